Context: an optimization exercise on an open-source flow, tuned for small area, a short achievable clock period and few clock cycles. The choices shown serve that exercise and are no tape-out recipe.
The RTL was checked by simulation tests, not by an equivalence proof against the original design.
Order is by start time. A run may have started before the one above it ended, and the first run may already hold edits.
Some runs may be left out. An edit can pass the tests and still lose a function that they never use.

$ cat design/flow/config.mk
export PLATFORM = sky130hd
export DESIGN_NAME = festy_core
export DESIGN_NICKNAME = festy_core
export VERILOG_FILES = /design/flow/design.v
export SDC_FILE = /design/flow/constraint.sdc
export NUM_CORES = 4
export LEC_CHECK = 0
export CAP_MARGIN = 20
export CORE_MARGIN = 2
export CORE_UTILIZATION = 40
export PLACE_DENSITY = 0.6
export SLEW_MARGIN = 20
$ cat design/flow/constraint.sdc
create_clock -name core_clock -period 10.0 [get_ports {clk}]
set_input_delay 2.0000 -clock core_clock [delete_from_list [all_inputs] [get_ports {clk}]]
set_output_delay 2.0000 -clock core_clock [all_outputs]
set_load 0.01 [all_outputs]
$ cat design/flow/design.v
module festy_core (
    input  wire        clk,
    input  wire        rst,
    input  wire        cmd_valid,
    input  wire [31:0] cmd_word,
    input  wire [31:0] arg_base,
    input  wire [31:0] arg_len,
    input  wire        crc_we,
    input  wire [31:0] crc_wdata,
    output reg         busy,
    output reg         done,
    output reg         err,
    output reg         illcmd,
    output reg  [3:0]  errcode,
    output reg  [31:0] errparam,
    output reg  [31:0] result_len,
    output reg  [31:0] crc_reg,
    output reg         ib_re,
    output reg  [24:0] ib_addr,
    input  wire [7:0]  ib_rdata,
    output reg         ob_re,
    output reg         ob_we,
    output reg  [24:0] ob_addr,
    output reg  [7:0]  ob_wdata,
    input  wire [7:0]  ob_rdata
);
    localparam [31:0] MARKER = 32'h434F4D50;
    localparam [32:0] CAP    = 33'h2000000;
    localparam [1:0] OP_CRC = 2'd1, OP_HDEC = 2'd2, OP_DECOMP = 2'd3;
    localparam [3:0] E_BTS = 4'd1, E_UNSUP = 4'd2, E_TREE = 4'd3, E_TRAIL = 4'd4,
                     E_TRUNC = 4'd5, E_LEN = 4'd6, E_CRC = 4'd7, E_NOSECT = 4'd8;
    localparam [4:0]
        S_IDLE     = 5'd0,
        S_CRC      = 5'd1,    
        S_CRC_W    = 5'd2,    
        S_SCAN     = 5'd3,
        S_SCAN_W   = 5'd4,
        S_HDR      = 5'd5,
        S_HDR_W    = 5'd6,
        S_COPY     = 5'd7,
        S_COPY_W   = 5'd8,
        S_HI       = 5'd9,    
        S_HI_W     = 5'd10,
        S_HB       = 5'd11,   
        S_HB_S     = 5'd12,   
        S_HB_C     = 5'd13,   
        S_LENCHK   = 5'd14,
        S_CRCCHK   = 5'd15,
        S_HEND     = 5'd16;   
    reg [4:0]  state;
    reg [1:0]  op;
    reg        crc_sel;
    reg [31:0] crc_base, crc_len, crc_idx;
    reg        crc_phase_b;
    reg [31:0] fbase, flen, probe, offset, cpidx;
    reg [31:0] explen, expcrc;
    reg [31:0] word;
    reg [3:0]  rcnt;
    reg [31:0] sbase, slen, obase;
    reg [23:0] outlen, outpos;
    reg [7:0]  extra, entry, root;
    reg [9:0]  magidx;
    reg [8:0]  pos, pnext;
    reg [31:0] chunk;
    reg [1:0]  bytek;
    reg [7:0]  mask;
    reg        bit_b;
    reg        wt;        
    function [31:0] crc_byte;
        input [31:0] r;
        input [7:0]  b;
        reg   [31:0] w;
        integer i;
        begin
            w = {24'd0, r[7:0] ^ b};
            for (i = 0; i < 8; i = i + 1)
                w = w[0] ? ((w >> 1) ^ 32'hEDB88320) : (w >> 1);
            crc_byte = (r >> 8) ^ w;
        end
    endfunction
    wire cmd_ok = (cmd_word == 32'h1) || (cmd_word == 32'h5) ||
                  (cmd_word == 32'h2) || (cmd_word == 32'h3);
    wire [32:0] arg_end = {1'b0, arg_base} + {1'b0, arg_len};
    wire [8:0]  p_adv  = pos + {3'd0, entry[5:0]} + 9'd1;
    wire        leaf   = bit_b ? entry[6] : entry[7];
    wire [31:0] slen_minus_chunk = slen - chunk;
    task finish_ok;
        begin
            busy  <= 1'b0;
            done  <= 1'b1;
            err   <= 1'b0;
            state <= S_IDLE;
        end
    endtask
    task fail;
        input [3:0]  code;
        input [31:0] param;
        begin
            busy       <= 1'b0;
            done       <= 1'b1;
            err        <= 1'b1;
            errcode    <= code;
            errparam   <= param;
            result_len <= 32'd0;
            state      <= S_IDLE;
        end
    endtask
    always @(posedge clk) begin
        ib_re <= 1'b0;
        ob_re <= 1'b0;
        ob_we <= 1'b0;
        if (rst) begin
            state       <= S_IDLE;
            wt          <= 1'b0;
            op          <= 2'd0;
            busy        <= 1'b0;
            done        <= 1'b0;
            err         <= 1'b0;
            illcmd      <= 1'b0;
            errcode     <= 4'd0;
            errparam    <= 32'd0;
            result_len  <= 32'd0;
            crc_reg     <= 32'hFFFFFFFF;
            crc_sel     <= 1'b0;
            crc_base    <= 32'd0;
            crc_len     <= 32'd0;
            crc_idx     <= 32'd0;
            crc_phase_b <= 1'b0;
            ib_addr     <= 25'd0;
            ob_addr     <= 25'd0;
            ob_wdata    <= 8'd0;
        end else begin
            case (state)
            S_IDLE: begin
                if (cmd_valid) begin
                    if (!cmd_ok || arg_end > CAP) begin
                        illcmd <= 1'b1;
                    end else begin
                        busy     <= 1'b1;
                        done     <= 1'b0;
                        err      <= 1'b0;
                        errcode  <= 4'd0;
                        errparam <= 32'd0;
                        op       <= cmd_word[1:0];
                        case (cmd_word[1:0])
                        OP_CRC: begin
                            crc_sel     <= cmd_word[2];
                            crc_base    <= arg_base;
                            crc_len     <= arg_len;
                            crc_idx     <= 32'd0;
                            crc_phase_b <= 1'b0;
                            state       <= S_CRC;
                        end
                        OP_HDEC: begin
                            sbase <= arg_base;
                            slen  <= arg_len;
                            obase <= 32'd0;
                            rcnt  <= 4'd0;
                            state <= S_HI;
                        end
                        default: begin
                            fbase <= arg_base;
                            flen  <= arg_len;
                            probe <= 32'd0;
                            rcnt  <= 4'd0;
                            state <= S_SCAN;
                        end
                        endcase
                    end
                end else if (crc_we) begin
                    crc_reg <= crc_wdata;
                end
            end
            S_CRC: begin
                if (crc_idx < crc_len) begin
                    if (crc_sel) begin
                        ob_re   <= 1'b1;
                        ob_addr <= crc_base[24:0] + crc_idx[24:0];
                    end else begin
                        ib_re   <= 1'b1;
                        ib_addr <= crc_base[24:0] + crc_idx[24:0];
                    end
                    state <= S_CRC_W;
                end else if (op == OP_CRC) begin
                    finish_ok;
                end else if (!crc_phase_b) begin
                    crc_sel     <= 1'b1;
                    crc_base    <= offset;
                    crc_len     <= {8'd0, outlen};
                    crc_idx     <= 32'd0;
                    crc_phase_b <= 1'b1;
                end else begin
                    state <= S_CRCCHK;
                end
            end
            S_CRC_W: begin
                if (!wt) begin
                    wt <= 1'b1;    
                end else begin
                wt <= 1'b0;
                crc_reg <= crc_byte(crc_reg, crc_sel ? ob_rdata : ib_rdata);
                crc_idx <= crc_idx + 32'd1;
                state   <= S_CRC;
                end
            end
            S_SCAN: begin
                if (rcnt == 4'd0 && (probe > 32'd1024 || probe + 32'd4 > flen)) begin
                    fail(E_NOSECT, 32'd0);
                end else if (rcnt == 4'd4) begin
                    rcnt <= 4'd0;
                    if (word == MARKER) begin
                        offset <= probe;
                        state  <= S_HDR;
                    end else begin
                        probe <= probe + 32'd64;
                    end
                end else begin
                    ib_re   <= 1'b1;
                    ib_addr <= fbase[24:0] + probe[24:0] + {21'd0, rcnt};
                    state   <= S_SCAN_W;
                end
            end
            S_SCAN_W: begin
                if (!wt) begin
                    wt <= 1'b1;    
                end else begin
                wt <= 1'b0;
                word  <= {ib_rdata, word[31:8]};
                rcnt  <= rcnt + 4'd1;
                state <= S_SCAN;
                end
            end
            S_HDR: begin
                if (rcnt == 4'd0 && flen < offset + 32'd17) begin
                    fail(E_BTS, 32'd0);
                end else if (rcnt == 4'd9) begin
                    if (word[31:24] != 8'h28) begin
                        fail(E_UNSUP, 32'd0);
                    end else begin
                        cpidx <= 32'd0;
                        state <= S_COPY;
                    end
                end else begin
                    ib_re   <= 1'b1;
                    ib_addr <= fbase[24:0] + offset[24:0] + 25'd8 + {21'd0, rcnt};
                    state   <= S_HDR_W;
                end
            end
            S_HDR_W: begin
                if (!wt) begin
                    wt <= 1'b1;    
                end else begin
                wt <= 1'b0;
                word  <= {ib_rdata, word[31:8]};
                rcnt  <= rcnt + 4'd1;
                if (rcnt == 4'd3) explen <= {ib_rdata, word[31:8]};
                if (rcnt == 4'd7) expcrc <= {ib_rdata, word[31:8]};
                state <= S_HDR;
                end
            end
            S_COPY: begin
                if (cpidx < offset) begin
                    ib_re   <= 1'b1;
                    ib_addr <= fbase[24:0] + cpidx[24:0];
                    state   <= S_COPY_W;
                end else begin
                    sbase <= fbase + offset + 32'd16;
                    slen  <= flen - offset - 32'd16;
                    obase <= offset;
                    rcnt  <= 4'd0;
                    state <= S_HI;
                end
            end
            S_COPY_W: begin
                if (!wt) begin
                    wt <= 1'b1;    
                end else begin
                wt <= 1'b0;
                ob_we    <= 1'b1;
                ob_addr  <= cpidx[24:0];
                ob_wdata <= ib_rdata;
                cpidx    <= cpidx + 32'd1;
                state    <= S_COPY;
                end
            end
            S_HI: begin
                if (rcnt == 4'd0 && slen <= 32'd6) begin
                    fail(E_BTS, 32'd0);
                end else if (rcnt == 4'd6) begin
                    if (slen <= {22'd0, magidx}) begin
                        fail(E_UNSUP, 32'd0);
                    end else begin
                        pos    <= 9'd0;
                        entry  <= root;
                        outpos <= 24'd0;
                        chunk  <= {22'd0, magidx};
                        bytek  <= 2'd3;
                        mask   <= 8'h80;
                        state  <= S_HB;
                    end
                end else begin
                    ib_re   <= 1'b1;
                    ib_addr <= sbase[24:0] + {21'd0, rcnt};
                    state   <= S_HI_W;
                end
            end
            S_HI_W: begin
                if (!wt) begin
                    wt <= 1'b1;    
                end else begin
                wt <= 1'b0;
                rcnt  <= rcnt + 4'd1;
                state <= S_HI;
                case (rcnt)
                4'd0: if (ib_rdata != 8'h28) fail(E_UNSUP, 32'd0);
                4'd1: outlen[7:0]   <= ib_rdata;
                4'd2: outlen[15:8]  <= ib_rdata;
                4'd3: outlen[23:16] <= ib_rdata;
                4'd4: begin
                    extra  <= ib_rdata;
                    magidx <= 10'd6 + {1'b0, ib_rdata, 1'b0};
                end
                default: root <= ib_rdata;
                endcase
                end
            end
            S_HB: begin
                if (chunk + 32'd4 > slen) begin
                    fail(E_TRUNC, {8'd0, outlen - outpos});
                end else begin
                    ib_re   <= 1'b1;
                    ib_addr <= sbase[24:0] + chunk[24:0] + {23'd0, bytek};
                    state   <= S_HB_S;
                end
            end
            S_HB_S: begin
                if (!wt) begin
                    wt <= 1'b1;    
                end else begin
                wt <= 1'b0;
                bit_b <= |(ib_rdata & mask);
                pnext <= p_adv;
                if (p_adv > {1'b0, extra}) begin
                    fail(E_TREE, 32'd0);
                end else begin
                    ib_re   <= 1'b1;
                    ib_addr <= sbase[24:0] + 25'd4 + {15'd0, p_adv, 1'b0} +
                               {24'd0, |(ib_rdata & mask)};
                    state   <= S_HB_C;
                end
                end
            end
            S_HB_C: begin
                if (!wt) begin
                    wt <= 1'b1;    
                end else begin
                wt <= 1'b0;
                if (leaf) begin
                    ob_we    <= 1'b1;
                    ob_addr  <= obase[24:0] + {1'b0, outpos};
                    ob_wdata <= ib_rdata;
                    outpos   <= outpos + 24'd1;
                    if (outpos + 24'd1 == outlen) begin
                        state <= (op == OP_HDEC || slen_minus_chunk != 32'd4) ? S_HEND : S_LENCHK;
                    end else begin
                        entry <= root;
                        pos   <= 9'd0;
                    end
                end else begin
                    entry <= ib_rdata;
                    pos   <= pnext;
                end
                if (!(leaf && outpos + 24'd1 == outlen)) begin
                    if (mask == 8'h01) begin
                        mask <= 8'h80;
                        if (bytek == 2'd0) begin
                            bytek <= 2'd3;
                            chunk <= chunk + 32'd4;
                        end else begin
                            bytek <= bytek - 2'd1;
                        end
                    end else begin
                        mask <= mask >> 1;
                    end
                    state <= S_HB;
                end
                end
            end
            S_HEND: begin
                if (slen_minus_chunk != 32'd4) begin
                    fail(E_TRAIL, slen_minus_chunk - 32'd4);
                end else begin
                    result_len <= {8'd0, outlen};
                    finish_ok;
                end
            end
            S_LENCHK: begin
                if ({8'd0, outlen} != explen) begin
                    fail(E_LEN, 32'd0);
                end else begin
                    crc_reg     <= 32'hFFFFFFFF;
                    crc_sel     <= 1'b0;
                    crc_base    <= fbase;
                    crc_len     <= offset;
                    crc_idx     <= 32'd0;
                    crc_phase_b <= 1'b0;
                    state       <= S_CRC;
                end
            end
            S_CRCCHK: begin
                if (~crc_reg != expcrc) begin
                    fail(E_CRC, 32'd0);
                end else begin
                    result_len <= offset + {8'd0, outlen};
                    finish_ok;
                end
            end
            default: state <= S_IDLE;
            endcase
        end
    end
endmodule
$ cat design/flow/run.sh
#!/bin/bash
# synth_recipe.tcl (not shown) runs the flow's synth.tcl, then flattens the netlist and writes it again
# the make line also repeats each setting of config.mk as NAME=value (left out here)
make -C /OpenROAD-flow-scripts/flow DESIGN_CONFIG=/design/flow/config.mk WORK_HOME=/design/flow/orfs CLKGATE_MAP_FILE= SYNTH_SCRIPT=/design/flow/synth_recipe.tcl finish
==> notes.md, run 1 <==
| Metric | Reported | Unit |
| --- | --- | --- |
| Startpoint kind of the worst setup timing path | input port | - |
| Syn Inst Count | 6048 | - |
| Worst Path Class, Setup | input port to flip-flop | - |
| Maximum number of pins on one net before global-route repair | 77 | - |
| Post-detailed-route wirelength per cell | 29.3 | um |
| TritonCTS Sinks | 722 | - |
| Worst r2r src | chunk[4]$_DFFE_PP_ | - |
| Number of clock buffers inserted by TritonCTS | 87 | - |
| Final count of pins violating max slew | 0 | - |
| Kind of end point of the critical path | flip-flop | - |
| Footprint of the multi-input gates | 33100 | um^2 |
| Global placement routability congestion | 1.03 | - |
| Total wirelength of the detailed-routed design | 239000 | um |
| Slowest stage cell on the critical path | nor2_4 | - |
| Instance count on the critical path | 15 | - |
| Status | complete, no violations | - |
| Number of violations reported at the end of detailed-routing iteration 0 | 6402 | - |
| Count of different cell masters after synthesis | 106 | - |
| Max stage delay on crit path | 680 | ps |
| Synth-to-layout area growth | 15.5 | % |
| Reg2Reg Capture Point | result_len[31]$_SDFFE_PP0P_ | - |
| Worst endpoint required time | 10560 | ps |
| Number of cells traversed by the worst hold path | 2 | - |
| Post-route design area | 62900 | um^2 |
| Number of antenna violations at the first check in global routing | 21 | - |
| Transition time of the tightest slew-check pin | 1360 | ps |
| CORE AREA | 135000 | um^2 |
| Number of global-route vias before repair | 46500 | - |
| Synthesized area divided by synthesized cell count | 9.01 | um^2 |
| Endpoint of the worst hold-timing path | result_len[2]$_SDFFE_PP0P_ | - |
| Post-synthesis async set-or-reset flop share | 0 | % |
| Number of max-cap violations | 0 | - |
| RSZ-0062 raised after global routing | false | - |
| Buffers added on ports | 312 | - |
| Largest delay share family, worst path | compound AO/OA/AOI/OAI gates | - |
| Count of TritonRoute iterations in the first routing pass | 8 | - |
| Overall die height | 373 | um |
| Time the worst path needs with I/O delays and setup | 7480 | ps |
| Hold violation total from the final report | 0 | - |
| Effective utilization at floorplan | 40.3 | % |
| Critical Path Fanout Max | 34 | - |
| Yosys reg bits | 722 | - |
| Synthesized area | 54500 | um^2 |
| Layout cell share with drive strength beyond 1 | 5.78 | % |
| Max Freq | 134 | MHz |
| Worst-Skew Late Latency | 720 | ps |
| Number of hold-repair buffers added at the cts stage | 0 | - |
| Die width | 373 | um |
| Path class of the lowest-slack min-delay path | flip-flop to flip-flop | - |
| Post-DP HPWL | 191000 | um |
| Count of yosys warnings during synthesis | 1 | - |
| Dpl cells | 8000 | - |
| Slew HR | 9.31 | % |
| Arrival time of data at the critical path endpoint | 8040 | ps |
| Residual antenna-violating net count after detailed routing | 0 | - |
| Ordered cell list for the critical path | clkdlybuf4s50_1 > ha_1 > a21oi_1 > o21ai_0 > o21ai_0 > a21boi_1 > a21o_1 > mux2i_1 > or4_1 > a2111oi_4 > o211ai_2 > buf_4 > nor2_4 > buf_4 > a311oi_1 | - |
| H-tree level count | 3 | - |
| Total global routing track utilization | 33.3 | % |
| Post-cts sizing count | 0 | - |
| Final setup violating endpoints | 0 | - |
| Via count of the routed design | 50600 | - |
| Reg-to-reg setup timing slack | 3200 | ps |
| CTS Buffer Depth | 3 | - |
| Number of enable flip-flop cells after synthesis | 458 | - |
| Final clock skew | 35.8 | ps |
| Die Outline Area | 139000 | um^2 |
| Clock-pin slew of the registers on the worst-case setup and hold paths | 60 | ps |
| Number of remaining DRC errors | 0 | - |
| Portion of the post-synthesis area used by sequential elements | 34.9 | % |
| Number of fill cells in the layout | 13000 | - |
| Total Neg Setup Slack | 0 | ps |
| Clk Tree Root Cell | clkbuf_16 | - |
| Fin nets | 7062 | - |
| Wire length of the first global-routing pass | 337000 | um |
| Via density | 6.19 | - |
| Buffers & Inverters on Critical Path | 3 | - |
| Primary FF master, synth | edfxtp_1 | - |
| Hold Slack | 457 | ps |
| Post-route non-filler standard cell count | 8174 | - |
| Placed standard-cell area | 59800 | um^2 |
| FF-to-FF path depth | 18 | - |
| Start point of the worst hold path | result_len[2]$_SDFFE_PP0P_ | - |
| Row count | 135 | - |
| Setup fix buffers added after clock tree synthesis | 0 | - |
| Clock tree from TritonCTS | built | - |
| Final clock period utilization by the worst path | 74.8 | % |
| Number of I/O pins | 313 | - |
| Total congestion overflow | 0 | - |
| Sequential cell area | 19000 | um^2 |
[tightest hold or removal path, stage by stage, from the launching register on]
cell and delay (ps):
dfxtp_1 310, nand2_1 50, a21oi_1 50
[cells by family (layout without fill, tap and decap cells)]
group	after synthesis	after routing	synth area share, %
fa+ha+maj	604	604	14.3
mux	48	48	0.912
xor+xnor	545	545	8.76
other cells	0	8	0
compound gates	1691	1691	20.5
flops	722	722	34.9
simple gates	1778	1778	15.9
buf+inv	660	997	4.68
[layout by cell type (no fill, tap or decap), types with 96 or more instances in the layout]
cell,Yosys,layout
dfxtp_1,264,264
nor3_1,149,143
clkdlybuf4s50_1,0,311
a22oi_1,102,102
nor2_1,482,477
edfxtp_1,458,458
a211oi_1,122,121
xor2_1,221,221
o21ai_0,294,292
xnor2_1,324,324
inv_1,418,418
ha_1,573,573
a21o_1,117,117
a21oi_1,472,469
nand3_1,145,143
nand2_1,448,446
buf_4,1,96
[synth_stat cells, types with 56 or more instances]
library cell | n | area share, %
clkbuf_1 | 192 | 1.3
xor2_1 | 221 | 3.6
nor2_1 | 482 | 3.3
nand2_1 | 448 | 3.1
and2_1 | 75 | 0.86
o22ai_1 | 69 | 0.79
inv_1 | 418 | 2.9
nor4_1 | 56 | 0.64
a211oi_1 | 122 | 1.7
a21o_1 | 117 | 1.6
dfxtp_1 | 264 | 9.7
o21ai_0 | 294 | 2.7
ha_1 | 573 | 13
a21oi_1 | 472 | 4.3
xnor2_1 | 324 | 5.2
nor3_1 | 149 | 1.4
o211ai_1 | 66 | 0.91
nand4_1 | 91 | 1.0
and3_1 | 69 | 0.79
a22oi_1 | 102 | 1.4
edfxtp_1 | 458 | 25
nand3_1 | 145 | 1.3
[metal layers]
metal | up-vias | track usage [%] | part of all wire, %
met5 | - | 0 | 0.049
met4 | 16 | 17.8 | 6.2
met3 | 514 | 7.84 | 11
met2 | 2863 | 48.8 | 42
met1 | 24400 | 45.1 | 41
li1 | 22800 | - | -
[worst max path at each step]
stage | end | slack [ps] | from
global route | crc_base[13]$_SDFFE_PP0P_ | 2380 | arg_len[15]
detailed placement | crc_base[23]$_SDFFE_PP0P_ | 1970 | arg_len[15]
finish | crc_base[23]$_SDFFE_PP0P_ | 2520 | arg_len[15]
CTS | crc_base[23]$_SDFFE_PP0P_ | 2700 | arg_len[15]
global placement | crc_base[22]$_SDFFE_PP0P_ | 1980 | arg_len[14]
floorplan | fbase[0]$_DFFE_PP_ | 250 | arg_base[6]
[layout make-up]
class,count,share of cell area [%]
clock buffers,103,3.69
clock inverters,61,1.19
flip-flops and latches,722,30.3
multi-input cells,4666,52.6
well taps,1781,3.54
diodes,8,0.0318
repair buffers,411,6.17
inverters,422,2.52
[metrics by stage]
step	worst slack, ps	util, %
6_report	2520	46.5
5_1_grt	2380	46.5
4_1_cts	2700	46.5
3_5_place_dp	1970	44.2
3_3_place_gp	1980	44.2
2_1_floorplan	249	-
Testbench counts, summed over its fixed seeds: cycles 1,308,608.
Power of run 1 is not shown: the default activity estimate is doubtful for this run.
==> run 2, diff against run 1 <==
==> design/flow/design.v (replaced) <==
module festy_core (
    input  wire        clk,
    input  wire        rst,
    input  wire        cmd_valid,
    input  wire [31:0] cmd_word,
    input  wire [31:0] arg_base,
    input  wire [31:0] arg_len,
    input  wire        crc_we,
    input  wire [31:0] crc_wdata,
    output reg         busy,
    output reg         done,
    output reg         err,
    output reg         illcmd,
    output reg  [3:0]  errcode,
    output reg  [31:0] errparam,
    output reg  [31:0] result_len,
    output reg  [31:0] crc_reg,
    output reg         ib_re,
    output reg  [24:0] ib_addr,
    input  wire [7:0]  ib_rdata,
    output reg         ob_re,
    output reg         ob_we,
    output reg  [24:0] ob_addr,
    output reg  [7:0]  ob_wdata,
    input  wire [7:0]  ob_rdata
);
    localparam [3:0] E_BTS = 4'd1, E_UNSUP = 4'd2, E_TREE = 4'd3, E_TRAIL = 4'd4,
                     E_TRUNC = 4'd5, E_LEN = 4'd6, E_CRC = 4'd7, E_NOSECT = 4'd8;
    localparam [3:0]
        S_IDLE = 4'd0,
        S_CRC  = 4'd1,    
        S_SCAN = 4'd2,    
        S_HDR  = 4'd3,    
        S_CHK  = 4'd4,    
        S_COPY = 4'd5,    
        S_PRE  = 4'd6,    
        S_PRE2 = 4'd7,    
        S_DEC  = 4'd8,    
        S_END  = 4'd9;    
    reg [3:0]  state;
    reg        isdec;         
    reg        crc_sel;       
    reg [24:0] ra;            
    reg [25:0] rc;            
    reg        dv;            
    reg        cpv;           
    reg [24:0] base;          
    reg [25:0] n;             
    reg [10:0] off;           
    reg [1:0]  k;             
    reg [3:0]  h;             
    reg [10:0] cc;            
    reg [7:0]  src0;
    reg [23:0] outlen;
    reg [7:0]  extra, root;
    reg        lenbad;
    reg [31:0] expcrc;
    reg [31:0] acc;           
    reg [24:0] r0;            
    reg [24:0] q2;            
    reg [8:0]  pcur;          
    reg        pend;          
    reg        pleaf;         
    reg        ovf;           
    reg [24:0] wp;            
    reg [23:0] rem;           
    reg [7:0]  cb;            
    reg [3:0]  ck;            
    reg [7:0]  nb;            
    reg        nv;
    reg        fin;           
    reg [1:0]  cpos;          
    reg [25:0] crem;          
    reg [24:0] fp;            
    reg [1:0]  fk;            
    function [31:0] crc_byte;
        input [31:0] r;
        input [7:0]  b;
        reg   [31:0] w;
        integer i;
        begin
            w = {24'd0, r[7:0] ^ b};
            for (i = 0; i < 8; i = i + 1)
                w = w[0] ? ((w >> 1) ^ 32'hEDB88320) : (w >> 1);
            crc_byte = (r >> 8) ^ w;
        end
    endfunction
    wire cmd_ok = (cmd_word == 32'h1) || (cmd_word == 32'h5) ||
                  (cmd_word == 32'h2) || (cmd_word == 32'h3);
    wire [32:0] arg_end = {1'b0, arg_base} + {1'b0, arg_len};
    wire [7:0] mk = (k == 2'd0) ? 8'h50 : (k == 2'd1) ? 8'h4D : (k == 2'd2) ? 8'h4F : 8'h43;
    wire       mhit = (ib_rdata == mk);
    wire [10:0] off64 = off + 11'd64;
    wire       nxt_ok = (off64 <= 11'd1024) && ({15'd0, off64} + 26'd4 <= n);
    wire       cur_ok = ({15'd0, off} + 26'd4 <= n);
    wire       bit_ok = (ck != 4'd0);
    wire       bit_b  = cb[7];
    wire [7:0] ent    = pleaf ? root : ib_rdata;
    wire [24:0] an    = pleaf ? r0 + {24'd0, bit_b} : q2 + {18'd0, ib_rdata[5:0], bit_b};
    wire [24:0] q2n   = pleaf ? r0 + 25'd2 : q2 + {18'd0, ib_rdata[5:0], 1'b0} + 25'd2;
    wire [8:0] pn     = pleaf ? {3'd0, root[5:0]} + 9'd1 : pcur + {3'd0, ib_rdata[5:0]} + 9'd1;
    wire       last   = pleaf && (rem == 24'd1);
    wire       fvalid = (fk != 2'd0) || (crem >= 26'd8);
    wire       want_f = !nv && !fin;
    wire       dec_go = (state == S_DEC) && pend && !ovf && !last && bit_ok;
    wire       stall  = dec_go && want_f && fvalid;
    wire [7:0]  cdata = (state == S_CRC && crc_sel) ? ob_rdata : ib_rdata;
    wire [31:0] cnext = crc_byte(acc, cdata);
    wire [9:0]  magidx = 10'd6 + {1'b0, extra, 1'b0};
    wire [25:0] crem0  = n - {16'd0, magidx};
    always @(*) begin
        ib_re   = 1'b0;
        ib_addr = ra;
        ob_re   = 1'b0;
        ob_we   = 1'b0;
        ob_addr = wp;
        ob_wdata = ib_rdata;
        case (state)
        S_CRC: begin
            if (rc != 26'd0) begin
                ib_re = !crc_sel;
                ob_re = crc_sel;
                ob_addr = ra;
            end
        end
        S_SCAN: begin
            if (!dv) begin
                ib_re = cur_ok;
            end else if (mhit) begin
                ib_re   = 1'b1;
                ib_addr = (k == 2'd3) ? base + {14'd0, off} + 25'd16 : ra;
            end else begin
                ib_re   = nxt_ok;
                ib_addr = base + {14'd0, off64};
            end
        end
        S_HDR: begin
            ib_re = 1'b1;
        end
        S_COPY: begin
            ib_re = 1'b1;
        end
        S_PRE, S_PRE2: begin
            ib_re   = 1'b1;
            ib_addr = fp;
        end
        S_DEC: begin
            if (!pend) begin
                ib_re   = 1'b1;
                ib_addr = ra;
            end else if (stall) begin
                ib_re   = 1'b1;
                ib_addr = fp;
            end else if (dec_go) begin
                ib_re   = 1'b1;
                ib_addr = an;
            end
        end
        default: ;
        endcase
        if (cpv) ob_we = 1'b1;
        if (state == S_DEC && pend && pleaf && !ovf) ob_we = 1'b1;
    end
    task finish_ok;
        begin
            busy     <= 1'b0;
            done     <= 1'b1;
            err      <= 1'b0;
            state    <= S_IDLE;
        end
    endtask
    task fail;
        input [3:0]  code;
        input [31:0] param;
        begin
            busy       <= 1'b0;
            done       <= 1'b1;
            err        <= 1'b1;
            errcode    <= code;
            errparam   <= param;
            result_len <= 32'd0;
            state      <= S_IDLE;
        end
    endtask
    always @(posedge clk) begin
        if (rst) begin
            state      <= S_IDLE;
            busy       <= 1'b0;
            done       <= 1'b0;
            err        <= 1'b0;
            illcmd     <= 1'b0;
            errcode    <= 4'd0;
            errparam   <= 32'd0;
            result_len <= 32'd0;
            crc_reg    <= 32'hFFFFFFFF;
            dv         <= 1'b0;
            cpv        <= 1'b0;
            pend       <= 1'b0;
            fin        <= 1'b0;
        end else begin
            if (cpv) begin
                acc <= cnext;
                wp  <= wp + 25'd1;
            end
            cpv <= 1'b0;
            fin <= 1'b0;
            if (fin) begin
                nb <= ib_rdata;
                nv <= 1'b1;
            end
            case (state)
            S_IDLE: begin
                if (cmd_valid) begin
                    if (!cmd_ok || arg_end > 33'h2000000) begin
                        illcmd <= 1'b1;
                    end else begin
                        busy     <= 1'b1;
                        done     <= 1'b0;
                        err      <= 1'b0;
                        errcode  <= 4'd0;
                        errparam <= 32'd0;
                        ra       <= arg_base[24:0];
                        base     <= arg_base[24:0];
                        n        <= arg_len[25:0];
                        rc       <= arg_len[25:0];
                        dv       <= 1'b0;
                        off      <= 11'd0;
                        k        <= 2'd0;
                        h        <= 4'd0;
                        wp       <= 25'd0;
                        lenbad   <= 1'b0;
                        crc_sel  <= cmd_word[2];
                        isdec    <= cmd_word[0];
                        case (cmd_word[1:0])
                        2'd1: begin
                            acc   <= crc_reg;
                            state <= S_CRC;
                        end
                        2'd2: state <= S_HDR;
                        default: begin
                            acc   <= 32'hFFFFFFFF;
                            state <= S_SCAN;
                        end
                        endcase
                    end
                end else if (crc_we) begin
                    crc_reg <= crc_wdata;
                end
            end
            S_CRC: begin
                if (dv) acc <= cnext;
                dv <= (rc != 26'd0);
                if (rc != 26'd0) begin
                    ra <= ra + 25'd1;
                    rc <= rc - 26'd1;
                end else begin
                    crc_reg <= dv ? cnext : acc;
                    finish_ok;
                end
            end
            S_SCAN: begin
                if (!dv) begin
                    if (!cur_ok) begin
                        fail(E_NOSECT, 32'd0);
                    end else begin
                        dv <= 1'b1;
                        ra <= base + {14'd0, off} + 25'd1;
                    end
                end else if (mhit) begin
                    k <= k + 2'd1;
                    if (k == 2'd3) begin
                        ra    <= base + {14'd0, off} + 25'd17;
                        n     <= n - {15'd0, off} - 26'd16;
                        base  <= base + {14'd0, off} + 25'd16;
                        dv    <= 1'b1;
                        h     <= 4'd0;
                        state <= S_HDR;
                    end else begin
                        ra <= ra + 25'd1;
                    end
                end else begin
                    k   <= 2'd0;
                    off <= off64;
                    ra  <= base + {14'd0, off64} + 25'd1;
                    if (!nxt_ok) fail(E_NOSECT, 32'd0);
                end
            end
            S_HDR: begin
                dv <= 1'b1;
                ra <= (h == 4'd4 && dv) ? base - 25'd8 : ra + 25'd1;
                if (dv) begin
                    h <= h + 4'd1;
                    case (h)
                    4'd0:  src0 <= ib_rdata;
                    4'd1:  outlen[7:0]   <= ib_rdata;
                    4'd2:  outlen[15:8]  <= ib_rdata;
                    4'd3:  outlen[23:16] <= ib_rdata;
                    4'd4:  extra <= ib_rdata;
                    4'd5:  root  <= ib_rdata;
                    4'd6:  lenbad <= (ib_rdata != outlen[7:0]);
                    4'd7:  lenbad <= lenbad | (ib_rdata != outlen[15:8]);
                    4'd8:  lenbad <= lenbad | (ib_rdata != outlen[23:16]);
                    4'd9:  lenbad <= lenbad | (ib_rdata != 8'd0);
                    4'd10: expcrc[7:0]   <= ib_rdata;
                    4'd11: expcrc[15:8]  <= ib_rdata;
                    4'd12: expcrc[23:16] <= ib_rdata;
                    default: expcrc[31:24] <= ib_rdata;
                    endcase
                    if (h == (isdec ? 4'd13 : 4'd5)) begin
                        dv    <= 1'b0;
                        state <= S_CHK;
                    end
                end
            end
            S_CHK: begin
                if (isdec && (n[25] || n == 26'd0)) begin
                    fail(E_BTS, 32'd0);
                end else if (isdec && src0 != 8'h28) begin
                    fail(E_UNSUP, 32'd0);
                end else if (n[25:3] == 23'd0 && n[2:0] <= 3'd6) begin
                    fail(E_BTS, 32'd0);
                end else if (src0 != 8'h28) begin
                    fail(E_UNSUP, 32'd0);
                end else if (n <= {16'd0, magidx}) begin
                    fail(E_UNSUP, 32'd0);
                end else if (crem0 < 26'd4) begin
                    fail(E_TRUNC, {8'd0, outlen});
                end else begin
                    r0    <= base + 25'd6 + {18'd0, root[5:0], 1'b0};
                    fp    <= base + {15'd0, magidx} + 25'd3;
                    fk    <= 2'd0;
                    crem  <= crem0;
                    rem   <= outlen;
                    ra    <= base - {14'd0, off} - 25'd16;
                    cc    <= off;
                    state <= (isdec && off != 11'd0) ? S_COPY : S_PRE;
                end
            end
            S_COPY: begin
                cc  <= cc - 11'd1;
                ra  <= ra + 25'd1;
                cpv <= 1'b1;
                if (cc == 11'd1) state <= S_PRE;
            end
            S_PRE: begin
                fp    <= fp - 25'd1;
                fk    <= 2'd1;
                state <= S_PRE2;
            end
            S_PRE2: begin
                cb    <= {ib_rdata[6:0], 1'b0};
                ck    <= 4'd7;
                cpos  <= 2'd0;
                nv    <= 1'b0;
                fin   <= 1'b1;
                fp    <= fp - 25'd1;
                fk    <= 2'd2;
                q2    <= r0 + 25'd2;
                ra    <= r0 + {24'd0, ib_rdata[7]};
                pcur  <= {3'd0, root[5:0]} + 9'd1;
                ovf   <= ({3'd0, root[5:0]} + 9'd1) > {1'b0, extra};
                pleaf <= ib_rdata[7] ? root[6] : root[7];
                pend  <= 1'b0;
                state <= S_DEC;
            end
            S_DEC: begin
                if (!pend) begin
                    pend <= 1'b1;
                end else if (ovf) begin
                    fail(E_TREE, 32'd0);
                end else begin
                    if (pleaf) begin
                        acc <= cnext;
                        wp  <= wp + 25'd1;
                        rem <= rem - 24'd1;
                    end
                    if (last) begin
                        state <= S_END;
                    end else if (!bit_ok) begin
                        fail(E_TRUNC, {8'd0, pleaf ? rem - 24'd1 : rem});
                    end else begin
                        q2    <= q2n;
                        ra    <= an;
                        pcur  <= pn;
                        ovf   <= pn > {1'b0, extra};
                        pleaf <= bit_b ? ent[6] : ent[7];
                        pend  <= !stall;
                    end
                end
            end
            S_END: begin
                if ((ck == 4'd8 && cpos == 2'd0) ? (crem != 26'd0) : (crem != 26'd4)) begin
                    fail(E_TRAIL, {6'd0, (ck == 4'd8 && cpos == 2'd0) ? crem : crem - 26'd4});
                end else if (!isdec) begin
                    result_len <= {7'd0, wp};
                    finish_ok;
                end else if (lenbad) begin
                    fail(E_LEN, 32'd0);
                end else begin
                    crc_reg <= acc;
                    if (~acc != expcrc) begin
                        fail(E_CRC, 32'd0);
                    end else begin
                        result_len <= {7'd0, wp};
                        finish_ok;
                    end
                end
            end
            default: state <= S_IDLE;
            endcase
            if (state == S_DEC && pend && !ovf && !last && bit_ok) begin
                cb <= {cb[6:0], 1'b0};
                ck <= ck - 4'd1;
                if (ck == 4'd1) begin
                    if (nv || fin) begin
                        cb   <= nv ? nb : ib_rdata;
                        ck   <= 4'd8;
                        cpos <= cpos + 2'd1;
                        if (cpos == 2'd3) crem <= crem - 26'd4;
                        if (nv) begin
                            nv <= fin;
                        end else begin
                            nv <= 1'b0;
                        end
                    end
                end
            end
            if (stall) begin
                fin <= 1'b1;
                fp  <= (fk == 2'd3) ? fp + 25'd7 : fp - 25'd1;
                fk  <= fk + 2'd1;
            end
        end
    end
endmodule
==> run 2 against run 1 <==
- still clean
- die area fell by 17%
- sequential share of layout area fell by 1.8 points
- core utilization shrank 0.39 points
- critical path depth down 1
- clock skew is 9.9 ps higher
- critical endpoint is now ib_addr[10]
==> notes.md, run 2 <==
| Metric | Reported | Unit | Delta |
| --- | --- | --- | --- |
| Share of synthesized area spent on multiplexers | 2.85 | % | was 0.912% |
| Effective utilization at floorplan | 40.2 | % | was 40.3% |
| Start point of the worst hold path | busy$_SDFFE_PP0P_ | - | was result_len[2]$_SDFFE_PP0P_ |
| Die width | 340 | um | was 373 um |
| Launching instance or port of the critical path | ib_rdata[2] | - | was arg_len[15] |
| Number of antenna violations at the first check in global routing | 11 | - | was 21 |
| Fin nets | 5839 | - | was 7062 |
| RSZ-0062 raised after global routing | false | - | unchanged |
| Post-DP HPWL | 153000 | um | was 191000 um |
| Number of clock buffers inserted by TritonCTS | 67 | - | was 87 |
| Critical Path Fanout Max | 13 | - | was 34 |
| Row count | 123 | - | was 135 |
| Max Freq | 118 | MHz | was 134 MHz |
| CORE AREA | 112000 | um^2 | was 135000 um^2 |
| Die Outline Area | 116000 | um^2 | was 139000 um^2 |
| Setup fix buffers added after clock tree synthesis | 0 | - | unchanged |
| Count of TritonRoute iterations in the first routing pass | 9 | - | was 8 |
| Reg2Reg Capture Point | errparam[2]$_SDFFE_PP0P_ | - | was result_len[31]$_SDFFE_PP0P_ |
| Post-route design area | 51700 | um^2 | was 62900 um^2 |
| Leading cell types by total area after synthesis | edfxtp_1 28%, xnor2_1 7.1%, ha_1 5.7%, nand2_1 4.5%, dfxtp_1 4.4% | - | was edfxtp_1 25%, ha_1 13%, dfxtp_1 9.7%, xnor2_1 5.2%, a21oi_1 4.3% |
| Proportion of netlist area held by the largest area contributor | 28.3 | % | was 25.2% |
| Overall die height | 340 | um | was 373 um |
| Layout cell share with drive strength beyond 1 | 6.97 | % | was 5.78% |
| Kind of end point of the critical path | output port | - | was flip-flop |
| Simple logic cell fraction of the synthesized area | 19.9 | % | was 15.9% |
| Yosys reg bits | 524 | - | was 722 |
| Total global routing track utilization | 33.5 | % | was 33.3% |
| Worst endpoint required time | 8000 | ps | was 10560 ps |
| Arrival time of data at the critical path endpoint | 6460 | ps | was 8040 ps |
| Total Neg Setup Slack | 0 | ps | unchanged |
| Routed met2 length | 81700 | um | was 99900 um |
| Slew HR | 22.2 | % | was 9.31% |
| Via density | 6.46 | - | was 6.19 |
| Worst r2r src | extra[0]$_DFFE_PP_ | - | was chunk[4]$_DFFE_PP_ |
| Fraction of the mapped netlist area in adder cells | 6.23 | % | was 14.3% |
| Clock-pin slew of the registers on the worst-case setup and hold paths | 60 | ps | about the same |
| Number of cells traversed by the worst hold path | 2 | - | unchanged |
| Total congestion overflow | 0 | - | unchanged |
| Reg-to-reg setup timing slack | 3780 | ps | was 3200 ps |
| H-tree level count | 3 | - | unchanged |
| Final clock period utilization by the worst path | 84.6 | % | was 74.8% |
| WL met1 | 84800 | um | was 98800 um |
| Count of yosys warnings during synthesis | 1 | - | unchanged |
| Path class of the lowest-slack min-delay path | flip-flop to flip-flop | - | unchanged |
| Transition time of the tightest slew-check pin | 1160 | ps | was 1360 ps |
| Status | complete, no violations | - | unchanged |
| Met3 wire len | 24500 | um | was 25700 um |
| Total wirelength of the detailed-routed design | 202000 | um | was 239000 um |
| Worst-Skew Late Latency | 670 | ps | was 720 ps |
| Largest family of logic cells by synthesized area | compound AO/OA/AOI/OAI gates | - | unchanged |
| Number of enable flip-flop cells after synthesis | 425 | - | was 458 |
| Via count of the routed design | 45500 | - | was 50600 |
| Syn Inst Count | 5344 | - | was 6048 |
| Post-cts sizing count | 0 | - | unchanged |
| Number of I/O pins | 313 | - | unchanged |
| Post-synthesis async set-or-reset flop share | 0 | % | unchanged |
| Endpoint of the worst hold-timing path | busy$_SDFFE_PP0P_ | - | was result_len[2]$_SDFFE_PP0P_ |
| Maximum number of pins on one net before global-route repair | 85 | - | was 77 |
| Commonest non-fill, non-tap cell in the layout | nand2_1 | - | was ha_1 |
| Clk Tree Root Cell | clkbuf_16 | - | unchanged |
| Number of violations reported at the end of detailed-routing iteration 0 | 6986 | - | was 6402 |
| Post-detailed-route wirelength per cell | 28.8 | um | was 29.3 um |
| Number of remaining DRC errors | 0 | - | unchanged |
| Synthesized area divided by synthesized cell count | 8.44 | um^2 | was 9.01 um^2 |
| Startpoint kind of the worst setup timing path | input port | - | unchanged |
| Most frequently used cell type in the post-synthesis netlist | nand2_1 | - | was ha_1 |
| Final setup violating endpoints | 0 | - | unchanged |
| Count of different cell masters after synthesis | 103 | - | was 106 |
| Hold violation total from the final report | 0 | - | unchanged |
| Primary FF master, synth | edfxtp_1 | - | unchanged |
| Buffers added on ports | 299 | - | was 312 |
| Global placement routability congestion | 1.06 | - | was 1.03 |
| Most numerous cell types in the synthesized netlist | 546 x nand2_1, 479 x nor2_1, 425 x edfxtp_1, 368 x xnor2_1, 360 x a21oi_1 | - | was 573 x ha_1, 482 x nor2_1, 472 x a21oi_1, 458 x edfxtp_1, 448 x nand2_1 |
| Uppermost layer routed | met5 | - | unchanged |
| Hold Slack | 479 | ps | was 457 ps |
| Number of max-cap violations | 0 | - | unchanged |
| Number of global-route vias before repair | 41400 | - | was 46500 |
| Residual antenna-violating net count after detailed routing | 0 | - | unchanged |
| Worst Path Class, Setup | input port to output port | - | was input port to flip-flop |
| Parity-gate share of the synthesized area counting xor and xnor cells | 11.8 | % | was 8.76% |
| Synthesized area | 45100 | um^2 | was 54500 um^2 |
| Post-route non-filler standard cell count | 7032 | - | was 8174 |
| Number of hold-repair buffers added at the cts stage | 0 | - | unchanged |
| Wire length of the first global-routing pass | 289000 | um | was 337000 um |
| Placed standard-cell area | 49500 | um^2 | was 59800 um^2 |
| Synthesized-area fraction occupied by ao, oa, aoi and oai cells | 21.7 | % | was 20.5% |
| Clock tree from TritonCTS | built | - | unchanged |
| TritonCTS Sinks | 524 | - | was 722 |
| CTS Buffer Depth | 3 | - | unchanged |
| Synth-to-layout area growth | 14.7 | % | was 15.5% |
| Commonest non-fill, non-tap cells in the layout | 544 x nand2_1, 472 x nor2_1, 425 x edfxtp_1 | - | was 573 x ha_1, 477 x nor2_1, 469 x a21oi_1 |
| Final clock skew | 45.7 | ps | was 35.8 ps |
| Time the worst path needs with I/O delays and setup | 8460 | ps | was 7480 ps |
| Final count of pins violating max slew | 0 | - | unchanged |
| Portion of the post-synthesis area used by sequential elements | 32.7 | % | was 34.9% |
| Area leader, netlist | edfxtp_1 | - | unchanged |
| FF-to-FF path depth | 16 | - | was 18 |
| Dpl cells | 6904 | - | was 8000 |
[run 2: cell types whose count changed in the layout (fill, tap and decap cells not counted), moves of 42 or more]
cell and delta:
o21ai_0 +61, mux2_2 +44, a21oi_1 -113, nand2_1 +98
xnor2_1 +44, ha_1 -369, a311oi_1 -45, a22oi_1 -46
inv_1 -229, a211oi_1 -63, dfxtp_1 -167, a21o_1 -61
and2_1 -42
[run 2: logic make-up (layout without fill, tap and decap cells)]
logic type                 count (synthesis)  in the layout
AOI/OAI and AO/OA                       1476           1476
xor gates and xnor gates                 596            596
adders and majority gates                217            217
buffers and inverters                    551            722
DFF                                      524            524
muxes                                    120            120
other                                      1             18
and+or+nand+nor                         1859           1859
[run 2: worst max path at each step]
| stage | end | cells past startpoint |
|---|---|---|
| floorplan | base[10]$_DFFE_PP_ | 13 |
| CTS | ib_addr[17] | 14 |
| global route | ib_addr[10] | 14 |
| global placement | ib_addr[17] | 14 |
| detailed placement | ib_addr[17] | 14 |
| finish | ib_addr[10] | 14 |
[run 2: per-stage QoR]
step | util [%] | worst slack, ps
6_report | 46.1 | 1540
3_5_place_dp | 44.1 | 1720
3_3_place_gp | 44.1 | 1740
4_1_cts | 46.1 | 1700
2_1_floorplan | - | 2400
5_1_grt | 46.1 | 1510
[run 2: cell type report]
class,instances,area (um^2)
antenna,5,12.5
clock inverter,32,318
sequential,524,14700
tap,1500,1880
clock buffer,90,1900
inverter,193,727
fill,11000,60500
multi-input combinational,4281,28400
timing repair buffer,407,3800
[run 2: worst max-delay path: stages]
cell and delay [ps]:
clkdlybuf4s50_1 570, buf_4 280, ha_1 340, nand3_1 140, a21oi_1 100, o211ai_1 540
and2_1 370, nor2_1 90, xnor2_1 140, mux2i_1 140, a22o_1 260, a222oi_1 500
o21ai_0 400, clkdlybuf4s50_1 580
[run 2: layer usage]
| layer | GRT usage (%) | vias up |
|---|---|---|
| met2 | 47.3 | 3021 |
| met5 | 0 | - |
| met4 | 16.4 | 6 |
| li1 | - | 20000 |
| met3 | 7.41 | 472 |
| met1 | 48.0 | 21900 |
Testbench counts for the RTL of run 2, summed over its fixed seeds: cycles 263,087.
Power of run 2 is not shown: the default activity estimate is doubtful for this run.
==> run 3, diff against run 2 <==
==> design/flow/design.v (replaced) <==
module festy_core (
    input  wire        clk,
    input  wire        rst,
    input  wire        cmd_valid,
    input  wire [31:0] cmd_word,
    input  wire [31:0] arg_base,
    input  wire [31:0] arg_len,
    input  wire        crc_we,
    input  wire [31:0] crc_wdata,
    output reg         busy,
    output reg         done,
    output reg         err,
    output reg         illcmd,
    output reg  [3:0]  errcode,
    output reg  [31:0] errparam,
    output reg  [31:0] result_len,
    output reg  [31:0] crc_reg,
    output reg         ib_re,
    output reg  [24:0] ib_addr,
    input  wire [7:0]  ib_rdata,
    output reg         ob_re,
    output reg         ob_we,
    output reg  [24:0] ob_addr,
    output reg  [7:0]  ob_wdata,
    input  wire [7:0]  ob_rdata
);
    localparam [3:0] E_BTS = 4'd1, E_UNSUP = 4'd2, E_TREE = 4'd3, E_TRAIL = 4'd4,
                     E_TRUNC = 4'd5, E_LEN = 4'd6, E_CRC = 4'd7, E_NOSECT = 4'd8;
    localparam [3:0]
        S_IDLE = 4'd0,
        S_CRC  = 4'd1,    
        S_SCAN = 4'd2,    
        S_HDR  = 4'd3,    
        S_CHK  = 4'd4,    
        S_COPY = 4'd5,    
        S_PRE  = 4'd6,    
        S_PRE2 = 4'd7,    
        S_DEC  = 4'd8,    
        S_END  = 4'd9;    
    reg [3:0]  state;
    reg        isdec;         
    reg        crc_sel;       
    reg        rlv;           
    reg [24:0] ra;            
    reg [25:0] n;             
    reg [24:0] base;          
    reg [10:0] off;           
    reg [4:0]  h;             
    reg        dv;            
    reg        cpv;           
    reg        s0bad;         
    reg [7:0]  extra, root;
    reg        lenbad;
    reg [31:0] expcrc;
    reg [31:0] acc;           
    reg [24:0] r0;            
    reg [24:0] q2;            
    reg [8:0]  pcur;          
    reg        pend;          
    reg        pleaf;         
    reg        ovf;           
    reg [24:0] wp;            
    reg [23:0] rem;           
    reg [7:0]  cb;            
    reg [3:0]  ck;            
    reg [7:0]  nb;            
    reg        nv;
    reg        fin;           
    reg [1:0]  cpos;          
    reg [24:0] crem;          
    reg [1:0]  fk;            
    function [31:0] crc_byte;
        input [31:0] r;
        input [7:0]  b;
        reg   [31:0] w;
        integer i;
        begin
            w = {24'd0, r[7:0] ^ b};
            for (i = 0; i < 8; i = i + 1)
                w = w[0] ? ((w >> 1) ^ 32'hEDB88320) : (w >> 1);
            crc_byte = (r >> 8) ^ w;
        end
    endfunction
    wire cmd_ok = (cmd_word == 32'h1) || (cmd_word == 32'h5) ||
                  (cmd_word == 32'h2) || (cmd_word == 32'h3);
    wire [32:0] arg_end = {1'b0, arg_base} + {1'b0, arg_len};
    wire        legal = cmd_ok && (arg_end <= 33'h2000000);
    wire [7:0]  mk = (h[1:0] == 2'd0) ? 8'h50 : (h[1:0] == 2'd1) ? 8'h4D :
                     (h[1:0] == 2'd2) ? 8'h4F : 8'h43;
    wire        mhit = (ib_rdata == mk);
    wire [10:0] off64 = off + 11'd64;
    wire        nxt_ok = (off64 <= 11'd1024) && ({15'd0, off64} + 26'd4 <= n);
    wire        cur_ok = (26'd4 <= n);
    wire        bit_ok = (ck != 4'd0);
    wire        bit_b  = cb[7];
    wire [7:0]  ent    = pleaf ? root : ib_rdata;
    wire [24:0] an     = pleaf ? r0 + {24'd0, bit_b} : q2 + {18'd0, ib_rdata[5:0], bit_b};
    wire [24:0] q2n    = pleaf ? r0 + 25'd2 : q2 + {18'd0, ib_rdata[5:0], 1'b0} + 25'd2;
    wire [8:0]  pn     = (pleaf ? 9'd0 : pcur) + {3'd0, ent[5:0]} + 9'd1;
    wire        last   = pleaf && (rem == 24'd1);
    wire        dec_go = (state == S_DEC) && pend && !ovf && !last && bit_ok;
    wire        fvalid = (fk != 2'd0) || (crem[24:3] != 22'd0);
    wire        stall  = dec_go && !nv && !fin && fvalid;
    wire [7:0]  cdata = (state == S_CRC && crc_sel) ? ob_rdata : ib_rdata;
    wire [31:0] cnext = crc_byte(acc, cdata);
    wire [9:0]  magidx = 10'd6 + {1'b0, extra, 1'b0};
    wire [25:0] crem0  = n - {16'd0, magidx};
    wire        tadj   = (ck == 4'd8) && (cpos == 2'd0);
    wire        trail  = tadj ? (crem != 25'd0) : (crem != 25'd4);
    reg seq_issue;    
    always @(*) begin
        ib_re    = 1'b0;
        ib_addr  = ra;
        ob_re    = 1'b0;
        ob_we    = 1'b0;
        ob_addr  = wp;
        ob_wdata = ib_rdata;
        seq_issue = 1'b0;
        case (state)
        S_CRC: begin
            if (n != 26'd0) begin
                ib_re   = !crc_sel;
                ob_re   = crc_sel;
                ob_addr = ra;
                seq_issue = 1'b1;
            end
        end
        S_SCAN: begin
            seq_issue = 1'b1;
            if (!dv) begin
                ib_re = cur_ok;
            end else if (mhit) begin
                ib_re = 1'b1;
            end else begin
                ib_re   = nxt_ok;
                ib_addr = base + {14'd0, off64};
            end
        end
        S_HDR: begin
            ib_re = !(dv && h == 5'd17);
            seq_issue = ib_re;
        end
        S_COPY: begin
            ib_re = 1'b1;
            seq_issue = 1'b1;
        end
        S_PRE, S_PRE2: begin
            ib_re   = 1'b1;
            ib_addr = base;
        end
        S_DEC: begin
            if (!pend) begin
                ib_re   = 1'b1;
            end else if (stall) begin
                ib_re   = 1'b1;
                ib_addr = base;
            end else if (dec_go) begin
                ib_re   = 1'b1;
                ib_addr = an;
            end
        end
        default: ;
        endcase
        if (cpv) ob_we = 1'b1;
        if (state == S_DEC && pend && pleaf && !ovf) ob_we = 1'b1;
        errparam   = {7'd0, (errcode == E_TRAIL) ? crem :
                            (errcode == E_TRUNC) ? {1'b0, rem} : 25'd0};
        result_len = {7'd0, rlv ? wp : 25'd0};
    end
    task finish_ok;
        begin
            busy    <= 1'b0;
            done    <= 1'b1;
            err     <= 1'b0;
            errcode <= 4'd0;
            state   <= S_IDLE;
        end
    endtask
    task fail;
        input [3:0] code;
        begin
            busy    <= 1'b0;
            done    <= 1'b1;
            err     <= 1'b1;
            errcode <= code;
            rlv     <= 1'b0;
            state   <= S_IDLE;
        end
    endtask
    always @(posedge clk) begin
        if (rst) begin
            state    <= S_IDLE;
            busy     <= 1'b0;
            done     <= 1'b0;
            err      <= 1'b0;
            illcmd   <= 1'b0;
            errcode  <= 4'd0;
            rlv      <= 1'b0;
            crc_reg  <= 32'hFFFFFFFF;
            dv       <= 1'b0;
            cpv      <= 1'b0;
            pend     <= 1'b0;
            fin      <= 1'b0;
        end else begin
            if (seq_issue) ra <= ib_addr + 25'd1;
            if (cpv) begin
                acc <= cnext;
                wp  <= wp + 25'd1;
            end
            cpv <= 1'b0;
            fin <= 1'b0;
            if (fin) begin
                nb <= ib_rdata;
                nv <= 1'b1;
            end
            case (state)
            S_IDLE: begin
                ra      <= arg_base[24:0];
                base    <= arg_base[24:0];
                n       <= arg_len[25:0];
                dv      <= 1'b0;
                off     <= 11'd0;
                h       <= cmd_word[0] ? 5'd0 : 5'd12;
                crc_sel <= cmd_word[2];
                isdec   <= cmd_word[0];
                acc     <= cmd_word[1] ? 32'hFFFFFFFF : crc_reg;
                if (cmd_valid) begin
                    if (!legal) begin
                        illcmd <= 1'b1;
                    end else begin
                        busy  <= 1'b1;
                        state <= (cmd_word[1:0] == 2'd1) ? S_CRC :
                                 (cmd_word[1:0] == 2'd2) ? S_HDR : S_SCAN;
                    end
                end else if (crc_we) begin
                    crc_reg <= crc_wdata;
                end
            end
            S_CRC: begin
                if (dv) acc <= cnext;
                dv <= (n != 26'd0);
                if (n != 26'd0) begin
                    n <= n - 26'd1;
                end else begin
                    crc_reg <= dv ? cnext : acc;
                    finish_ok;
                end
            end
            S_SCAN: begin
                dv <= 1'b1;
                if (!dv) begin
                    if (!cur_ok) fail(E_NOSECT);
                end else if (mhit) begin
                    h <= h + 5'd1;
                    if (h[1:0] == 2'd3) begin
                        h     <= 5'd0;
                        n     <= n - {15'd0, off} - 26'd16;
                        state <= S_HDR;
                    end
                end else begin
                    h   <= 5'd0;
                    off <= off64;
                    if (!nxt_ok) fail(E_NOSECT);
                end
            end
            S_HDR: begin
                dv <= 1'b1;
                if (dv) begin
                    h <= h + 5'd1;
                    case (h)
                    5'd4:  rem[7:0]   <= ib_rdata;
                    5'd5:  rem[15:8]  <= ib_rdata;
                    5'd6:  rem[23:16] <= ib_rdata;
                    5'd7:  lenbad <= (ib_rdata != 8'd0);
                    5'd8:  expcrc[7:0]   <= ib_rdata;
                    5'd9:  expcrc[15:8]  <= ib_rdata;
                    5'd10: expcrc[23:16] <= ib_rdata;
                    5'd11: expcrc[31:24] <= ib_rdata;
                    5'd12: s0bad <= (ib_rdata != 8'h28);
                    5'd13: begin
                        lenbad   <= lenbad | (ib_rdata != rem[7:0]);
                        rem[7:0] <= ib_rdata;
                    end
                    5'd14: begin
                        lenbad    <= lenbad | (ib_rdata != rem[15:8]);
                        rem[15:8] <= ib_rdata;
                    end
                    5'd15: begin
                        lenbad     <= lenbad | (ib_rdata != rem[23:16]);
                        rem[23:16] <= ib_rdata;
                    end
                    5'd16: extra <= ib_rdata;
                    5'd17: begin
                        root  <= ib_rdata;
                        state <= S_CHK;
                    end
                    default: ;
                    endcase
                end
            end
            S_CHK: begin
                wp    <= 25'd0;
                if (isdec && (n[25] || n == 26'd0)) begin
                    fail(E_BTS);
                end else if (isdec && s0bad) begin
                    fail(E_UNSUP);
                end else if (n[25:3] == 23'd0 && n[2:0] <= 3'd6) begin
                    fail(E_BTS);
                end else if (s0bad) begin
                    fail(E_UNSUP);
                end else if (n <= {16'd0, magidx}) begin
                    fail(E_UNSUP);
                end else if (crem0 < 26'd4) begin
                    fail(E_TRUNC);
                end else begin
                    r0    <= ra + {18'd0, root[5:0], 1'b0};
                    base  <= ra + {16'd0, extra, 1'b1} + 25'd2;
                    ra    <= base;
                    fk    <= 2'd0;
                    crem  <= crem0[24:0];
                    state <= (isdec && off != 11'd0) ? S_COPY : S_PRE;
                end
            end
            S_COPY: begin
                off <= off - 11'd1;
                cpv <= 1'b1;
                if (off == 11'd1) state <= S_PRE;
            end
            S_PRE: begin
                base  <= base - 25'd1;
                state <= S_PRE2;
            end
            S_PRE2: begin
                cb    <= {ib_rdata[6:0], 1'b0};
                ck    <= 4'd7;
                cpos  <= 2'd0;
                nv    <= 1'b0;
                fin   <= 1'b1;
                base  <= base - 25'd1;
                fk    <= 2'd2;
                q2    <= r0 + 25'd2;
                ra    <= r0 + {24'd0, ib_rdata[7]};
                pcur  <= {3'd0, root[5:0]} + 9'd1;
                ovf   <= ({3'd0, root[5:0]} + 9'd1) > {1'b0, extra};
                pleaf <= ib_rdata[7] ? root[6] : root[7];
                pend  <= 1'b0;
                state <= S_DEC;
            end
            S_DEC: begin
                if (!pend) begin
                    pend <= 1'b1;
                end else if (ovf) begin
                    fail(E_TREE);
                end else begin
                    if (pleaf) begin
                        acc <= cnext;
                        wp  <= wp + 25'd1;
                        rem <= rem - 24'd1;
                    end
                    if (last) begin
                        state <= S_END;
                    end else if (!bit_ok) begin
                        fail(E_TRUNC);
                    end else begin
                        q2    <= q2n;
                        ra    <= an;
                        pcur  <= pn;
                        ovf   <= pn > {1'b0, extra};
                        pleaf <= bit_b ? ent[6] : ent[7];
                        pend  <= !stall;
                    end
                end
            end
            S_END: begin
                if (trail) begin
                    crem <= tadj ? crem : crem - 25'd4;
                    fail(E_TRAIL);
                end else if (!isdec) begin
                    rlv <= 1'b1;
                    finish_ok;
                end else if (lenbad) begin
                    fail(E_LEN);
                end else begin
                    crc_reg <= acc;
                    if (~acc != expcrc) begin
                        fail(E_CRC);
                    end else begin
                        rlv <= 1'b1;
                        finish_ok;
                    end
                end
            end
            default: state <= S_IDLE;
            endcase
            if (dec_go) begin
                cb <= {cb[6:0], 1'b0};
                ck <= ck - 4'd1;
                if (ck == 4'd1 && (nv || fin)) begin
                    cb   <= nv ? nb : ib_rdata;
                    ck   <= 4'd8;
                    nv   <= 1'b0;
                    cpos <= cpos + 2'd1;
                    if (cpos == 2'd3) crem <= crem - 25'd4;
                end
            end
            if (stall) begin
                fin  <= 1'b1;
                base <= (fk == 2'd3) ? base + 25'd7 : base - 25'd1;
                fk   <= fk + 2'd1;
            end
        end
    end
endmodule
==> run 3 against run 2 <==
- clock-buffer cell count shrank 25
- non-clock buffer count shrank 32
- maximum frequency shrank 1.4%
- critical path depth shrank 4
- register-to-register slack lost 130 ps
- area after synthesis shrank 20%
- global-route usage shrank 0.66 points
- sequential cell count shrank 139
- critical path type unchanged
- critical endpoint is now ib_addr[13]
==> notes.md, run 3 <==
| Metric | Reported | Unit | Delta |
| --- | --- | --- | --- |
| Parity-gate share of the synthesized area counting xor and xnor cells | 11.5 | % | was 11.8% |
| Share of synthesized area spent on multiplexers | 2.71 | % | was 2.85% |
| Proportion of netlist area held by the largest area contributor | 28.1 | % | was 28.3% |
| Final clock period utilization by the worst path | 85.8 | % | was 84.6% |
| Count of different cell masters after synthesis | 101 | - | was 103 |
| Fin nets | 4761 | - | was 5839 |
| Post-route design area | 41500 | um^2 | was 51700 um^2 |
| H-tree level count | 2 | - | was 3 |
| Path class of the lowest-slack min-delay path | flip-flop to flip-flop | - | unchanged |
| Overall die height | 304 | um | was 340 um |
| Placed standard-cell area | 39700 | um^2 | was 49500 um^2 |
| Primary FF master, synth | edfxtp_1 | - | unchanged |
| Fraction of the mapped netlist area in adder cells | 7.10 | % | was 6.23% |
| Hold Slack | 447 | ps | was 479 ps |
| Residual antenna-violating net count after detailed routing | 0 | - | unchanged |
| Number of I/O pins | 313 | - | unchanged |
| Synthesized-area fraction occupied by ao, oa, aoi and oai cells | 22.0 | % | was 21.7% |
| Syn Inst Count | 4288 | - | was 5344 |
| Buffers added on ports | 298 | - | was 299 |
| Clock tree from TritonCTS | built | - | unchanged |
| Commonest non-fill, non-tap cell in the layout | nand2_1 | - | unchanged |
| Simple logic cell fraction of the synthesized area | 20.4 | % | was 19.9% |
| Count of yosys warnings during synthesis | 1 | - | unchanged |
| Total Neg Setup Slack | 0 | ps | unchanged |
| Post-route non-filler standard cell count | 5624 | - | was 7032 |
| Wire length of the first global-routing pass | 226000 | um | was 289000 um |
| Worst-Skew Late Latency | 650 | ps | was 670 ps |
| TritonCTS Sinks | 385 | - | was 524 |
| Clock-pin slew of the registers on the worst-case setup and hold paths | 60 | ps | about the same |
| Area leader, netlist | edfxtp_1 | - | unchanged |
| Final antenna diode count | 0 | - | was 5 |
| Total global routing track utilization | 32.9 | % | was 33.5% |
| Most frequently used cell type in the post-synthesis netlist | nand2_1 | - | unchanged |
| Post-synthesis async set-or-reset flop share | 0 | % | unchanged |
| Arrival time of data at the critical path endpoint | 6580 | ps | was 6460 ps |
| Portion of the post-synthesis area used by sequential elements | 30.8 | % | was 32.7% |
| Startpoint kind of the worst setup timing path | input port | - | unchanged |
| CTS Buffer Depth | 3 | - | unchanged |
| Worst Path Class, Setup | input port to output port | - | unchanged |
| Largest family of logic cells by synthesized area | compound AO/OA/AOI/OAI gates | - | unchanged |
| Transition time of the tightest slew-check pin | 1130 | ps | was 1160 ps |
| Post-detailed-route wirelength per cell | 27.7 | um | was 28.8 um |
| Post-DP HPWL | 117000 | um | was 153000 um |
| Setup fix buffers added after clock tree synthesis | 0 | - | unchanged |
| Count of TritonRoute iterations in the first routing pass | 8 | - | was 9 |
| Clk Tree Root Cell | clkbuf_16 | - | unchanged |
| Number of violations reported at the end of detailed-routing iteration 0 | 4295 | - | was 6986 |
| Layout cell share with drive strength beyond 1 | 6.17 | % | was 6.97% |
| Number of hold-repair buffers added at the cts stage | 0 | - | unchanged |
| Worst endpoint required time | 8000 | ps | about the same |
| Via density | 6.36 | - | was 6.46 |
| Final setup violating endpoints | 0 | - | unchanged |
| Hold violation total from the final report | 0 | - | unchanged |
| Yosys reg bits | 385 | - | was 524 |
| Die width | 304 | um | was 340 um |
| Post-cts sizing count | 0 | - | unchanged |
| Max Freq | 117 | MHz | was 118 MHz |
| Total wirelength of the detailed-routed design | 156000 | um | was 202000 um |
| Number of enable flip-flop cells after synthesis | 336 | - | was 425 |
| Commonest non-fill, non-tap cells in the layout | 395 x nand2_1, 384 x nor2_1, 336 x edfxtp_1 | - | was 544 x nand2_1, 472 x nor2_1, 425 x edfxtp_1 |
| Number of remaining DRC errors | 0 | - | unchanged |
| Die Outline Area | 92100 | um^2 | was 116000 um^2 |
| Most numerous cell types in the synthesized netlist | 396 x nand2_1, 390 x nor2_1, 336 x edfxtp_1, 289 x a21oi_1, 287 x xnor2_1 | - | was 546 x nand2_1, 479 x nor2_1, 425 x edfxtp_1, 368 x xnor2_1, 360 x a21oi_1 |
| Final clock skew | 43.6 | ps | was 45.7 ps |
| Final count of pins violating max slew | 0 | - | unchanged |
| Number of max-cap violations | 0 | - | unchanged |
| RSZ-0062 raised after global routing | false | - | unchanged |
| Global placement routability congestion | 1.01 | - | was 1.06 |
| Slew HR | 24.8 | % | was 22.2% |
| Synth-to-layout area growth | 15.7 | % | was 14.7% |
| Leading cell types by total area after synthesis | edfxtp_1 28%, xnor2_1 7.0%, ha_1 6.4%, xor2_1 4.5%, nand2_1 4.1% | - | was edfxtp_1 28%, xnor2_1 7.1%, ha_1 5.7%, nand2_1 4.5%, dfxtp_1 4.4% |
| Number of clock buffers inserted by TritonCTS | 50 | - | was 67 |
| Synthesized area | 35900 | um^2 | was 45100 um^2 |
| CORE AREA | 88600 | um^2 | was 112000 um^2 |
| Maximum number of pins on one net before global-route repair | 86 | - | was 85 |
| Critical Path Fanout Max | 15 | - | was 13 |
| Row count | 109 | - | was 123 |
| Number of global-route vias before repair | 33600 | - | was 41400 |
| Effective utilization at floorplan | 40.5 | % | was 40.2% |
| Status | complete, no violations | - | unchanged |
| Kind of end point of the critical path | output port | - | unchanged |
| Via count of the routed design | 35700 | - | was 45500 |
| Total congestion overflow | 0 | - | unchanged |
| Time the worst path needs with I/O delays and setup | 8580 | ps | was 8460 ps |
| Synthesized area divided by synthesized cell count | 8.37 | um^2 | was 8.44 um^2 |
| Dpl cells | 5528 | - | was 6904 |
| Number of antenna violations at the first check in global routing | 4 | - | was 11 |
## run 3: cell count changes after synthesis, moves of 39 or more
cell,delta
xnor2_1,-81
a22o_1,+39
nand2_1,-150
dfxtp_1,-50
nand3_1,-42
nor2_1,-89
a21oi_1,-71
edfxtp_1,-89
clkbuf_1,-43
o21ai_0,-88
## run 3: metal layers
layer | wire length (um) | GRT usage (%)
met4 | 8860 | 16.7
met5 | 41 | 0
met3 | 14200 | 5.74
met1 | 63800 | 43.9
met2 | 68900 | 51.0
## run 3: path summary, 6_finish.rpt
path,from,endpoint,slack (ps),cells after the start
worst max-delay path,ib_rdata[3],ib_addr[13],1420,10
worst max register to register,extra[0]$_DFFE_PP_,errcode[2]$_SDFFE_PP0P_,3650,15
worst min register to register,done$_SDFFE_PP0P_,done$_SDFFE_PP0P_,450,2
worst min-delay path,done$_SDFFE_PP0P_,done$_SDFFE_PP0P_,450,2
## run 3: area by class of cell
class / instances / area [um^2]
well taps: 1165 / 1460
flip-flops and latches: 385 / 11100
clock buffers: 65 / 1370
inverters: 170 / 643
repair buffers: 375 / 3560
multi-input cells: 3435 / 23000
clock inverters: 29 / 394
fillers: 8682 / 47100
## run 3: logic make-up (layout without fill, tap and decap cells)
| logic type | count (synthesis) | after routing |
|---|---|---|
| adder cells (fa/ha/maj) | 196 | 196 |
| flip-flops | 385 | 385 |
| multiplexers | 92 | 92 |
| buffers and inverters | 481 | 639 |
| XOR/XNOR | 471 | 471 |
| other | 1 | 14 |
| AND/OR/NAND/NOR | 1482 | 1482 |
| AO/OA/AOI/OAI | 1180 | 1180 |
## run 3: critical path, stage by stage
cell             delay [ps]
clkdlybuf4s50_1         790
and3_1                  370
o211ai_1                370
or2_1                   500
a21oi_1                 390
or2_2                   540
a22o_1                  230
a211oi_1                670
inv_2                   150
clkdlybuf4s50_1         550
## run 3: stage by stage
| stage | setup slack, ps | utilization [%] |
|---|---|---|
| after floorplan | 2160 | - |
| after global placement | 1540 | 44.8 |
| after detailed placement | 1430 | 44.8 |
| after CTS | 1390 | 46.8 |
| after global routing | 1090 | 46.9 |
| final | 1420 | 46.9 |
Testbench counts for the RTL of run 3, summed over its fixed seeds: cycles 263,471.
Power of run 3 is not shown: the default activity estimate is doubtful for this run.
==> run 4, diff against run 3 <==
--- a/design/flow/design.v
+++ b/design/flow/design.v
@@ -51,8 +51,9 @@
     reg        s0bad;         
     reg [7:0]  extra, root;
+    reg [7:0]  rc0, rc1;      
     reg        lenbad;
     reg [31:0] expcrc;
     reg [31:0] acc;           
-    reg [24:0] r0;            
+    reg [24:0] r2;            
     reg [24:0] q2;            
     reg [8:0]  pcur;          
@@ -60,4 +61,8 @@
     reg        pleaf;         
     reg        ovf;           
+    reg        rmode;         
+    reg        remit;         
+    reg [7:0]  rcv;
+    reg        rsv;           
     reg [24:0] wp;            
     reg [23:0] rem;           
@@ -92,15 +97,35 @@
     wire        nxt_ok = (off64 <= 11'd1024) && ({15'd0, off64} + 26'd4 <= n);
     wire        cur_ok = (26'd4 <= n);
-    wire        bit_ok = (ck != 4'd0);
-    wire        bit_b  = cb[7];
-    wire [7:0]  ent    = pleaf ? root : ib_rdata;
-    wire [24:0] an     = pleaf ? r0 + {24'd0, bit_b} : q2 + {18'd0, ib_rdata[5:0], bit_b};
-    wire [24:0] q2n    = pleaf ? r0 + 25'd2 : q2 + {18'd0, ib_rdata[5:0], 1'b0} + 25'd2;
-    wire [8:0]  pn     = (pleaf ? 9'd0 : pcur) + {3'd0, ent[5:0]} + 9'd1;
-    wire        last   = pleaf && (rem == 24'd1);
-    wire        dec_go = (state == S_DEC) && pend && !ovf && !last && bit_ok;
+    wire        b1     = cb[7];
+    wire        b1_ok  = (ck != 4'd0);
+    wire        b2     = (ck[3:1] != 3'd0) ? cb[6] : nb[7];
+    wire        b2_ok  = (ck[3:1] != 3'd0) || (ck[0] && nv);
+    wire [6:0]  proot  = {1'b0, root[5:0]} + 7'd1;
+    wire        rovf   = {1'b0, proot} > extra;
+    wire [7:0]  rcb    = b1 ? rc1 : rc0;         
+    wire        rleaf  = b1 ? root[6] : root[7];
+    wire        arr    = (state == S_DEC) && pend && !ovf;           
+    wire        emit   = (arr && pleaf) || ((state == S_DEC) && rmode && remit);
+    wire        last   = emit && (rem == 24'd1);
+    wire        rstep  = ((arr && pleaf) || ((state == S_DEC) && rmode)) && !last;
+    wire        nstep  = arr && !pleaf;
+    wire        t_fail = (rstep && (!b1_ok || rovf || (!rleaf && !b2_ok))) ||
+                         (nstep && !b1_ok);
+    wire        d1     = rstep && b1_ok && !rovf && rleaf;         
+    wire        go     = (rstep && b1_ok && !rovf && !rleaf && b2_ok) ||
+                         (nstep && b1_ok);                         
+    wire [1:0]  used   = d1 ? 2'd1 : !go ? 2'd0 : rstep ? 2'd2 : 2'd1;
+    wire [7:0]  ent    = rstep ? rcb : ib_rdata;
+    wire        bsel   = rstep ? b2 : b1;
+    wire [24:0] qb     = rstep ? r2 : q2;
+    wire [24:0] an     = qb + {18'd0, ent[5:0], bsel};
+    wire [24:0] q2n    = qb + {18'd0, ent[5:0], 1'b0} + 25'd2;
+    wire [8:0]  pn     = (rstep ? {2'd0, proot} : pcur) + {3'd0, ent[5:0]} + 9'd1;
     wire        fvalid = (fk != 2'd0) || (crem[24:3] != 22'd0);
-    wire        stall  = dec_go && !nv && !fin && fvalid;
-    wire [7:0]  cdata = (state == S_CRC && crc_sel) ? ob_rdata : ib_rdata;
+    wire        want_f = !nv && !fin && fvalid;
+    wire        fetch  = want_f && (go || d1);
+    wire        stall  = go && want_f;
+    wire [7:0]  odata = (state == S_DEC && rmode) ? rcv : ib_rdata;
+    wire [7:0]  cdata = (state == S_CRC && crc_sel) ? ob_rdata : odata;
     wire [31:0] cnext = crc_byte(acc, cdata);
     wire [9:0]  magidx = 10'd6 + {1'b0, extra, 1'b0};
@@ -115,5 +140,5 @@
         ob_we    = 1'b0;
         ob_addr  = wp;
-        ob_wdata = ib_rdata;
+        ob_wdata = odata;
         seq_issue = 1'b0;
         case (state)
@@ -138,6 +163,7 @@
         end
         S_HDR: begin
-            ib_re = !(dv && h == 5'd17);
+            ib_re = !(dv && h == 5'd19);
             seq_issue = ib_re;
+            if (dv && h == 5'd17) ib_addr = ra + {18'd0, ib_rdata[5:0], 1'b0};
         end
         S_COPY: begin
@@ -150,10 +176,10 @@
         end
         S_DEC: begin
-            if (!pend) begin
+            if (rsv) begin
                 ib_re   = 1'b1;
-            end else if (stall) begin
+            end else if (fetch) begin
                 ib_re   = 1'b1;
                 ib_addr = base;
-            end else if (dec_go) begin
+            end else if (go) begin
                 ib_re   = 1'b1;
                 ib_addr = an;
@@ -162,6 +188,5 @@
         default: ;
         endcase
-        if (cpv) ob_we = 1'b1;
-        if (state == S_DEC && pend && pleaf && !ovf) ob_we = 1'b1;
+        if (cpv || emit) ob_we = 1'b1;
         errparam   = {7'd0, (errcode == E_TRAIL) ? crem :
                             (errcode == E_TRUNC) ? {1'b0, rem} : 25'd0};
@@ -201,4 +226,6 @@
             cpv      <= 1'b0;
             pend     <= 1'b0;
+            rmode    <= 1'b0;
+            rsv      <= 1'b0;
             fin      <= 1'b0;
         end else begin
@@ -290,7 +317,12 @@
                         rem[23:16] <= ib_rdata;
                     end
-                    5'd16: extra <= ib_rdata;
-                    5'd17: begin
-                        root  <= ib_rdata;
+                    5'd16: begin
+                        extra <= ib_rdata;
+                        q2    <= ra + {16'd0, ib_rdata, 1'b1} + 25'd3;
+                    end
+                    5'd17: root <= ib_rdata;
+                    5'd18: rc0  <= ib_rdata;
+                    5'd19: begin
+                        rc1   <= ib_rdata;
                         state <= S_CHK;
                     end
@@ -314,6 +346,6 @@
                     fail(E_TRUNC);
                 end else begin
-                    r0    <= ra + {18'd0, root[5:0], 1'b0};
-                    base  <= ra + {16'd0, extra, 1'b1} + 25'd2;
+                    r2    <= ra;
+                    base  <= q2;
                     ra    <= base;
                     fk    <= 2'd0;
@@ -332,6 +364,6 @@
             end
             S_PRE2: begin
-                cb    <= {ib_rdata[6:0], 1'b0};
-                ck    <= 4'd7;
+                cb    <= ib_rdata;
+                ck    <= 4'd8;
                 cpos  <= 2'd0;
                 nv    <= 1'b0;
@@ -339,19 +371,20 @@
                 base  <= base - 25'd1;
                 fk    <= 2'd2;
-                q2    <= r0 + 25'd2;
-                ra    <= r0 + {24'd0, ib_rdata[7]};
-                pcur  <= {3'd0, root[5:0]} + 9'd1;
-                ovf   <= ({3'd0, root[5:0]} + 9'd1) > {1'b0, extra};
-                pleaf <= ib_rdata[7] ? root[6] : root[7];
+                rmode <= 1'b1;
+                remit <= 1'b0;
                 pend  <= 1'b0;
+                rsv   <= 1'b0;
                 state <= S_DEC;
             end
             S_DEC: begin
-                if (!pend) begin
+                rsv   <= 1'b0;
+                rmode <= 1'b0;
+                pend  <= 1'b0;
+                if (rsv) begin
                     pend <= 1'b1;
-                end else if (ovf) begin
+                end else if (pend && ovf) begin
                     fail(E_TREE);
                 end else begin
-                    if (pleaf) begin
+                    if (emit) begin
                         acc <= cnext;
                         wp  <= wp + 25'd1;
@@ -360,6 +393,10 @@
                     if (last) begin
                         state <= S_END;
-                    end else if (!bit_ok) begin
-                        fail(E_TRUNC);
+                    end else if (t_fail) begin
+                        fail((rstep && b1_ok && rovf) ? E_TREE : E_TRUNC);
+                    end else if (d1) begin
+                        rmode <= 1'b1;
+                        remit <= 1'b1;
+                        rcv   <= rcb;
                     end else begin
                         q2    <= q2n;
@@ -367,6 +404,7 @@
                         pcur  <= pn;
                         ovf   <= pn > {1'b0, extra};
-                        pleaf <= bit_b ? ent[6] : ent[7];
+                        pleaf <= bsel ? ent[6] : ent[7];
                         pend  <= !stall;
+                        rsv   <= stall;
                     end
                 end
@@ -393,10 +431,19 @@
             default: state <= S_IDLE;
             endcase
-            if (dec_go) begin
-                cb <= {cb[6:0], 1'b0};
-                ck <= ck - 4'd1;
-                if (ck == 4'd1 && (nv || fin)) begin
-                    cb   <= nv ? nb : ib_rdata;
-                    ck   <= 4'd8;
+            if (used != 2'd0) begin
+                if ({2'd0, used} < ck) begin
+                    cb <= (used == 2'd2) ? {cb[5:0], 2'b00} : {cb[6:0], 1'b0};
+                    ck <= ck - {2'd0, used};
+                end else if ({2'd0, used} == ck) begin
+                    cb <= nv ? nb : ib_rdata;
+                    ck <= (nv || fin) ? 4'd8 : 4'd0;
+                    if (nv || fin) begin
+                        nv   <= 1'b0;
+                        cpos <= cpos + 2'd1;
+                        if (cpos == 2'd3) crem <= crem - 25'd4;
+                    end
+                end else begin
+                    cb   <= {nb[6:0], 1'b0};
+                    ck   <= 4'd7;
                     nv   <= 1'b0;
                     cpos <= cpos + 2'd1;
@@ -404,5 +451,5 @@
                 end
             end
-            if (stall) begin
+            if (state == S_DEC && fetch) begin
                 fin  <= 1'b1;
                 base <= (fk == 2'd3) ? base + 25'd7 : base - 25'd1;
==> run 4 against run 3 <==
- worst setup slack worse by 940 ps
- sequential cell count increased by 27
- maximum frequency is 9.8% lower
- highest routed layer unchanged
- synthesized cell count grew 7.7%
- first-iteration DRC count grew 18%
- global-route usage is 0.25 points higher
- wire length grew 6.8%
- clock-buffer cell count down 3
- cell count grew 7.4%
- hold slack improved by 54 ps
- final area is 5.2% higher
==> notes.md, run 4 <==
| Metric | Reported | Unit | Delta |
| --- | --- | --- | --- |
| CP most frequent cell | buf_4 | - | was clkdlybuf4s50_1 |
| Total wirelength of the detailed-routed design | 167000 | um | was 156000 um |
| Effective utilization at floorplan | 40.3 | % | was 40.5% |
| Maximum number of pins on one net before global-route repair | 94 | - | was 86 |
| Transition time of the tightest slew-check pin | 1140 | ps | was 1130 ps |
| Final clock period utilization by the worst path | 95.2 | % | was 85.8% |
| FF-to-FF path depth | 21 | - | was 15 |
| Count of TritonRoute iterations in the first routing pass | 9 | - | was 8 |
| CORE AREA | 93300 | um^2 | was 88600 um^2 |
| Clk Tree Root Cell | clkbuf_16 | - | unchanged |
| Synthesized area divided by synthesized cell count | 8.14 | um^2 | was 8.37 um^2 |
| Status | complete, no violations | - | unchanged |
| Worst-Skew Late Latency | 650 | ps | about the same |
| Synth-to-layout area growth | 16.1 | % | was 15.7% |
| Clock-pin slew of the registers on the worst-case setup and hold paths | 60 | ps | about the same |
| Number of antenna violations at the first check in global routing | 9 | - | was 4 |
| Post-DP HPWL | 124000 | um | was 117000 um |
| Total Neg Setup Slack | 0 | ps | unchanged |
| Layout cell share with drive strength beyond 1 | 5.90 | % | was 6.17% |
| Area leader, netlist | edfxtp_1 | - | unchanged |
| Largest delay share family, worst path | simple AND/OR/NAND/NOR gates | - | was compound AO/OA/AOI/OAI gates |
| Kind of end point of the critical path | output port | - | unchanged |
| Row count | 112 | - | was 109 |
| Post-detailed-route wirelength per cell | 27.6 | um | was 27.7 um |
| Via density | 6.41 | - | was 6.36 |
| TritonCTS Sinks | 412 | - | was 385 |
| H-tree level count | 2 | - | unchanged |
| Number of remaining DRC errors | 0 | - | unchanged |
| Number of enable flip-flop cells after synthesis | 361 | - | was 336 |
| Startpoint kind of the worst setup timing path | flip-flop | - | was input port |
| Dpl cells | 5937 | - | was 5528 |
| Instance count on the critical path | 24 | - | was 10 |
| Number of max-cap violations | 0 | - | unchanged |
| Yosys reg bits | 412 | - | was 385 |
| Commonest non-fill, non-tap cells in the layout | 584 x nand2_1, 376 x o21ai_0, 361 x edfxtp_1 | - | was 395 x nand2_1, 384 x nor2_1, 336 x edfxtp_1 |
| Number of I/O pins | 313 | - | unchanged |
| Buffers added on ports | 298 | - | unchanged |
| Syn Inst Count | 4620 | - | was 4288 |
| Die Outline Area | 96500 | um^2 | was 92100 um^2 |
| Final clock skew | 28.7 | ps | was 43.6 ps |
| Number of hold-repair buffers added at the cts stage | 0 | - | unchanged |
| Proportion of netlist area held by the largest area contributor | 28.8 | % | was 28.1% |
| Worst endpoint required time | 8000 | ps | about the same |
| Total global routing track utilization | 33.1 | % | was 32.9% |
| Commonest non-fill, non-tap cell in the layout | nand2_1 | - | unchanged |
| RSZ-0062 raised after global routing | false | - | unchanged |
| Setup fix buffers added after clock tree synthesis | 0 | - | unchanged |
| Number of fill cells in the layout | 9345 | - | was 8682 |
| Die width | 311 | um | was 304 um |
| Max Freq | 105 | MHz | was 117 MHz |
| Residual antenna-violating net count after detailed routing | 0 | - | unchanged |
| Slowest stage cell on the critical path | or4b_2 | - | was clkdlybuf4s50_1 |
| Count of yosys warnings during synthesis | 1 | - | unchanged |
| Synthesized area | 37600 | um^2 | was 35900 um^2 |
| Global placement routability congestion | 1.02 | - | was 1.01 |
| Slew HR | 24.0 | % | was 24.8% |
| Ordered cell list for the critical path | buf_4 > or4b_2 > a21oi_1 > nand4_1 > buf_4 > nand2_1 > buf_4 > nand2_1 > nand2_1 > ha_1 > inv_1 > fa_1 > and3b_1 > o2111ai_1 > and2_1 > and3_1 > a211oi_1 > buf_4 > nand3_1 > xnor2_1 > nor2_1 > o32ai_1 > inv_1 > clkdlybuf4s50_1 | - | was clkdlybuf4s50_1 > and3_1 > o211ai_1 > or2_1 > a21oi_1 > or2_2 > a22o_1 > a211oi_1 > inv_2 > clkdlybuf4s50_1 |
| Post-route design area | 43700 | um^2 | was 41500 um^2 |
| Hold violation total from the final report | 0 | - | unchanged |
| Clock tree from TritonCTS | built | - | unchanged |
| Max stage delay on crit path | 760 | ps | was 790 ps |
| Overall die height | 311 | um | was 304 um |
| Final count of pins violating max slew | 0 | - | unchanged |
| Path class of the lowest-slack min-delay path | flip-flop to flip-flop | - | unchanged |
| Arrival time of data at the critical path endpoint | 7520 | ps | was 6580 ps |
| Count of different cell masters after synthesis | 99 | - | was 101 |
| Post-synthesis async set-or-reset flop share | 0 | % | unchanged |
| Most frequently used cell type in the post-synthesis netlist | nand2_1 | - | unchanged |
| Final setup violating endpoints | 0 | - | unchanged |
| Critical Path Fanout Max | 43 | - | was 15 |
| Fin nets | 5075 | - | was 4761 |
| Leading cell types by total area after synthesis | edfxtp_1 29%, nand2_1 5.8%, ha_1 5.7%, o21ai_0 5.0%, xnor2_1 4.9% | - | was edfxtp_1 28%, xnor2_1 7.0%, ha_1 6.4%, xor2_1 4.5%, nand2_1 4.1% |
| Total congestion overflow | 0 | - | unchanged |
| Buffers & Inverters on Critical Path | 7 | - | was 3 |
| Post-cts sizing count | 0 | - | unchanged |
| Number of clock buffers inserted by TritonCTS | 53 | - | was 50 |
| Hold Slack | 502 | ps | was 447 ps |
| Number of violations reported at the end of detailed-routing iteration 0 | 5087 | - | was 4295 |
| Number of cells traversed by the worst hold path | 2 | - | unchanged |
| Time the worst path needs with I/O delays and setup | 9520 | ps | was 8580 ps |
| Via count of the routed design | 38700 | - | was 35700 |
| Number of global-route vias before repair | 36200 | - | was 33600 |
| Placed standard-cell area | 41800 | um^2 | was 39700 um^2 |
| CTS Buffer Depth | 3 | - | unchanged |
| Portion of the post-synthesis area used by sequential elements | 31.5 | % | was 30.8% |
| Post-route non-filler standard cell count | 6042 | - | was 5624 |
| Worst Path Class, Setup | flip-flop to output port | - | was input port to output port |
| Primary FF master, synth | edfxtp_1 | - | unchanged |
| Most numerous cell types in the synthesized netlist | 585 x nand2_1, 376 x o21ai_0, 361 x edfxtp_1, 342 x nor2_1, 310 x a21oi_1 | - | was 396 x nand2_1, 390 x nor2_1, 336 x edfxtp_1, 289 x a21oi_1, 287 x xnor2_1 |
| Wire length of the first global-routing pass | 244000 | um | was 226000 um |
run 4: cells by family (layout without fill, tap and decap cells):
kind of cell | Yosys count | after routing | share of synthesized area, %
AND/OR/NAND/NOR | 1666 | 1666 | 21.3
AO/OA/AOI/OAI | 1398 | 1398 | 24.4
buffers and inverters | 502 | 651 | 5.25
flip-flops | 412 | 412 | 31.5
XOR/XNOR | 379 | 379 | 8.84
adder cells (fa/ha/maj) | 189 | 189 | 6.63
multiplexers | 73 | 73 | 1.99
other | 1 | 20 | 0.00997
run 4: final cells by class:
| cell class | instances | area (um^2) | share of cell area (%) |
|---|---|---|---|
| Multi-Input combinational cell | 3719 | 24000 | 55.0 |
| Sequential cell | 412 | 11900 | 27.2 |
| Timing Repair Buffer | 398 | 3730 | 8.54 |
| Tap cell | 1254 | 1570 | 3.59 |
| Clock buffer | 62 | 1370 | 3.14 |
| Inverter | 154 | 586 | 1.34 |
| Clock inverter | 37 | 527 | 1.21 |
| Antenna cell | 6 | 15.0 | 0.0344 |
run 4: per-layer routing:
| layer | track usage [%] | share of wire [%] | vias up | wire [um] |
|---|---|---|---|---|
| li1 | - | - | 17400 | - |
| met2 | 49.6 | 43 | 2302 | 72000 |
| met5 | 0 | 0.0078 | - | 13 |
| met3 | 8.03 | 12 | 379 | 19200 |
| met1 | 45.4 | 41 | 18700 | 67800 |
| met4 | 13.9 | 4.5 | 2 | 7550 |
run 4: stage by stage:
stage / utilization [%] / setup slack (ps)
6_report: 46.8 / 480
3_3_place_gp: 44.7 / 1160
4_1_cts: 46.8 / 518
5_1_grt: 46.8 / 158
2_1_floorplan: - / 2430
3_5_place_dp: 44.7 / 1070
run 4: worst paths after layout:
check	start	endpoint	slack (ps)
setup reg to reg	state[1]$_SDFFE_PP0P_	ra[20]$_DFFE_PN_	2610
setup / recovery	state[1]$_SDFFE_PP0P_	ib_addr[20]	480
hold / removal	crc_reg[27]$_SDFFE_PP1P_	crc_reg[27]$_SDFFE_PP1P_	500
hold reg to reg	crc_reg[27]$_SDFFE_PP1P_	crc_reg[27]$_SDFFE_PP1P_	500
run 4: tightest hold or removal path: cells and delay by family (launching register included):
kind | cells | cell delay (ps)
compound gates | 1 | 70
simple gates | 1 | 50
flops | 1 | 350
Testbench counts for the RTL of run 4, summed over its fixed seeds: cycles 229,289.
Power of run 4 is not shown: the default activity estimate is doubtful for this run.
==> run 5, diff against run 4 <==
--- a/design/flow/design.v
+++ b/design/flow/design.v
@@ -37,5 +37,6 @@
         S_PRE2 = 4'd7,    
         S_DEC  = 4'd8,    
-        S_END  = 4'd9;    
+        S_END  = 4'd9,    
+        S_ECRC = 4'd10;   
     reg [3:0]  state;
     reg        isdec;         
@@ -52,6 +53,7 @@
     reg [7:0]  extra, root;
     reg [7:0]  rc0, rc1;      
+    reg [8:0]  g00, g01, g10, g11;
     reg        lenbad;
-    reg [31:0] expcrc;
+    reg        crcbad;
     reg [31:0] acc;           
     reg [24:0] r2;            
@@ -67,4 +69,5 @@
     reg [24:0] wp;            
     reg [23:0] rem;           
+    reg        rem1;          
     reg [7:0]  cb;            
     reg [3:0]  ck;            
@@ -102,24 +105,52 @@
     wire        b2_ok  = (ck[3:1] != 3'd0) || (ck[0] && nv);
     wire [6:0]  proot  = {1'b0, root[5:0]} + 7'd1;
-    wire        rovf   = {1'b0, proot} > extra;
+    reg         rovf;                         
+    reg  [1:0]  rovf1;                        
     wire [7:0]  rcb    = b1 ? rc1 : rc0;         
-    wire        rleaf  = b1 ? root[6] : root[7];
+    wire        rleaf1 = b1 ? root[6] : root[7];
+    wire        rovfb  = b1 ? rovf1[1] : rovf1[0];
+    wire [8:0]  gsel   = b1 ? (b2 ? g11 : g10) : (b2 ? g01 : g00);    
+    wire        rleaf2 = b2 ? rcb[6] : rcb[7];
+    wire        b3     = (ck > 4'd2) ? cb[5] : (ck == 4'd2) ? nb[7] : nb[6];
+    wire        b3_ok  = (ck > 4'd2) || (ck != 4'd0 && nv);
     wire        arr    = (state == S_DEC) && pend && !ovf;           
     wire        emit   = (arr && pleaf) || ((state == S_DEC) && rmode && remit);
-    wire        last   = emit && (rem == 24'd1);
+    wire        last   = emit && rem1;
+    wire        hdr    = (state == S_HDR);
+    wire        rsel   = !hdr && (pleaf || rmode);    
     wire        rstep  = ((arr && pleaf) || ((state == S_DEC) && rmode)) && !last;
     wire        nstep  = arr && !pleaf;
-    wire        t_fail = (rstep && (!b1_ok || rovf || (!rleaf && !b2_ok))) ||
+    wire        r_ok1  = b1_ok && !rovf && !rleaf1;
+    wire        r_ok2  = r_ok1 && b2_ok && !rovfb && !rleaf2;
+    wire        r_d1   = b1_ok && !rovf && rleaf1;                 
+    wire        r_d2   = r_ok1 && b2_ok && !rovfb && rleaf2;       
+    wire        r_tree = b1_ok && (rovf || (!rleaf1 && b2_ok && rovfb));
+    wire        t_fail = (rstep && !r_d1 && !r_d2 && !(r_ok2 && b3_ok)) ||
                          (nstep && !b1_ok);
-    wire        d1     = rstep && b1_ok && !rovf && rleaf;         
-    wire        go     = (rstep && b1_ok && !rovf && !rleaf && b2_ok) ||
-                         (nstep && b1_ok);                         
-    wire [1:0]  used   = d1 ? 2'd1 : !go ? 2'd0 : rstep ? 2'd2 : 2'd1;
-    wire [7:0]  ent    = rstep ? rcb : ib_rdata;
-    wire        bsel   = rstep ? b2 : b1;
-    wire [24:0] qb     = rstep ? r2 : q2;
-    wire [24:0] an     = qb + {18'd0, ent[5:0], bsel};
-    wire [24:0] q2n    = qb + {18'd0, ent[5:0], 1'b0} + 25'd2;
-    wire [8:0]  pn     = (rstep ? {2'd0, proot} : pcur) + {3'd0, ent[5:0]} + 9'd1;
+    wire        d1     = rstep && (r_d1 || r_d2);                  
+    wire        go     = (rstep && r_ok2 && b3_ok) || (nstep && b1_ok);   
+    wire [1:0]  used   = (rstep && r_d1) ? 2'd1 : (rstep && r_d2) ? 2'd2 :
+                         !go ? 2'd0 : rstep ? 2'd3 : 2'd1;
+    wire [7:0]  s8     = hdr ? {2'd0, (h[2] ? (h[1] ? rc1[5:0] : rc0[5:0]) : root[5:0])} :
+                               {1'b0, gsel[6:0]};
+    wire        rb     = !hdr && b3;
+    wire [8:0]  ar_lo  = {1'b0, r2[7:0]} + {s8[6:0], rb};
+    wire [16:0] r2_hi1 = r2[24:8] + 17'd1;
+    wire [24:0] ar     = {ar_lo[8] ? r2_hi1 : r2[24:8], ar_lo[7:0]};
+    wire [7:0]  an_lo  = {1'b0, q2[6:0]} + {1'b0, ib_rdata[5:0], b1};
+    wire [17:0] q2_hi1 = q2[24:7] + 18'd1;
+    wire [24:0] an     = {an_lo[7] ? q2_hi1 : q2[24:7], an_lo[6:0]};
+    wire        bsel   = rsel ? b3 : b1;
+    wire [24:0] q2n    = (rsel ? ar : an) + {23'd0, !bsel, bsel};
+    wire [8:0]  pn     = (rsel ? {2'd0, proot} + {2'd0, gsel[6:0]} : pcur + {3'd0, ib_rdata[5:0]}) + 9'd1;
+    wire        pleafn = rsel ? (b3 ? gsel[7] : gsel[8]) : (b1 ? ib_rdata[6] : ib_rdata[7]);
+    function [8:0] gval;
+        input       leaf;
+        input [7:0] rc;
+        input [7:0] g;
+        begin
+            gval = leaf ? {1'b0, g} : {g[7:6], {1'b0, rc[5:0]} + {1'b0, g[5:0]} + 7'd1};
+        end
+    endfunction
     wire        fvalid = (fk != 2'd0) || (crem[24:3] != 22'd0);
     wire        want_f = !nv && !fin && fvalid;
@@ -163,7 +194,7 @@
         end
         S_HDR: begin
-            ib_re = !(dv && h == 5'd19);
+            ib_re = !(dv && (h == 5'd17 || h == 5'd24));
             seq_issue = ib_re;
-            if (dv && h == 5'd17) ib_addr = ra + {18'd0, ib_rdata[5:0], 1'b0};
+            if (h == 5'd18 || h == 5'd20 || h == 5'd22) ib_addr = ar;
         end
         S_COPY: begin
@@ -171,4 +202,12 @@
             seq_issue = 1'b1;
         end
+        S_END: begin
+            ib_re = isdec;
+            seq_issue = 1'b1;
+        end
+        S_ECRC: begin
+            ib_re = !(dv && h[1:0] == 2'd3);
+            seq_issue = 1'b1;
+        end
         S_PRE, S_PRE2: begin
             ib_re   = 1'b1;
@@ -183,5 +222,5 @@
             end else if (go) begin
                 ib_re   = 1'b1;
-                ib_addr = an;
+                ib_addr = rsel ? ar : an;
             end
         end
@@ -293,4 +332,5 @@
             S_HDR: begin
                 dv <= 1'b1;
+                if (dv && h == 5'd7) q2 <= ra;    
                 if (dv) begin
                     h <= h + 5'd1;
@@ -300,8 +340,4 @@
                     5'd6:  rem[23:16] <= ib_rdata;
                     5'd7:  lenbad <= (ib_rdata != 8'd0);
-                    5'd8:  expcrc[7:0]   <= ib_rdata;
-                    5'd9:  expcrc[15:8]  <= ib_rdata;
-                    5'd10: expcrc[23:16] <= ib_rdata;
-                    5'd11: expcrc[31:24] <= ib_rdata;
                     5'd12: s0bad <= (ib_rdata != 8'h28);
                     5'd13: begin
@@ -319,10 +355,18 @@
                     5'd16: begin
                         extra <= ib_rdata;
-                        q2    <= ra + {16'd0, ib_rdata, 1'b1} + 25'd3;
+                        wp    <= ra + {16'd0, ib_rdata, 1'b1} + 25'd3;
+                        r2    <= ib_addr + 25'd1;      
                     end
                     5'd17: root <= ib_rdata;
-                    5'd18: rc0  <= ib_rdata;
                     5'd19: begin
-                        rc1   <= ib_rdata;
+                        rc0 <= ib_rdata;
+                        r2  <= ib_addr + 25'd1;
+                    end
+                    5'd20: rc1 <= ib_rdata;
+                    5'd21: g00 <= gval(rc0[7], rc0, ib_rdata);
+                    5'd22: g01 <= gval(rc0[6], rc0, ib_rdata);
+                    5'd23: g10 <= gval(rc1[7], rc1, ib_rdata);
+                    5'd24: begin
+                        g11   <= gval(rc1[6], rc1, ib_rdata);
                         state <= S_CHK;
                     end
@@ -333,4 +377,14 @@
             S_CHK: begin
                 wp    <= 25'd0;
+                crcbad <= 1'b0;
+                base  <= wp;
+                ra    <= base;
+                n     <= {1'b0, q2};
+                rem1  <= (rem == 24'd1);
+                rovf  <= {1'b0, proot} > extra;
+                rovf1[0] <= ({2'd0, proot} + {3'd0, rc0[5:0]} + 9'd1) > {1'b0, extra};
+                rovf1[1] <= ({2'd0, proot} + {3'd0, rc1[5:0]} + 9'd1) > {1'b0, extra};
+                fk    <= 2'd0;
+                crem  <= crem0[24:0];
                 if (isdec && (n[25] || n == 26'd0)) begin
                     fail(E_BTS);
@@ -346,9 +400,4 @@
                     fail(E_TRUNC);
                 end else begin
-                    r2    <= ra;
-                    base  <= q2;
-                    ra    <= base;
-                    fk    <= 2'd0;
-                    crem  <= crem0[24:0];
                     state <= (isdec && off != 11'd0) ? S_COPY : S_PRE;
                 end
@@ -387,22 +436,24 @@
                 end else begin
                     if (emit) begin
-                        acc <= cnext;
-                        wp  <= wp + 25'd1;
-                        rem <= rem - 24'd1;
+                        acc  <= cnext;
+                        wp   <= wp + 25'd1;
+                        rem  <= rem - 24'd1;
+                        rem1 <= (rem == 24'd2);
                     end
                     if (last) begin
+                        ra    <= n[24:0];
                         state <= S_END;
                     end else if (t_fail) begin
-                        fail((rstep && b1_ok && rovf) ? E_TREE : E_TRUNC);
+                        fail((rstep && r_tree) ? E_TREE : E_TRUNC);
                     end else if (d1) begin
                         rmode <= 1'b1;
                         remit <= 1'b1;
-                        rcv   <= rcb;
+                        rcv   <= r_d1 ? rcb : gsel[7:0];
                     end else begin
                         q2    <= q2n;
-                        ra    <= an;
+                        ra    <= rsel ? ar : an;
                         pcur  <= pn;
                         ovf   <= pn > {1'b0, extra};
-                        pleaf <= bsel ? ent[6] : ent[7];
+                        pleaf <= pleafn;
                         pend  <= !stall;
                         rsv   <= stall;
@@ -421,9 +472,21 @@
                 end else begin
                     crc_reg <= acc;
-                    if (~acc != expcrc) begin
-                        fail(E_CRC);
-                    end else begin
-                        rlv <= 1'b1;
-                        finish_ok;
+                    dv      <= 1'b1;
+                    h       <= 5'd0;
+                    state   <= S_ECRC;
+                end
+            end
+            S_ECRC: begin
+                dv <= 1'b1;
+                if (dv) begin
+                    h <= h + 5'd1;
+                    if (ib_rdata != ~acc[8*h[1:0] +: 8]) crcbad <= 1'b1;
+                    if (h[1:0] == 2'd3) begin
+                        if (crcbad || ib_rdata != ~acc[31:24]) begin
+                            fail(E_CRC);
+                        end else begin
+                            rlv <= 1'b1;
+                            finish_ok;
+                        end
                     end
                 end
@@ -433,5 +496,5 @@
             if (used != 2'd0) begin
                 if ({2'd0, used} < ck) begin
-                    cb <= (used == 2'd2) ? {cb[5:0], 2'b00} : {cb[6:0], 1'b0};
+                    cb <= cb << used;
                     ck <= ck - {2'd0, used};
                 end else if ({2'd0, used} == ck) begin
@@ -444,6 +507,6 @@
                     end
                 end else begin
-                    cb   <= {nb[6:0], 1'b0};
-                    ck   <= 4'd7;
+                    cb   <= nb << ({2'd0, used} - ck);
+                    ck   <= 4'd8 - ({2'd0, used} - ck);
                     nv   <= 1'b0;
                     cpos <= cpos + 2'd1;
--- a/design/flow/config.mk
+++ b/design/flow/config.mk
@@ -10,3 +10,4 @@
 export CORE_UTILIZATION = 40
 export PLACE_DENSITY = 0.6
+export SETUP_SLACK_MARGIN = 4
 export SLEW_MARGIN = 20
==> run 5 against run 4 <==
- clock-buffer cell count decreased by 3
- via count up 12%
- maximum frequency rose by 34%
- sequential share of layout area is 2.7 points lower
- final area increased by 14%
- sequential cell count up 9
- non-clock buffer count up 218
- critical path type unchanged
- die area up 6.9%
- largest cell class unchanged
- synthesized cell count increased by 3.9%
==> notes.md, run 5 <==
| Metric | Reported | Unit | Delta |
| --- | --- | --- | --- |
| Status | complete, no violations | - | unchanged |
| Number of hold-repair buffers added at the cts stage | 0 | - | unchanged |
| Transition time of the tightest slew-check pin | 1240 | ps | was 1140 ps |
| Most frequently used cell type in the post-synthesis netlist | nand2_1 | - | unchanged |
| CORE AREA | 100000 | um^2 | was 93300 um^2 |
| Most numerous cell types in the synthesized netlist | 485 x nand2_1, 370 x edfxtp_1, 367 x o21ai_0, 354 x nor2_1, 303 x a21oi_1 | - | was 585 x nand2_1, 376 x o21ai_0, 361 x edfxtp_1, 342 x nor2_1, 310 x a21oi_1 |
| Primary FF master, synth | edfxtp_1 | - | unchanged |
| RSZ-0062 raised after global routing | true | - | was false |
| Synthesized area | 40300 | um^2 | was 37600 um^2 |
| Layout cell share with drive strength beyond 1 | 15.0 | % | was 5.90% |
| Time the worst path needs with I/O delays and setup | 7080 | ps | was 9520 ps |
| Max stage delay on crit path | 600 | ps | was 760 ps |
| Syn Inst Count | 4800 | - | was 4620 |
| Clock-pin slew of the registers on the worst-case setup and hold paths | 70 | ps | was 60 ps |
| Commonest non-fill, non-tap cell in the layout | nand2_1 | - | unchanged |
| Number of remaining DRC errors | 0 | - | unchanged |
| Final clock period utilization by the worst path | 70.8 | % | was 95.2% |
| Kind of end point of the critical path | output port | - | unchanged |
| Slowest stage cell on the critical path | or4b_4 | - | was or4b_2 |
| Wire length of the first global-routing pass | 289000 | um | was 244000 um |
| Count of yosys warnings during synthesis | 1 | - | unchanged |
| Number of I/O pins | 313 | - | unchanged |
| Maximum number of pins on one net before global-route repair | 77 | - | was 94 |
| Synth-to-layout area growth | 23.2 | % | was 16.1% |
| Arrival time of data at the critical path endpoint | 5080 | ps | was 7520 ps |
| Total congestion overflow | 0 | - | unchanged |
| Footprint of the multi-input gates | 27800 | um^2 | was 24000 um^2 |
| Total Neg Setup Slack | 0 | ps | unchanged |
| Post-DP HPWL | 151000 | um | was 124000 um |
| Number of enable flip-flop cells after synthesis | 370 | - | was 361 |
| Die width | 321 | um | was 311 um |
| TritonCTS Sinks | 421 | - | was 412 |
| Fin nets | 5549 | - | was 5075 |
| Number of global-route vias before repair | 39900 | - | was 36200 |
| Row count | 116 | - | was 112 |
| Global placement routability congestion | 1.05 | - | was 1.02 |
| Clock tree from TritonCTS | built | - | unchanged |
| Slew HR | 16.5 | % | was 24.0% |
| Count of TritonRoute iterations in the first routing pass | 9 | - | unchanged |
| Synthesized area divided by synthesized cell count | 8.39 | um^2 | was 8.14 um^2 |
| Worst-Skew Late Latency | 690 | ps | was 650 ps |
| Sequential cell area | 12100 | um^2 | was 11900 um^2 |
| Number of antenna violations at the first check in global routing | 4 | - | was 9 |
| Final setup violating endpoints | 0 | - | unchanged |
| Total wirelength of the detailed-routed design | 206000 | um | was 167000 um |
| Overall die height | 321 | um | was 311 um |
| Critical Path Fanout Max | 7 | - | was 43 |
| Total global routing track utilization | 38.3 | % | was 33.1% |
| Via count of the routed design | 43500 | - | was 38700 |
| Number of fill cells in the layout | 9520 | - | was 9345 |
| Ordered cell list for the critical path | or4b_4 > nand2_8 > buf_4 > mux4_2 > and2_4 > ha_4 > o2111a_2 > o21ai_4 > buf_12 > buf_6 > a2111oi_4 > xnor2_2 > mux2_4 > a2bb2oi_2 > o211ai_1 > buf_2 | - | was buf_4 > or4b_2 > a21oi_1 > nand4_1 > buf_4 > nand2_1 > buf_4 > nand2_1 > nand2_1 > ha_1 > inv_1 > fa_1 > and3b_1 > o2111ai_1 > and2_1 > and3_1 > a211oi_1 > buf_4 > nand3_1 > xnor2_1 > nor2_1 > o32ai_1 > inv_1 > clkdlybuf4s50_1 |
| Post-synthesis async set-or-reset flop share | 0 | % | unchanged |
| Final count of pins violating max slew | 0 | - | unchanged |
| Commonest non-fill, non-tap cells in the layout | 476 x nand2_1, 370 x edfxtp_1, 348 x o21ai_0 | - | was 584 x nand2_1, 376 x o21ai_0, 361 x edfxtp_1 |
| Buffers added on ports | 298 | - | unchanged |
| Effective utilization at floorplan | 40.3 | % | about the same |
| Final clock skew | 32.0 | ps | was 28.7 ps |
| Portion of the post-synthesis area used by sequential elements | 30.1 | % | was 31.5% |
| Die Outline Area | 103000 | um^2 | was 96500 um^2 |
| Count of different cell masters after synthesis | 100 | - | was 99 |
| Yosys reg bits | 421 | - | was 412 |
| Area leader, netlist | edfxtp_1 | - | unchanged |
| Proportion of netlist area held by the largest area contributor | 27.6 | % | was 28.8% |
| Worst Path Class, Setup | flip-flop to output port | - | unchanged |
| Post-detailed-route wirelength per cell | 31.8 | um | was 27.6 um |
| Startpoint kind of the worst setup timing path | flip-flop | - | unchanged |
| Worst endpoint required time | 8000 | ps | about the same |
| Number of violations reported at the end of detailed-routing iteration 0 | 5958 | - | was 5087 |
| Hold violation total from the final report | 0 | - | unchanged |
| H-tree level count | 2 | - | unchanged |
| Residual antenna-violating net count after detailed routing | 0 | - | unchanged |
| Number of max-cap violations | 0 | - | unchanged |
| Max Freq | 141 | MHz | was 105 MHz |
| Number of clock buffers inserted by TritonCTS | 55 | - | was 53 |
| CTS Buffer Depth | 3 | - | unchanged |
| Clk Tree Root Cell | clkbuf_16 | - | unchanged |
| Via density | 6.70 | - | was 6.41 |
| Path class of the lowest-slack min-delay path | flip-flop to flip-flop | - | unchanged |
| Leading cell types by total area after synthesis | edfxtp_1 28%, ha_1 7.1%, xnor2_1 4.7%, o21ai_0 4.6%, nand2_1 4.5% | - | was edfxtp_1 29%, nand2_1 5.8%, ha_1 5.7%, o21ai_0 5.0%, xnor2_1 4.9% |
==> run 5: metrics by stage <==
stage / utilization, % / cells / setup slack [ps] / hold slack, ps / instance area [um^2]
global route: 49.6 / 6498 / 2830 / 522 / 49600
finish: 49.6 / 6499 / 2920 / 477 / 49600
global placement: 44.8 / 6192 / 1750 / 456 / 44800
detailed placement: 44.8 / 6192 / 1720 / 466 / 44800
CTS: 48.7 / 6445 / 2930 / 481 / 48700
floorplan: - / 4813 / 3750 / 495 / 40500
==> run 5: kinds of logic (layout without fill, tap and decap cells) <==
family	Yosys count	count (layout)	share of synthesized area [%]
muxes	153	153	4.51
and+or+nand+nor	1610	1612	19.6
xor gates and xnor gates	397	397	8.69
buffers and inverters	497	882	4.85
other	1	15	0.00931
AOI/OAI and AO/OA	1476	1476	24.3
DFF	421	421	30.1
adders and majority gates	245	245	7.91
==> run 5: repair_timing <==
item / 4_1_cts / 5_1_grt
endpoints found under the setup margin: 115 / 90
gates resized for setup: 321 / 132
pin swaps: 91 / 78
setup buffers: 150 / 51
cloned: 2 / 1
==> run 5: path summary, 6_finish.rpt <==
check | start | endpoint | slack, ps | depth (start not counted)
setup / recovery | ck[1]$_SDFFCE_PP0P_ | ib_addr[19] | 2920 | 16
hold reg to reg | done$_SDFFE_PP0P_ | done$_SDFFE_PP0P_ | 480 | 2
setup reg to reg | ck[1]$_SDFFCE_PP0P_ | ra[14]$_DFFE_PN_ | 3130 | 38
hold / removal | done$_SDFFE_PP0P_ | done$_SDFFE_PP0P_ | 480 | 2
==> run 5: cell type report <==
cell class                 count  share of cell area [%]
clock buffer                  59                    2.85
multi-input combinational   3897                    56.0
timing repair buffer         616                    11.3
sequential                   421                    24.5
inverter                     165                    1.28
antenna                        1                 0.00505
clock inverter                42                   0.823
tap                         1298                    3.28
==> run 5: layer usage <==
| metal | global-route usage, % | wire length (um) |
|---|---|---|
| met5 | 0 | 23 |
| met4 | 26.2 | 17100 |
| met3 | 7.00 | 21300 |
| met2 | 57.3 | 88200 |
| met1 | 50.2 | 79800 |
==> run 5: critical path: cells and delay by family, from the launching register on <==
kind / cells / cell delay, ps
AO/OA/AOI/OAI: 5 / 1160
XOR/XNOR: 1 / 130
adder cells (fa/ha/maj): 1 / 290
buffers and inverters: 4 / 620
flip-flops: 1 / 390
multiplexers: 2 / 880
AND/OR/NAND/NOR: 3 / 940
Testbench counts for the RTL of run 5, summed over its fixed seeds: cycles 196,763.
Power of run 5 is not shown: the default activity estimate is doubtful for this run.
==> run 6, diff against run 5 <==
==> design/flow/flow/run.sh (new file) <==
#!/bin/bash
# Layout: the standard flow (standard.sh) unchanged, except that the port
# buffers that global placement inserts on every input and output are
# sky130_fd_sc_hd__buf_1 cells instead of the default buffer cell; timing
# repair still resizes any of them that are on a critical path.
# Each run's full output goes to its own log file in this folder; ORFS also
# keeps each tool's log under orfs/logs/.
set -euo pipefail
export BUFFER_PORTS_ARGS="-buffer_cell sky130_fd_sc_hd__buf_1"
bash standard.sh synth > synth.log 2>&1
bash standard.sh finish > layout.log 2>&1
==> design/flow/standard.sh (new file) <==
#!/bin/bash
# synth_recipe.tcl (not shown) runs the flow's synth.tcl, then flattens the netlist and writes it again
# the make line also repeats each setting of config.mk as NAME=value (left out here)
make -C /OpenROAD-flow-scripts/flow DESIGN_CONFIG=/design/flow/config.mk WORK_HOME=/design/flow/orfs CLKGATE_MAP_FILE= SYNTH_SCRIPT=/design/flow/synth_recipe.tcl "${@:-finish}"
removed: design/flow/run.sh
==> run 6 against run 5 <==
- clock skew rose by 13 ps
- non-clock buffer count fell by 53
- die area did not move
- final area fell by 4.9%
- synthesized cell count did not move
- hold slack improved by 30 ps
- sequential share of layout area rose by 1.3 points
- core utilization fell by 2.4 points
==> notes.md, run 6 <==
| Metric | Reported | Unit | Delta |
| --- | --- | --- | --- |
| Via count of the routed design | 42900 | - | was 43500 |
| Time the worst path needs with I/O delays and setup | 7050 | ps | was 7080 ps |
| CTS Buffer Depth | 3 | - | unchanged |
| Clock-pin slew of the registers on the worst-case setup and hold paths | 60 | ps | was 70 ps |
| Post-synthesis async set-or-reset flop share | 0 | % | unchanged |
| Count of different cell masters after synthesis | 100 | - | unchanged |
| Path class of the lowest-slack min-delay path | flip-flop to flip-flop | - | unchanged |
| Kind of end point of the critical path | output port | - | unchanged |
| Post-DP HPWL | 149000 | um | was 151000 um |
| Max Freq | 142 | MHz | was 141 MHz |
| Number of violations reported at the end of detailed-routing iteration 0 | 5691 | - | was 5958 |
| Die Outline Area | 103000 | um^2 | unchanged |
| Slew HR | 14.7 | % | was 16.5% |
| Clock tree from TritonCTS | built | - | unchanged |
| Number of clock buffers inserted by TritonCTS | 54 | - | was 55 |
| Final setup violating endpoints | 0 | - | unchanged |
| Synthesized area | 40300 | um^2 | unchanged |
| Final clock period utilization by the worst path | 70.5 | % | was 70.8% |
| Number of remaining DRC errors | 0 | - | unchanged |
| Dpl cells | 6194 | - | was 6192 |
| Clk Tree Root Cell | clkbuf_16 | - | unchanged |
| Total wirelength of the detailed-routed design | 202000 | um | was 206000 um |
| Worst Path Class, Setup | flip-flop to output port | - | unchanged |
| Number of antenna violations at the first check in global routing | 4 | - | unchanged |
| Proportion of netlist area held by the largest area contributor | 27.6 | % | unchanged |
| Arrival time of data at the critical path endpoint | 5050 | ps | was 5080 ps |
| Transition time of the tightest slew-check pin | 1270 | ps | was 1240 ps |
| Synthesized area divided by synthesized cell count | 8.39 | um^2 | unchanged |
| Most frequently used cell type in the post-synthesis netlist | nand2_1 | - | unchanged |
| Overall die height | 321 | um | unchanged |
| Effective utilization at floorplan | 40.3 | % | unchanged |
| Status | complete, no violations | - | unchanged |
| Final count of pins violating max slew | 0 | - | unchanged |
| TritonCTS Sinks | 421 | - | unchanged |
| Worst-Skew Late Latency | 700 | ps | was 690 ps |
| Commonest non-fill, non-tap cells in the layout | 478 x nand2_1, 370 x edfxtp_1, 350 x o21ai_0 | - | was 476 x nand2_1, 370 x edfxtp_1, 348 x o21ai_0 |
| Total global routing track utilization | 37.6 | % | was 38.3% |
| Critical Path Fanout Max | 38 | - | was 7 |
| Primary FF master, synth | edfxtp_1 | - | unchanged |
| Layout cell share with drive strength beyond 1 | 13.2 | % | was 15.0% |
| Global placement routability congestion | 1.05 | - | about the same |
| Syn Inst Count | 4800 | - | unchanged |
| Count of TritonRoute iterations in the first routing pass | 7 | - | was 9 |
| Total Neg Setup Slack | 0 | ps | unchanged |
| Maximum number of pins on one net before global-route repair | 77 | - | unchanged |
| Number of global-route vias before repair | 39000 | - | was 39900 |
| Post-route design area | 47200 | um^2 | was 49600 um^2 |
| H-tree level count | 2 | - | unchanged |
| Wire length of the first global-routing pass | 283000 | um | was 289000 um |
| Fin nets | 5494 | - | was 5549 |
| Post-route non-filler standard cell count | 6447 | - | was 6499 |
| Yosys reg bits | 421 | - | unchanged |
| Commonest non-fill, non-tap cell in the layout | nand2_1 | - | unchanged |
| Number of max-cap violations | 0 | - | unchanged |
| Most numerous cell types in the synthesized netlist | 485 x nand2_1, 370 x edfxtp_1, 367 x o21ai_0, 354 x nor2_1, 303 x a21oi_1 | - | unchanged |
| Via density | 6.65 | - | was 6.70 |
| Number of enable flip-flop cells after synthesis | 370 | - | unchanged |
| RSZ-0062 raised after global routing | true | - | unchanged |
| Residual antenna-violating net count after detailed routing | 0 | - | unchanged |
| Final clock skew | 45.2 | ps | was 32.0 ps |
| Startpoint kind of the worst setup timing path | flip-flop | - | unchanged |
| Number of hold-repair buffers added at the cts stage | 0 | - | unchanged |
| Row count | 116 | - | unchanged |
| Buffers added on ports | 298 | - | unchanged |
| Leading cell types by total area after synthesis | edfxtp_1 28%, ha_1 7.1%, xnor2_1 4.7%, o21ai_0 4.6%, nand2_1 4.5% | - | unchanged |
| Total congestion overflow | 0 | - | unchanged |
| Portion of the post-synthesis area used by sequential elements | 30.1 | % | unchanged |
| Number of I/O pins | 313 | - | unchanged |
| Die width | 321 | um | unchanged |
| Hold violation total from the final report | 0 | - | unchanged |
| Post-detailed-route wirelength per cell | 31.4 | um | was 31.8 um |
| Synth-to-layout area growth | 17.2 | % | was 23.2% |
| CORE AREA | 100000 | um^2 | unchanged |
| Area leader, netlist | edfxtp_1 | - | unchanged |
| Number of fill cells in the layout | 9780 | - | was 9520 |
| Placed standard-cell area | 42900 | um^2 | was 44800 um^2 |
| Worst endpoint required time | 8000 | ps | about the same |
| Count of yosys warnings during synthesis | 1 | - | unchanged |
==> run 6: what timing repair did <==
action                                  CTS  global route
endpoints found under the setup margin  115            98
resized for setup                       144           135
gates cloned                              1             2
setup buffers                            80            66
pin swaps                                48            71
==> run 6: final timing paths <==
kind | from | to | slack [ps] | cells past startpoint
setup / recovery | cb[7]$_DFFE_PP_ | ib_addr[23] | 2950 | 11
hold / removal | crc_reg[20]$_SDFFE_PP1P_ | crc_reg[20]$_SDFFE_PP1P_ | 510 | 2
setup reg to reg | ck[1]$_SDFFCE_PP0P_ | ra[24]$_DFFE_PN_ | 3970 | 24
hold reg to reg | crc_reg[20]$_SDFFE_PP1P_ | crc_reg[20]$_SDFFE_PP1P_ | 510 | 2
==> run 6: area by class of cell <==
cell class | count | area, um^2 | share of cell area (%)
inverters | 165 | 639 | 1.36
multi-input cells | 3896 | 27500 | 58.4
clock inverters | 34 | 369 | 0.783
well taps | 1298 | 1620 | 3.44
clock buffers | 65 | 1420 | 3.02
diodes | 5 | 12.5 | 0.0265
repair buffers | 563 | 3420 | 7.25
flip-flops and latches | 421 | 12100 | 25.7
==> run 6: routing by layer <==
metal / part of all wire, % / track usage [%]
met1: 39 / 48.7
met2: 43 / 56.0
met3: 10 / 7.83
met4: 8.3 / 25.9
met5: 0 / 0
==> run 6: cell families after synthesis <==
kind of cell | Yosys count | share of synthesized area (%)
xor gates and xnor gates | 397 | 8.69
other | 1 | 0.00931
and+or+nand+nor | 1610 | 19.6
adders and majority gates | 245 | 7.91
AOI/OAI and AO/OA | 1476 | 24.3
DFF | 421 | 30.1
muxes | 153 | 4.51
buffers and inverters | 497 | 4.85
==> run 6: critical path: stages, from the launching register on <==
cell and delay (ps):
edfxtp_1 350, buf_4 260, or4_1 580, a32oi_1 320, o211ai_1 470, o32a_2 570
nor2_2 290, buf_4 520, a21oi_1 140, o221a_2 150, or4_4 510, buf_6 140
==> run 6: metrics by stage <==
stage,setup WS [ps],util [%],hold slack (ps)
floorplan,3750,-,495
global placement,2600,42.9,490
detailed placement,2620,42.9,496
CTS,3050,46.0,504
global route,2860,47.2,536
finish,2950,47.2,507
Power of run 6 is not shown: the default activity estimate is doubtful for this run.
==> run 7, diff against run 6 <==
--- a/design/flow/design.v
+++ b/design/flow/design.v
@@ -100,8 +100,6 @@
     wire        nxt_ok = (off64 <= 11'd1024) && ({15'd0, off64} + 26'd4 <= n);
     wire        cur_ok = (26'd4 <= n);
+    reg         b2, b3, b1_ok, b2_ok, b3_ok;
     wire        b1     = cb[7];
-    wire        b1_ok  = (ck != 4'd0);
-    wire        b2     = (ck[3:1] != 3'd0) ? cb[6] : nb[7];
-    wire        b2_ok  = (ck[3:1] != 3'd0) || (ck[0] && nv);
     wire [6:0]  proot  = {1'b0, root[5:0]} + 7'd1;
     reg         rovf;                         
@@ -112,6 +110,4 @@
     wire [8:0]  gsel   = b1 ? (b2 ? g11 : g10) : (b2 ? g01 : g00);    
     wire        rleaf2 = b2 ? rcb[6] : rcb[7];
-    wire        b3     = (ck > 4'd2) ? cb[5] : (ck == 4'd2) ? nb[7] : nb[6];
-    wire        b3_ok  = (ck > 4'd2) || (ck != 4'd0 && nv);
     wire        arr    = (state == S_DEC) && pend && !ovf;           
     wire        emit   = (arr && pleaf) || ((state == S_DEC) && rmode && remit);
@@ -164,4 +160,38 @@
     wire        tadj   = (ck == 4'd8) && (cpos == 2'd0);
     wire        trail  = tadj ? (crem != 25'd0) : (crem != 25'd4);
+    reg [7:0] cb_n, nb_n;
+    reg [3:0] ck_n;
+    reg       nv_n, cadv;
+    reg [1:0] cpos_n;
+    always @(*) begin
+        cb_n = cb; ck_n = ck; nb_n = nb; nv_n = nv; cpos_n = cpos; cadv = 1'b0;
+        if (fin) begin
+            nb_n = ib_rdata;
+            nv_n = 1'b1;
+        end
+        if (state == S_PRE2) begin
+            cb_n = ib_rdata; ck_n = 4'd8; cpos_n = 2'd0; nv_n = 1'b0;
+        end
+        if (used != 2'd0) begin
+            if ({2'd0, used} < ck) begin
+                cb_n = cb << used;
+                ck_n = ck - {2'd0, used};
+            end else if ({2'd0, used} == ck) begin
+                cb_n = nv ? nb : ib_rdata;
+                ck_n = (nv || fin) ? 4'd8 : 4'd0;
+                if (nv || fin) begin
+                    nv_n   = 1'b0;
+                    cpos_n = cpos + 2'd1;
+                    cadv   = (cpos == 2'd3);
+                end
+            end else begin
+                cb_n   = nb << ({2'd0, used} - ck);
+                ck_n   = 4'd8 - ({2'd0, used} - ck);
+                nv_n   = 1'b0;
+                cpos_n = cpos + 2'd1;
+                cadv   = (cpos == 2'd3);
+            end
+        end
+    end
     reg seq_issue;    
     always @(*) begin
@@ -276,8 +306,15 @@
             cpv <= 1'b0;
             fin <= 1'b0;
-            if (fin) begin
-                nb <= ib_rdata;
-                nv <= 1'b1;
-            end
+            cb    <= cb_n;
+            ck    <= ck_n;
+            nb    <= nb_n;
+            nv    <= nv_n;
+            cpos  <= cpos_n;
+            b1_ok <= (ck_n != 4'd0);
+            b2    <= (ck_n >= 4'd2) ? cb_n[6] : nb_n[7];
+            b2_ok <= (ck_n >= 4'd2) || (ck_n == 4'd1 && nv_n);
+            b3    <= (ck_n >= 4'd3) ? cb_n[5] : (ck_n == 4'd2) ? nb_n[7] : nb_n[6];
+            b3_ok <= (ck_n >= 4'd3) || (ck_n != 4'd0 && nv_n);
+            if (cadv) crem <= crem - 25'd4;
             case (state)
             S_IDLE: begin
@@ -413,8 +450,4 @@
             end
             S_PRE2: begin
-                cb    <= ib_rdata;
-                ck    <= 4'd8;
-                cpos  <= 2'd0;
-                nv    <= 1'b0;
                 fin   <= 1'b1;
                 base  <= base - 25'd1;
@@ -494,24 +527,4 @@
             default: state <= S_IDLE;
             endcase
-            if (used != 2'd0) begin
-                if ({2'd0, used} < ck) begin
-                    cb <= cb << used;
-                    ck <= ck - {2'd0, used};
-                end else if ({2'd0, used} == ck) begin
-                    cb <= nv ? nb : ib_rdata;
-                    ck <= (nv || fin) ? 4'd8 : 4'd0;
-                    if (nv || fin) begin
-                        nv   <= 1'b0;
-                        cpos <= cpos + 2'd1;
-                        if (cpos == 2'd3) crem <= crem - 25'd4;
-                    end
-                end else begin
-                    cb   <= nb << ({2'd0, used} - ck);
-                    ck   <= 4'd8 - ({2'd0, used} - ck);
-                    nv   <= 1'b0;
-                    cpos <= cpos + 2'd1;
-                    if (cpos == 2'd3) crem <= crem - 25'd4;
-                end
-            end
             if (state == S_DEC && fetch) begin
                 fin  <= 1'b1;
==> run 7 against run 6 <==
- sequential cell count grew 5
- cell count grew 1.8%
- die area grew 1.5%
- hold slack lost 61 ps
- global-route usage shrank 2.5 points
- critical path depth grew 2
- wire length shrank 5.6%
- critical path type is now input port to output port
==> notes.md, run 7 <==
| Metric | Reported | Unit | Delta |
| --- | --- | --- | --- |
| Most numerous cell types in the synthesized netlist | 472 x nand2_1, 375 x edfxtp_1, 370 x nor2_1, 352 x o21ai_0, 338 x a21oi_1 | - | was 485 x nand2_1, 370 x edfxtp_1, 367 x o21ai_0, 354 x nor2_1, 303 x a21oi_1 |
| Buffers added on ports | 298 | - | unchanged |
| Worst r2r src | cb[7]$_DFFE_PP_ | - | was ck[1]$_SDFFCE_PP0P_ |
| CORE AREA | 102000 | um^2 | was 100000 um^2 |
| Hold Slack | 446 | ps | was 507 ps |
| Number of antenna violations at the first check in global routing | 1 | - | was 4 |
| Count of TritonRoute iterations in the first routing pass | 9 | - | was 7 |
| Time the worst path needs with I/O delays and setup | 6580 | ps | was 7050 ps |
| Residual antenna-violating net count after detailed routing | 0 | - | unchanged |
| Global placement routability congestion | 1.00 | - | was 1.05 |
| Number of clock buffers inserted by TritonCTS | 54 | - | unchanged |
| Clock tree from TritonCTS | built | - | unchanged |
| Commonest non-fill, non-tap cell in the layout | nand2_1 | - | unchanged |
| Commonest non-fill, non-tap cells in the layout | 464 x nand2_1, 375 x edfxtp_1, 358 x nor2_1 | - | was 478 x nand2_1, 370 x edfxtp_1, 350 x o21ai_0 |
| Largest delay share family, worst path | compound AO/OA/AOI/OAI gates | - | unchanged |
| Slowest stage cell on the critical path | a221o_1 | - | was or4_1 |
| Via count of the routed design | 42900 | - | about the same |
| Overall die height | 324 | um | was 321 um |
| Post-DP HPWL | 138000 | um | was 149000 um |
| Max stage delay on crit path | 370 | ps | was 580 ps |
| FF-to-FF path depth | 20 | - | was 24 |
| Slew HR | 20.6 | % | was 14.7% |
| Clk Tree Root Cell | clkbuf_16 | - | unchanged |
| Ordered cell list for the critical path | clkbuf_16 > buf_12 > xor2_2 > a32o_2 > a21oi_4 > o22ai_4 > buf_4 > a221o_1 > or3_1 > o21ai_2 > nand2b_4 > inv_4 > buf_6 | - | was buf_4 > or4_1 > a32oi_1 > o211ai_1 > o32a_2 > nor2_2 > buf_4 > a21oi_1 > o221a_2 > or4_4 > buf_6 |
| Total global routing track utilization | 35.1 | % | was 37.6% |
| Post-route design area | 49000 | um^2 | was 47200 um^2 |
| Layout cell share with drive strength beyond 1 | 16.8 | % | was 13.2% |
| H-tree level count | 2 | - | unchanged |
| Number of enable flip-flop cells after synthesis | 375 | - | was 370 |
| Most frequently used cell type in the post-synthesis netlist | nand2_1 | - | unchanged |
| Capturing element of the worst setup path | ib_addr[8] | - | was ib_addr[23] |
| Startpoint kind of the worst setup timing path | input port | - | was flip-flop |
| Clock-pin slew of the registers on the worst-case setup and hold paths | 60 | ps | about the same |
| Synthesized area divided by synthesized cell count | 8.49 | um^2 | was 8.39 um^2 |
| Count of yosys warnings during synthesis | 1 | - | unchanged |
| Final count of pins violating max slew | 0 | - | unchanged |
| Yosys reg bits | 426 | - | was 421 |
| Worst Path Class, Setup | input port to output port | - | was flip-flop to output port |
| Reg-to-reg setup timing slack | 4200 | ps | was 3970 ps |
| Worst-Skew Late Latency | 680 | ps | was 700 ps |
| Worst endpoint required time | 8000 | ps | about the same |
| Post-synthesis async set-or-reset flop share | 0 | % | unchanged |
| Synth-to-layout area growth | 19.9 | % | was 17.2% |
| Number of violations reported at the end of detailed-routing iteration 0 | 5907 | - | was 5691 |
| Syn Inst Count | 4813 | - | was 4800 |
| Wire length of the first global-routing pass | 272000 | um | was 283000 um |
| Instance count on the critical path | 13 | - | was 11 |
| Final clock skew | 41.0 | ps | was 45.2 ps |
| Post-detailed-route wirelength per cell | 29.1 | um | was 31.4 um |
| Primary FF master, synth | edfxtp_1 | - | unchanged |
| Total wirelength of the detailed-routed design | 191000 | um | was 202000 um |
| Kind of end point of the critical path | output port | - | unchanged |
| Path class of the lowest-slack min-delay path | flip-flop to flip-flop | - | unchanged |
| Number of max-cap violations | 0 | - | unchanged |
| Final clock period utilization by the worst path | 65.8 | % | was 70.5% |
| Total congestion overflow | 0 | - | unchanged |
| Reg2Reg Capture Point | b3$_DFFE_PN_ | - | was ra[24]$_DFFE_PN_ |
| Number of I/O pins | 313 | - | unchanged |
| Number of remaining DRC errors | 0 | - | unchanged |
| Post-layout util | 48.3 | % | was 47.2% |
| Row count | 117 | - | was 116 |
| Via density | 6.53 | - | was 6.65 |
| Number of global-route vias before repair | 39600 | - | was 39000 |
| Launching instance or port of the critical path | ib_rdata[1] | - | was cb[7]$_DFFE_PP_ |
| Max Freq | 152 | MHz | was 142 MHz |
| RSZ-0062 raised after global routing | true | - | unchanged |
| Status | complete, no violations | - | unchanged |
| Fin nets | 5542 | - | was 5494 |
| Leading cell types by total area after synthesis | edfxtp_1 28%, ha_1 7.0%, xnor2_1 4.9%, nand2_1 4.3%, o21ai_0 4.3% | - | was edfxtp_1 28%, ha_1 7.1%, xnor2_1 4.7%, o21ai_0 4.6%, nand2_1 4.5% |
| Die Outline Area | 105000 | um^2 | was 103000 um^2 |
| Total Neg Setup Slack | 0 | ps | unchanged |
| Placed standard-cell area | 43300 | um^2 | was 42900 um^2 |
| TritonCTS Sinks | 426 | - | was 421 |
| Buffers & Inverters on Critical Path | 5 | - | was 3 |
| Synthesized area | 40900 | um^2 | was 40300 um^2 |
| Effective utilization at floorplan | 40.2 | % | was 40.3% |
| Critical Path Fanout Max | 7 | - | was 38 |
| Maximum number of pins on one net before global-route repair | 77 | - | unchanged |
| Proportion of netlist area held by the largest area contributor | 27.6 | % | about the same |
| CTS Buffer Depth | 3 | - | unchanged |
| Final setup violating endpoints | 0 | - | unchanged |
| Area leader, netlist | edfxtp_1 | - | unchanged |
| Number of fill cells in the layout | 9777 | - | was 9780 |
| Portion of the post-synthesis area used by sequential elements | 30.0 | % | was 30.1% |
| Count of different cell masters after synthesis | 131 | - | was 100 |
| Arrival time of data at the critical path endpoint | 4580 | ps | was 5050 ps |
| Transition time of the tightest slew-check pin | 1180 | ps | was 1270 ps |
| Hold violation total from the final report | 0 | - | unchanged |
| Die width | 324 | um | was 321 um |
## run 7: cell count changes in the layout (fill, tap and decap cells not counted), sizes merged, moves of 15 or more
cell,delta
nor2b,+23
inv,+23
buf,+38
nor2,+16
a21oi,+35
nor3,-16
o21ai,-36
a221oi,+15
or4,-18
## run 7: how the worst min path moves through the flow
| stage | depth (start not counted) | to | slack (ps) | startpoint |
|---|---|---|---|---|
| 2_1_floorplan | 2 | err$_SDFFE_PP0P_ | 470 | err$_SDFFE_PP0P_ |
| 3_3_place_gp | 2 | err$_SDFFE_PP0P_ | 440 | err$_SDFFE_PP0P_ |
| 3_5_place_dp | 2 | err$_SDFFE_PP0P_ | 440 | err$_SDFFE_PP0P_ |
| 4_1_cts | 2 | err$_SDFFE_PP0P_ | 450 | err$_SDFFE_PP0P_ |
| 5_1_grt | 2 | err$_SDFFE_PP0P_ | 500 | err$_SDFFE_PP0P_ |
| 6_report | 2 | err$_SDFFE_PP0P_ | 450 | err$_SDFFE_PP0P_ |
## run 7: logic make-up (layout without fill, tap and decap cells)
family / after synthesis / count (layout) / synth area share, %
AND/OR/NAND/NOR: 1556 / 1556 / 18.6
AO/OA/AOI/OAI: 1486 / 1487 / 24.3
buffers and inverters: 525 / 893 / 5.41
flip-flops: 426 / 426 / 30.0
XOR/XNOR: 394 / 394 / 8.67
adder cells (fa/ha/maj): 245 / 245 / 7.79
multiplexers: 180 / 180 / 5.19
other: 1 / 16 / 0.00917
## run 7: repair_timing
action,in CTS,in global routing
gates cloned,6,0
hold buffers,0,0
resized for setup,334,112
setup endpoints to repair,119,60
pin swaps,122,93
setup buffers,145,61
## run 7: tightest hold or removal path: cells and delay by family, from the launching register on
| family | cells | cell delay (ps) |
|---|---|---|
| buf+inv | 1 | 50 |
| flops | 1 | 310 |
| compound gates | 1 | 50 |
## run 7: area by class of cell
type / instances / area (um^2) / area share (%)
flip-flops and latches: 426 / 12300 / 25.1
repair buffers: 607 / 4070 / 8.30
well taps: 1368 / 1710 / 3.49
diodes: 2 / 5.00 / 0.0102
multi-input cells: 3876 / 28400 / 57.9
clock buffers: 73 / 1520 / 3.09
inverters: 185 / 716 / 1.46
clock inverters: 28 / 334 / 0.681
## run 7: metrics by stage
step           cells  setup slack (ps)
3_5_place_dp    6248              2590
2_1_floorplan   4826              3970
3_3_place_gp    6248              2640
4_1_cts         6500              3470
5_1_grt         6564              3330
6_report        6565              3420
## run 7: routing by layer
layer,part of all wire (%),up-vias,GRT usage [%]
li1,-,18800,-
met4,8.1,0,24.2
met2,43,2697,52.4
met1,39,20800,45.5
met3,10,642,7.12
met5,0,-,0
Testbench counts for the RTL of run 7, summed over its fixed seeds: cycles 196,763.
Power of run 7 is not shown: the default activity estimate is doubtful for this run.
==> run 8, diff against run 7 <==
--- a/design/flow/config.mk
+++ b/design/flow/config.mk
@@ -10,4 +10,4 @@
 export CORE_UTILIZATION = 40
 export PLACE_DENSITY = 0.6
-export SETUP_SLACK_MARGIN = 4
+export SETUP_SLACK_MARGIN = 3.5
 export SLEW_MARGIN = 20
==> run 8 against run 7 <==
- critical path depth up 5
- cell count down 0.81%
- first-iteration DRC count up 4.1%
- area after synthesis unchanged
- clock skew fell by 5.1 ps
- final area shrank 2.2%
- still clean on timing, DRC and antenna
- clock-buffer cell count decreased by 11
- synthesized cell count unchanged
- die area unchanged
- non-clock buffer count is 53 lower
==> notes.md, run 8 <==
| Metric | Reported | Unit | Delta |
| --- | --- | --- | --- |
| Status | complete, no violations | - | unchanged |
| Post-DP HPWL | 136000 | um | was 138000 um |
| Synthesized area | 40900 | um^2 | unchanged |
| Proportion of netlist area held by the largest area contributor | 27.6 | % | unchanged |
| Clock-pin slew of the registers on the worst-case setup and hold paths | 70 | ps | was 60 ps |
| Number of max-cap violations | 0 | - | unchanged |
| Via density | 6.53 | - | about the same |
| Worst r2r src | extra[0]$_DFFE_PP_ | - | was cb[7]$_DFFE_PP_ |
| Transition time of the tightest slew-check pin | 1210 | ps | was 1180 ps |
| Hold violation total from the final report | 0 | - | unchanged |
| Portion of the post-synthesis area used by sequential elements | 30.0 | % | unchanged |
| Buffers & Inverters on Critical Path | 7 | - | was 5 |
| Total global routing track utilization | 34.0 | % | was 35.1% |
| Footprint of the multi-input gates | 27700 | um^2 | was 28400 um^2 |
| Count of TritonRoute iterations in the first routing pass | 6 | - | was 9 |
| Synth-to-layout area growth | 17.2 | % | was 19.9% |
| Residual antenna-violating net count after detailed routing | 0 | - | unchanged |
| Effective utilization at floorplan | 40.2 | % | unchanged |
| Slowest stage cell on the critical path | mux4_2 | - | was a221o_1 |
| Global placement routability congestion | 1.04 | - | was 1.00 |
| Overall die height | 324 | um | unchanged |
| Number of I/O pins | 313 | - | unchanged |
| Sequential cell area | 12300 | um^2 | about the same |
| Worst-Skew Late Latency | 670 | ps | was 680 ps |
| Fin nets | 5488 | - | was 5542 |
| Critical Path Fanout Max | 6 | - | was 7 |
| CORE AREA | 102000 | um^2 | unchanged |
| Most numerous cell types in the synthesized netlist | 472 x nand2_1, 375 x edfxtp_1, 370 x nor2_1, 352 x o21ai_0, 338 x a21oi_1 | - | unchanged |
| Worst Path Class, Setup | flip-flop to output port | - | was input port to output port |
| Path class of the lowest-slack min-delay path | flip-flop to flip-flop | - | unchanged |
| Row count | 117 | - | unchanged |
| Buffers added on ports | 298 | - | unchanged |
| Start point of the worst hold path | err$_SDFFE_PP0P_ | - | unchanged |
| Syn Inst Count | 4813 | - | unchanged |
| H-tree level count | 2 | - | unchanged |
| Synthesized area divided by synthesized cell count | 8.49 | um^2 | unchanged |
| Final setup violating endpoints | 0 | - | unchanged |
| RSZ-0062 raised after global routing | true | - | unchanged |
| Launching instance or port of the critical path | b2$_DFFE_PN_ | - | was ib_rdata[1] |
| Area leader, netlist | edfxtp_1 | - | unchanged |
| Leading cell types by total area after synthesis | edfxtp_1 28%, ha_1 7.0%, xnor2_1 4.9%, nand2_1 4.3%, o21ai_0 4.3% | - | unchanged |
| Total congestion overflow | 0 | - | unchanged |
| TritonCTS Sinks | 426 | - | unchanged |
| Final count of pins violating max slew | 0 | - | unchanged |
| Number of fill cells in the layout | 9881 | - | was 9777 |
| Yosys reg bits | 426 | - | unchanged |
| Count of yosys warnings during synthesis | 1 | - | unchanged |
| CTS Buffer Depth | 3 | - | unchanged |
| Number of remaining DRC errors | 0 | - | unchanged |
| Ordered cell list for the critical path | buf_12 > mux4_2 > nand2_2 > o21ai_2 > fa_2 > a211o_1 > a21oi_4 > buf_12 > buf_12 > buf_16 > o21a_1 > nor3_2 > a211oi_2 > buf_4 > nor4b_4 > a211oi_4 > buf_12 > buf_6 | - | was clkbuf_16 > buf_12 > xor2_2 > a32o_2 > a21oi_4 > o22ai_4 > buf_4 > a221o_1 > or3_1 > o21ai_2 > nand2b_4 > inv_4 > buf_6 |
| Layout cell share with drive strength beyond 1 | 14.3 | % | was 16.8% |
| Number of violations reported at the end of detailed-routing iteration 0 | 6152 | - | was 5907 |
| Post-detailed-route wirelength per cell | 28.8 | um | was 29.1 um |
| Final clock period utilization by the worst path | 66.7 | % | was 65.8% |
| Commonest non-fill, non-tap cell in the layout | nand2_1 | - | unchanged |
| Die Outline Area | 105000 | um^2 | unchanged |
| Largest delay share family, worst path | compound AO/OA/AOI/OAI gates | - | unchanged |
| Max stage delay on crit path | 570 | ps | was 370 ps |
| Clock tree from TritonCTS | built | - | unchanged |
| Number of clock buffers inserted by TritonCTS | 53 | - | was 54 |
| Total wirelength of the detailed-routed design | 187000 | um | was 191000 um |
| CP most frequent cell | buf_12 | - |  |
| Maximum number of pins on one net before global-route repair | 74 | - | was 77 |
| Kind of end point of the critical path | output port | - | unchanged |
| Number of enable flip-flop cells after synthesis | 375 | - | unchanged |
| Number of antenna violations at the first check in global routing | 4 | - | was 1 |
| Worst endpoint required time | 8000 | ps | about the same |
| Time the worst path needs with I/O delays and setup | 6670 | ps | was 6580 ps |
| Count of different cell masters after synthesis | 131 | - | unchanged |
| Commonest non-fill, non-tap cells in the layout | 465 x nand2_1, 375 x edfxtp_1, 362 x nor2_1 | - | was 464 x nand2_1, 375 x edfxtp_1, 358 x nor2_1 |
| Final clock skew | 35.9 | ps | was 41.0 ps |
| Total Neg Setup Slack | 0 | ps | unchanged |
| Post-synthesis async set-or-reset flop share | 0 | % | unchanged |
| Number of global-route vias before repair | 38500 | - | was 39600 |
| Startpoint kind of the worst setup timing path | flip-flop | - | was input port |
| Max Freq | 150 | MHz | was 152 MHz |
| Slew HR | 19.2 | % | was 20.6% |
| Die width | 324 | um | unchanged |
| Arrival time of data at the critical path endpoint | 4670 | ps | was 4580 ps |
| Most frequently used cell type in the post-synthesis netlist | nand2_1 | - | unchanged |
| Clk Tree Root Cell | clkbuf_16 | - | unchanged |
| Wire length of the first global-routing pass | 265000 | um | was 272000 um |
| Via count of the routed design | 42500 | - | was 42900 |
| Primary FF master, synth | edfxtp_1 | - | unchanged |
-- run 8: final timing paths --
| check | endpoint | slack, ps | depth (start not counted) |
|---|---|---|---|
| setup / recovery | ib_addr[11] | 3330 | 18 |
| hold / removal | err$_SDFFE_PP0P_ | 450 | 2 |
| setup reg to reg | errcode[0]$_SDFFE_PP0P_ | 3890 | 17 |
| hold reg to reg | err$_SDFFE_PP0P_ | 450 | 2 |
-- run 8: layout make-up --
| cell class | instances | area share (%) |
|---|---|---|
| diodes | 3 | 0.0157 |
| clock buffers | 62 | 2.94 |
| clock inverters | 38 | 1.13 |
| inverters | 185 | 1.48 |
| multi-input cells | 3876 | 57.8 |
| flip-flops and latches | 426 | 25.6 |
| well taps | 1368 | 3.57 |
| repair buffers | 554 | 7.43 |
-- run 8: what timing repair did --
item                                    CTS  global route
resized for setup                       204           117
pin swaps                                74            63
hold buffers                              0             0
gates cloned                              5             5
setup buffers                            96            54
endpoints found under the setup margin   29            35
-- run 8: per-stage QoR --
stage,area (um^2),utilization (%),instances,hold WS [ps],worst slack (ps)
floorplan,40900,-,4826,469,3540
global placement,43100,42.4,6246,438,2310
detailed placement,43100,42.5,6247,445,2210
CTS,46900,46.1,6448,455,3460
global route,47900,47.2,6511,482,3250
finish,47900,47.2,6512,454,3330
-- run 8: worst min-delay path: stages (launching register included) --
cell     delay [ps]
dfxtp_1         310
inv_1            50
a21oi_1          50
-- run 8: logic make-up after synthesis --
family,after synthesis,synth area share (%)
flops,426,30.0
buf+inv,525,5.41
fa+ha+maj,245,7.79
mux,180,5.19
simple gates,1556,18.6
compound gates,1486,24.3
other cells,1,0.00917
xor+xnor,394,8.67
-- run 8: routing by layer --
metal / vias to the layer above / share of wire [%] / track usage, %
met5: - / 0.0053 / 0.139
met4: 2 / 8.2 / 23.4
met3: 650 / 11 / 6.10
met2: 2784 / 42 / 50.6
met1: 20500 / 38 / 44.9
li1: 18600 / - / -
Power of run 8 is not shown: the default activity estimate is doubtful for this run.
==> run 9, diff against run 8 <==
--- a/design/flow/config.mk
+++ b/design/flow/config.mk
@@ -8,6 +8,6 @@
 export CAP_MARGIN = 20
 export CORE_MARGIN = 2
-export CORE_UTILIZATION = 40
-export PLACE_DENSITY = 0.6
+export CORE_UTILIZATION = 60
+export PLACE_DENSITY = 0.7
 export SETUP_SLACK_MARGIN = 3.5
 export SLEW_MARGIN = 20
==> run 9 against run 8 <==
- wire length down 2.4%
- area after synthesis is the same
- first-iteration DRC count rose by 24%
- highest routed layer unchanged
==> notes.md, run 9 <==
| Metric | Reported | Unit | Delta |
| --- | --- | --- | --- |
| Final setup violating endpoints | 0 | - | unchanged |
| Time the worst path needs with I/O delays and setup | 6670 | ps | about the same |
| Row count | 95 | - | was 117 |
| Footprint of the multi-input gates | 27700 | um^2 | about the same |
| Commonest non-fill, non-tap cells in the layout | 464 x nand2_1, 375 x edfxtp_1, 364 x nor2_1 | - | was 465 x nand2_1, 375 x edfxtp_1, 362 x nor2_1 |
| Residual antenna-violating net count after detailed routing | 0 | - | unchanged |
| Hold violation total from the final report | 0 | - | unchanged |
| Total wirelength of the detailed-routed design | 183000 | um | was 187000 um |
| CP most frequent cell | buf_12 | - | unchanged |
| Status | complete, no violations | - | unchanged |
| Leading cell types by total area after synthesis | edfxtp_1 28%, ha_1 7.0%, xnor2_1 4.9%, nand2_1 4.3%, o21ai_0 4.3% | - | unchanged |
| Arrival time of data at the critical path endpoint | 4670 | ps | about the same |
| Post-detailed-route wirelength per cell | 30.5 | um | was 28.8 um |
| Slowest stage cell on the critical path | mux4_2 | - | unchanged |
| Die width | 265 | um | was 324 um |
| Area leader, netlist | edfxtp_1 | - | unchanged |
| Synth-to-layout area growth | 14.3 | % | was 17.2% |
| Overall die height | 265 | um | was 324 um |
| Path class of the lowest-slack min-delay path | flip-flop to flip-flop | - | unchanged |
| Kind of end point of the critical path | output port | - | unchanged |
| Sequential cell area | 12300 | um^2 | about the same |
| Synthesized area divided by synthesized cell count | 8.49 | um^2 | unchanged |
| Number of I/O pins | 313 | - | unchanged |
| Fin nets | 5454 | - | was 5488 |
| Buffers added on ports | 298 | - | unchanged |
| TritonCTS Sinks | 426 | - | unchanged |
| Final clock period utilization by the worst path | 66.7 | % | about the same |
| Primary FF master, synth | edfxtp_1 | - | unchanged |
| Max stage delay on crit path | 560 | ps | was 570 ps |
| Number of remaining DRC errors | 0 | - | unchanged |
| Wire length of the first global-routing pass | 261000 | um | was 265000 um |
| RSZ-0062 raised after global routing | true | - | unchanged |
| Most numerous cell types in the synthesized netlist | 472 x nand2_1, 375 x edfxtp_1, 370 x nor2_1, 352 x o21ai_0, 338 x a21oi_1 | - | unchanged |
| Post-DP HPWL | 131000 | um | was 136000 um |
| Critical Path Fanout Max | 6 | - | unchanged |
| Total global routing track utilization | 49.4 | % | was 34.0% |
| Most frequently used cell type in the post-synthesis netlist | nand2_1 | - | unchanged |
| Final clock skew | 44.3 | ps | was 35.9 ps |
| CTS Buffer Depth | 3 | - | unchanged |
| Layout cell share with drive strength beyond 1 | 13.4 | % | was 14.3% |
| Clk Tree Root Cell | clkbuf_16 | - | unchanged |
| Syn Inst Count | 4813 | - | unchanged |
| Worst-Skew Late Latency | 650 | ps | was 670 ps |
| Maximum number of pins on one net before global-route repair | 83 | - | was 74 |
| Buffers & Inverters on Critical Path | 5 | - | was 7 |
| Startpoint kind of the worst setup timing path | flip-flop | - | unchanged |
| Number of enable flip-flop cells after synthesis | 375 | - | unchanged |
| Number of fill cells in the layout | 5533 | - | was 9881 |
| Final count of pins violating max slew | 0 | - | unchanged |
| Number of violations reported at the end of detailed-routing iteration 0 | 7650 | - | was 6152 |
| Clock tree from TritonCTS | built | - | unchanged |
| Count of different cell masters after synthesis | 131 | - | unchanged |
| Post-synthesis async set-or-reset flop share | 0 | % | unchanged |
| Slew HR | 21.9 | % | was 19.2% |
| Synthesized area | 40900 | um^2 | unchanged |
| Via count of the routed design | 44100 | - | was 42500 |
| Number of clock buffers inserted by TritonCTS | 52 | - | was 53 |
| Count of yosys warnings during synthesis | 1 | - | unchanged |
| Clock-pin slew of the registers on the worst-case setup and hold paths | 60 | ps | was 70 ps |
| Largest delay share family, worst path | compound AO/OA/AOI/OAI gates | - | unchanged |
| Worst endpoint required time | 8000 | ps | about the same |
| Count of TritonRoute iterations in the first routing pass | 12 | - | was 6 |
| Number of max-cap violations | 0 | - | unchanged |
| Commonest non-fill, non-tap cell in the layout | nand2_1 | - | unchanged |
| Effective utilization at floorplan | 60.8 | % | was 40.2% |
| Die Outline Area | 70200 | um^2 | was 105000 um^2 |
| Proportion of netlist area held by the largest area contributor | 27.6 | % | unchanged |
| Number of global-route vias before repair | 40000 | - | was 38500 |
| Via density | 7.36 | - | was 6.53 |
| Transition time of the tightest slew-check pin | 1170 | ps | was 1210 ps |
| Number of antenna violations at the first check in global routing | 11 | - | was 4 |
| Ordered cell list for the critical path | buf_12 > mux4_2 > nand2_2 > o21ai_4 > fa_2 > a211o_1 > a21oi_4 > buf_12 > buf_8 > nor2_2 > xor2_2 > a221o_1 > or3_1 > o21ai_2 > nand2b_4 > inv_2 > buf_6 | - | was buf_12 > mux4_2 > nand2_2 > o21ai_2 > fa_2 > a211o_1 > a21oi_4 > buf_12 > buf_12 > buf_16 > o21a_1 > nor3_2 > a211oi_2 > buf_4 > nor4b_4 > a211oi_4 > buf_12 > buf_6 |
| Worst Path Class, Setup | flip-flop to output port | - | unchanged |
| Global placement routability congestion | 1.07 | - | was 1.04 |
| CORE AREA | 67300 | um^2 | was 102000 um^2 |
| Portion of the post-synthesis area used by sequential elements | 30.0 | % | unchanged |
| H-tree level count | 2 | - | unchanged |
| Yosys reg bits | 426 | - | unchanged |
| Max Freq | 150 | MHz | about the same |
| Total congestion overflow | 0 | - | unchanged |
| Total Neg Setup Slack | 0 | ps | unchanged |
-- run 9: cell counts after synthesis --
Identical to the previous run, type by type.
-- run 9: path summary, 6_finish.rpt --
| check | slack [ps] | depth (start not counted) | from | endpoint |
|---|---|---|---|---|
| min reg2reg | 460 | 2 | done$_SDFFE_PP0P_ | done$_SDFFE_PP0P_ |
| min | 460 | 2 | done$_SDFFE_PP0P_ | done$_SDFFE_PP0P_ |
| max reg2reg | 3800 | 16 | extra[0]$_DFFE_PP_ | errcode[0]$_SDFFE_PP0P_ |
| max | 3330 | 17 | b2$_DFFE_PN_ | ib_addr[8] |
-- run 9: through the flow --
| stage | util, % | instances | hold WS [ps] | setup WS (ps) | instance area (um^2) |
|---|---|---|---|---|---|
| 5_1_grt | 69.4 | 5981 | 473 | 3280 | 46700 |
| 6_report | 69.4 | 5984 | 456 | 3330 | 46700 |
| 3_5_place_dp | 63.1 | 5745 | 445 | 2250 | 42400 |
| 3_3_place_gp | 63.1 | 5745 | 436 | 2260 | 42400 |
| 4_1_cts | 67.5 | 5907 | 454 | 3370 | 45400 |
| 2_1_floorplan | - | 4826 | 469 | 3540 | 40900 |
-- run 9: area by class of cell --
| cell class | count | area share [%] |
|---|---|---|
| Multi-Input combinational cell | 3876 | 59.4 |
| Sequential cell | 426 | 26.3 |
| Timing Repair Buffer | 521 | 6.66 |
| Clock buffer | 69 | 3.17 |
| Tap cell | 873 | 2.34 |
| Inverter | 185 | 1.53 |
| Clock inverter | 28 | 0.624 |
| Antenna cell | 6 | 0.0321 |
-- run 9: cells by family (layout without fill, tap and decap cells) --
logic type | count (synthesis) | count (layout) | share of synthesized area, %
adders and majority gates | 245 | 245 | 7.79
and+or+nand+nor | 1556 | 1557 | 18.6
muxes | 180 | 180 | 5.19
other | 1 | 20 | 0.00917
AOI/OAI and AO/OA | 1486 | 1486 | 24.3
DFF | 426 | 426 | 30.0
buffers and inverters | 525 | 803 | 5.41
xor gates and xnor gates | 394 | 394 | 8.67
-- run 9: routing by layer --
metal  track usage, %  vias up  wire length, um
li1                 -    18500                -
met1             61.8    20600            62600
met2             72.8     3905            75500
met3             12.9     1029            25700
met4             37.9       10            18700
met5             1.52        -              236
-- run 9: repair_timing --
| action | CTS | global route |
|---|---|---|
| endpoints found under the setup margin | 29 | 52 |
| cloned | 2 | 5 |
| setup buffers | 63 | 61 |
| gates resized for setup | 153 | 157 |
| pin swaps | 37 | 67 |
| hold buffers | 0 | 0 |
-- run 9: worst min-delay path: stages (launching register included) --
cell	delay (ps)
dfxtp_1	310
inv_1	50
a21oi_1	50
Power of run 9 is not shown: the default activity estimate is doubtful for this run.
==> run 10, diff against run 9 <==
--- a/design/flow/design.v
+++ b/design/flow/design.v
@@ -195,7 +195,9 @@
     end
     reg seq_issue;    
+    reg [24:0] oth;   
+    wire sel_an = (state == S_DEC) && !rsv && nstep && b1_ok && !want_f;
     always @(*) begin
         ib_re    = 1'b0;
-        ib_addr  = ra;
+        oth      = ra;
         ob_re    = 1'b0;
         ob_we    = 1'b0;
@@ -220,5 +222,5 @@
             end else begin
                 ib_re   = nxt_ok;
-                ib_addr = base + {14'd0, off64};
+                oth = base + {14'd0, off64};
             end
         end
@@ -226,5 +228,5 @@
             ib_re = !(dv && (h == 5'd17 || h == 5'd24));
             seq_issue = ib_re;
-            if (h == 5'd18 || h == 5'd20 || h == 5'd22) ib_addr = ar;
+            if (h == 5'd18 || h == 5'd20 || h == 5'd22) oth = ar;
         end
         S_COPY: begin
@@ -242,5 +244,5 @@
         S_PRE, S_PRE2: begin
             ib_re   = 1'b1;
-            ib_addr = base;
+            oth = base;
         end
         S_DEC: begin
@@ -249,12 +251,15 @@
             end else if (fetch) begin
                 ib_re   = 1'b1;
-                ib_addr = base;
+                oth = base;
             end else if (go) begin
                 ib_re   = 1'b1;
-                ib_addr = rsel ? ar : an;
+                oth = ar;
             end
         end
         default: ;
         endcase
+        ib_addr[6:0]  = sel_an ? an_lo[6:0] : oth[6:0];
+        ib_addr[24:7] = an_lo[7] ? (sel_an ? q2_hi1 : oth[24:7]) :
+                                   (sel_an ? q2[24:7] : oth[24:7]);
         if (cpv || emit) ob_we = 1'b1;
         errparam   = {7'd0, (errcode == E_TRAIL) ? crem :
@@ -299,5 +304,5 @@
             fin      <= 1'b0;
         end else begin
-            if (seq_issue) ra <= ib_addr + 25'd1;
+            if (seq_issue) ra <= oth + 25'd1;
             if (cpv) begin
                 acc <= cnext;
@@ -393,10 +398,10 @@
                         extra <= ib_rdata;
                         wp    <= ra + {16'd0, ib_rdata, 1'b1} + 25'd3;
-                        r2    <= ib_addr + 25'd1;      
+                        r2    <= oth + 25'd1;      
                     end
                     5'd17: root <= ib_rdata;
                     5'd19: begin
                         rc0 <= ib_rdata;
-                        r2  <= ib_addr + 25'd1;
+                        r2  <= oth + 25'd1;
                     end
                     5'd20: rc1 <= ib_rdata;
--- a/design/flow/config.mk
+++ b/design/flow/config.mk
@@ -8,6 +8,6 @@
 export CAP_MARGIN = 20
 export CORE_MARGIN = 2
-export CORE_UTILIZATION = 60
-export PLACE_DENSITY = 0.7
+export CORE_UTILIZATION = 40
+export PLACE_DENSITY = 0.6
 export SETUP_SLACK_MARGIN = 3.5
 export SLEW_MARGIN = 20
==> run 10 against run 9 <==
- still clean
- hold slack better by 45 ps
- wire length down 0.51%
- sequential cell count unchanged
- register-to-register slack got worse by 60 ps
- worst setup slack improved by 120 ps
- final area decreased by 0.42%
- core utilization fell by 23 points
==> notes.md, run 10 <==
| Metric | Reported | Unit | Delta |
| --- | --- | --- | --- |
| Number of fill cells in the layout | 9863 | - | was 5533 |
| Transition time of the tightest slew-check pin | 1250 | ps | was 1170 ps |
| Path class of the lowest-slack min-delay path | flip-flop to flip-flop | - | unchanged |
| Worst Path Class, Setup | flip-flop to output port | - | unchanged |
| Final clock period utilization by the worst path | 65.5 | % | was 66.7% |
| Post-synthesis async set-or-reset flop share | 0 | % | unchanged |
| Largest delay share family, worst path | simple AND/OR/NAND/NOR gates | - | was compound AO/OA/AOI/OAI gates |
| Number of clock buffers inserted by TritonCTS | 54 | - | was 52 |
| Max Freq | 153 | MHz | was 150 MHz |
| Instance count on the critical path | 8 | - | was 17 |
| Critical Path Fanout Max | 11 | - | was 6 |
| Worst endpoint required time | 8000 | ps | about the same |
| Residual antenna-violating net count after detailed routing | 0 | - | unchanged |
| Yosys reg bits | 426 | - | unchanged |
| Sequential cell area | 12300 | um^2 | about the same |
| Buffers & Inverters on Critical Path | 1 | - | was 5 |
| Buffers added on ports | 298 | - | unchanged |
| Max stage delay on crit path | 770 | ps | was 560 ps |
| Synth-to-layout area growth | 15.0 | % | was 14.3% |
| Number of antenna violations at the first check in global routing | 12 | - | was 11 |
| Number of global-route vias before repair | 38200 | - | was 40000 |
| CTS Buffer Depth | 3 | - | unchanged |
| Number of enable flip-flop cells after synthesis | 375 | - | unchanged |
| Total global routing track utilization | 33.7 | % | was 49.4% |
| Area leader, netlist | edfxtp_1 | - | unchanged |
| Total Neg Setup Slack | 0 | ps | unchanged |
| Wire length of the first global-routing pass | 261000 | um | about the same |
| Status | complete, no violations | - | unchanged |
| Post-detailed-route wirelength per cell | 28.7 | um | was 30.5 um |
| RSZ-0062 raised after global routing | true | - | unchanged |
| Worst-Skew Late Latency | 680 | ps | was 650 ps |
| Most numerous cell types in the synthesized netlist | 460 x nand2_1, 375 x edfxtp_1, 344 x a21oi_1, 340 x nor2_1, 304 x o21ai_0 | - | was 472 x nand2_1, 375 x edfxtp_1, 370 x nor2_1, 352 x o21ai_0, 338 x a21oi_1 |
| Number of hold-repair buffers added at the cts stage | 0 | - | unchanged |
| FF-to-FF path depth | 17 | - | was 16 |
| Primary FF master, synth | edfxtp_1 | - | unchanged |
| Global placement routability congestion | 1.03 | - | was 1.07 |
| Proportion of netlist area held by the largest area contributor | 27.8 | % | was 27.6% |
| H-tree level count | 2 | - | unchanged |
| Total wirelength of the detailed-routed design | 182000 | um | was 183000 um |
| Number of max-cap violations | 0 | - | unchanged |
| Effective utilization at floorplan | 40.4 | % | was 60.8% |
| Syn Inst Count | 4765 | - | was 4813 |
| Maximum number of pins on one net before global-route repair | 69 | - | was 83 |
| Number of I/O pins | 313 | - | unchanged |
| Row count | 116 | - | was 95 |
| Reg-to-reg setup timing slack | 3740 | ps | was 3800 ps |
| Final count of pins violating max slew | 0 | - | unchanged |
| Number of remaining DRC errors | 0 | - | unchanged |
| Portion of the post-synthesis area used by sequential elements | 30.3 | % | was 30.0% |
| Kind of end point of the critical path | output port | - | unchanged |
| Die width | 322 | um | was 265 um |
| Clock-pin slew of the registers on the worst-case setup and hold paths | 60 | ps | about the same |
| Count of yosys warnings during synthesis | 1 | - | unchanged |
| Post-DP HPWL | 135000 | um | was 131000 um |
| Arrival time of data at the critical path endpoint | 4550 | ps | was 4670 ps |
| Hold violation total from the final report | 0 | - | unchanged |
| Count of different cell masters after synthesis | 112 | - | was 131 |
| Via count of the routed design | 41600 | - | was 44100 |
| Slowest stage cell on the critical path | o22ai_1 | - | was mux4_2 |
| Final setup violating endpoints | 0 | - | unchanged |
| Time the worst path needs with I/O delays and setup | 6550 | ps | was 6670 ps |
| Ordered cell list for the critical path | nor4_2 > nand2_1 > nor4_1 > o41ai_1 > o22ai_1 > a21oi_1 > a211o_1 > buf_1 | - | was buf_12 > mux4_2 > nand2_2 > o21ai_4 > fa_2 > a211o_1 > a21oi_4 > buf_12 > buf_8 > nor2_2 > xor2_2 > a221o_1 > or3_1 > o21ai_2 > nand2b_4 > inv_2 > buf_6 |
| Clock tree from TritonCTS | built | - | unchanged |
| TritonCTS Sinks | 426 | - | unchanged |
| Via density | 6.56 | - | was 7.36 |
| Synthesized area divided by synthesized cell count | 8.49 | um^2 | about the same |
| Commonest non-fill, non-tap cells in the layout | 457 x nand2_1, 375 x edfxtp_1, 332 x a21oi_1 | - | was 464 x nand2_1, 375 x edfxtp_1, 364 x nor2_1 |
| Post-route non-filler standard cell count | 6348 | - | was 5984 |
| CORE AREA | 100000 | um^2 | was 67300 um^2 |
| Total congestion overflow | 0 | - | unchanged |
| Clk Tree Root Cell | clkbuf_16 | - | unchanged |
| Most frequently used cell type in the post-synthesis netlist | nand2_1 | - | unchanged |
| Count of TritonRoute iterations in the first routing pass | 8 | - | was 12 |
| Startpoint kind of the worst setup timing path | flip-flop | - | unchanged |
| Commonest non-fill, non-tap cell in the layout | nand2_1 | - | unchanged |
| Post-layout util | 46.5 | % | was 69.4% |
| Number of violations reported at the end of detailed-routing iteration 0 | 5721 | - | was 7650 |
| Synthesized area | 40500 | um^2 | was 40900 um^2 |
| Leading cell types by total area after synthesis | edfxtp_1 28%, ha_1 7.0%, xnor2_1 4.6%, nand2_1 4.3%, a21oi_1 4.3% | - | was edfxtp_1 28%, ha_1 7.0%, xnor2_1 4.9%, nand2_1 4.3%, o21ai_0 4.3% |
| Overall die height | 322 | um | was 265 um |
| Fin nets | 5396 | - | was 5454 |
| Final clock skew | 39.6 | ps | was 44.3 ps |
| Die Outline Area | 104000 | um^2 | was 70200 um^2 |
| Layout cell share with drive strength beyond 1 | 11.5 | % | was 13.4% |
| Slew HR | 15.5 | % | was 21.9% |
| Footprint of the multi-input gates | 27200 | um^2 | was 27700 um^2 |
| Dpl cells | 6134 | - | was 5745 |
| Number of cells traversed by the worst hold path | 2 | - | unchanged |
-- run 10: cell count changes after synthesis, sizes merged, moves of 20 or more --
cell	delta
clkbuf	-23
nor2	-29
o221ai	+25
o21ai	-45
o211ai	+35
nor3	+20
-- run 10: worst paths after layout --
check                            from                  endpoint
max                   n[12]$_DFFE_PP_                     ib_re
min          crc_reg[10]$_SDFFE_PP1P_  crc_reg[10]$_SDFFE_PP1P_
max reg2reg     state[0]$_SDFFE_PP0P_           b1_ok$_DFFE_PN_
min reg2reg  crc_reg[10]$_SDFFE_PP1P_  crc_reg[10]$_SDFFE_PP1P_
-- run 10: logic make-up (layout without fill, tap and decap cells) --
logic type / count (synthesis) / count (layout) / synth area share [%]
AND/OR/NAND/NOR: 1561 / 1564 / 19.1
adder cells (fa/ha/maj): 244 / 244 / 7.84
XOR/XNOR: 392 / 392 / 8.57
other: 1 / 15 / 0.00927
buffers and inverters: 510 / 778 / 5.03
multiplexers: 174 / 174 / 5.04
AO/OA/AOI/OAI: 1457 / 1457 / 24.1
flip-flops: 426 / 426 / 30.3
-- run 10: worst min-delay path: cells and delay by family, from the launching register on --
kind               cells  cell delay (ps)
DFF                    1              320
AOI/OAI and AO/OA      1               70
and+or+nand+nor        1               50
-- run 10: cell type report --
class | instances | share of cell area [%]
Multi-Input combinational cell | 3845 | 58.4
Sequential cell | 426 | 26.4
Clock inverter | 26 | 0.608
Tap cell | 1298 | 3.49
Timing Repair Buffer | 495 | 6.19
Inverter | 182 | 1.52
Clock buffer | 75 | 3.33
Antenna cell | 1 | 0.00538
-- run 10: what timing repair did --
action	in CTS	in global routing
resized for setup	138	81
gates cloned	4	4
pin swaps	31	46
setup buffers	49	54
endpoints found under the setup margin	55	36
-- run 10: per-layer routing --
metal | global-route usage [%] | part of all wire (%) | vias up
li1 | - | - | 18500
met1 | 47.2 | 41 | 20200
met2 | 50.8 | 43 | 2625
met3 | 7.51 | 12 | 360
met4 | 11.9 | 3.9 | 2
met5 | 0 | 0.0071 | -
-- run 10: per-stage QoR --
stage / hold slack, ps / setup WS [ps] / instance area [um^2]
floorplan: 496 / 3800 / 40500
global placement: 490 / 2370 / 42700
detailed placement: 496 / 2270 / 42700
CTS: 506 / 3500 / 45600
global route: 530 / 3360 / 46500
finish: 501 / 3450 / 46500
Testbench counts for the RTL of run 10, summed over its fixed seeds: cycles 196,763.
Power of run 10 is not shown: the default activity estimate is doubtful for this run.
==> run 11, diff against run 10 <==
--- a/design/flow/config.mk
+++ b/design/flow/config.mk
@@ -10,4 +10,4 @@
 export CORE_UTILIZATION = 40
 export PLACE_DENSITY = 0.6
-export SETUP_SLACK_MARGIN = 3.5
+export SETUP_SLACK_MARGIN = 3
 export SLEW_MARGIN = 20
==> run 11 against run 10 <==
- still clean on timing, DRC and antenna
- worst setup slack lost 500 ps
- clock skew fell by 1.2 ps
- core utilization decreased by 1.5 points
- die area unchanged
- maximum frequency decreased by 7.1%
- non-clock buffer count fell by 89
- clock-buffer cell count stayed put
- via count is 1.5% lower
- first-iteration DRC count decreased by 5.2%
- sequential cell count unchanged
==> notes.md, run 11 <==
| Metric | Reported | Unit | Delta |
| --- | --- | --- | --- |
| Status | complete, no violations | - | unchanged |
| Most numerous cell types in the synthesized netlist | 460 x nand2_1, 375 x edfxtp_1, 344 x a21oi_1, 340 x nor2_1, 304 x o21ai_0 | - | unchanged |
| Reg-to-reg setup timing slack | 3430 | ps | was 3740 ps |
| Commonest non-fill, non-tap cells in the layout | 460 x nand2_1, 375 x edfxtp_1, 341 x a21oi_1 | - | was 457 x nand2_1, 375 x edfxtp_1, 332 x a21oi_1 |
| Fin nets | 5306 | - | was 5396 |
| Number of antenna violations at the first check in global routing | 13 | - | was 12 |
| Arrival time of data at the critical path endpoint | 5050 | ps | was 4550 ps |
| Number of clock buffers inserted by TritonCTS | 54 | - | unchanged |
| Wire length of the first global-routing pass | 258000 | um | was 261000 um |
| Post-DP HPWL | 135000 | um | unchanged |
| Total global routing track utilization | 33.2 | % | was 33.7% |
| Max stage delay on crit path | 560 | ps | was 770 ps |
| FF-to-FF path depth | 16 | - | was 17 |
| Total Neg Setup Slack | 0 | ps | unchanged |
| Time the worst path needs with I/O delays and setup | 7050 | ps | was 6550 ps |
| Synthesized area divided by synthesized cell count | 8.49 | um^2 | unchanged |
| Final setup violating endpoints | 0 | - | unchanged |
| Number of remaining DRC errors | 0 | - | unchanged |
| Overall die height | 322 | um | unchanged |
| Clk Tree Root Cell | clkbuf_16 | - | unchanged |
| Met2 capacity usage during global routing | 50.0 | % | was 50.8% |
| Area leader, netlist | edfxtp_1 | - | unchanged |
| H-tree level count | 2 | - | unchanged |
| Clock-pin slew of the registers on the worst-case setup and hold paths | 60 | ps | about the same |
| Path class of the lowest-slack min-delay path | flip-flop to flip-flop | - | unchanged |
| Transition time of the tightest slew-check pin | 1190 | ps | was 1250 ps |
| Critical Path Fanout Max | 15 | - | was 11 |
| RSZ-0062 raised after global routing | true | - | unchanged |
| Met1 track demand over resource in global routing | 46.8 | % | was 47.2% |
| Endpoint of the worst hold-timing path | crc_reg[10]$_SDFFE_PP1P_ | - | unchanged |
| Die width | 322 | um | unchanged |
| Worst r2r src | state[3]$_SDFFE_PP0P_ | - | was state[0]$_SDFFE_PP0P_ |
| Launching instance or port of the critical path | state[3]$_SDFFE_PP0P_ | - | was n[12]$_DFFE_PP_ |
| Via density | 6.55 | - | was 6.56 |
| Synthesized area | 40500 | um^2 | unchanged |
| Number of hold-repair buffers added at the cts stage | 0 | - | unchanged |
| Largest delay share family, worst path | compound AO/OA/AOI/OAI gates | - | was simple AND/OR/NAND/NOR gates |
| Layout cell share with drive strength beyond 1 | 8.25 | % | was 11.5% |
| Buffers & Inverters on Critical Path | 2 | - | was 1 |
| Number of enable flip-flop cells after synthesis | 375 | - | unchanged |
| Number of max-cap violations | 0 | - | unchanged |
| Primary FF master, synth | edfxtp_1 | - | unchanged |
| Worst Path Class, Setup | flip-flop to output port | - | unchanged |
| TritonCTS Sinks | 426 | - | unchanged |
| Start point of the worst hold path | crc_reg[10]$_SDFFE_PP1P_ | - | unchanged |
| Final clock skew | 38.4 | ps | was 39.6 ps |
| Effective utilization at floorplan | 40.4 | % | unchanged |
| Sequential cell area | 12300 | um^2 | about the same |
| Count of different cell masters after synthesis | 112 | - | unchanged |
| Reg2Reg Capture Point | crem[15]$_DFFE_PP_ | - | was b1_ok$_DFFE_PN_ |
| Post-detailed-route wirelength per cell | 28.6 | um | was 28.7 um |
| Portion of the post-synthesis area used by sequential elements | 30.3 | % | unchanged |
| Slew HR | 19.8 | % | was 15.5% |
| Global placement routability congestion | 1.03 | - | unchanged |
| Final count of pins violating max slew | 0 | - | unchanged |
| Global-route layer with the greatest usage | met2 | - | unchanged |
| Total congestion overflow | 0 | - | unchanged |
| Proportion of netlist area held by the largest area contributor | 27.8 | % | unchanged |
| Number of global-route vias before repair | 37800 | - | was 38200 |
| Number of fill cells in the layout | 9984 | - | was 9863 |
| Syn Inst Count | 4765 | - | unchanged |
| Slowest stage cell on the critical path | o32ai_2 | - | was o22ai_1 |
| Count of yosys warnings during synthesis | 1 | - | unchanged |
| Die Outline Area | 104000 | um^2 | unchanged |
| Leading cell types by total area after synthesis | edfxtp_1 28%, ha_1 7.0%, xnor2_1 4.6%, nand2_1 4.3%, a21oi_1 4.3% | - | unchanged |
| Most frequently used cell type in the post-synthesis netlist | nand2_1 | - | unchanged |
| Post-synthesis async set-or-reset flop share | 0 | % | unchanged |
| Via count of the routed design | 41000 | - | was 41600 |
| Footprint of the multi-input gates | 26600 | um^2 | was 27200 um^2 |
| Number of cells traversed by the worst hold path | 2 | - | unchanged |
| Commonest non-fill, non-tap cell in the layout | nand2_1 | - | unchanged |
| Met3 Track Usage GR | 7.12 | % | was 7.51% |
| Max Freq | 142 | MHz | was 153 MHz |
| Synth-to-layout area growth | 11.3 | % | was 15.0% |
| Row count | 116 | - | unchanged |
| Worst endpoint required time | 8000 | ps | about the same |
| Buffers added on ports | 298 | - | unchanged |
| Clock tree from TritonCTS | built | - | unchanged |
| Hold violation total from the final report | 0 | - | unchanged |
| Yosys reg bits | 426 | - | unchanged |
| Residual antenna-violating net count after detailed routing | 0 | - | unchanged |
| Total wirelength of the detailed-routed design | 179000 | um | was 182000 um |
| Maximum number of pins on one net before global-route repair | 69 | - | unchanged |
| Startpoint kind of the worst setup timing path | flip-flop | - | unchanged |
| Worst-Skew Late Latency | 680 | ps | about the same |
| Final clock period utilization by the worst path | 70.5 | % | was 65.5% |
| CORE AREA | 100000 | um^2 | unchanged |
| Kind of end point of the critical path | output port | - | unchanged |
| Count of TritonRoute iterations in the first routing pass | 7 | - | was 8 |
| Ordered cell list for the critical path | buf_4 > nand4bb_4 > and2_1 > ha_1 > fa_1 > a211oi_2 > nor2_1 > xor2_1 > a221o_1 > a311o_1 > o32ai_2 > mux2i_1 > buf_1 | - | was nor4_2 > nand2_1 > nor4_1 > o41ai_1 > o22ai_1 > a21oi_1 > a211o_1 > buf_1 |
| Number of violations reported at the end of detailed-routing iteration 0 | 5425 | - | was 5721 |
| Number of I/O pins | 313 | - | unchanged |
| CTS Buffer Depth | 3 | - | unchanged |
-- run 11: cell counts after synthesis --
No cell type changed its count.
-- run 11: timing repair --
action                     in CTS  in global routing
gates resized for setup        24                 31
gates cloned                    0                  2
setup endpoints to repair      34                 26
pin swaps                       2                  7
setup buffers                   9                 10
-- run 11: worst max path at each step --
stage                              to  slack, ps  cells past startpoint
after global routing       ib_addr[4]       2830                     13
after CTS                 ib_addr[10]       2860                     13
after floorplan            ib_addr[4]       3800                      8
after detailed placement   ib_addr[4]       2270                     10
after global placement     ib_addr[4]       2370                     10
final                      ib_addr[4]       2950                     13
-- run 11: metrics by stage --
| stage | setup WS [ps] | hold slack, ps | std cells | util [%] | instance area [um^2] |
|---|---|---|---|---|---|
| after floorplan | 3800 | 496 | 4778 | - | 40500 |
| after global placement | 2370 | 490 | 6134 | 42.7 | 42700 |
| after detailed placement | 2270 | 496 | 6134 | 42.7 | 42700 |
| after CTS | 2860 | 506 | 6244 | 44.7 | 44800 |
| after global routing | 2830 | 530 | 6258 | 45.0 | 45000 |
| final | 2950 | 502 | 6258 | 45.0 | 45000 |
-- run 11: final cells by class --
type,count,share of cell area (%)
antenna,1,0.00556
timing repair buffer,406,4.41
multi-input combinational,3844,59.1
inverter,182,1.55
tap,1298,3.61
clock inverter,26,0.628
clock buffer,75,3.44
sequential,426,27.3
-- run 11: cell families (layout without fill, tap and decap cells) --
group	after synthesis	in the layout	synth area share (%)
compound gates	1457	1457	24.1
simple gates	1561	1563	19.1
xor+xnor	392	392	8.57
flops	426	426	30.3
mux	174	174	5.04
buf+inv	510	689	5.03
other cells	1	15	0.00927
fa+ha+maj	244	244	7.84
-- run 11: routing by layer --
metal  routed length, um  part of all wire [%]
met3               20700                    12
met1               74900                    42
met4                6640                   3.7
met5                  38                 0.021
met2               76700                    43
-- run 11: worst register-to-register path, stage by stage, from the launching register on --
cell      delay (ps)
dfxtp_2          520
buf_4            290
or4b_4           660
buf_4            410
nor2_1           480
nand2_1          120
a22oi_2          470
inv_1            140
ha_1             550
nand2_1          180
or3_1            310
nor3_1           110
nor3_1           610
a21o_1           470
nand4_1          400
o311ai_0         420
o211ai_1         140
Power of run 11 is not shown: the default activity estimate is doubtful for this run.
==> run 12, diff against run 11 <==
--- a/design/flow/config.mk
+++ b/design/flow/config.mk
@@ -8,6 +8,6 @@
 export CAP_MARGIN = 20
 export CORE_MARGIN = 2
-export CORE_UTILIZATION = 40
-export PLACE_DENSITY = 0.6
-export SETUP_SLACK_MARGIN = 3
+export CORE_UTILIZATION = 60
+export PLACE_DENSITY = 0.7
+export SETUP_SLACK_MARGIN = 3.5
 export SLEW_MARGIN = 20
==> run 12 against run 11 <==
- register-to-register slack better by 330 ps
- die area down 33%
- global-route usage increased by 12 points
- maximum frequency grew 8.0%
- critical endpoint is now ib_addr[23]
==> notes.md, run 12 <==
| Metric | Reported | Unit | Delta |
| --- | --- | --- | --- |
| Layout cell share with drive strength beyond 1 | 10.2 | % | was 8.25% |
| Worst r2r src | rmode$_SDFFE_PP0P_ | - | was state[3]$_SDFFE_PP0P_ |
| Die width | 264 | um | was 322 um |
| Fin worst setup slack | 3480 | ps | was 2950 ps |
| Sequential cell area | 12300 | um^2 | about the same |
| Worst endpoint required time | 8000 | ps | about the same |
| Number of I/O pins | 313 | - | unchanged |
| Portion of the post-synthesis area used by sequential elements | 30.3 | % | unchanged |
| Count of different cell masters after synthesis | 112 | - | unchanged |
| H-tree level count | 2 | - | unchanged |
| Most frequently used cell type in the post-synthesis netlist | nand2_1 | - | unchanged |
| Capturing element of the worst setup path | ib_addr[23] | - | was ib_addr[4] |
| Effective utilization at floorplan | 60.5 | % | was 40.4% |
| Post-route design area | 45400 | um^2 | was 45000 um^2 |
| Launching instance or port of the critical path | b2$_DFFE_PN_ | - | was state[3]$_SDFFE_PP0P_ |
| Number of remaining DRC errors | 0 | - | unchanged |
| Synthesized-area fraction occupied by ao, oa, aoi and oai cells | 24.1 | % | unchanged |
| Yosys reg bits | 426 | - | unchanged |
| Commonest non-fill, non-tap cell in the layout | nand2_1 | - | unchanged |
| Die Outline Area | 69500 | um^2 | was 104000 um^2 |
| Worst Path Class, Setup | flip-flop to output port | - | unchanged |
| Final clock period utilization by the worst path | 65.2 | % | was 70.5% |
| Simple logic cell fraction of the synthesized area | 19.1 | % | unchanged |
| Hold violation total from the final report | 0 | - | unchanged |
| Via count of the routed design | 42200 | - | was 41000 |
| Area leader, netlist | edfxtp_1 | - | unchanged |
| Number of global-route vias before repair | 38600 | - | was 37800 |
| Proportion of netlist area held by the largest area contributor | 27.8 | % | unchanged |
| Buffers & Inverters on Critical Path | 4 | - | was 2 |
| Number of violations reported at the end of detailed-routing iteration 0 | 6706 | - | was 5425 |
| Post-route non-filler standard cell count | 5892 | - | was 6258 |
| Total wirelength of the detailed-routed design | 167000 | um | was 179000 um |
| Number of max-cap violations | 0 | - | unchanged |
| Clk Tree Root Cell | clkbuf_16 | - | unchanged |
| Reg-to-reg setup timing slack | 3760 | ps | was 3430 ps |
| Number of hold-repair buffers added at the cts stage | 0 | - | unchanged |
| Reg2Reg Capture Point | b2$_DFFE_PN_ | - | was crem[15]$_DFFE_PP_ |
| Largest family of logic cells by synthesized area | compound AO/OA/AOI/OAI gates | - | unchanged |
| Status | complete, no violations | - | unchanged |
| Max Freq | 153 | MHz | was 142 MHz |
| RSZ-0062 raised after global routing | true | - | unchanged |
| Syn Inst Count | 4765 | - | unchanged |
| CTS Buffer Depth | 3 | - | unchanged |
| Buffers added on ports | 298 | - | unchanged |
| Number of fill cells in the layout | 5608 | - | was 9984 |
| Time the worst path needs with I/O delays and setup | 6520 | ps | was 7050 ps |
| Most numerous cell types in the synthesized netlist | 460 x nand2_1, 375 x edfxtp_1, 344 x a21oi_1, 340 x nor2_1, 304 x o21ai_0 | - | unchanged |
| Synthesized area divided by synthesized cell count | 8.49 | um^2 | unchanged |
| Max stage delay on crit path | 550 | ps | was 560 ps |
| TritonCTS Sinks | 426 | - | unchanged |
| Startpoint kind of the worst setup timing path | flip-flop | - | unchanged |
| Total Neg Setup Slack | 0 | ps | unchanged |
| Pre-CTS setup slack | 2690 | ps | was 2270 ps |
| Fin nets | 5366 | - | was 5306 |
| Count of TritonRoute iterations in the first routing pass | 10 | - | was 7 |
| Synth-to-layout area growth | 12.2 | % | was 11.3% |
| Final count of pins violating max slew | 0 | - | unchanged |
| Final setup violating endpoints | 0 | - | unchanged |
| Via density | 7.15 | - | was 6.55 |
| CORE AREA | 66900 | um^2 | was 100000 um^2 |
| Instance count on the critical path | 18 | - | was 13 |
| Total congestion overflow | 0 | - | unchanged |
| Number of cells traversed by the worst hold path | 2 | - | unchanged |
| Commonest non-fill, non-tap cells in the layout | 459 x nand2_1, 375 x edfxtp_1, 338 x a21oi_1 | - | was 460 x nand2_1, 375 x edfxtp_1, 341 x a21oi_1 |
| Post-detailed-route wirelength per cell | 28.3 | um | was 28.6 um |
| Residual antenna-violating net count after detailed routing | 0 | - | unchanged |
| Placed standard-cell area | 42200 | um^2 | was 42700 um^2 |
| Worst-Skew Late Latency | 640 | ps | was 680 ps |
| Clock tree from TritonCTS | built | - | unchanged |
| Total global routing track utilization | 45.7 | % | was 33.2% |
| Post-DP HPWL | 123000 | um | was 135000 um |
| Number of antenna violations at the first check in global routing | 10 | - | was 13 |
| Arrival time of data at the critical path endpoint | 4520 | ps | was 5050 ps |
| Count of yosys warnings during synthesis | 1 | - | unchanged |
| Maximum number of pins on one net before global-route repair | 68 | - | was 69 |
| Clock-pin slew of the registers on the worst-case setup and hold paths | 70 | ps | was 60 ps |
| Global placement routability congestion | 1.03 | - | about the same |
| Row count | 95 | - | was 116 |
| Leading cell types by total area after synthesis | edfxtp_1 28%, ha_1 7.0%, xnor2_1 4.6%, nand2_1 4.3%, a21oi_1 4.3% | - | unchanged |
| Footprint of the multi-input gates | 27000 | um^2 | was 26600 um^2 |
| Number of clock buffers inserted by TritonCTS | 51 | - | was 54 |
| CP most frequent cell | buf_4 | - |  |
| Critical Path Fanout Max | 5 | - | was 15 |
| Final clock skew | 49.2 | ps | was 38.4 ps |
| FF-to-FF path depth | 14 | - | was 16 |
| Parity-gate share of the synthesized area counting xor and xnor cells | 8.57 | % | unchanged |
| Synthesized area | 40500 | um^2 | unchanged |
| Share of synthesized area spent on multiplexers | 5.04 | % | unchanged |
| Slew HR | 11.4 | % | was 19.8% |
| Post-synthesis async set-or-reset flop share | 0 | % | unchanged |
| Dpl cells | 5707 | - | was 6134 |
| Overall die height | 264 | um | was 322 um |
| Transition time of the tightest slew-check pin | 1310 | ps | was 1190 ps |
| Fraction of the mapped netlist area in adder cells | 7.84 | % | unchanged |
| Slowest stage cell on the critical path | mux4_2 | - | was o32ai_2 |
| Kind of end point of the critical path | output port | - | unchanged |
| Primary FF master, synth | edfxtp_1 | - | unchanged |
| Wire length of the first global-routing pass | 243000 | um | was 258000 um |
| Largest delay share family, worst path | simple AND/OR/NAND/NOR gates | - | was compound AO/OA/AOI/OAI gates |
| Number of enable flip-flop cells after synthesis | 375 | - | unchanged |
| Ordered cell list for the critical path | buf_4 > buf_6 > mux4_2 > nand2_2 > o21ai_1 > ha_2 > buf_4 > nor4_4 > o21a_4 > or3_1 > nand2b_1 > xor2_2 > o22ai_1 > a22oi_1 > o311ai_2 > nor2_1 > a21oi_1 > buf_1 | - | was buf_4 > nand4bb_4 > and2_1 > ha_1 > fa_1 > a211oi_2 > nor2_1 > xor2_1 > a221o_1 > a311o_1 > o32ai_2 > mux2i_1 > buf_1 |
| Path class of the lowest-slack min-delay path | flip-flop to flip-flop | - | unchanged |
## run 12: per-layer routing
metal | global-route usage [%] | vias to the layer above | share of wire [%]
met2 | 66.7 | 3366 | 41
met5 | 0 | - | 0.036
li1 | - | 18400 | -
met3 | 16.3 | 574 | 16
met4 | 21.7 | 10 | 5.5
met1 | 60.3 | 19800 | 37
## run 12: logic make-up after synthesis
family | after synthesis
and+or+nand+nor | 1561
buffers and inverters | 510
AOI/OAI and AO/OA | 1457
xor gates and xnor gates | 392
DFF | 426
muxes | 174
other | 1
adders and majority gates | 244
## run 12: layout make-up
type / count / area share (%)
Antenna cell: 6 / 0.0331
Clock buffer: 63 / 3.00
Clock inverter: 29 / 0.581
Inverter: 182 / 1.55
Multi-Input combinational cell: 3845 / 59.4
Sequential cell: 426 / 27.1
Tap cell: 873 / 2.41
Timing Repair Buffer: 468 / 5.94
## run 12: worst min-delay path by stage
stage / from / endpoint / slack, ps
after floorplan: errcode[0]$_SDFFE_PP0P_ / errcode[0]$_SDFFE_PP0P_ / 500
after global placement: busy$_SDFFE_PP0P_ / busy$_SDFFE_PP0P_ / 470
after detailed placement: crc_reg[14]$_SDFFE_PP1P_ / crc_reg[14]$_SDFFE_PP1P_ / 490
after CTS: crc_reg[14]$_SDFFE_PP1P_ / crc_reg[14]$_SDFFE_PP1P_ / 500
after global routing: crc_reg[20]$_SDFFE_PP1P_ / crc_reg[20]$_SDFFE_PP1P_ / 530
final: crc_reg[14]$_SDFFE_PP1P_ / crc_reg[14]$_SDFFE_PP1P_ / 500
## run 12: worst register-to-register path, cell delays in order, from the launching register on
cell,delay [ps]
dfxtp_1,860
o211ai_1,520
nor2_1,700
nand2_1,140
a22oi_2,520
inv_1,170
ha_1,730
nand2_1,150
or3_1,500
nor3_1,300
a211oi_1,100
o31a_1,300
o32a_1,210
or3_1,430
mux2_2,350
## run 12: timing repair
action / 4_1_cts / 5_1_grt
resized for setup: 76 / 89
setup buffers: 33 / 43
pin swaps: 19 / 24
setup endpoints to repair: 33 / 27
cloned: 3 / 7
hold endpoints to repair: 0 / 0
## run 12: stage by stage
step	utilization [%]	hold WS, ps
floorplan	-	496
global placement	63.1	471
detailed placement	63.1	491
CTS	66.4	502
global route	67.8	531
finish	67.8	498
Power of run 12 is not shown: the default activity estimate is doubtful for this run.

==> separate check: timing with driven ports <==
Ports are ideal in the flow. The routed layouts listed here were re-timed in OpenROAD. Step 1: set_driving_cell puts a clkbuf_16 on clk and a buf_2 on each other input, an assumption about the parent block. Step 2 moves the port delays by t, midway between the first and last clock arrival at a register: inputs arrive t later, outputs are due t later. That takes back most of the time a late clock gives input paths. a / b / c = no drivers / after step 1 / after step 2; a / b = the first two.
| run | t, ns | setup slack, ns | worst setup path after step 2 | clock arrival spread, ns | cell pins on the clock port's net |
|---|---|---|---|---|---|
| run 1 | 0.783 | 2.517 / 2.574 / 1.791 | input to register | 0.036 / 0.036 | 1 |
| run 2 | 0.730 | 1.535 / 1.511 / 1.511 | input to output | 0.047 / 0.047 | 1 |
| run 3 | 0.701 | 1.416 / 1.394 / 1.394 | input to output | 0.043 / 0.043 | 1 |
| run 4 | 0.710 | 0.480 / 0.404 / 1.079 | input to output | 0.029 / 0.029 | 1 |
| run 5 | 0.746 | 2.917 / 2.842 / 2.600 | input to register | 0.033 / 0.033 | 1 |
| run 6 | 0.760 | 2.951 / 2.873 / 3.065 | input to output | 0.046 / 0.045 | 1 |
| run 7 | 0.733 | 3.418 / 3.369 / 3.350 | input to register | 0.044 / 0.044 | 1 |
| run 8 | 0.730 | 3.335 / 3.258 / 3.338 | input to register | 0.038 / 0.037 | 1 |
| run 9 | 0.701 | 3.329 / 3.260 / 2.987 | input to register | 0.045 / 0.045 | 1 |
| run 10 | 0.738 | 3.453 / 3.377 / 3.413 | input to output | 0.040 / 0.039 | 1 |
| run 11 | 0.742 | 2.952 / 2.875 / 2.993 | input to output | 0.039 / 0.039 | 1 |
| run 12 | 0.686 | 3.476 / 3.407 / 3.517 | input to output | 0.049 / 0.049 | 1 |
After both steps setup and hold are still met in every run listed. The setup slack of run 1, which loses most, moves by +0.057 ns with the drivers and by -0.726 ns with both steps.
